From an optimization exercise on the open Yosys and OpenROAD flow, aimed at small area, a short achievable clock period and few clock cycles; shortcuts taken in it are not production practice. Where RTL was checked, it was by simulation tests only, not by an equivalence proof against the original. The runs stand in the order in which they began. Some may have run side by side, so a run need not build on the results above it, and the first need not be the original design. Not every run is shown, and edits may drop behaviour that the tests do not exercise. No functional check of the RTL was part of runs 1 to 3, 5 to 7, 9 and 10. No activity file was given, so power comes from the tool's default toggle rates.

[design/flow/run.sh]
#!/bin/bash
# synth_recipe.tcl (not shown) runs the flow's synth.tcl, then flattens the netlist and writes it again
# the make line also repeats each setting of config.mk as NAME=value (left out here)
make -C /OpenROAD-flow-scripts/flow DESIGN_CONFIG=/design/flow/config.mk WORK_HOME=/design/flow/orfs CLKGATE_MAP_FILE= SYNTH_SCRIPT=/design/flow/synth_recipe.tcl finish
[design/flow/constraint.sdc]
create_clock -name core_clock -period 11.0 [get_ports {clk}]
set_input_delay 2.2000 -clock core_clock [delete_from_list [all_inputs] [get_ports {clk}]]
set_output_delay 2.2000 -clock core_clock [all_outputs]
set_load 0.01 [all_outputs]
[design/flow/design.v]
module video_entropy_coder (
    input  wire        clk,
    input  wire        rst,
    input  wire        cmd_valid,
    output wire        cmd_ready,
    input  wire [31:0] cmd,
    input  wire        coef_valid,
    output wire        coef_ready,
    input  wire [15:0] coef,
    output reg         tok_valid,
    output reg  [2:0]  tok_kind,
    output reg  [20:0] tok_val,
    output reg  [5:0]  tok_run,
    output reg  [3:0]  tok_len,
    output reg         tok_tab,
    output reg         diag_valid
);
    localparam [2:0] K_DC_LUMA   = 3'd0;
    localparam [2:0] K_DC_CHROMA = 3'd1;
    localparam [2:0] K_AC        = 3'd2;
    localparam [2:0] K_AC_FIRST  = 3'd3;
    localparam [2:0] K_MCODE     = 3'd4;
    localparam [2:0] K_BITS      = 3'd5;
    localparam [383:0] SCAN_ZIGZAG =
        384'hffedefdbdf35ba77e6b74efacec95e5cf59d92bcb9e31aa371538718d51b8a9c2885a4cc1442d2660611283089408040;
    localparam [383:0] SCAN_ALT =
        384'hff7be7fb6ba67d73c7796f75b65f34b24755386345714ef3ae3eb2aa26d33042c349a869c79e30a20651282241610200;
    localparam [2:0] S_IDLE = 3'd0;
    localparam [2:0] S_LOAD = 3'd1;
    localparam [2:0] S_DC   = 3'd2;
    localparam [2:0] S_WALK = 3'd3;
    localparam [2:0] S_EOB  = 3'd4;
    localparam [2:0] S_MV   = 3'd5;
    localparam [2:0] S_MVB  = 3'd6;
    reg [2:0] state;
    reg signed [15:0] pred0, pred1, pred2;
    reg               alt, ivlc, quiet;
    reg               intra;       
    reg [1:0]         cc;
    reg               a_cur;       
    reg               v_cur;       
    reg [3:0]         fcode;
    reg [19:0]        dmv_raw;
    reg [15:0] blk [0:63];
    reg [5:0]  cnt;                
    reg [5:0]  pos;                
    reg [5:0]  run;
    reg        first;
    reg [13:0] mv_res;
    reg [3:0]  mv_rsize;
    assign cmd_ready  = (state == S_IDLE);
    assign coef_ready = (state == S_LOAD);
    wire [3:0] op = cmd[31:28];
    wire [5:0]  nat_zz  = SCAN_ZIGZAG[pos*6 +: 6];
    wire [5:0]  nat_alt = SCAN_ALT[pos*6 +: 6];
    wire [5:0]  nat     = a_cur ? nat_alt : nat_zz;
    wire [15:0] level   = blk[nat];
    wire        nonzero = (level != 16'd0);
    reg signed [15:0] pred_sel;
    always @(*) begin
        case (cc)
            2'd0:    pred_sel = pred0;
            2'd1:    pred_sel = pred1;
            default: pred_sel = pred2;
        endcase
    end
    wire signed [15:0] dc_val  = blk[0];
    wire signed [16:0] dc_diff = {dc_val[15], dc_val} - {pred_sel[15], pred_sel};
    wire [3:0]         r_size = fcode - 4'd1;
    wire signed [21:0] f      = 22'sd1 << r_size;
    wire signed [21:0] vmax   = (f <<< 4) - 22'sd1;
    wire signed [21:0] vmin   = -(f <<< 4);
    wire signed [21:0] dv     = f <<< 5;
    wire signed [21:0] dmv    = {{2{dmv_raw[19]}}, dmv_raw};
    wire signed [21:0] d      = (dmv > vmax) ? dmv - dv :
                                (dmv < vmin) ? dmv + dv : dmv;
    wire               mv_out_of_range = (d < vmin) || (d > vmax);
    wire [21:0]        abs_d  = d[21] ? -d : d;
    wire [21:0]        temp   = abs_d + f - 22'd1;
    wire [21:0]        mag    = temp >> r_size;
    wire [21:0]        resid  = temp & (f - 22'd1);
    wire [21:0]        mcode  = d[21] ? -mag : mag;
    wire               mv_zero = (d == 22'sd0);
    always @(posedge clk) begin
        if (rst) begin
            state      <= S_IDLE;
            pred0      <= 16'sd0;
            pred1      <= 16'sd0;
            pred2      <= 16'sd0;
            alt        <= 1'b0;
            ivlc       <= 1'b0;
            quiet      <= 1'b0;
            tok_valid  <= 1'b0;
            diag_valid <= 1'b0;
        end else begin
            tok_valid  <= 1'b0;
            diag_valid <= 1'b0;
            case (state)
                S_IDLE: begin
                    if (cmd_valid) begin
                        case (op)
                            4'h1: begin
                                intra <= 1'b1;
                                cc    <= cmd[27:26];
                                a_cur <= alt;
                                v_cur <= ivlc;
                                cnt   <= 6'd0;
                                state <= S_LOAD;
                            end
                            4'h2: begin
                                intra <= 1'b0;
                                a_cur <= alt;
                                v_cur <= 1'b0;
                                cnt   <= 6'd0;
                                state <= S_LOAD;
                            end
                            4'h3: begin
                                fcode   <= cmd[27:24];
                                dmv_raw <= cmd[19:0];
                                state   <= S_MV;
                            end
                            4'h4: begin
                                alt   <= cmd[0];
                                ivlc  <= cmd[1];
                                quiet <= cmd[2];
                            end
                            4'h5: begin
                                case (cmd[27:26])
                                    2'd0:    pred0 <= cmd[15:0];
                                    2'd1:    pred1 <= cmd[15:0];
                                    default: pred2 <= cmd[15:0];
                                endcase
                            end
                            default: ;
                        endcase
                    end
                end
                S_LOAD: begin
                    if (coef_valid) begin
                        blk[cnt] <= coef;
                        cnt      <= cnt + 6'd1;
                        if (cnt == 6'd63) begin
                            run   <= 6'd0;
                            first <= 1'b0;
                            if (intra) begin
                                state <= S_DC;
                            end else begin
                                pos   <= 6'd0;
                                state <= S_WALK;
                            end
                        end
                    end
                end
                S_DC: begin
                    tok_valid <= 1'b1;
                    tok_kind  <= (cc == 2'd0) ? K_DC_LUMA : K_DC_CHROMA;
                    tok_val   <= {{4{dc_diff[16]}}, dc_diff};
                    case (cc)
                        2'd0:    pred0 <= dc_val;
                        2'd1:    pred1 <= dc_val;
                        default: pred2 <= dc_val;
                    endcase
                    pos   <= 6'd1;
                    state <= S_WALK;
                end
                S_WALK: begin
                    if (nonzero) begin
                        tok_valid <= 1'b1;
                        tok_kind  <= (intra || first) ? K_AC : K_AC_FIRST;
                        tok_val   <= {{5{level[15]}}, level};
                        tok_run   <= run;
                        tok_tab   <= v_cur;
                        first     <= 1'b1;
                        run       <= 6'd0;
                    end else begin
                        run <= run + 6'd1;
                    end
                    pos <= pos + 6'd1;
                    if (pos == 6'd63)
                        state <= S_EOB;
                end
                S_EOB: begin
                    tok_valid <= 1'b1;
                    tok_kind  <= K_BITS;
                    if (v_cur) begin
                        tok_val <= 21'd6;
                        tok_len <= 4'd4;
                    end else begin
                        tok_val <= 21'd2;
                        tok_len <= 4'd2;
                    end
                    state <= S_IDLE;
                end
                S_MV: begin
                    tok_valid  <= 1'b1;
                    tok_kind   <= K_MCODE;
                    tok_val    <= mcode[20:0];
                    diag_valid <= mv_out_of_range && !quiet;
                    mv_res     <= resid[13:0];
                    mv_rsize   <= r_size;
                    if (r_size != 4'd0 && !mv_zero)
                        state <= S_MVB;
                    else
                        state <= S_IDLE;
                end
                S_MVB: begin
                    tok_valid <= 1'b1;
                    tok_kind  <= K_BITS;
                    tok_val   <= {7'd0, mv_res};
                    tok_len   <= mv_rsize;
                    state     <= S_IDLE;
                end
                default: state <= S_IDLE;
            endcase
        end
    end
endmodule
[design/flow/config.mk]
export PLATFORM = sky130hd
export DESIGN_NAME = video_entropy_coder
export DESIGN_NICKNAME = video_entropy_coder
export VERILOG_FILES = /design/flow/design.v
export SDC_FILE = /design/flow/constraint.sdc
export NUM_CORES = 4
export LEC_CHECK = 0
export CAP_MARGIN = 20
export CORE_MARGIN = 2
export CORE_UTILIZATION = 40
export PLACE_DENSITY = 0.6
export SLEW_MARGIN = 20
==> out/results.tsv, run 1 <==
stage	metric	value	unit
global_routing	M2 GR Usage	33.5	%
global_routing	wire length of the first global-routing pass	232	mm
clock_tree	Reg clk slew, reported paths	0.06	ns
floorplan	row count	138	
clock_tree	CTS HTree Levels	3	
layout	Core Util, Final	45.5	%
sta	hold slack final	0.435	ns
power	VDD IR max	0.000128	V
clock_tree	clock sink total	1181	
synth	Synth area leaders	edfxtp_1 (59%), a211oi_1 (5.5%), nand2_1 (4.4%)	
setup_path	top cell family by delay on the critical path	compound AO/OA/AOI/OAI gates	
routing	mean routed wirelength per cell	22.5	um
routing	First-pass DRT Iterations	5	
sta	Max Clock Skew	0.0437	ns
global_routing	grt peak-use layer	met2	
power	Pleak	21.8	nW
placed_design	detailed placement HPWL	95.3	mm
sta	relative max-transition margin	21.9	%
global_routing	largest net degree at the start of global routing	157	
global_routing	Total GRT Usage	20.8	%
power	Reg power frac	50.2	%
floorplan	I/O pin cnt	91	
clock_tree	Root Driver	clkbuf_16	
setup_path	critical path type	register to register	
synth	post-synthesis cell count	4832	
clock_tree	total CTS buffers	121	
layout	Filler Cell Count	12735	
synth	fraction of registers with async set/reset	0	%
synth	#FFs+latches synth	1181	
global_routing	number of global-route vias before repair	37068	
global_routing	routing usage on met3	3.43	%
setup_path	WP buf/inv	8	
synth	Synth Area per Inst	11.8	um^2
routing	Post-DRT Antenna Nets	0	
power	share of power burned in combinational logic	9.5	%
floorplan	Die W	381	um
sta	period utilization	94.1	%
sta	Max Freq	0.0966	GHz
layout	share of layout cells above drive strength 1	9.32	%
synth	Mapped Area	56900	um^2
synth	proportion of netlist area held by the largest area contributor	59.4	%
floorplan	die height	381	um
synth	most numerous cell in the Yosys netlist	edfxtp_1	
routing	drt total wl	155	mm
routing	Detailed Route Iter0 Violations	3663	
setup_path	CP Capture Type	register	
global_routing	met1 Track Usage GR	29.2	%
outcome	outcome	complete, no violations	
synth	sequential share of the synthesized area	61.4	%
layout	Layout Nets	5125	
setup_path	crit path DAT	10.96	ns
sta	Slew @ Worst Pin	1.16	ns
sta	Final Hold Viols	0	
sta	Pins Over Slew Limit	0	
setup_path	CP dominant cell by count	ha_1	
placed_design	routability cong.	0.908	
synth	Synth top cells by count	edfxtp_1 (1,125), nand2_1 (662), a211oi_1 (418)	
synth	EDFF count, synth	1125	
global_routing	initial antenna violation count	7	
power	switching power	0.00241	W
placed_design	IO Port Bufs	86	
power	pwr dens	154	nW/um^2
power	switch share	24.3	%
setup_path	required time of the critical path	11.60	ns
routing	DR DRC count	0	
synth	biggest area consumer among synthesized cells	edfxtp_1	
synth	main flop type after synthesis	edfxtp_1	
synth	Ys Warns	1	
setup_path	maximum fanout along the worst path	10	
power	Int Pwr	0.00749	W
clock_tree	clock latency (worst-skew pair)	0.75	ns
clock_tree	clk buf depth	3	
layout	P&R area growth vs syn	13.1	%
run	max-capacitance violation count	0	
routing	Via Count	39177	
clock_tree	TritonCTS clock tree	built	
power	Clk pwr share	40.3	%
clock_tree	Hold Buf Count CTS	0	
floorplan	Starting Density	40.2	%
setup_path	Worst setup SP type	register	
sta	Final Critical Period	10.36	ns
setup_path	max incr delay on CP	0.55	ns
global_routing	total congestion overflow	0	
sta	setup violators final	0	
floorplan	CORE AREA	141000	um^2
worst_hold_path	HP Class	register to register	
setup_path	CP max stage cell	mux4_2	
routing	Vias/cell	5.69	
floorplan	DIE AREA	145000	um^2
synth	post-synth cell types	99	
-- cell families (layout without fill, tap and decap cells) --
family | after synthesis | count (layout) | synth area share (%)
and+or+nand+nor | 1478 | 1478 | 12.0
AOI/OAI and AO/OA | 1345 | 1345 | 16.4
DFF | 1181 | 1181 | 61.4
buffers and inverters | 471 | 638 | 3.13
adders and majority gates | 179 | 179 | 3.99
xor gates and xnor gates | 95 | 95 | 1.48
muxes | 83 | 83 | 1.62
other | 0 | 1 | 0
-- registers in the layout, indices dropped and copies added, names as in the netlist, 2 cells and up --
register / flops
tok_val: 21
run: 6
cc: 2
tok_run: 6
dmv_raw: 20
cnt: 6
pred0: 16
tok_len: 4
mv_rsize: 4
mv_res: 14
pred2: 16
blk: 1024
state: 3
fcode: 4
pred1: 16
pos: 6
tok_kind: 3
-- layout by cell type, fill, tap and decap left out, types with 107 or more instances in the layout --
cell type  count
a211oi_1     418
a21oi_1      283
a311oi_1     138
a31oi_1      150
and2_1       258
buf_4        172
clkbuf_16    121
edfxtp_1    1125
ha_1         173
inv_1        139
nand2_1      662
nor2_1       304
o21ai_0      107
-- cell type report --
cell class | count | area [um^2] | share of cell area [%]
antenna | 1 | 2.50 | 0.00389
clock buffer | 142 | 3110 | 4.83
clock inverter | 85 | 756 | 1.17
inverter | 144 | 541 | 0.840
multi-input combinational | 3180 | 20400 | 31.7
sequential | 1181 | 34900 | 54.3
tap | 1890 | 2360 | 3.68
timing repair buffer | 267 | 2250 | 3.49
-- worst paths after layout --
kind | start | end | slack, ns | depth (start not counted)
setup / recovery | fcode[1] | tok_val[20] | 0.64 | 45
hold / removal | alt | a_cur | 0.44 | 0
setup reg to reg | fcode[1] | tok_val[20] | 0.64 | 45
hold reg to reg | alt | a_cur | 0.44 | 0
-- power groups by stage --
| stage | Clock, W | Combinational (W) | Sequential, W |
|---|---|---|---|
| 2_1_floorplan | 0 | 0.000575 | 0.00506 |
| 3_3_place_gp | 0 | 0.000915 | 0.00506 |
| 3_5_place_dp | 0 | 0.000923 | 0.00507 |
| 4_1_cts | 0.00407 | 0.000928 | 0.00497 |
| 5_1_grt | 0.00424 | 0.00102 | 0.00497 |
| 6_report | 0.00399 | 0.000937 | 0.00497 |
-- worst register-to-register path: cells and delay by family, from the launching register on --
kind	cells	cell delay, ns
compound gates	13	3.27
simple gates	13	2.26
fa+ha+maj	6	1.72
buf+inv	8	1.28
mux	2	0.68
xor+xnor	3	0.53
flops	1	0.49
-- what timing repair did --
| action | in CTS | in global routing |
|---|---|---|
| resized for setup | 0 | 16 |
| endpoints found under the setup margin | 0 | 16 |
| setup buffers | 0 | 7 |
-- per-layer routing --
metal | routed length (um) | part of all wire, %
met5 | 0 | 0
met4 | 4070 | 2.6
met3 | 10200 | 6.6
met2 | 71900 | 46
met1 | 68900 | 44
-- per-stage QoR --
step / worst slack, ns / setup TNS (ns) / std cells / cell area (um^2) / total power [W]
floorplan: 0.00533 / 0 / 4832 / 56900 / 0.00563
global placement: 0.265 / 0 / 6655 / 60300 / 0.00598
detailed placement: 0.272 / 0 / 6655 / 60300 / 0.00599
CTS: 0.167 / 0 / 6882 / 64200 / 0.00997
global route: -0.0323 / -0.0767 / 6889 / 64300 / 0.0102
finish: 0.645 / 0 / 6890 / 64300 / 0.00990
==> run 2, diff against run 1 <==
==> design/flow/design.v (replaced) <==
module video_entropy_coder (
    input  wire        clk,
    input  wire        rst,
    input  wire        cmd_valid,
    output wire        cmd_ready,
    input  wire [31:0] cmd,
    input  wire        coef_valid,
    output wire        coef_ready,
    input  wire [15:0] coef,
    output reg         tok_valid,
    output reg  [2:0]  tok_kind,
    output reg  [20:0] tok_val,
    output reg  [5:0]  tok_run,
    output reg  [3:0]  tok_len,
    output reg         tok_tab,
    output reg         diag_valid
);
    localparam [2:0] K_DC_LUMA   = 3'd0;
    localparam [2:0] K_DC_CHROMA = 3'd1;
    localparam [2:0] K_AC        = 3'd2;
    localparam [2:0] K_AC_FIRST  = 3'd3;
    localparam [2:0] K_MCODE     = 3'd4;
    localparam [2:0] K_BITS      = 3'd5;
    localparam [383:0] SCAN_ZIGZAG =
        384'hffedefdbdf35ba77e6b74efacec95e5cf59d92bcb9e31aa371538718d51b8a9c2885a4cc1442d2660611283089408040;
    localparam [383:0] SCAN_ALT =
        384'hff7be7fb6ba67d73c7796f75b65f34b24755386345714ef3ae3eb2aa26d33042c349a869c79e30a20651282241610200;
    localparam [383:0] INV_ZIGZAG =
        384'hffeeb9c70923f7be32be5895f37cee9a1594db4b678174cad6ca1f6122c9ae979944c203a9d69034710271b3ce185040;
    localparam [383:0] INV_ALT =
        384'hffbc6d85d38dfbac2c81c3ccf79beb7db40bf38baa79a44adf3a63652243db2a22613202d67957547141d26916506100;
    localparam [3:0] S_IDLE = 4'd0;
    localparam [3:0] S_DC   = 4'd1;
    localparam [3:0] S_WALK = 4'd2;
    localparam [3:0] S_M1   = 4'd3;
    localparam [3:0] S_M2   = 4'd4;
    localparam [3:0] S_M3   = 4'd5;
    localparam [3:0] S_M4   = 4'd6;
    localparam [3:0] S_M5   = 4'd7;
    integer i;
    reg        c_v;
    reg [3:0]  c_op;
    reg [3:0]  c_hi;        
    reg [19:0] c_lo;        
    assign cmd_ready = ~c_v;
    reg        w0v, w1v;
    reg [15:0] w0d, w1d;
    reg        cready;
    wire       wfire = coef_valid & cready;
    wire       wtake;
    assign coef_ready = cready;
    always @(posedge clk) begin
        if (rst) begin
            w0v    <= 1'b0;
            w1v    <= 1'b0;
            cready <= 1'b1;
        end else begin
            if (~w0v | wtake) begin
                if (w1v) begin
                    w0d <= w1d;
                    w0v <= 1'b1;
                    w1v <= 1'b0;
                end else if (wfire) begin
                    w0d <= coef;
                    w0v <= 1'b1;
                end else begin
                    w0v <= 1'b0;
                end
            end else if (wfire) begin
                w1d <= coef;
                w1v <= 1'b1;
            end
            cready <= ~(w0v & ~wtake & (w1v | wfire));
        end
    end
    reg [15:0] blk [0:63];
    reg [63:0] tg;          
    reg [63:0] zp;          
    reg [5:0]  cnt;         
    reg [1:0]  k;           
    reg        e;           
    reg        rel0;        
    wire       wtag = e ^ (k != 2'd0);
    wire [63:0] eqv = ~(tg ^ {64{e}});
    wire       same = (k == 2'd0);
    wire [63:0] busy;
    assign busy[0] = eqv[0] & (zp[0] | ~rel0);
    assign busy[63:1] = eqv[63:1] & zp[63:1];
    wire [63:0] wsel = 64'd1 << cnt;
    wire        wok  = w0v & (k != 2'd2);
    wire [63:0] wen  = wsel & ~busy & {64{wok}};
    assign wtake = |wen;
    wire        wnz  = |w0d;
    wire        wlast = wtake & (cnt == 6'd63);
    reg        a_c;         
    wire [63:0] vn = (eqv & zp) | (~eqv & {64{same}});
    wire [63:0] pn = eqv & zp;
    wire [63:0] vs, ps;
    genvar q;
    generate
        for (q = 0; q < 64; q = q + 1) begin : g_perm
            assign vs[q] = a_c ? vn[SCAN_ALT[q*6 +: 6]] : vn[SCAN_ZIGZAG[q*6 +: 6]];
            assign ps[q] = a_c ? pn[SCAN_ALT[q*6 +: 6]] : pn[SCAN_ZIGZAG[q*6 +: 6]];
        end
    endgenerate
    wire [447:0] pl;
    assign pl[63:0] = vs;
    genvar lv;
    generate
        for (lv = 0; lv < 6; lv = lv + 1) begin : g_pfx
            for (q = 0; q < 64; q = q + 1) begin : g_bit
                if ((q >> lv) & 1)
                    assign pl[(lv+1)*64 + q] = pl[lv*64 + q] | pl[lv*64 + ((q >> lv) << lv) - 1];
                else
                    assign pl[(lv+1)*64 + q] = pl[lv*64 + q];
            end
        end
    endgenerate
    wire [63:0] pinc = pl[447:384];                     
    wire [63:0] pexc = {pinc[62:0], 1'b0};        
    wire [63:0] take_s = vs & ~pexc & ps;
    wire        any_v  = pinc[63];
    wire        tokgo  = |take_s;
    wire [63:0] take_n;
    generate
        for (q = 0; q < 64; q = q + 1) begin : g_iperm
            assign take_n[q] = a_c ? take_s[INV_ALT[q*6 +: 6]] : take_s[INV_ZIGZAG[q*6 +: 6]];
        end
    endgenerate
    reg [5:0] f_s, f_n;
    always @(*) begin
        f_s = 6'd0;
        f_n = 6'd0;
        for (i = 0; i < 64; i = i + 1) begin
            if (take_s[i]) f_s = f_s | i[5:0];
            if (take_n[i]) f_n = f_n | i[5:0];
        end
    end
    reg signed [15:0] pred0, pred1, pred2;
    reg               alt, ivlc, quiet;
    reg [3:0]         st;
    reg               intra_c, v_c, first_p;
    reg [1:0]         cc_c;
    reg [3:0]  m_r;
    reg [19:0] m_dmv;
    reg        m_hi, m_lo;
    reg [20:0] m_d;
    reg [20:0] m_t;
    reg        m_neg, m_nz, m_oor;
    reg [20:0] m_mag;
    reg [13:0] m_res;
    wire [3:0]  c_r    = c_hi - 4'd1;
    wire [20:0] c_dmv  = {c_lo[19], c_lo};
    wire [19:0] c_m4   = {20{1'b1}} << (c_r + 5'd4);        
    wire        c_s    = c_lo[19];
    wire        c_big  = |(c_lo & c_m4);
    wire        c_sml  = |(~c_lo & c_m4);
    wire [20:0] m_f    = 21'd1 << m_r;
    wire [20:0] m_dv   = m_f << 5;
    wire [20:0] m_dadd = m_hi ? (~m_dv + 21'd1) : (m_lo ? m_dv : 21'd0);
    wire [20:0] m_dn   = {m_dmv[19], m_dmv} + m_dadd;
    wire [20:0] m_m4   = {21{1'b1}} << (m_r + 5'd4);
    wire        d_neg  = m_d[20];
    wire        d_oor  = d_neg ? |(~m_d & m_m4) : |(m_d & m_m4);
    wire [20:0] m_tn   = (d_neg ? ~m_d : m_d) + (m_f - 21'd1) + {20'd0, d_neg};
    wire [20:0] m_magn = m_t >> m_r;
    wire [20:0] m_resn = m_t & (m_f - 21'd1);
    wire [20:0] m_code = (m_mag ^ {21{m_neg}}) + {20'd0, m_neg};
    reg signed [15:0] pred_sel;
    always @(*) begin
        case (cc_c)
            2'd0:    pred_sel = pred0;
            2'd1:    pred_sel = pred1;
            default: pred_sel = pred2;
        endcase
    end
    wire signed [15:0] blk0    = blk[0];
    wire signed [16:0] dc_diff = {blk0[15], blk0} - {pred_sel[15], pred_sel};
    wire               arr0    = ~same | eqv[0];
    reg        p_v;
    reg        p_ac;        
    reg [2:0]  p_kind;
    reg [20:0] p_data;
    reg [3:0]  p_len;
    reg        p_tab;
    reg        p_diag;
    reg        p_first;
    reg        p_intra;
    reg [5:0]  p_f, p_n;
    reg        do_dc, do_tok, do_eob;
    always @(*) begin
        do_dc  = (st == S_DC) & arr0;
        do_tok = (st == S_WALK) & tokgo;
        do_eob = (st == S_WALK) & ~tokgo & ~any_v & ~same;
    end
    wire [63:0] zclr = ({64{do_tok}} & take_n) | {63'd0, do_dc};
    always @(posedge clk) begin
        if (rst) begin
            c_v    <= 1'b0;
            tg     <= {64{1'b1}};
            zp     <= 64'd0;
            cnt    <= 6'd0;
            k      <= 2'd0;
            e      <= 1'b0;
            rel0   <= 1'b0;
            st     <= S_IDLE;
            pred0  <= 16'sd0;
            pred1  <= 16'sd0;
            pred2  <= 16'sd0;
            alt    <= 1'b0;
            ivlc   <= 1'b0;
            quiet  <= 1'b0;
            p_v    <= 1'b0;
        end else begin
            if (cmd_valid & ~c_v) begin
                c_v  <= 1'b1;
                c_op <= cmd[31:28];
                c_hi <= cmd[27:24];
                c_lo <= cmd[19:0];
            end
            tg <= (tg & ~wen) | (wen & {64{wtag}});
            zp <= (zp & ~zclr & ~wen) | (wen & {64{wnz}});
            if (wtake)
                cnt <= cnt + 6'd1;
            k <= k + {1'b0, wlast} - {1'b0, do_eob};
            if (do_eob)
                e <= ~e;
            p_v <= 1'b0;
            case (st)
                S_IDLE: begin
                    if (c_v) begin
                        c_v <= 1'b0;
                        case (c_op)
                            4'h1: begin
                                intra_c <= 1'b1;
                                cc_c    <= c_hi[3:2];
                                a_c     <= alt;
                                v_c     <= ivlc;
                                first_p <= 1'b1;
                                st      <= S_DC;
                            end
                            4'h2: begin
                                intra_c <= 1'b0;
                                a_c     <= alt;
                                v_c     <= 1'b0;
                                first_p <= 1'b1;
                                rel0    <= 1'b1;
                                st      <= S_WALK;
                            end
                            4'h3: begin
                                m_r   <= c_r;
                                m_dmv <= c_lo;
                                m_hi  <= ~c_s & c_big;
                                m_lo  <= c_s & c_sml;
                                st    <= S_M1;
                            end
                            4'h4: begin
                                alt   <= c_lo[0];
                                ivlc  <= c_lo[1];
                                quiet <= c_lo[2];
                            end
                            4'h5: begin
                                case (c_hi[3:2])
                                    2'd0:    pred0 <= c_lo[15:0];
                                    2'd1:    pred1 <= c_lo[15:0];
                                    default: pred2 <= c_lo[15:0];
                                endcase
                            end
                            default: ;
                        endcase
                    end
                end
                S_DC: begin
                    if (arr0) begin
                        p_v     <= 1'b1;
                        p_ac    <= 1'b0;
                        p_kind  <= (cc_c == 2'd0) ? K_DC_LUMA : K_DC_CHROMA;
                        p_data  <= {{4{dc_diff[16]}}, dc_diff};
                        p_diag  <= 1'b0;
                        case (cc_c)
                            2'd0:    pred0 <= blk0;
                            2'd1:    pred1 <= blk0;
                            default: pred2 <= blk0;
                        endcase
                        rel0 <= 1'b1;
                        st   <= S_WALK;
                    end
                end
                S_WALK: begin
                    if (tokgo) begin
                        p_v     <= 1'b1;
                        p_ac    <= 1'b1;
                        p_kind  <= (intra_c | ~first_p) ? K_AC : K_AC_FIRST;
                        p_tab   <= v_c;
                        p_diag  <= 1'b0;
                        p_first <= first_p;
                        p_intra <= intra_c;
                        p_f     <= f_s;
                        p_n     <= f_n;
                        first_p <= 1'b0;
                    end else if (~any_v & ~same) begin
                        p_v    <= 1'b1;
                        p_ac   <= 1'b0;
                        p_kind <= K_BITS;
                        p_data <= v_c ? 21'd6 : 21'd2;
                        p_len  <= v_c ? 4'd4 : 4'd2;
                        p_diag <= 1'b0;
                        rel0   <= 1'b0;
                        st     <= S_IDLE;
                    end
                end
                S_M1: begin
                    m_d <= m_dn;
                    st  <= S_M2;
                end
                S_M2: begin
                    m_t   <= m_tn;
                    m_neg <= d_neg;
                    m_nz  <= |m_d;
                    m_oor <= d_oor;
                    st    <= S_M3;
                end
                S_M3: begin
                    m_mag <= m_magn;
                    m_res <= m_resn[13:0];
                    st    <= S_M4;
                end
                S_M4: begin
                    p_v    <= 1'b1;
                    p_ac   <= 1'b0;
                    p_kind <= K_MCODE;
                    p_data <= m_nz ? m_code : 21'd0;
                    p_diag <= m_oor & ~quiet;
                    st     <= (m_r != 4'd0 && m_nz) ? S_M5 : S_IDLE;
                end
                S_M5: begin
                    p_v    <= 1'b1;
                    p_ac   <= 1'b0;
                    p_kind <= K_BITS;
                    p_data <= {7'd0, m_res};
                    p_len  <= m_r;
                    p_diag <= 1'b0;
                    st     <= S_IDLE;
                end
                default: st <= S_IDLE;
            endcase
        end
    end
    always @(posedge clk) begin
        if (wtake)
            blk[cnt] <= w0d;
    end
    reg  [5:0]  lastf;
    wire [15:0] level = blk[p_n];
    wire [5:0]  base  = p_first ? {6{~p_intra}} : lastf;
    always @(posedge clk) begin
        if (rst) begin
            tok_valid  <= 1'b0;
            diag_valid <= 1'b0;
        end else begin
            tok_valid  <= p_v;
            diag_valid <= p_v & p_diag;
        end
        tok_kind <= p_kind;
        tok_val  <= p_ac ? {{5{level[15]}}, level} : p_data;
        tok_run  <= p_f + ~base;
        tok_len  <= p_len;
        tok_tab  <= p_tab;
        if (p_v & p_ac)
            lastf <= p_f;
    end
endmodule
==> run 2 against run 1 <==
Net effect:
- via count increased by 6.6%
- global-route usage up 1.5 points
- still clean
- design area grew 18%
- worst hold slack got worse by 0.094 ns
- core utilization up 0.077 points
- flip-flop and latch count up 300
- critical path type unchanged
- synthesized cell count decreased by 4.3%
==> out/results.tsv, run 2 <==
stage	metric	value	unit
layout	max reg flops	1024	
synth	Synth area leaders	edfxtp_1 (56%), mux4_2 (11%), dfxtp_1 (7.0%)	
power	switch share	23.8	%
placed_design	IO Port Bufs	86	
sta	relative max-transition margin	28.8	%
worst_hold_path	HP Class	register to register	
floorplan	DIE AREA	171000	um^2
power	Pleak	24.8	nW
sta	Slew @ Worst Pin	1.06	ns
setup_path	Worst setup SP type	register	
global_routing	Total GRT Usage	22.3	%
worst_hold_path	Hold Path Origin	p_len[3]	
power	switching power	0.00296	W
sta	Fin Setup TNS	0	ns
synth	sequential share of the synthesized area	62.8	%
setup_path	required time of the critical path	11.62	ns
power	Reg power frac	51.0	%
power	VDD IR max	0.000151	V
synth	post-synth cell types	100	
sta	period utilization	58.1	%
synth	most numerous cell in the Yosys netlist	edfxtp_1	
synth	fraction of registers with async set/reset	0	%
floorplan	Starting Density	40.2	%
clock_tree	setup bufs post-CTS	0	
sta	Final Critical Period	6.40	ns
floorplan	Die W	414	um
sta	setup violators final	0	
routing	drt total wl	192	mm
clock_tree	Reg clk slew, reported paths	0.06	ns
layout	Filler Cell Count	14643	
clock_tree	cts repair resizes	0	
setup_path	flop-to-flop setup slack	4.60	ns
layout	share of layout cells above drive strength 1	17.3	%
layout	biggest regs	blk: 1024 flops, zp: 64 flops	
sta	Final Hold Viols	0	
sta	Max Freq	0.156	GHz
setup_path	crit path DAT	7.01	ns
setup_path	CP Capture Type	register	
run	max-capacitance violation count	0	
synth	EDFF count, synth	1247	
global_routing	wire length of the first global-routing pass	282	mm
placed_design	detailed placement HPWL	125	mm
synth	post-synthesis cell count	4623	
synth	Synth Area per Inst	14.5	um^2
sta	Max Clock Skew	0.0576	ns
routing	Detailed Route Iter0 Violations	4509	
setup_path	Reg2Reg Depth	17	
clock_tree	clk buf depth	3	
floorplan	I/O pin cnt	91	
synth	main flop type after synthesis	edfxtp_1	
layout	P&R area growth vs syn	13.3	%
synth	#FFs+latches synth	1481	
layout	most frequent cells in the layout	edfxtp_1 (1,247), mux4_2 (340), nand2_1 (306)	
synth	Mapped Area	67100	um^2
placed_design	placed cells	6788	
synth	Ys Warns	1	
floorplan	CORE AREA	167000	um^2
clock_tree	Root Driver	clkbuf_16	
layout	Layout Nets	4880	
power	Int Pwr	0.00950	W
synth	biggest area consumer among synthesized cells	edfxtp_1	
setup_path	RR Endpoint	k[1]	
global_routing	number of global-route vias before repair	40532	
sta	RSZ-0062 raised after global routing	no	
layout	Finished Layout Cells	7082	
outcome	outcome	complete, no violations	
floorplan	row count	150	
layout	Biggest register	blk	
power	share of power burned in combinational logic	6.6	%
routing	Via Count	41780	
global_routing	initial antenna violation count	3	
power	Clk pwr share	42.4	%
global_routing	largest net degree at the start of global routing	112	
worst_hold_path	hold path cells	0	
placed_design	routability cong.	0.967	
routing	Post-DRT Antenna Nets	0	
routing	mean routed wirelength per cell	27.1	um
routing	DR DRC count	0	
clock_tree	CTS HTree Levels	4	
global_routing	total congestion overflow	0	
setup_path	critical path type	register to register	
synth	proportion of netlist area held by the largest area contributor	55.8	%
floorplan	die height	414	um
clock_tree	total CTS buffers	159	
sta	Pins Over Slew Limit	0	
routing	Vias/cell	5.90	
clock_tree	clock sink total	1481	
clock_tree	TritonCTS clock tree	built	
setup_path	maximum fanout along the worst path	58	
worst_hold_path	hold endpoint	tok_len[3]	
setup_path	worst r2r src	e	
synth	Synth top cells by count	edfxtp_1 (1,247), mux4_2 (340), nor2_1 (310)	
layout	leading cell type in the layout, fill and taps excluded	edfxtp_1	
clock_tree	clock latency (worst-skew pair)	0.81	ns
clock_tree	Hold Buf Count CTS	0	
routing	First-pass DRT Iterations	5	
power	pwr dens	164	nW/um^2
[run 2: cell types whose count changed in the layout (fill, tap and decap cells not counted), moves of 80 or more]
| cell | previous run | this run |
|---|---|---|
| mux4_2 | 5 | 340 |
| mux2i_1 | 58 | 138 |
| and2_1 | 258 | 39 |
| a311oi_1 | 138 | 34 |
| dfxtp_1 | 56 | 233 |
| nand2_1 | 662 | 306 |
| a21oi_1 | 283 | 190 |
| nand3_1 | 45 | 166 |
| a211oi_1 | 418 | 71 |
| ha_1 | 173 | 79 |
| edfxtp_1 | 1125 | 1247 |
| a31oi_1 | 150 | 30 |
[run 2: through the flow]
step	hold WS, ns	setup slack, ns	cell area, um^2	power [W]	utilization (%)
floorplan	0.323	4.24	67100	0.00693	-
global placement	0.334	4.60	70800	0.00728	42.4
detailed placement	0.329	4.66	70800	0.00729	42.5
CTS	0.341	4.56	76000	0.0126	45.6
global route	0.345	4.22	76000	0.0129	45.6
finish	0.341	4.60	76000	0.0125	45.6
[run 2: kinds of logic (layout without fill, tap and decap cells)]
family | count (synthesis) | count (layout) | share of synthesized area [%]
buffers and inverters | 375 | 625 | 2.28
and+or+nand+nor | 1204 | 1204 | 8.82
xor gates and xnor gates | 175 | 175 | 2.35
AOI/OAI and AO/OA | 773 | 773 | 7.79
muxes | 530 | 530 | 14.3
adders and majority gates | 84 | 84 | 1.61
other | 1 | 6 | 0.00559
DFF | 1481 | 1481 | 62.8
[run 2: cell type report]
cell class	count	area (um^2)	share of cell area, %
antenna	3	7.51	0.00987
inverter	101	382	0.502
clock inverter	86	911	1.20
sequential	1481	42100	55.4
tap	2204	2760	3.63
multi-input combinational	2769	23600	31.0
clock buffer	205	4260	5.61
timing repair buffer	233	2010	2.64
[run 2: routing by layer]
layer,global-route usage (%),wire length [um],up-vias
li1,-,-,18503
met1,31.5,83000,21359
met2,35.6,90800,1626
met3,3.36,12100,292
met4,7.01,5860,0
met5,0,0,-
[run 2: how the worst max path moves through the flow]
stage                     startpoint        to  slack, ns  cells past startpoint
final                              e      k[1]       4.60                     17
after global routing               e      k[1]       4.22                     17
after CTS                          e      k[1]       4.56                     17
after detailed placement           e      k[1]       4.66                     17
after global placement             e      k[1]       4.60                     17
after floorplan                  rst  m_mag[0]       4.24                      3
[run 2: critical path, cell delays in order, from the launching register on]
cell and delay, ns:
dfxtp_4 0.72, buf_4 0.85, xor2_1 0.28, mux2i_1 0.49, nand2_1 0.10, a21oi_1 0.53, nand4_4 0.42, or4_1 0.60
buf_4 0.23, nor4_4 0.47, nand4_1 0.39, inv_1 0.26, ha_1 0.26, inv_1 0.06, ha_1 0.14, xor2_1 0.18
xnor2_1 0.14, nor2_1 0.05
[run 2: power groups by stage]
stage                     combinational, W  sequential, W  clock, W
after detailed placement          0.000813        0.00648         0
after global routing              0.000900        0.00637   0.00560
after CTS                         0.000822        0.00636   0.00539
after floorplan                   0.000448        0.00649         0
after global placement            0.000800        0.00647         0
final                             0.000818        0.00636   0.00529
==> run 3, diff against run 2 <==
==> design/flow/design.v (replaced) <==
module video_entropy_coder (
    input  wire        clk,
    input  wire        rst,
    input  wire        cmd_valid,
    output wire        cmd_ready,
    input  wire [31:0] cmd,
    input  wire        coef_valid,
    output wire        coef_ready,
    input  wire [15:0] coef,
    output reg         tok_valid,
    output reg  [2:0]  tok_kind,
    output reg  [20:0] tok_val,
    output reg  [5:0]  tok_run,
    output reg  [3:0]  tok_len,
    output reg         tok_tab,
    output reg         diag_valid
);
    localparam [2:0] K_DC_LUMA   = 3'd0;
    localparam [2:0] K_DC_CHROMA = 3'd1;
    localparam [2:0] K_AC        = 3'd2;
    localparam [2:0] K_AC_FIRST  = 3'd3;
    localparam [2:0] K_MCODE     = 3'd4;
    localparam [2:0] K_BITS      = 3'd5;
    localparam [383:0] SCAN_ZIGZAG =
        384'hffedefdbdf35ba77e6b74efacec95e5cf59d92bcb9e31aa371538718d51b8a9c2885a4cc1442d2660611283089408040;
    localparam [383:0] SCAN_ALT =
        384'hff7be7fb6ba67d73c7796f75b65f34b24755386345714ef3ae3eb2aa26d33042c349a869c79e30a20651282241610200;
    localparam [383:0] INV_ZIGZAG =
        384'hffeeb9c70923f7be32be5895f37cee9a1594db4b678174cad6ca1f6122c9ae979944c203a9d69034710271b3ce185040;
    localparam [383:0] INV_ALT =
        384'hffbc6d85d38dfbac2c81c3ccf79beb7db40bf38baa79a44adf3a63652243db2a22613202d67957547141d26916506100;
    localparam integer NSLOT = 45;
    localparam [383:0] CLS =
        384'h041041041b2caeaa689e69659238a181f79e75c6da6580585d63c92020565544d24503cf38d30b2892081c61440c2040;
    localparam [383:0] CLS_ZIGZAG =
        384'h041ae4a810698dd5dc8a80419e16d654e50f6a09acb257d925334718c48861e95e04244b14429005858f2430883c8040;
    localparam [383:0] CLS_ALT =
        384'h06b91d06a8dc5d538759406989b06885a3d33463052520678190667d82112c428340205e96cb2579804f24220158f200;
    localparam [3:0] S_IDLE = 4'd0;
    localparam [3:0] S_DC   = 4'd1;
    localparam [3:0] S_WALK = 4'd2;
    localparam [3:0] S_EOB  = 4'd3;
    localparam [3:0] S_M1   = 4'd4;
    localparam [3:0] S_M2   = 4'd5;
    localparam [3:0] S_M3   = 4'd6;
    localparam [3:0] S_M4   = 4'd7;
    localparam [3:0] S_M5   = 4'd8;
    integer i;
    genvar q;
    reg        c_v;
    reg [3:0]  c_op;
    reg [3:0]  c_hi;        
    reg [19:0] c_lo;        
    assign cmd_ready = ~c_v;
    reg        w0v, w1v;
    reg [15:0] w0d, w1d;
    reg        cready;
    wire       wfire = coef_valid & cready;
    wire       wtake;
    assign coef_ready = cready;
    always @(posedge clk) begin
        if (rst) begin
            w0v    <= 1'b0;
            w1v    <= 1'b0;
            cready <= 1'b1;
        end else begin
            if (~w0v | wtake) begin
                if (w1v) begin
                    w0d <= w1d;
                    w0v <= 1'b1;
                    w1v <= 1'b0;
                end else if (wfire) begin
                    w0d <= coef;
                    w0v <= 1'b1;
                end else begin
                    w0v <= 1'b0;
                end
            end else if (wfire) begin
                w1d <= coef;
                w1v <= 1'b1;
            end
            cready <= ~(w0v & ~wtake & (w1v | wfire));
        end
    end
    reg [15:0]  sv [0:NSLOT-1];    
    reg [NSLOT-1:0] occ;           
    reg [5:0]   cnt;               
    reg         lmode;             
    reg         afull;             
    reg [63:0]  a_pend;            
    reg [63:0]  s_pend;            
    reg [63:0]  s_arr;             
    reg         s_full;            
    reg         s_active;          
    reg         rel0;              
    reg         a_c;               
    wire        wnz   = |w0d;
    wire [63:0] wsel  = 64'd1 << cnt;
    wire [NSLOT-1:0] wcls;
    generate
        for (q = 0; q < NSLOT; q = q + 1) begin : g_wcls
            wire [63:0] mem;
            genvar n;
            for (n = 0; n < 64; n = n + 1) begin : g_m
                assign mem[n] = (CLS[n*6 +: 6] == q) ? wsel[n] : 1'b0;
            end
            assign wcls[q] = |mem;
        end
    endgenerate
    wire        hold0 = wsel[0] & ~lmode & s_active & ~rel0;
    wire        wstore = wnz | wsel[0];
    wire        wbusy = hold0 | (wstore & |(wcls & occ));
    assign      wtake = w0v & ~afull & ~wbusy;
    wire        wlast = cnt == 6'd63;
    wire [NSLOT-1:0] sen = wcls & {NSLOT{wtake & wstore}};
    wire [63:0] wsel_s;
    generate
        for (q = 0; q < 64; q = q + 1) begin : g_wss
            assign wsel_s[q] = a_c ? wsel[SCAN_ALT[q*6 +: 6]] : wsel[SCAN_ZIGZAG[q*6 +: 6]];
        end
    endgenerate
    wire        ls_w = wtake & lmode;
    wire        la_w = wtake & ~lmode;
    always @(posedge clk) begin
        for (i = 0; i < NSLOT; i = i + 1)
            if (sen[i])
                sv[i] <= w0d;
    end
    wire [63:0] vs = ~s_arr | s_pend;
    wire [447:0] pl;
    assign pl[63:0] = vs;
    genvar lv;
    generate
        for (lv = 0; lv < 6; lv = lv + 1) begin : g_pfx
            for (q = 0; q < 64; q = q + 1) begin : g_bit
                if ((q >> lv) & 1)
                    assign pl[(lv+1)*64 + q] = pl[lv*64 + q] | pl[lv*64 + ((q >> lv) << lv) - 1];
                else
                    assign pl[(lv+1)*64 + q] = pl[lv*64 + q];
            end
        end
    endgenerate
    wire [63:0] pinc   = pl[447:384];
    wire [63:0] pexc   = {pinc[62:0], 1'b0};
    wire [63:0] take_s = s_pend & ~pexc;
    wire        any_v  = pinc[63];
    wire        tokgo  = |take_s;
    reg  [5:0]  f_s;
    always @(*) begin
        f_s = 6'd0;
        for (i = 0; i < 64; i = i + 1)
            if (take_s[i]) f_s = f_s | i[5:0];
    end
    reg signed [15:0] pred0, pred1, pred2;
    reg               alt, ivlc, quiet;
    reg [3:0]         st;
    reg               intra_c, v_c, first_p;
    reg [1:0]         cc_c;
    reg [3:0]  m_r;
    reg [20:0] m_x;
    reg        m_hi, m_lo;
    reg        m_neg, m_nz, m_oor;
    reg [13:0] m_res;
    wire [3:0]  c_r    = c_hi - 4'd1;
    wire [19:0] c_m4   = {20{1'b1}} << (c_r + 5'd4);        
    wire        c_s    = c_lo[19];
    wire        c_big  = |(c_lo & c_m4);
    wire        c_sml  = |(~c_lo & c_m4);
    wire [20:0] m_f    = 21'd1 << m_r;
    wire [20:0] m_dv   = m_f << 5;
    wire [20:0] m_dadd = m_hi ? (~m_dv + 21'd1) : (m_lo ? m_dv : 21'd0);
    wire [20:0] m_m4   = {21{1'b1}} << (m_r + 5'd4);
    wire        d_neg  = m_x[20];
    wire        d_oor  = d_neg ? |(~m_x & m_m4) : |(m_x & m_m4);
    wire [20:0] m_tn   = (d_neg ? ~m_x : m_x) + (m_f - 21'd1) + {20'd0, d_neg};
    wire [20:0] m_code = (m_x ^ {21{m_neg}}) + {20'd0, m_neg};
    reg signed [15:0] pred_sel;
    always @(*) begin
        case (cc_c)
            2'd0:    pred_sel = pred0;
            2'd1:    pred_sel = pred1;
            default: pred_sel = pred2;
        endcase
    end
    wire signed [15:0] blk0    = sv[0];
    wire signed [16:0] dc_diff = {blk0[15], blk0} - {pred_sel[15], pred_sel};
    wire        blk_cmd  = (st == S_IDLE) & c_v & ((c_op == 4'h1) | (c_op == 4'h2));
    wire [63:0] a_next   = a_pend | (wsel & {64{la_w & wnz}});
    wire        a_done   = afull | (la_w & wlast);
    wire [63:0] thermo   = ~({64{1'b1}} << (cnt + {5'd0, la_w}));
    wire [63:0] arr_nat  = a_done ? {64{1'b1}} : thermo;
    wire [63:0] a_scan, r_scan;
    generate
        for (q = 0; q < 64; q = q + 1) begin : g_start
            assign a_scan[q] = alt ? a_next[SCAN_ALT[q*6 +: 6]]  : a_next[SCAN_ZIGZAG[q*6 +: 6]];
            assign r_scan[q] = alt ? arr_nat[SCAN_ALT[q*6 +: 6]] : arr_nat[SCAN_ZIGZAG[q*6 +: 6]];
        end
    endgenerate
    reg        p1_v, p1_first;      
    reg [5:0]  p1_f;
    reg        p2_v, p2_ac, p2_tab, p2_diag;
    reg [2:0]  p2_kind;
    reg [20:0] p2_data;
    reg [5:0]  p2_run, p2_slot;
    reg [3:0]  p2_len;
    reg [5:0]  lastf;
    wire [5:0] p1_slot = a_c ? CLS_ALT[p1_f*6 +: 6] : CLS_ZIGZAG[p1_f*6 +: 6];
    wire [5:0] p1_base = p1_first ? {6{~intra_c}} : lastf;
    wire [NSLOT-1:0] occ_clr;
    generate
        for (q = 0; q < NSLOT; q = q + 1) begin : g_oclr
            assign occ_clr[q] = p1_v & (p1_slot == q);
        end
    endgenerate
    wire do_dc = (st == S_DC) & s_arr[0];
    always @(posedge clk) begin
        if (rst) begin
            c_v      <= 1'b0;
            occ      <= {NSLOT{1'b0}};
            cnt      <= 6'd0;
            lmode    <= 1'b0;
            afull    <= 1'b0;
            a_pend   <= 64'd0;
            s_pend   <= 64'd0;
            s_arr    <= 64'd0;
            s_full   <= 1'b0;
            s_active <= 1'b0;
            rel0     <= 1'b0;
            st       <= S_IDLE;
            pred0    <= 16'sd0;
            pred1    <= 16'sd0;
            pred2    <= 16'sd0;
            alt      <= 1'b0;
            ivlc     <= 1'b0;
            quiet    <= 1'b0;
            p1_v     <= 1'b0;
            p2_v     <= 1'b0;
        end else begin
            if (cmd_valid & ~c_v) begin
                c_v  <= 1'b1;
                c_op <= cmd[31:28];
                c_hi <= cmd[27:24];
                c_lo <= cmd[19:0];
            end
            occ <= (occ & ~occ_clr & ~({NSLOT{do_dc}} & {{(NSLOT-1){1'b0}}, 1'b1}))
                 | (wcls & {NSLOT{wtake & wnz}});
            if (wtake)
                cnt <= cnt + 6'd1;
            if (blk_cmd) begin
                a_pend <= 64'd0;
                s_pend <= a_scan;
                s_arr  <= r_scan;
                s_full <= a_done;
                lmode  <= ~a_done;
                afull  <= 1'b0;
            end else begin
                if (la_w) begin
                    a_pend <= a_next;
                    if (wlast)
                        afull <= 1'b1;
                end
                s_pend <= (s_pend & ~({64{st == S_WALK}} & take_s) & ~{63'd0, do_dc})
                        | (wsel_s & {64{ls_w & wnz}});
                s_arr  <= s_arr | (wsel_s & {64{ls_w}});
                if (ls_w & wlast) begin
                    s_full <= 1'b1;
                    lmode  <= 1'b0;
                end
            end
            p1_v <= 1'b0;
            p2_v <= 1'b0;
            case (st)
                S_IDLE: begin
                    if (c_v) begin
                        c_v <= 1'b0;
                        case (c_op)
                            4'h1: begin
                                intra_c  <= 1'b1;
                                cc_c     <= c_hi[3:2];
                                a_c      <= alt;
                                v_c      <= ivlc;
                                first_p  <= 1'b1;
                                s_active <= 1'b1;
                                rel0     <= 1'b0;
                                st       <= S_DC;
                            end
                            4'h2: begin
                                intra_c  <= 1'b0;
                                a_c      <= alt;
                                v_c      <= 1'b0;
                                first_p  <= 1'b1;
                                s_active <= 1'b1;
                                rel0     <= 1'b1;
                                st       <= S_WALK;
                            end
                            4'h3: begin
                                m_r  <= c_r;
                                m_x  <= {c_lo[19], c_lo};
                                m_hi <= ~c_s & c_big;
                                m_lo <= c_s & c_sml;
                                st   <= S_M1;
                            end
                            4'h4: begin
                                alt   <= c_lo[0];
                                ivlc  <= c_lo[1];
                                quiet <= c_lo[2];
                            end
                            4'h5: begin
                                case (c_hi[3:2])
                                    2'd0:    pred0 <= c_lo[15:0];
                                    2'd1:    pred1 <= c_lo[15:0];
                                    default: pred2 <= c_lo[15:0];
                                endcase
                            end
                            default: ;
                        endcase
                    end
                end
                S_DC: begin
                    if (s_arr[0]) begin
                        p2_v    <= 1'b1;
                        p2_ac   <= 1'b0;
                        p2_kind <= (cc_c == 2'd0) ? K_DC_LUMA : K_DC_CHROMA;
                        p2_data <= {{4{dc_diff[16]}}, dc_diff};
                        p2_diag <= 1'b0;
                        case (cc_c)
                            2'd0:    pred0 <= blk0;
                            2'd1:    pred1 <= blk0;
                            default: pred2 <= blk0;
                        endcase
                        rel0 <= 1'b1;
                        st   <= S_WALK;
                    end
                end
                S_WALK: begin
                    if (tokgo) begin
                        p1_v     <= 1'b1;
                        p1_first <= first_p;
                        p1_f     <= f_s;
                        first_p  <= 1'b0;
                    end else if (~any_v & s_full) begin
                        st <= S_EOB;
                    end
                end
                S_EOB: begin
                    p2_v     <= 1'b1;
                    p2_ac    <= 1'b0;
                    p2_kind  <= K_BITS;
                    p2_data  <= v_c ? 21'd6 : 21'd2;
                    p2_len   <= v_c ? 4'd4 : 4'd2;
                    p2_diag  <= 1'b0;
                    s_active <= 1'b0;
                    rel0     <= 1'b0;
                    st       <= S_IDLE;
                end
                S_M1: begin
                    m_x <= m_x + m_dadd;
                    st  <= S_M2;
                end
                S_M2: begin
                    m_x   <= m_tn;
                    m_neg <= d_neg;
                    m_nz  <= |m_x;
                    m_oor <= d_oor;
                    st    <= S_M3;
                end
                S_M3: begin
                    m_x   <= m_x >> m_r;
                    m_res <= m_x[13:0] & (m_f[13:0] - 14'd1);
                    st    <= S_M4;
                end
                S_M4: begin
                    p2_v    <= 1'b1;
                    p2_ac   <= 1'b0;
                    p2_kind <= K_MCODE;
                    p2_data <= m_code;
                    p2_diag <= m_oor & ~quiet;
                    st      <= (m_r != 4'd0 && m_nz) ? S_M5 : S_IDLE;
                end
                S_M5: begin
                    p2_v    <= 1'b1;
                    p2_ac   <= 1'b0;
                    p2_kind <= K_BITS;
                    p2_data <= {7'd0, m_res};
                    p2_len  <= m_r;
                    p2_diag <= 1'b0;
                    st      <= S_IDLE;
                end
                default: st <= S_IDLE;
            endcase
            if (p1_v) begin
                p2_v    <= 1'b1;
                p2_ac   <= 1'b1;
                p2_kind <= (intra_c | ~p1_first) ? K_AC : K_AC_FIRST;
                p2_tab  <= v_c;
                p2_diag <= 1'b0;
                p2_run  <= p1_f + ~p1_base;
                p2_slot <= p1_slot;
                lastf   <= p1_f;
            end
        end
    end
    wire [15:0] level = sv[p2_slot];
    always @(posedge clk) begin
        if (rst) begin
            tok_valid  <= 1'b0;
            diag_valid <= 1'b0;
        end else begin
            tok_valid  <= p2_v;
            diag_valid <= p2_v & p2_diag;
        end
        tok_kind <= p2_kind;
        tok_val  <= p2_ac ? {{5{level[15]}}, level} : p2_data;
        tok_run  <= p2_run;
        tok_len  <= p2_len;
        tok_tab  <= p2_tab;
    end
endmodule
==> run 3 against run 2 <==
Net effect:
- worst hold slack got worse by 0.0023 ns
- critical path depth grew 2
- combinational power decreased by 38%
- die area down 13%
- clock power shrank 13%
- flip-flop and latch count is 249 lower
- global-route usage rose by 8.3 points
- sequential power fell by 21%
- core utilization is 0.67 points higher
- area after synthesis is 13% lower
- via count up 15%
- final cell count increased by 3.1%
==> out/results.tsv, run 3 <==
stage	metric	value	unit
synth	post-synth cell types	98	
synth	Synth top cells by count	edfxtp_1 (886), nor2_1 (437), nand2_1 (352)	
sta	Fin Setup TNS	0	ns
synth	biggest area consumer among synthesized cells	edfxtp_1	
sta	Slew @ Worst Pin	1.33	ns
routing	routed wl met2	100	mm
floorplan	die height	385	um
worst_hold_path	Hold Path Origin	p2_run[1]	
global_routing	largest net degree at the start of global routing	67	
synth	sequential share of the synthesized area	57.6	%
setup_path	Crit. Startpoint	cnt[2]	
routing	Post-DRT Antenna Nets	0	
synth	#FFs+latches synth	1232	
outcome	outcome	complete, no violations	
routing	Via Count	48167	
clock_tree	clock sink total	1232	
power	Clk pwr share	45.2	%
power	switch share	24.0	%
clock_tree	TritonCTS clock tree	built	
power	Int Pwr	0.00771	W
synth	fraction of registers with async set/reset	0	%
global_routing	wire length of the first global-routing pass	328	mm
power	VDD IR max	0.000155	V
layout	register area	33500	um^2
power	share of power burned in combinational logic	5.0	%
layout	share of layout cells above drive strength 1	11.0	%
clock_tree	clk buf depth	3	
clock_tree	cts repair resizes	0	
global_routing	number of global-route vias before repair	44887	
routing	Vias/cell	6.60	
sta	relative max-transition margin	10.8	%
routing	Detailed Route Iter0 Violations	7647	
synth	Synth area leaders	edfxtp_1 (46%), dfxtp_1 (12%), a22oi_1 (4.0%)	
clock_tree	clock latency (worst-skew pair)	0.82	ns
setup_path	flop-to-flop setup slack	4.51	ns
clock_tree	setup bufs post-CTS	0	
floorplan	DIE AREA	149000	um^2
floorplan	CORE AREA	144000	um^2
synth	proportion of netlist area held by the largest area contributor	45.7	%
setup_path	critical path endpoint	s_arr[46]	
power	switching power	0.00243	W
placed_design	Placed Area	62100	um^2
setup_path	critical path type	register to register	
sta	RSZ-0062 raised after global routing	no	
synth	Mapped Area	58200	um^2
layout	Filler Cell Count	13294	
global_routing	total congestion overflow	0	
layout	max reg flops	720	
routing	Top Layer Used	met5	
routing	drt total wl	232	mm
routing	mean routed wirelength per cell	31.8	um
layout	multi-input logic area	23300	um^2
sta	Max Freq	0.154	GHz
sta	Final Hold Viols	0	
setup_path	Worst setup SP type	register	
global_routing	Total GRT Usage	30.6	%
routing	DR WL met3	28.7	mm
placed_design	routability cong.	0.996	
clock_tree	Hold Buf Count CTS	0	
global_routing	initial antenna violation count	6	
placed_design	detailed placement HPWL	148	mm
power	Pleak	21.7	nW
layout	Layout Nets	5452	
layout	leading cell type in the layout, fill and taps excluded	edfxtp_1	
synth	post-synthesis cell count	5224	
worst_hold_path	HP Class	register to register	
routing	First-pass DRT Iterations	6	
clock_tree	CTS HTree Levels	4	
run	max-capacitance violation count	0	
clock_tree	Reg clk slew, reported paths	0.06	ns
routing	DR DRC count	0	
floorplan	Die W	385	um
setup_path	crit path DAT	7.18	ns
sta	Max Clock Skew	0.0604	ns
setup_path	worst r2r src	cnt[2]	
layout	Biggest register	sv	
setup_path	RR Endpoint	s_arr[46]	
layout	most frequent cells in the layout	edfxtp_1 (886), nor2_1 (399), nand2_1 (351)	
routing	wl on met1	89.8	mm
setup_path	maximum fanout along the worst path	33	
placed_design	IO Port Bufs	86	
floorplan	row count	139	
floorplan	Starting Density	40.4	%
synth	Ys Warns	2	
synth	Synth Area per Inst	11.1	um^2
power	pwr dens	152	nW/um^2
synth	most numerous cell in the Yosys netlist	edfxtp_1	
setup_path	CP Capture Type	register	
synth	EDFF count, synth	886	
layout	P&R area growth vs syn	14.4	%
power	Reg power frac	49.8	%
setup_path	required time of the critical path	11.68	ns
clock_tree	Root Driver	clkbuf_16	
floorplan	I/O pin cnt	91	
sta	period utilization	59.0	%
layout	cell area after layout	66600	um^2
sta	setup violators final	0	
setup_path	Reg2Reg Depth	19	
clock_tree	total CTS buffers	136	
sta	Final Critical Period	6.49	ns
synth	main flop type after synthesis	edfxtp_1	
sta	Pins Over Slew Limit	0	
-- run 3: cell count changes after synthesis, moves of 59 or more --
cell,change
dfxtp_1,+112
mux4_2,-326
o21ai_0,+121
a21oi_1,+123
mux2i_1,-66
nor2_1,+127
a22oi_1,+289
clkbuf_1,+97
edfxtp_1,-361
xnor2_1,-59
-- run 3: logic make-up after synthesis --
group / Yosys count / synth area share (%)
AO/OA/AOI/OAI: 1654 / 19.7
XOR/XNOR: 102 / 1.53
adder cells (fa/ha/maj): 109 / 2.39
buffers and inverters: 489 / 3.30
multiplexers: 122 / 2.48
flip-flops: 1232 / 57.6
AND/OR/NAND/NOR: 1516 / 13.0
-- run 3: how the worst min path moves through the flow --
stage / endpoint / cells after the start / slack [ns]
after floorplan: tok_kind[0] / 0 / 0.32
after global placement: tok_run[0] / 0 / 0.33
after detailed placement: tok_run[1] / 0 / 0.33
after CTS: tok_run[1] / 0 / 0.34
after global routing: tok_run[1] / 0 / 0.35
final: tok_run[1] / 0 / 0.34
-- run 3: routing by layer --
| metal | vias up | GRT usage [%] |
|---|---|---|
| li1 | 20499 | - |
| met1 | 23710 | 40.9 |
| met2 | 3246 | 45.8 |
| met3 | 706 | 8.10 |
| met4 | 6 | 15.2 |
| met5 | - | 0 |
-- run 3: worst max-delay path, cell delays in order, from the launching register on --
cell and delay (ns):
dfxtp_1 0.30, buf_4 0.36, inv_1 0.19, ha_1 0.53, nand2_1 0.28, o21ai_0 0.27, a2111oi_1 0.72, and4_1 0.29
buf_4 0.35, a21oi_1 0.10, nor2_1 0.12, ha_1 0.18, nand3_1 0.19, nor2_1 0.18, xnor2_1 0.13, buf_4 0.26
nor2_1 0.10, a31oi_4 0.83, nand2_1 0.64, o22ai_1 0.30
-- run 3: area by class of cell --
type | count | area share, %
sequential | 1232 | 50.4
clock buffer | 170 | 5.36
multi-input combinational | 3503 | 35.0
inverter | 133 | 0.750
antenna | 1 | 0.00376
tap | 1903 | 3.58
timing repair buffer | 286 | 3.57
clock inverter | 75 | 1.33
-- run 3: stage by stage --
stage,total power [W],utilization (%),hold slack [ns],std cells,worst slack (ns)
finish,0.0101,46.2,0.339,7303,4.51
CTS,0.0102,46.2,0.340,7301,4.83
global placement,0.00563,43.1,0.327,7054,4.94
floorplan,0.00542,-,0.323,5224,5.84
detailed placement,0.00564,43.1,0.327,7056,4.89
global route,0.0104,46.2,0.347,7302,4.31
-- run 3: power by group through the flow --
stage	logic [W]	registers (W)	clock network [W]
floorplan	0.000264	0.00515	0
global placement	0.000485	0.00515	0
detailed placement	0.000489	0.00515	0
CTS	0.000491	0.00505	0.00462
global route	0.000533	0.00505	0.00479
finish	0.000509	0.00505	0.00458
==> run 4, diff against run 3 <==
==> design/flow/design.v (replaced) <==
module video_entropy_coder (
    input  wire        clk,
    input  wire        rst,
    input  wire        cmd_valid,
    output wire        cmd_ready,
    input  wire [31:0] cmd,
    input  wire        coef_valid,
    output wire        coef_ready,
    input  wire [15:0] coef,
    output reg         tok_valid,
    output reg  [2:0]  tok_kind,
    output reg  [20:0] tok_val,
    output reg  [5:0]  tok_run,
    output reg  [3:0]  tok_len,
    output reg         tok_tab,
    output reg         diag_valid
);
    localparam [2:0] K_DC_LUMA   = 3'd0;
    localparam [2:0] K_DC_CHROMA = 3'd1;
    localparam [2:0] K_AC        = 3'd2;
    localparam [2:0] K_AC_FIRST  = 3'd3;
    localparam [2:0] K_MCODE     = 3'd4;
    localparam [2:0] K_BITS      = 3'd5;
    localparam [383:0] SCAN_ZIGZAG =
        384'hffedefdbdf35ba77e6b74efacec95e5cf59d92bcb9e31aa371538718d51b8a9c2885a4cc1442d2660611283089408040;
    localparam [383:0] SCAN_ALT =
        384'hff7be7fb6ba67d73c7796f75b65f34b24755386345714ef3ae3eb2aa26d33042c349a869c79e30a20651282241610200;
    localparam integer NSLOT = 45;
    localparam [383:0] CLS =
        384'h041041041b2caeaa689e69659238a181f79e75c6da6580585d63c92020565544d24503cf38d30b2892081c61440c2040;
    localparam [383:0] CLS_ZIGZAG =
        384'h041ae4a810698dd5dc8a80419e16d654e50f6a09acb257d925334718c48861e95e04244b14429005858f2430883c8040;
    localparam [383:0] CLS_ALT =
        384'h06b91d06a8dc5d538759406989b06885a3d33463052520678190667d82112c428340205e96cb2579804f24220158f200;
    localparam [4:0] S_IDLE = 5'd0;
    localparam [4:0] S_DC   = 5'd1;     
    localparam [4:0] S_DC1  = 5'd2;     
    localparam [4:0] S_DC2  = 5'd3;     
    localparam [4:0] S_DC3  = 5'd4;     
    localparam [4:0] S_DC4  = 5'd5;     
    localparam [4:0] S_WALK = 5'd6;
    localparam [4:0] S_EOB  = 5'd7;
    localparam [4:0] S_M0   = 5'd8;     
    localparam [4:0] S_M1   = 5'd9;     
    localparam [4:0] S_M2   = 5'd10;    
    localparam [4:0] S_M3   = 5'd11;    
    localparam [4:0] S_M4   = 5'd12;    
    localparam [4:0] S_M5   = 5'd13;    
    localparam [4:0] S_M6   = 5'd14;    
    localparam [4:0] S_M7   = 5'd15;    
    localparam [4:0] S_M8   = 5'd16;    
    localparam [4:0] S_M9   = 5'd17;    
    localparam [4:0] S_M10  = 5'd18;    
    localparam [4:0] S_M11  = 5'd19;    
    localparam [4:0] S_M12  = 5'd20;    
    integer i;
    genvar q, n;
    reg r1;                        
    always @(posedge clk)
        r1 <= rst;
    reg        c_v;
    reg [3:0]  c_op;
    reg [3:0]  c_hi;               
    reg [19:0] c_lo;               
    reg [4:0]  st;
    wire       fetch = (st == S_IDLE) & c_v & ~r1;
    reg        c_rdy;              
    assign cmd_ready = c_rdy;
    always @(posedge clk) begin
        if (rst) begin
            c_v   <= 1'b0;
            c_rdy <= 1'b1;
        end else if (fetch) begin
            c_v   <= 1'b0;
            c_rdy <= 1'b1;
        end else if (~c_v) begin
            c_v   <= cmd_valid;
            c_rdy <= ~cmd_valid;
        end
        if (~c_v) begin
            c_op <= cmd[31:28];
            c_hi <= cmd[27:24];
            c_lo <= cmd[19:0];
        end
    end
    reg [15:0] wb0, wb1;
    reg        wz0, wz1;           
    reg        wwp, wrp;           
    reg [1:0]  wcount;
    reg        cready;
    wire       wfire = coef_valid & cready;
    wire       wtake;
    wire       w0v = (wcount != 2'd0);
    wire [15:0] w0d = wrp ? wb1 : wb0;
    assign coef_ready = cready;
    always @(posedge clk) begin
        if (cready & ~wwp) begin
            wb0 <= coef;
            wz0 <= |coef;
        end
        if (cready & wwp) begin
            wb1 <= coef;
            wz1 <= |coef;
        end
        if (rst) begin
            wwp    <= 1'b0;
            wrp    <= 1'b0;
            wcount <= 2'd0;
            cready <= 1'b1;
        end else begin
            if (wfire) wwp <= ~wwp;
            if (wtake) wrp <= ~wrp;
            case ({wfire, wtake})
                2'b10:   wcount <= wcount + 2'd1;
                2'b01:   wcount <= wcount - 2'd1;
                default: ;
            endcase
            cready <= ~((wcount[1] | (wcount[0] & wfire)) & ~wtake);
        end
    end
    reg [15:0]  sv [0:NSLOT-1];    
    reg [NSLOT-1:0] occ;           
    reg [5:0]   cnt;               
    reg         lmode;             
    reg         afull;             
    reg [63:0]  a_pend;            
    reg [63:0]  s_pend;            
    reg [63:0]  s_arr;             
    reg         s_full;            
    reg         s_active;          
    reg         rel0;              
    reg         a_c;               
    reg         alt, ivlc, quiet;
    reg         wq_v;              
    reg [5:0]   wq_s;
    reg [15:0]  wq_d;
    wire        wnz   = wrp ? wz1 : wz0;
    wire [63:0] wsel  = 64'd1 << cnt;
    wire [5:0]  wslot = CLS[cnt*6 +: 6];
    reg  [NSLOT-1:0] wcls;
    wire [NSLOT-1:0] wcls_nx;
    generate
        for (q = 0; q < NSLOT; q = q + 1) begin : g_wcls
            wire [63:0] mem;
            for (n = 0; n < 64; n = n + 1) begin : g_m
                assign mem[n] = (CLS[n*6 +: 6] == q) ? wsel[(n + 63) % 64] : 1'b0;
            end
            assign wcls_nx[q] = |mem;
        end
    endgenerate
    wire        hold0  = wcls[0] & ~lmode & s_active & ~rel0;
    wire        wstore = wnz | wcls[0];
    wire        wbusy  = hold0 | (wstore & |(wcls & occ));
    assign      wtake  = w0v & ~afull & ~wbusy & ~r1;
    wire        wlast  = cnt == 6'd63;
    wire        ls_w   = wtake & lmode;
    wire        la_w   = wtake & ~lmode;
    always @(posedge clk) begin
        wq_v <= wtake & wstore;
        wq_s <= wslot;
        wq_d <= w0d;
        for (i = 0; i < NSLOT; i = i + 1)
            if (wq_v && wq_s == i)
                sv[i] <= wq_d;
    end
    wire [63:0] vs = ~s_arr | s_pend;
    wire [447:0] pl;
    assign pl[63:0] = vs;
    genvar lv;
    generate
        for (lv = 0; lv < 6; lv = lv + 1) begin : g_pfx
            for (q = 0; q < 64; q = q + 1) begin : g_bit
                if ((q >> lv) & 1)
                    assign pl[(lv+1)*64 + q] = pl[lv*64 + q] | pl[lv*64 + ((q >> lv) << lv) - 1];
                else
                    assign pl[(lv+1)*64 + q] = pl[lv*64 + q];
            end
        end
    endgenerate
    wire [63:0] pinc   = pl[447:384];
    wire [63:0] pexc   = {pinc[62:0], 1'b0};
    wire [63:0] take_s = s_pend & ~pexc;
    wire        any_v  = pinc[63];
    wire        tokgo  = |take_s;
    reg  [5:0]  f_s;
    always @(*) begin
        f_s = 6'd0;
        for (i = 0; i < 64; i = i + 1)
            if (take_s[i]) f_s = f_s | i[5:0];
    end
    wire        blk_cmd  = fetch & ((c_op == 4'h1) | (c_op == 4'h2));
    wire        x_alt    = blk_cmd ? alt : a_c;
    wire [63:0] valid_n  = afull ? {64{1'b1}} : ~({64{1'b1}} << cnt);
    wire [63:0] a_val    = a_pend & valid_n;
    wire [63:0] a_scan, r_scan, wsel_x;
    generate
        for (q = 0; q < 64; q = q + 1) begin : g_start
            assign a_scan[q] = alt ? a_val[SCAN_ALT[q*6 +: 6]]   : a_val[SCAN_ZIGZAG[q*6 +: 6]];
            assign r_scan[q] = alt ? valid_n[SCAN_ALT[q*6 +: 6]] : valid_n[SCAN_ZIGZAG[q*6 +: 6]];
            assign wsel_x[q] = x_alt ? wsel[SCAN_ALT[q*6 +: 6]]  : wsel[SCAN_ZIGZAG[q*6 +: 6]];
        end
    endgenerate
    wire        s_wr  = wtake & (lmode | blk_cmd);      
    wire        a_done = afull | (la_w & wlast);
    reg signed [15:0] pred0, pred1, pred2;
    reg               intra_c, v_c, first_p;
    reg [1:0]         cc_c;
    reg [3:0]  m_r;
    reg [20:0] m_x, m_y;
    reg        m_c;                                       
    reg        m_hi, m_lo;
    reg        m_neg, m_nz, m_oor;
    reg [13:0] m_res;
    wire [20:0] m_m4   = {21{1'b1}} << (m_r + 5'd4);      
    wire        m_s    = m_x[20];
    wire        m_big  = |(m_x & m_m4);                   
    wire        m_sml  = |(~m_x & m_m4);                  
    wire [20:0] m_dvp  = 21'd1 << (m_r + 5'd5);           
    wire [20:0] m_dvn  = {21{1'b1}} << (m_r + 5'd5);      
    wire [20:0] m_fm1  = ~({21{1'b1}} << m_r);            
    wire [11:0] m_lo_s = {1'b0, m_x[10:0]} + {1'b0, m_y[10:0]} + {11'd0, m_c};
    wire [9:0]  m_hi_s = m_x[20:11] + m_y[20:11] + {9'd0, m_c};
    reg signed [15:0] pred_sel;
    always @(*) begin
        case (cc_c)
            2'd0:    pred_sel = pred0;
            2'd1:    pred_sel = pred1;
            default: pred_sel = pred2;
        endcase
    end
    wire signed [15:0] blk0    = sv[0];
    reg        p1_v, p1_first;      
    reg [5:0]  p1_f;
    reg        p2_v, p2_ac, p2_tab, p2_diag;
    reg [2:0]  p2_kind;
    reg [20:0] p2_data;
    reg [5:0]  p2_run, p2_slot;
    reg [3:0]  p2_len;
    reg [5:0]  lastf;
    wire [5:0] p1_slot = a_c ? CLS_ALT[p1_f*6 +: 6] : CLS_ZIGZAG[p1_f*6 +: 6];
    wire [5:0] p1_base = p1_first ? {6{~intra_c}} : lastf;
    wire [NSLOT-1:0] occ_clr;
    generate
        for (q = 0; q < NSLOT; q = q + 1) begin : g_oclr
            assign occ_clr[q] = (p2_v & p2_ac & (p2_slot == q)) | ((q == 0) & (st == S_DC4));
        end
    endgenerate
    always @(posedge clk) begin
        s_pend <= (blk_cmd ? a_scan : (s_pend & ~({64{st == S_WALK}} & take_s) & ~{63'd0, st == S_DC4}))
                | (wsel_x & {64{s_wr & wnz}});
        s_arr  <= (blk_cmd ? r_scan : s_arr) | (wsel_x & {64{s_wr}});
        if (w0v & ~lmode & ~afull)
            a_pend[cnt] <= wnz;
        if (r1) begin
            occ      <= {NSLOT{1'b0}};
            cnt      <= 6'd0;
            wcls     <= {{(NSLOT-1){1'b0}}, 1'b1};
            lmode    <= 1'b0;
            afull    <= 1'b0;
            s_active <= 1'b0;
            rel0     <= 1'b0;
            st       <= S_IDLE;
            pred0    <= 16'sd0;
            pred1    <= 16'sd0;
            pred2    <= 16'sd0;
            alt      <= 1'b0;
            ivlc     <= 1'b0;
            quiet    <= 1'b0;
            p1_v     <= 1'b0;
            p2_v     <= 1'b0;
        end else begin
            occ <= (occ & ~occ_clr) | (wcls & {NSLOT{wtake & wnz}});
            if (wtake) begin
                cnt  <= cnt + 6'd1;
                wcls <= wcls_nx;
            end
            if (blk_cmd) begin
                s_full <= a_done;
                lmode  <= ~a_done;
                afull  <= 1'b0;
            end else begin
                if (la_w & wlast)
                    afull <= 1'b1;
                if (ls_w & wlast) begin
                    s_full <= 1'b1;
                    lmode  <= 1'b0;
                end
            end
            p1_v <= 1'b0;
            p2_v <= 1'b0;
            case (st)
                S_IDLE: begin
                    if (c_v) begin
                        case (c_op)
                            4'h1: begin
                                intra_c  <= 1'b1;
                                cc_c     <= c_hi[3:2];
                                a_c      <= alt;
                                v_c      <= ivlc;
                                first_p  <= 1'b1;
                                s_active <= 1'b1;
                                rel0     <= 1'b0;
                                st       <= S_DC;
                            end
                            4'h2: begin
                                intra_c  <= 1'b0;
                                a_c      <= alt;
                                v_c      <= 1'b0;
                                first_p  <= 1'b1;
                                s_active <= 1'b1;
                                rel0     <= 1'b1;
                                st       <= S_WALK;
                            end
                            4'h3: begin
                                m_r <= c_hi - 4'd1;
                                m_x <= {c_lo[19], c_lo};
                                st  <= S_M0;
                            end
                            4'h4: begin
                                alt   <= c_lo[0];
                                ivlc  <= c_lo[1];
                                quiet <= c_lo[2];
                            end
                            4'h5: begin
                                case (c_hi[3:2])
                                    2'd0:    pred0 <= c_lo[15:0];
                                    2'd1:    pred1 <= c_lo[15:0];
                                    default: pred2 <= c_lo[15:0];
                                endcase
                            end
                            default: ;
                        endcase
                    end
                end
                S_DC: begin
                    if (s_arr[0])
                        st <= S_DC1;
                end
                S_DC1: begin
                    m_x <= {{5{blk0[15]}}, blk0};
                    m_y <= ~{{5{pred_sel[15]}}, pred_sel};
                    m_c <= 1'b1;
                    st  <= S_DC2;
                end
                S_DC2: begin
                    {m_c, m_x[10:0]} <= m_lo_s;
                    st <= S_DC3;
                end
                S_DC3: begin
                    m_x[20:11] <= m_hi_s;
                    st <= S_DC4;
                end
                S_DC4: begin
                    p2_v    <= 1'b1;
                    p2_ac   <= 1'b0;
                    p2_kind <= (cc_c == 2'd0) ? K_DC_LUMA : K_DC_CHROMA;
                    p2_data <= m_x;
                    p2_diag <= 1'b0;
                    case (cc_c)
                        2'd0:    pred0 <= blk0;
                        2'd1:    pred1 <= blk0;
                        default: pred2 <= blk0;
                    endcase
                    rel0 <= 1'b1;
                    st   <= S_WALK;
                end
                S_WALK: begin
                    if (tokgo) begin
                        p1_v     <= 1'b1;
                        p1_first <= first_p;
                        p1_f     <= f_s;
                        first_p  <= 1'b0;
                    end else if (~any_v & s_full) begin
                        st <= S_EOB;
                    end
                end
                S_EOB: begin
                    p2_v     <= 1'b1;
                    p2_ac    <= 1'b0;
                    p2_kind  <= K_BITS;
                    p2_data  <= v_c ? 21'd6 : 21'd2;
                    p2_len   <= v_c ? 4'd4 : 4'd2;
                    p2_diag  <= 1'b0;
                    s_active <= 1'b0;
                    rel0     <= 1'b0;
                    st       <= S_IDLE;
                end
                S_M0: begin
                    m_hi <= ~m_s & m_big;
                    m_lo <= m_s & m_sml;
                    st   <= S_M1;
                end
                S_M1: begin
                    m_y <= m_hi ? m_dvn : (m_lo ? m_dvp : 21'd0);
                    m_c <= 1'b0;
                    st  <= S_M2;
                end
                S_M2: begin
                    {m_c, m_x[10:0]} <= m_lo_s;
                    st <= S_M3;
                end
                S_M3: begin
                    m_x[20:11] <= m_hi_s;
                    st <= S_M4;
                end
                S_M4: begin
                    m_x   <= m_s ? ~m_x : m_x;
                    m_y   <= m_fm1;
                    m_c   <= m_s;
                    m_neg <= m_s;
                    m_nz  <= |m_x;
                    m_oor <= m_s ? m_sml : m_big;
                    st    <= S_M5;
                end
                S_M5: begin
                    {m_c, m_x[10:0]} <= m_lo_s;
                    st <= S_M6;
                end
                S_M6: begin
                    m_x[20:11] <= m_hi_s;
                    st <= S_M7;
                end
                S_M7: begin
                    m_x   <= m_x >> m_r;
                    m_res <= m_x[13:0] & m_y[13:0];
                    st    <= S_M8;
                end
                S_M8: begin
                    m_x <= m_x ^ {21{m_neg}};
                    m_y <= 21'd0;
                    m_c <= m_neg;
                    st  <= S_M9;
                end
                S_M9: begin
                    {m_c, m_x[10:0]} <= m_lo_s;
                    st <= S_M10;
                end
                S_M10: begin
                    m_x[20:11] <= m_hi_s;
                    st <= S_M11;
                end
                S_M11: begin
                    p2_v    <= 1'b1;
                    p2_ac   <= 1'b0;
                    p2_kind <= K_MCODE;
                    p2_data <= m_x;
                    p2_diag <= m_oor & ~quiet;
                    st      <= (m_r != 4'd0 && m_nz) ? S_M12 : S_IDLE;
                end
                S_M12: begin
                    p2_v    <= 1'b1;
                    p2_ac   <= 1'b0;
                    p2_kind <= K_BITS;
                    p2_data <= {7'd0, m_res};
                    p2_len  <= m_r;
                    p2_diag <= 1'b0;
                    st      <= S_IDLE;
                end
                default: st <= S_IDLE;
            endcase
            if (p1_v) begin
                p2_v    <= 1'b1;
                p2_ac   <= 1'b1;
                p2_kind <= (intra_c | ~p1_first) ? K_AC : K_AC_FIRST;
                p2_tab  <= v_c;
                p2_diag <= 1'b0;
                p2_run  <= p1_f + ~p1_base;
                p2_slot <= p1_slot;
                lastf   <= p1_f;
            end
        end
    end
    wire [15:0] level = sv[p2_slot];
    always @(posedge clk) begin
        if (rst) begin
            tok_valid  <= 1'b0;
            diag_valid <= 1'b0;
        end else begin
            tok_valid  <= p2_v & ~r1;
            diag_valid <= p2_v & p2_diag & ~r1;
        end
        tok_kind <= p2_kind;
        tok_val  <= p2_ac ? {{5{level[15]}}, level} : p2_data;
        tok_run  <= p2_run;
        tok_len  <= p2_len;
        tok_tab  <= p2_tab;
    end
endmodule
==> run 4 against run 3 <==
Net effect:
- clock skew fell by 0.0024 ns
- power rose by 31%
- maximum frequency rose by 55%
- clock-buffer cell count rose by 15
- worst hold slack improved by 0.035 ns
==> out/results.tsv, run 4 <==
stage	metric	value	unit
clock_tree	clk buf depth	3	
worst_hold_path	hold path cells	0	
setup_path	crit path DAT	4.70	ns
synth	proportion of netlist area held by the largest area contributor	49.0	%
clock_tree	clock sink total	1329	
sta	Fin Setup TNS	0	ns
layout	register area	36400	um^2
synth	mux share of post-synthesis cell area	2.40	%
global_routing	wire length of the first global-routing pass	318	mm
clock_tree	Root Driver	clkbuf_16	
layout	Core Util, Final	45.9	%
clock_tree	total CTS buffers	141	
routing	Via Count	47585	
setup_path	worst path cell trace	buf_4 -> inv_1 -> ha_1 -> inv_1 -> nor2_1 -> o21ai_0 -> or4_1 -> o31a_1 -> o41a_1 -> or2_2	
floorplan	CORE AREA	148000	um^2
synth	Synth top cells by count	edfxtp_1 (975), nand2_1 (491), nor2_1 (465)	
synth	Compound-Gate Fraction of Synth Area	18.2	%
synth	adder-cell area share of the yosys netlist	1.61	%
global_routing	initial antenna violation count	8	
setup_path	required time of the critical path	11.53	ns
worst_hold_path	Hold Path Origin	p2_tab	
power	pwr dens	196	nW/um^2
synth	#FFs+latches synth	1329	
sta	Final Hold Viols	0	
routing	Vias/cell	6.48	
sta	Slew @ Worst Pin	1.18	ns
sta	period utilization	38.0	%
setup_path	RR Endpoint	m_oor	
clock_tree	Reg clk slew, reported paths	0.06	ns
global_routing	Total GRT Usage	28.9	%
layout	Layout Nets	5418	
setup_path	CP dominant cell by count	inv_1	
setup_path	flop-to-flop setup slack	6.82	ns
synth	sequential share of the synthesized area	60.9	%
layout	leading cell type in the layout, fill and taps excluded	edfxtp_1	
routing	Post-DRT Antenna Nets	0	
synth	Synth Area per Inst	11.2	um^2
floorplan	Starting Density	40.3	%
clock_tree	TritonCTS clock tree	built	
routing	DR DRC count	0	
placed_design	IO Port Bufs	86	
global_routing	number of global-route vias before repair	43647	
synth	post-synthesis cell count	5321	
setup_path	worst r2r src	m_r[2]	
layout	Filler Cell Count	13448	
sta	setup violators final	0	
sta	relative max-transition margin	21.4	%
synth	post-synth cell types	107	
setup_path	critical path type	register to register	
routing	drt total wl	226	mm
synth	most numerous cell in the Yosys netlist	edfxtp_1	
clock_tree	clock latency (worst-skew pair)	0.82	ns
worst_hold_path	HP Class	register to register	
sta	RSZ-0062 raised after global routing	no	
layout	Biggest register	sv	
clock_tree	setup bufs post-CTS	0	
run	max-capacitance violation count	0	
synth	EDFF count, synth	975	
power	VDD IR max	0.000152	V
synth	simple-gate share of the synthesized area	13.5	%
synth	largest family of logic cells by synthesized area	compound AO/OA/AOI/OAI gates	
setup_path	CP max stage cell	ha_1	
routing	mean routed wirelength per cell	30.7	um
synth	Mapped Area	59700	um^2
clock_tree	Hold Buf Count CTS	0	
routing	Detailed Route Iter0 Violations	7637	
synth	post-synthesis xor/xnor area fraction	0.587	%
layout	multi-input logic area	22300	um^2
power	Pleak	21.9	nW
worst_hold_path	hold endpoint	tok_tab	
setup_path	max incr delay on CP	0.81	ns
global_routing	total congestion overflow	0	
layout	P&R area growth vs syn	13.9	%
floorplan	row count	141	
synth	Ys Warns	2	
synth	fraction of registers with async set/reset	0	%
floorplan	DIE AREA	152000	um^2
sta	Final Critical Period	4.18	ns
setup_path	Reg2Reg Depth	10	
sta	hold slack final	0.374	ns
outcome	outcome	complete, no violations	
sta	Max Clock Skew	0.0580	ns
synth	Synth area leaders	edfxtp_1 (49%), dfxtp_1 (12%), a22oi_1 (4.8%)	
floorplan	I/O pin cnt	91	
routing	First-pass DRT Iterations	8	
sta	Max Freq	0.239	GHz
setup_path	CP Capture Type	register	
layout	most frequent cells in the layout	edfxtp_1 (975), nand2_1 (490), o21ai_0 (385)	
floorplan	die height	390	um
sta	Pins Over Slew Limit	0	
placed_design	detailed placement HPWL	143	mm
clock_tree	CTS HTree Levels	4	
layout	share of layout cells above drive strength 1	10.6	%
placed_design	routability cong.	0.990	
setup_path	maximum fanout along the worst path	36	
layout	max reg flops	720	
synth	main flop type after synthesis	edfxtp_1	
floorplan	Die W	390	um
setup_path	Worst setup SP type	register	
synth	biggest area consumer among synthesized cells	edfxtp_1	
clock_tree	cts repair resizes	0	
global_routing	largest net degree at the start of global routing	85	
run 4: logic make-up after synthesis:
family                     after synthesis
muxes                                  128
adders and majority gates               74
AOI/OAI and AO/OA                     1652
and+or+nand+nor                       1654
DFF                                   1329
xor gates and xnor gates                40
buffers and inverters                  444
run 4: per-stage QoR:
stage / cells / worst slack (ns) / power, W / cell area, um^2
floorplan: 5321 / 5.09 / 0.00751 / 59700
global placement: 7080 / 6.88 / 0.00828 / 63100
detailed placement: 7081 / 6.89 / 0.00833 / 63100
CTS: 7340 / 6.89 / 0.0133 / 68000
global route: 7340 / 6.62 / 0.0137 / 68000
finish: 7341 / 6.82 / 0.0133 / 68000
run 4: report_power, final:
group          internal, W  leakage (nW)  switching (W)  total [W]
combinational     0.000427          7.88       0.000939    0.00137
clock              0.00287          2.35        0.00214    0.00501
sequential         0.00617          11.7       0.000781    0.00695
total              0.00947          21.9        0.00386     0.0133
run 4: worst max path at each step:
stage	from	to	slack, ns	cells past startpoint
floorplan	afull	a_pend[0]	5.09	4
global placement	m_r[2]	m_oor	6.88	10
detailed placement	m_r[2]	m_oor	6.89	10
CTS	m_r[2]	m_oor	6.89	10
global route	m_r[2]	m_oor	6.62	10
finish	m_r[2]	m_oor	6.82	10
run 4: cell type report:
class	count	area share, %
diodes	1	0.00368
clock buffers	185	5.67
clock inverters	74	1.51
inverters	74	0.409
multi-input cells	3548	32.8
flip-flops and latches	1329	53.5
well taps	1930	3.55
repair buffers	200	2.54
run 4: critical path: cells and delay by family (launching register included):
family / cells / cell delay [ns]
compound gates: 3 / 0.79
buf+inv: 3 / 1.10
simple gates: 3 / 0.89
fa+ha+maj: 1 / 0.81
flops: 1 / 0.32
run 4: routing by layer:
metal	vias up	share of wire (%)	track usage, %
met3	524	12	6.49
met1	23417	41	41.3
met2	3299	43	42.1
met4	0	4.6	12.3
met5	-	0	0
li1	20345	-	-
Testbench counts for the RTL of run 4, summed over its fixed seeds: cycles 101,329.
==> run 5, diff against run 4 <==
--- a/design/flow/design.v
+++ b/design/flow/design.v
@@ -27,11 +27,11 @@
         384'hff7be7fb6ba67d73c7796f75b65f34b24755386345714ef3ae3eb2aa26d33042c349a869c79e30a20651282241610200;
     localparam integer NSLOT = 45;
     localparam [383:0] CLS =
-        384'h041041041b2caeaa689e69659238a181f79e75c6da6580585d63c92020565544d24503cf38d30b2892081c61440c2040;
+        384'ha6b0932cd20805d1649612c11277287cd0880ea6e36914017872604e60da656b0eae9aa118c4948a80a155828f5e5340;
     localparam [383:0] CLS_ZIGZAG =
-        384'h041ae4a810698dd5dc8a80419e16d654e50f6a09acb257d925334718c48861e95e04244b14429005858f2430883c8040;
+        384'ha6b0447424c59c37aa7242cd9686c76465898df84820b35a82c315612393442048426ad428f8a90c16aaa17942861340;
     localparam [383:0] CLS_ALT =
-        384'h06b91d06a8dc5d538759406989b06885a3d33463052520678190667d82112c428340205e96cb2579804f24220158f200;
+        384'ha41103add9ea7991951d608571b4e4a2326c31848a80e2e57da3613514eb50f897a664022c82012010eaa2508d6a1840;
     localparam [4:0] S_IDLE = 5'd0;
     localparam [4:0] S_DC   = 5'd1;     
     localparam [4:0] S_DC1  = 5'd2;     
@@ -39,7 +39,8 @@
     localparam [4:0] S_DC3  = 5'd4;     
     localparam [4:0] S_DC4  = 5'd5;     
     localparam [4:0] S_WALK = 5'd6;
-    localparam [4:0] S_EOB  = 5'd7;
+    localparam [4:0] S_EOB  = 5'd7;     
+    localparam [4:0] S_EOB2 = 5'd21;    
     localparam [4:0] S_M0   = 5'd8;     
     localparam [4:0] S_M1   = 5'd9;     
     localparam [4:0] S_M2   = 5'd10;    
@@ -131,12 +132,8 @@
     reg         rel0;              
     reg         a_c;               
     reg         alt, ivlc, quiet;
-    reg         wq_v;              
-    reg [5:0]   wq_s;
-    reg [15:0]  wq_d;
     wire        wnz   = wrp ? wz1 : wz0;
     wire [63:0] wsel  = 64'd1 << cnt;
-    wire [5:0]  wslot = CLS[cnt*6 +: 6];
     reg  [NSLOT-1:0] wcls;
     wire [NSLOT-1:0] wcls_nx;
     generate
@@ -156,12 +153,9 @@
     wire        ls_w   = wtake & lmode;
     wire        la_w   = wtake & ~lmode;
     always @(posedge clk) begin
-        wq_v <= wtake & wstore;
-        wq_s <= wslot;
-        wq_d <= w0d;
         for (i = 0; i < NSLOT; i = i + 1)
-            if (wq_v && wq_s == i)
-                sv[i] <= wq_d;
+            if (wcls[i] & wtake & wstore)
+                sv[i] <= w0d;
     end
     wire [63:0] vs = ~s_arr | s_pend;
     wire [447:0] pl;
@@ -192,15 +186,16 @@
     wire        x_alt    = blk_cmd ? alt : a_c;
     wire [63:0] valid_n  = afull ? {64{1'b1}} : ~({64{1'b1}} << cnt);
     wire [63:0] a_val    = a_pend & valid_n;
-    wire [63:0] a_scan, r_scan, wsel_x;
+    wire        s_wr  = wtake & (lmode | blk_cmd);      
+    wire [63:0] u_pend = ({64{blk_cmd}} & a_val)   | (wsel & {64{s_wr & wnz}});
+    wire [63:0] u_arr  = ({64{blk_cmd}} & valid_n) | (wsel & {64{s_wr}});
+    wire [63:0] x_pend, x_arr;
     generate
         for (q = 0; q < 64; q = q + 1) begin : g_start
-            assign a_scan[q] = alt ? a_val[SCAN_ALT[q*6 +: 6]]   : a_val[SCAN_ZIGZAG[q*6 +: 6]];
-            assign r_scan[q] = alt ? valid_n[SCAN_ALT[q*6 +: 6]] : valid_n[SCAN_ZIGZAG[q*6 +: 6]];
-            assign wsel_x[q] = x_alt ? wsel[SCAN_ALT[q*6 +: 6]]  : wsel[SCAN_ZIGZAG[q*6 +: 6]];
+            assign x_pend[q] = x_alt ? u_pend[SCAN_ALT[q*6 +: 6]] : u_pend[SCAN_ZIGZAG[q*6 +: 6]];
+            assign x_arr[q]  = x_alt ? u_arr[SCAN_ALT[q*6 +: 6]]  : u_arr[SCAN_ZIGZAG[q*6 +: 6]];
         end
     endgenerate
-    wire        s_wr  = wtake & (lmode | blk_cmd);      
     wire        a_done = afull | (la_w & wlast);
     reg signed [15:0] pred0, pred1, pred2;
     reg               intra_c, v_c, first_p;
@@ -210,7 +205,6 @@
     reg        m_c;                                       
     reg        m_hi, m_lo;
     reg        m_neg, m_nz, m_oor;
-    reg [13:0] m_res;
     wire [20:0] m_m4   = {21{1'b1}} << (m_r + 5'd4);      
     wire        m_s    = m_x[20];
     wire        m_big  = |(m_x & m_m4);                   
@@ -218,8 +212,10 @@
     wire [20:0] m_dvp  = 21'd1 << (m_r + 5'd5);           
     wire [20:0] m_dvn  = {21{1'b1}} << (m_r + 5'd5);      
     wire [20:0] m_fm1  = ~({21{1'b1}} << m_r);            
-    wire [11:0] m_lo_s = {1'b0, m_x[10:0]} + {1'b0, m_y[10:0]} + {11'd0, m_c};
-    wire [9:0]  m_hi_s = m_x[20:11] + m_y[20:11] + {9'd0, m_c};
+    wire        m_y0   = (st == S_M9) | (st == S_M10);    
+    wire [20:0] m_yo   = m_y & {21{~m_y0}};
+    wire [11:0] m_lo_s = {1'b0, m_x[10:0]} + {1'b0, m_yo[10:0]} + {11'd0, m_c};
+    wire [9:0]  m_hi_s = m_x[20:11] + m_yo[20:11] + {9'd0, m_c};
     reg signed [15:0] pred_sel;
     always @(*) begin
         case (cc_c)
@@ -231,24 +227,21 @@
     wire signed [15:0] blk0    = sv[0];
     reg        p1_v, p1_first;      
     reg [5:0]  p1_f;
-    reg        p2_v, p2_ac, p2_tab, p2_diag;
-    reg [2:0]  p2_kind;
-    reg [20:0] p2_data;
+    reg        p2_v, p2_tab, p2_afirst;
     reg [5:0]  p2_run, p2_slot;
-    reg [3:0]  p2_len;
     reg [5:0]  lastf;
     wire [5:0] p1_slot = a_c ? CLS_ALT[p1_f*6 +: 6] : CLS_ZIGZAG[p1_f*6 +: 6];
     wire [5:0] p1_base = p1_first ? {6{~intra_c}} : lastf;
     wire [NSLOT-1:0] occ_clr;
     generate
         for (q = 0; q < NSLOT; q = q + 1) begin : g_oclr
-            assign occ_clr[q] = (p2_v & p2_ac & (p2_slot == q)) | ((q == 0) & (st == S_DC4));
+            assign occ_clr[q] = (p2_v & (p2_slot == q)) | ((q == 0) & (st == S_DC4));
         end
     endgenerate
     always @(posedge clk) begin
-        s_pend <= (blk_cmd ? a_scan : (s_pend & ~({64{st == S_WALK}} & take_s) & ~{63'd0, st == S_DC4}))
-                | (wsel_x & {64{s_wr & wnz}});
-        s_arr  <= (blk_cmd ? r_scan : s_arr) | (wsel_x & {64{s_wr}});
+        s_pend <= (s_pend & ~{64{blk_cmd}} & ~({64{st == S_WALK}} & take_s) & ~{63'd0, st == S_DC4})
+                | x_pend;
+        s_arr  <= (s_arr & ~{64{blk_cmd}}) | x_arr;
         if (w0v & ~lmode & ~afull)
             a_pend[cnt] <= wnz;
         if (r1) begin
@@ -351,11 +344,6 @@
                     st <= S_DC4;
                 end
                 S_DC4: begin
-                    p2_v    <= 1'b1;
-                    p2_ac   <= 1'b0;
-                    p2_kind <= (cc_c == 2'd0) ? K_DC_LUMA : K_DC_CHROMA;
-                    p2_data <= m_x;
-                    p2_diag <= 1'b0;
                     case (cc_c)
                         2'd0:    pred0 <= blk0;
                         2'd1:    pred1 <= blk0;
@@ -375,12 +363,9 @@
                     end
                 end
                 S_EOB: begin
-                    p2_v     <= 1'b1;
-                    p2_ac    <= 1'b0;
-                    p2_kind  <= K_BITS;
-                    p2_data  <= v_c ? 21'd6 : 21'd2;
-                    p2_len   <= v_c ? 4'd4 : 4'd2;
-                    p2_diag  <= 1'b0;
+                    st <= S_EOB2;
+                end
+                S_EOB2: begin
                     s_active <= 1'b0;
                     rel0     <= 1'b0;
                     st       <= S_IDLE;
@@ -422,12 +407,11 @@
                 end
                 S_M7: begin
                     m_x   <= m_x >> m_r;
-                    m_res <= m_x[13:0] & m_y[13:0];
+                    m_y   <= m_x & m_y;                   
                     st    <= S_M8;
                 end
                 S_M8: begin
                     m_x <= m_x ^ {21{m_neg}};
-                    m_y <= 21'd0;
                     m_c <= m_neg;
                     st  <= S_M9;
                 end
@@ -440,30 +424,17 @@
                     st <= S_M11;
                 end
                 S_M11: begin
-                    p2_v    <= 1'b1;
-                    p2_ac   <= 1'b0;
-                    p2_kind <= K_MCODE;
-                    p2_data <= m_x;
-                    p2_diag <= m_oor & ~quiet;
                     st      <= (m_r != 4'd0 && m_nz) ? S_M12 : S_IDLE;
                 end
                 S_M12: begin
-                    p2_v    <= 1'b1;
-                    p2_ac   <= 1'b0;
-                    p2_kind <= K_BITS;
-                    p2_data <= {7'd0, m_res};
-                    p2_len  <= m_r;
-                    p2_diag <= 1'b0;
                     st      <= S_IDLE;
                 end
                 default: st <= S_IDLE;
             endcase
             if (p1_v) begin
-                p2_v    <= 1'b1;
-                p2_ac   <= 1'b1;
-                p2_kind <= (intra_c | ~p1_first) ? K_AC : K_AC_FIRST;
-                p2_tab  <= v_c;
-                p2_diag <= 1'b0;
+                p2_v      <= 1'b1;
+                p2_afirst <= ~intra_c & p1_first;
+                p2_tab    <= v_c;
                 p2_run  <= p1_f + ~p1_base;
                 p2_slot <= p1_slot;
                 lastf   <= p1_f;
@@ -471,18 +442,28 @@
         end
     end
     wire [15:0] level = sv[p2_slot];
+    wire        d_dc  = (st == S_DC4);
+    wire        d_eob = (st == S_EOB2);
+    wire        d_mc  = (st == S_M11);
+    wire        d_mb  = (st == S_M12);
+    wire        d_v   = d_dc | d_eob | d_mc | d_mb;
     always @(posedge clk) begin
         if (rst) begin
             tok_valid  <= 1'b0;
             diag_valid <= 1'b0;
         end else begin
-            tok_valid  <= p2_v & ~r1;
-            diag_valid <= p2_v & p2_diag & ~r1;
+            tok_valid  <= (p2_v | d_v) & ~r1;
+            diag_valid <= d_mc & m_oor & ~quiet & ~r1;
+        end
+        if (p2_v) begin
+            tok_kind <= p2_afirst ? K_AC_FIRST : K_AC;
+            tok_val  <= {{5{level[15]}}, level};
+        end else begin
+            tok_kind <= d_dc ? {2'b00, cc_c != 2'd0} : (d_mc ? K_MCODE : K_BITS);
+            tok_val  <= d_eob ? (v_c ? 21'd6 : 21'd2) : (d_mb ? m_y : m_x);
         end
-        tok_kind <= p2_kind;
-        tok_val  <= p2_ac ? {{5{level[15]}}, level} : p2_data;
         tok_run  <= p2_run;
-        tok_len  <= p2_len;
+        tok_len  <= d_eob ? (v_c ? 4'd4 : 4'd2) : m_r;
         tok_tab  <= p2_tab;
     end
 endmodule
==> run 5 against run 4 <==
Net effect:
- still clean on timing, DRC and antenna
- first-iteration DRC count rose by 0.80%
- area after synthesis fell by 3.3%
- critical path depth rose by 3
- maximum frequency fell by 14%
- worst hold slack got worse by 0.035 ns
- non-clock buffer count up 30
- synthesized cell count is 5.4% lower
- design area fell by 3.8%
- core utilization is 0.33 points lower
- via count shrank 3.4%
- power is 0.26% lower
- largest power group unchanged
- highest routed layer unchanged
==> out/results.tsv, run 5 <==
stage	metric	value	unit
outcome	outcome	complete, no violations	
placed_design	routability cong.	0.974	
clock_tree	TritonCTS clock tree	built	
sta	Slew @ Worst Pin	1.18	ns
setup_path	RR Endpoint	m_x[10]	
global_routing	largest net degree at the start of global routing	79	
synth	fraction of registers with async set/reset	0	%
clock_tree	clock latency (worst-skew pair)	0.81	ns
setup_path	Reg2Reg Depth	13	
sta	setup ws final	6.13	ns
clock_tree	Hold Buf Count CTS	0	
placed_design	post-place setup slack	6.18	ns
power	pwr dens	203	nW/um^2
run	max-capacitance violation count	0	
clock_tree	setup bufs post-CTS	0	
setup_path	Crit. Startpoint	st[1]	
setup_path	required time of the critical path	11.54	ns
synth	#FFs+latches synth	1263	
routing	Detailed Route Iter0 Violations	7698	
global_routing	Total GRT Usage	30.0	%
floorplan	row count	139	
floorplan	die height	384	um
routing	First-pass DRT Iterations	9	
sta	Pins Over Slew Limit	0	
global_routing	total congestion overflow	0	
synth	post-synth cell types	108	
sta	setup violators final	0	
setup_path	flop-to-flop setup slack	6.13	ns
global_routing	number of global-route vias before repair	41885	
layout	leading cell type in the layout, fill and taps excluded	edfxtp_1	
worst_hold_path	HP Class	register to register	
clock_tree	total CTS buffers	140	
routing	Vias/cell	6.50	
synth	Synth top cells by count	edfxtp_1 (932), nand2_1 (441), nor2_1 (419)	
clock_tree	clock sink total	1263	
clock_tree	Reg clk slew, reported paths	0.06	ns
sta	Max Clock Skew	0.0455	ns
sta	Max Freq	0.205	GHz
sta	Fin Setup TNS	0	ns
sta	Final Critical Period	4.87	ns
setup_path	maximum fanout along the worst path	25	
synth	post-synthesis cell count	5034	
clock_tree	Root Driver	clkbuf_16	
layout	most frequent cells in the layout	edfxtp_1 (932), nand2_1 (441), a22oi_1 (412)	
synth	proportion of netlist area held by the largest area contributor	48.5	%
clock_tree	CTS HTree Levels	4	
layout	P&R area growth vs syn	13.3	%
setup_path	critical path type	register to register	
synth	main flop type after synthesis	edfxtp_1	
sta	relative max-transition margin	20.4	%
synth	sequential share of the synthesized area	59.9	%
layout	Biggest register	sv	
synth	Synth Area per Inst	11.5	um^2
placed_design	IO Port Bufs	86	
routing	Via Count	45984	
setup_path	crit path DAT	5.42	ns
global_routing	wire length of the first global-routing pass	316	mm
routing	Post-DRT Antenna Nets	0	
synth	biggest area consumer among synthesized cells	edfxtp_1	
sta	period utilization	44.3	%
placed_design	detailed placement HPWL	146	mm
synth	most numerous cell in the Yosys netlist	edfxtp_1	
layout	max reg flops	720	
routing	DR DRC count	0	
sta	Final Hold Viols	0	
power	Pleak	21.6	nW
setup_path	worst r2r src	st[1]	
floorplan	DIE AREA	147000	um^2
setup_path	Worst setup SP type	register	
power	VDD IR max	0.000126	V
floorplan	CORE AREA	143000	um^2
clock_tree	cts repair resizes	0	
floorplan	Starting Density	40.2	%
routing	drt total wl	226	mm
synth	Mapped Area	57700	um^2
synth	Ys Warns	2	
setup_path	critical path endpoint	m_x[10]	
layout	Layout Nets	5189	
sta	RSZ-0062 raised after global routing	no	
synth	EDFF count, synth	932	
global_routing	initial antenna violation count	7	
floorplan	Die W	384	um
layout	share of layout cells above drive strength 1	10.2	%
setup_path	CP Capture Type	register	
routing	mean routed wirelength per cell	32.0	um
floorplan	I/O pin cnt	91	
synth	Synth area leaders	edfxtp_1 (48%), dfxtp_1 (11%), a22oi_1 (5.4%)	
clock_tree	clk buf depth	3	
## run 5: cell types whose count changed after synthesis, moves of 46 or more
| cell | before | now |
|---|---|---|
| nand4_1 | 82 | 132 |
| nor2_1 | 465 | 419 |
| buf_2 | 7 | 63 |
| a211oi_1 | 115 | 164 |
| nand2_1 | 491 | 441 |
| clkbuf_1 | 323 | 236 |
| a21oi_1 | 348 | 192 |
| o21ai_0 | 386 | 271 |
| and2_1 | 23 | 91 |
## run 5: metal layers
layer,GRT usage (%),routed length [um]
met4,11.4,9380
met5,0,0
met3,6.88,27400
met2,44.7,98500
met1,42.4,91000
## run 5: cell families (layout without fill, tap and decap cells)
| family | after synthesis | after routing | synth area share (%) |
|---|---|---|---|
| and+or+nand+nor | 1598 | 1598 | 14.1 |
| AOI/OAI and AO/OA | 1512 | 1512 | 18.2 |
| DFF | 1263 | 1263 | 59.9 |
| buffers and inverters | 407 | 540 | 2.84 |
| muxes | 147 | 147 | 2.84 |
| adders and majority gates | 72 | 72 | 1.62 |
| xor gates and xnor gates | 35 | 35 | 0.531 |
| other | 0 | 3 | 0 |
## run 5: critical path, cell delays in order (launching register included)
cell       delay (ns)
dfxtp_1          0.83
nand2b_1         0.32
a21o_1           0.69
and2_1           0.24
fa_1             0.19
inv_1            0.06
fa_1             0.44
nor2b_1          0.12
o21ai_0          0.10
a21boi_0         0.30
o31ai_1          0.18
a2111oi_0        0.57
mux2i_1          0.14
a2111o_1         0.42
## run 5: per-stage QoR
| stage | cells | power (W) | util, % | hold slack (ns) | cell area, um^2 |
|---|---|---|---|---|---|
| 2_1_floorplan | 5034 | 0.00765 | - | 0.323 | 57700 |
| 3_3_place_gp | 6825 | 0.00860 | 42.4 | 0.327 | 60900 |
| 3_5_place_dp | 6825 | 0.00864 | 42.4 | 0.327 | 60900 |
| 4_1_cts | 7068 | 0.0132 | 45.6 | 0.340 | 65400 |
| 5_1_grt | 7070 | 0.0137 | 45.6 | 0.345 | 65400 |
| 6_report | 7073 | 0.0133 | 45.6 | 0.339 | 65400 |
## run 5: final cells by class
class	instances	area, um^2
diodes	3	7.51
clock buffers	192	3950
clock inverters	51	538
fillers	13192	78100
inverters	67	251
multi-input cells	3364	21700
flip-flops and latches	1263	34600
well taps	1903	2380
repair buffers	230	1950
## run 5: where the power goes
group / internal (W) / switching [W] / total, W / leakage (nW)
clock network: 0.00267 / 0.00198 / 0.00465 / 2.18
registers: 0.00603 / 0.000493 / 0.00652 / 11.1
logic: 0.000591 / 0.00154 / 0.00213 / 8.26
## run 5: worst min-delay path by stage
stage / endpoint / cells past startpoint / from
finish: tok_run[0] / 0 / p2_run[0]
floorplan: tok_run[0] / 0 / p2_run[0]
detailed placement: tok_run[0] / 0 / p2_run[0]
CTS: tok_run[0] / 0 / p2_run[0]
global placement: tok_run[5] / 0 / p2_run[5]
global route: tok_run[0] / 0 / p2_run[0]
==> run 6, diff against run 5 <==
==> design/flow/flow/run.sh (new file) <==
#!/bin/bash
# The standard layout (standard.sh: ORFS synthesis to final layout,
# unchanged), with the setup timing repair aimed below the design's clock
# period: repair_timing is asked for SETUP_SLACK_MARGIN ns of setup slack at
# the design's clock and constraints. The SDC is not changed.
set -o pipefail
export SETUP_SLACK_MARGIN=7.2
bash standard.sh > standard.log 2>&1
==> design/flow/standard.sh (new file) <==
#!/bin/bash
# synth_recipe.tcl (not shown) runs the flow's synth.tcl, then flattens the netlist and writes it again
# the make line also repeats each setting of config.mk as NAME=value (left out here)
make -C /OpenROAD-flow-scripts/flow DESIGN_CONFIG=/design/flow/config.mk WORK_HOME=/design/flow/orfs CLKGATE_MAP_FILE= SYNTH_SCRIPT=/design/flow/synth_recipe.tcl "${@:-finish}"
removed: design/flow/run.sh
==> run 6 against run 5 <==
Net effect:
- worst setup slack improved by 1.0 ns
- die area unchanged
- combinational power about the same
- routed wire length down 0.91%
- sequential share of layout area is 0.21 points lower
- non-clock buffer count is 3 higher
- clock-buffer cell count down 7
- synthesized cell count did not move
- largest power group unchanged
- highest routed layer is now met5
==> out/results.tsv, run 6 <==
stage	metric	value	unit
sta	period utilization	35.1	%
power	switching power	0.00399	W
routing	drt total wl	224	mm
global_routing	initial antenna violation count	6	
sta	Final Critical Period	3.87	ns
clock_tree	Reg clk slew, reported paths	0.07	ns
global_routing	number of global-route vias before repair	42257	
clock_tree	TritonCTS clock tree	built	
placed_design	detailed placement HPWL	145	mm
floorplan	Die W	384	um
power	VDD IR max	0.000182	V
power	switch share	29.8	%
setup_path	Worst setup SP type	register	
power	Reg power frac	48.5	%
synth	Synth top cells by count	edfxtp_1 (932), nand2_1 (441), nor2_1 (419)	
setup_path	max incr delay on CP	0.44	ns
layout	P&R area growth vs syn	13.8	%
sta	Pins Over Slew Limit	0	
sta	relative max-transition margin	18.0	%
synth	#FFs+latches synth	1263	
floorplan	DIE AREA	147000	um^2
layout	Filler Cell Count	13136	
placed_design	IO Port Bufs	86	
synth	sequential share of the synthesized area	59.9	%
layout	cell area after layout	65700	um^2
power	Int Pwr	0.00938	W
setup_path	maximum fanout along the worst path	30	
layout	most frequent cells in the layout	edfxtp_1 (932), nand2_1 (438), a22oi_1 (412)	
layout	leading cell type in the layout, fill and taps excluded	edfxtp_1	
routing	Detailed Route Iter0 Violations	7305	
routing	Via Count	46052	
setup_path	critical path type	register to register	
worst_hold_path	HP Class	register to register	
layout	share of layout cells above drive strength 1	10.9	%
synth	main flop type after synthesis	edfxtp_1	
floorplan	I/O pin cnt	91	
synth	most numerous cell in the Yosys netlist	edfxtp_1	
setup_path	worst path cell trace	buf_6 -> nand2b_4 -> a21o_4 -> and2_1 -> fa_1 -> inv_1 -> fa_1 -> nor2b_1 -> o21ai_0 -> a21boi_1 -> o31ai_2 -> buf_4 -> a2111oi_2 -> mux2i_1 -> a2111o_1	
floorplan	die height	384	um
floorplan	Starting Density	40.2	%
global_routing	largest net degree at the start of global routing	143	
routing	First-pass DRT Iterations	6	
clock_tree	CTS HTree Levels	4	
routing	DR DRC count	0	
run	max-capacitance violation count	0	
synth	post-synthesis cell count	5034	
routing	Post-DRT Antenna Nets	0	
setup_path	crit path DAT	4.39	ns
setup_path	CP dominant cell by count	fa_1	
synth	EDFF count, synth	932	
placed_design	routability cong.	1.01	
sta	setup violators final	0	
synth	Mapped Area	57700	um^2
global_routing	total congestion overflow	0	
clock_tree	clock sink total	1263	
setup_path	CP Capture Type	register	
clock_tree	clock latency (worst-skew pair)	0.78	ns
sta	Slew @ Worst Pin	1.22	ns
floorplan	CORE AREA	143000	um^2
power	pwr dens	204	nW/um^2
clock_tree	total CTS buffers	138	
global_routing	Total GRT Usage	29.6	%
layout	Layout Nets	5192	
synth	Synth area leaders	edfxtp_1 (48%), dfxtp_1 (11%), a22oi_1 (5.4%)	
synth	Synth Area per Inst	11.5	um^2
power	share of power burned in combinational logic	16.1	%
synth	fraction of registers with async set/reset	0	%
routing	mean routed wirelength per cell	31.6	um
setup_path	top cell family by delay on the critical path	compound AO/OA/AOI/OAI gates	
setup_path	CP max stage cell	fa_1	
layout	Biggest register	sv	
floorplan	row count	139	
synth	biggest area consumer among synthesized cells	edfxtp_1	
sta	Fin Setup TNS	0	ns
global_routing	wire length of the first global-routing pass	314	mm
placed_design	Placed Area	60900	um^2
routing	Vias/cell	6.50	
synth	Ys Warns	2	
clock_tree	Root Driver	clkbuf_16	
setup_path	required time of the critical path	11.53	ns
sta	Max Clock Skew	0.0289	ns
sta	RSZ-0062 raised after global routing	yes	
synth	post-synth cell types	108	
power	Clk pwr share	35.4	%
setup_path	WP buf/inv	3	
layout	max reg flops	720	
synth	proportion of netlist area held by the largest area contributor	48.5	%
clock_tree	clk buf depth	3	
outcome	outcome	complete, no violations	
sta	Final Hold Viols	0	
sta	Max Freq	0.259	GHz
power	Pleak	21.8	nW
clock_tree	Hold Buf Count CTS	0	
==> run 6: cell count changes in the layout (fill, tap and decap cells not counted), moves of 5 or more <==
| cell | before | now |
|---|---|---|
| clkdlybuf4s50_1 | 86 | 47 |
| dlygate4sd2_1 | 0 | 39 |
| and2_4 | 0 | 18 |
| and2_2 | 24 | 7 |
| clkinv_1 | 15 | 24 |
| bufinv_16 | 6 | 13 |
| clkbuf_1 | 37 | 30 |
| buf_6 | 0 | 6 |
| nor3_1 | 76 | 70 |
| nor3_2 | 4 | 10 |
| buf_4 | 143 | 138 |
| clkbuf_16 | 149 | 144 |
| nor2_2 | 34 | 29 |
==> run 6: cells by family after synthesis <==
| family | after synthesis | share of synthesized area [%] |
|---|---|---|
| simple gates | 1598 | 14.1 |
| buf+inv | 407 | 2.84 |
| mux | 147 | 2.84 |
| compound gates | 1512 | 18.2 |
| fa+ha+maj | 72 | 1.62 |
| xor+xnor | 35 | 0.531 |
| flops | 1263 | 59.9 |
==> run 6: worst paths after layout <==
path,from,endpoint,slack (ns),cells after the start
setup / recovery,st[0],m_x[10],7.13,15
hold reg to reg,p2_run[3],tok_run[3],0.34,0
setup reg to reg,st[0],m_x[10],7.13,15
hold / removal,p2_run[3],tok_run[3],0.34,0
==> run 6: final cells by class <==
class | instances | area (um^2) | share of cell area [%]
inverters | 67 | 251 | 0.383
diodes | 5 | 12.5 | 0.0190
flip-flops and latches | 1263 | 34600 | 52.7
well taps | 1903 | 2380 | 3.62
repair buffers | 233 | 1970 | 3.00
clock buffers | 185 | 3860 | 5.88
clock inverters | 65 | 698 | 1.06
multi-input cells | 3366 | 21900 | 33.3
==> run 6: what timing repair did <==
action                     4_1_cts  5_1_grt
cloned                           1        1
gates resized for setup         71       37
pin swaps                        0        2
setup buffers                    0        7
setup endpoints to repair      287      300
hold endpoints to repair         0        0
==> run 6: per-stage QoR <==
| stage | power [W] | setup WS [ns] | util, % | hold slack, ns | instances |
|---|---|---|---|---|---|
| 6_report | 0.0134 | 7.13 | 45.8 | 0.336 | 7087 |
| 5_1_grt | 0.0138 | 7.03 | 45.8 | 0.343 | 7082 |
| 4_1_cts | 0.0133 | 6.95 | 45.6 | 0.340 | 7074 |
| 3_5_place_dp | 0.00862 | 6.30 | 42.4 | 0.327 | 6823 |
| 3_3_place_gp | 0.00857 | 6.26 | 42.4 | 0.327 | 6823 |
| 2_1_floorplan | 0.00764 | 7.29 | - | 0.323 | 5034 |
==> run 6: power groups by stage <==
| stage | logic (W) | registers [W] | clock network (W) |
|---|---|---|---|
| after floorplan | 0.00137 | 0.00627 | 0 |
| after global routing | 0.00230 | 0.00650 | 0.00495 |
| after CTS | 0.00208 | 0.00645 | 0.00477 |
| after global placement | 0.00204 | 0.00654 | 0 |
| final | 0.00216 | 0.00648 | 0.00474 |
| after detailed placement | 0.00207 | 0.00655 | 0 |
==> run 6: metal layers <==
layer / wire length [um] / global-route usage (%) / up-vias
li1: - / - / 19723
met1: 90900 / 42.0 / 22814
met2: 96300 / 43.5 / 3018
met3: 27000 / 7.25 / 491
met4: 9910 / 11.6 / 6
met5: 118 / 0 / -
==> run 7, diff against run 6 <==
--- a/design/flow/design.v
+++ b/design/flow/design.v
@@ -27,11 +27,11 @@
         384'hff7be7fb6ba67d73c7796f75b65f34b24755386345714ef3ae3eb2aa26d33042c349a869c79e30a20651282241610200;
     localparam integer NSLOT = 45;
     localparam [383:0] CLS =
-        384'ha6b0932cd20805d1649612c11277287cd0880ea6e36914017872604e60da656b0eae9aa118c4948a80a155828f5e5340;
+        384'h127b2650b08205d7e49612c216772818d1240ea6e36914257882604e6045656b0eae909f1cc49489d72755828f5cb840;
     localparam [383:0] CLS_ZIGZAG =
-        384'ha6b0447424c59c37aa7242cd9686c76465898df84820b35a82c315612393442048426ad428f8a90c16aaa17942861340;
+        384'h12704576c99f9c37aa72450b9686c86475898c684208b35a82c3156123934440a4426ad428f8a90651427572dc7e7840;
     localparam [383:0] CLS_ALT =
-        384'ha41103add9ea7991951d608571b4e4a2326c31848a80e2e57da3613514eb50f897a664022c82012010eaa2508d6a1840;
+        384'h1011439dd9ea7991d5216b1f71b9a4a2326c31848a80e52519a2e13514eb50f897a664042c208292504274b72115f9c0;
     localparam [4:0] S_IDLE = 5'd0;
     localparam [4:0] S_DC   = 5'd1;     
     localparam [4:0] S_DC1  = 5'd2;     
@@ -41,6 +41,9 @@
     localparam [4:0] S_WALK = 5'd6;
     localparam [4:0] S_EOB  = 5'd7;     
     localparam [4:0] S_EOB2 = 5'd21;    
+    localparam [4:0] S_MA   = 5'd22;    
+    localparam [4:0] S_MB   = 5'd23;    
+    localparam [4:0] S_START = 5'd24;   
     localparam [4:0] S_M0   = 5'd8;     
     localparam [4:0] S_M1   = 5'd9;     
     localparam [4:0] S_M2   = 5'd10;    
@@ -49,9 +52,6 @@
     localparam [4:0] S_M5   = 5'd13;    
     localparam [4:0] S_M6   = 5'd14;    
     localparam [4:0] S_M7   = 5'd15;    
-    localparam [4:0] S_M8   = 5'd16;    
-    localparam [4:0] S_M9   = 5'd17;    
-    localparam [4:0] S_M10  = 5'd18;    
     localparam [4:0] S_M11  = 5'd19;    
     localparam [4:0] S_M12  = 5'd20;    
     integer i;
@@ -130,10 +130,19 @@
     reg         s_full;            
     reg         s_active;          
     reg         rel0;              
-    reg         a_c;               
     reg         alt, ivlc, quiet;
     wire        wnz   = wrp ? wz1 : wz0;
-    wire [63:0] wsel  = 64'd1 << cnt;
+    wire [7:0]  c_hi1 = 8'd1 << cnt[5:3];
+    wire [7:0]  c_lo1 = 8'd1 << cnt[2:0];
+    wire [7:0]  c_hit = ~({8{1'b1}} << cnt[5:3]);         
+    wire [7:0]  c_lot = ~({8{1'b1}} << cnt[2:0]);
+    wire [63:0] wsel, c_therm;
+    generate
+        for (q = 0; q < 64; q = q + 1) begin : g_dec
+            assign wsel[q]    = c_hi1[q/8] & c_lo1[q%8];
+            assign c_therm[q] = c_hit[q/8] | (c_hi1[q/8] & c_lot[q%8]);
+        end
+    endgenerate
     reg  [NSLOT-1:0] wcls;
     wire [NSLOT-1:0] wcls_nx;
     generate
@@ -182,9 +191,8 @@
         for (i = 0; i < 64; i = i + 1)
             if (take_s[i]) f_s = f_s | i[5:0];
     end
-    wire        blk_cmd  = fetch & ((c_op == 4'h1) | (c_op == 4'h2));
-    wire        x_alt    = blk_cmd ? alt : a_c;
-    wire [63:0] valid_n  = afull ? {64{1'b1}} : ~({64{1'b1}} << cnt);
+    reg         blk_cmd;           
+    wire [63:0] valid_n  = {64{afull}} | c_therm;
     wire [63:0] a_val    = a_pend & valid_n;
     wire        s_wr  = wtake & (lmode | blk_cmd);      
     wire [63:0] u_pend = ({64{blk_cmd}} & a_val)   | (wsel & {64{s_wr & wnz}});
@@ -192,8 +200,8 @@
     wire [63:0] x_pend, x_arr;
     generate
         for (q = 0; q < 64; q = q + 1) begin : g_start
-            assign x_pend[q] = x_alt ? u_pend[SCAN_ALT[q*6 +: 6]] : u_pend[SCAN_ZIGZAG[q*6 +: 6]];
-            assign x_arr[q]  = x_alt ? u_arr[SCAN_ALT[q*6 +: 6]]  : u_arr[SCAN_ZIGZAG[q*6 +: 6]];
+            assign x_pend[q] = alt ? u_pend[SCAN_ALT[q*6 +: 6]] : u_pend[SCAN_ZIGZAG[q*6 +: 6]];
+            assign x_arr[q]  = alt ? u_arr[SCAN_ALT[q*6 +: 6]]  : u_arr[SCAN_ZIGZAG[q*6 +: 6]];
         end
     endgenerate
     wire        a_done = afull | (la_w & wlast);
@@ -207,15 +215,13 @@
     reg        m_neg, m_nz, m_oor;
     wire [20:0] m_m4   = {21{1'b1}} << (m_r + 5'd4);      
     wire        m_s    = m_x[20];
-    wire        m_big  = |(m_x & m_m4);                   
-    wire        m_sml  = |(~m_x & m_m4);                  
+    wire        m_big  = |(m_x & m_y);                    
+    wire        m_sml  = |(~m_x & m_y);                   
     wire [20:0] m_dvp  = 21'd1 << (m_r + 5'd5);           
     wire [20:0] m_dvn  = {21{1'b1}} << (m_r + 5'd5);      
     wire [20:0] m_fm1  = ~({21{1'b1}} << m_r);            
-    wire        m_y0   = (st == S_M9) | (st == S_M10);    
-    wire [20:0] m_yo   = m_y & {21{~m_y0}};
-    wire [11:0] m_lo_s = {1'b0, m_x[10:0]} + {1'b0, m_yo[10:0]} + {11'd0, m_c};
-    wire [9:0]  m_hi_s = m_x[20:11] + m_yo[20:11] + {9'd0, m_c};
+    wire [11:0] m_lo_s = {1'b0, m_x[10:0]} + {1'b0, m_y[10:0]} + {11'd0, m_c};
+    wire [9:0]  m_hi_s = m_x[20:11] + m_y[20:11] + {9'd0, m_c};
     reg signed [15:0] pred_sel;
     always @(*) begin
         case (cc_c)
@@ -230,7 +236,7 @@
     reg        p2_v, p2_tab, p2_afirst;
     reg [5:0]  p2_run, p2_slot;
     reg [5:0]  lastf;
-    wire [5:0] p1_slot = a_c ? CLS_ALT[p1_f*6 +: 6] : CLS_ZIGZAG[p1_f*6 +: 6];
+    wire [5:0] p1_slot = alt ? CLS_ALT[p1_f*6 +: 6] : CLS_ZIGZAG[p1_f*6 +: 6];
     wire [5:0] p1_base = p1_first ? {6{~intra_c}} : lastf;
     wire [NSLOT-1:0] occ_clr;
     generate
@@ -261,6 +267,7 @@
             quiet    <= 1'b0;
             p1_v     <= 1'b0;
             p2_v     <= 1'b0;
+            blk_cmd  <= 1'b0;
         end else begin
             occ <= (occ & ~occ_clr) | (wcls & {NSLOT{wtake & wnz}});
             if (wtake) begin
@@ -279,30 +286,27 @@
                     lmode  <= 1'b0;
                 end
             end
-            p1_v <= 1'b0;
-            p2_v <= 1'b0;
+            p1_v    <= 1'b0;
+            p2_v    <= 1'b0;
+            blk_cmd <= 1'b0;
             case (st)
                 S_IDLE: begin
                     if (c_v) begin
                         case (c_op)
                             4'h1: begin
-                                intra_c  <= 1'b1;
-                                cc_c     <= c_hi[3:2];
-                                a_c      <= alt;
-                                v_c      <= ivlc;
-                                first_p  <= 1'b1;
-                                s_active <= 1'b1;
-                                rel0     <= 1'b0;
-                                st       <= S_DC;
+                                intra_c <= 1'b1;
+                                cc_c    <= c_hi[3:2];
+                                v_c     <= ivlc;
+                                first_p <= 1'b1;
+                                blk_cmd <= 1'b1;
+                                st      <= S_START;
                             end
                             4'h2: begin
-                                intra_c  <= 1'b0;
-                                a_c      <= alt;
-                                v_c      <= 1'b0;
-                                first_p  <= 1'b1;
-                                s_active <= 1'b1;
-                                rel0     <= 1'b1;
-                                st       <= S_WALK;
+                                intra_c <= 1'b0;
+                                v_c     <= 1'b0;
+                                first_p <= 1'b1;
+                                blk_cmd <= 1'b1;
+                                st      <= S_START;
                             end
                             4'h3: begin
                                 m_r <= c_hi - 4'd1;
@@ -325,6 +329,11 @@
                         endcase
                     end
                 end
+                S_START: begin
+                    s_active <= 1'b1;
+                    rel0     <= ~intra_c;
+                    st       <= intra_c ? S_DC : S_WALK;
+                end
                 S_DC: begin
                     if (s_arr[0])
                         st <= S_DC1;
@@ -371,6 +380,10 @@
                     st       <= S_IDLE;
                 end
                 S_M0: begin
+                    m_y <= m_m4;
+                    st  <= S_MA;
+                end
+                S_MA: begin
                     m_hi <= ~m_s & m_big;
                     m_lo <= m_s & m_sml;
                     st   <= S_M1;
@@ -386,12 +399,16 @@
                 end
                 S_M3: begin
                     m_x[20:11] <= m_hi_s;
-                    st <= S_M4;
+                    st <= S_MB;
+                end
+                S_MB: begin
+                    m_y <= m_m4;
+                    st  <= S_M4;
                 end
                 S_M4: begin
                     m_x   <= m_s ? ~m_x : m_x;
-                    m_y   <= m_fm1;
-                    m_c   <= m_s;
+                    m_y   <= m_s ? 21'd0 : m_fm1;
+                    m_c   <= 1'b0;
                     m_neg <= m_s;
                     m_nz  <= |m_x;
                     m_oor <= m_s ? m_sml : m_big;
@@ -407,21 +424,8 @@
                 end
                 S_M7: begin
                     m_x   <= m_x >> m_r;
-                    m_y   <= m_x & m_y;                   
-                    st    <= S_M8;
-                end
-                S_M8: begin
-                    m_x <= m_x ^ {21{m_neg}};
-                    m_c <= m_neg;
-                    st  <= S_M9;
-                end
-                S_M9: begin
-                    {m_c, m_x[10:0]} <= m_lo_s;
-                    st <= S_M10;
-                end
-                S_M10: begin
-                    m_x[20:11] <= m_hi_s;
-                    st <= S_M11;
+                    m_y   <= m_x & m_fm1;
+                    st    <= S_M11;
                 end
                 S_M11: begin
                     st      <= (m_r != 4'd0 && m_nz) ? S_M12 : S_IDLE;
@@ -460,7 +464,7 @@
             tok_val  <= {{5{level[15]}}, level};
         end else begin
             tok_kind <= d_dc ? {2'b00, cc_c != 2'd0} : (d_mc ? K_MCODE : K_BITS);
-            tok_val  <= d_eob ? (v_c ? 21'd6 : 21'd2) : (d_mb ? m_y : m_x);
+            tok_val  <= d_eob ? (v_c ? 21'd6 : 21'd2) : (d_mb ? m_y : (m_x ^ {21{d_mc & m_neg}}));
         end
         tok_run  <= p2_run;
         tok_len  <= d_eob ? (v_c ? 4'd4 : 4'd2) : m_r;
--- a/design/flow/flow/run.sh
+++ b/design/flow/flow/run.sh
@@ -4,5 +4,5 @@
 # period: repair_timing is asked for SETUP_SLACK_MARGIN ns of setup slack at
 # the design's clock and constraints. The SDC is not changed.
 set -o pipefail
-export SETUP_SLACK_MARGIN=7.2
+export SETUP_SLACK_MARGIN=7.5
 bash standard.sh > standard.log 2>&1
==> run 7 against run 6 <==
Net effect:
- worst hold slack got worse by 0.024 ns
- register-to-register slack improved by 0.32 ns
- maximum frequency increased by 9.0%
- final cell count decreased by 2.0%
- global-route usage decreased by 1.3 points
- clock-buffer cell count increased by 1
- sequential power increased by 1%
- highest routed layer unchanged
==> out/results.tsv, run 7 <==
stage	metric	value	unit
outcome	outcome	complete, no violations	
synth	post-synth cell types	95	
synth	biggest area consumer among synthesized cells	edfxtp_1	
setup_path	flop-to-flop setup slack	7.45	ns
layout	share of layout cells above drive strength 1	12.5	%
layout	P&R area growth vs syn	14.2	%
power	switch share	31.3	%
routing	drt total wl	213	mm
placed_design	IO Port Bufs	86	
placed_design	post-place setup slack	6.62	ns
clock_tree	total CTS buffers	138	
setup_path	Reg2Reg Depth	8	
floorplan	CORE AREA	141000	um^2
routing	Post-DRT Antenna Nets	0	
layout	Layout Nets	5096	
power	share of power burned in combinational logic	19.4	%
synth	Synth top cells by count	edfxtp_1 (931), a22oi_1 (408), nor2_1 (401)	
sta	setup violators final	0	
synth	Ys Warns	2	
global_routing	total congestion overflow	0	
routing	First-pass DRT Iterations	7	
global_routing	initial antenna violation count	7	
synth	Synth area leaders	edfxtp_1 (49%), dfxtp_1 (12%), a22oi_1 (5.4%)	
global_routing	Total GRT Usage	28.3	%
sta	period utilization	32.2	%
sta	RSZ-0062 raised after global routing	yes	
floorplan	row count	138	
synth	Mapped Area	56800	um^2
routing	routed wl met2	93.3	mm
worst_hold_path	hold endpoint	tok_run[0]	
sta	Max Freq	0.282	GHz
floorplan	die height	381	um
sta	Slew @ Worst Pin	1.19	ns
synth	proportion of netlist area held by the largest area contributor	49.2	%
sta	Final Critical Period	3.55	ns
synth	EDFF count, synth	931	
clock_tree	clock sink total	1263	
sta	Pins Over Slew Limit	0	
global_routing	largest net degree at the start of global routing	74	
power	Reg power frac	47.6	%
floorplan	DIE AREA	145000	um^2
routing	DR WL met3	26.9	mm
layout	max reg flops	720	
power	Pleak	21.8	nW
synth	fraction of registers with async set/reset	0	%
sta	relative max-transition margin	20.9	%
synth	most numerous cell in the Yosys netlist	edfxtp_1	
setup_path	CP Capture Type	register	
layout	Biggest register	sv	
routing	Via Count	44536	
power	Clk pwr share	33.1	%
synth	#FFs+latches synth	1263	
run	max-capacitance violation count	0	
layout	Filler Cell Count	12986	
synth	Synth Area per Inst	11.6	um^2
setup_path	required time of the critical path	11.40	ns
setup_path	max incr delay on CP	0.85	ns
setup_path	crit path DAT	3.94	ns
clock_tree	Root Driver	clkbuf_16	
worst_hold_path	HP Class	register to register	
synth	sequential share of the synthesized area	60.9	%
placed_design	detailed placement HPWL	135	mm
clock_tree	clock latency (worst-skew pair)	0.80	ns
placed_design	Placed Area	59900	um^2
sta	Final Hold Viols	0	
clock_tree	TritonCTS clock tree	built	
layout	most frequent cells in the layout	edfxtp_1 (931), a22oi_1 (406), nand2_1 (359)	
layout	register area	34600	um^2
global_routing	wire length of the first global-routing pass	299	mm
routing	DR DRC count	0	
sta	setup ws final	7.45	ns
synth	main flop type after synthesis	edfxtp_1	
sta	Fin Setup TNS	0	ns
routing	Top Layer Used	met5	
setup_path	worst r2r src	wcls[27]	
setup_path	worst path cell trace	a22o_1 -> a221oi_1 -> nand4_1 -> nor3_1 -> nand2_1 -> a21oi_2 -> buf_4 -> and2_2	
floorplan	Die W	381	um
clock_tree	Hold Buf Count CTS	0	
routing	Detailed Route Iter0 Violations	6869	
floorplan	Starting Density	40.2	%
clock_tree	CTS HTree Levels	4	
floorplan	I/O pin cnt	91	
routing	Vias/cell	6.41	
synth	post-synthesis cell count	4887	
setup_path	maximum fanout along the worst path	44	
sta	Max Clock Skew	0.0341	ns
power	VDD IR max	0.000149	V
setup_path	Worst setup SP type	register	
layout	Core Util, Final	45.9	%
global_routing	number of global-route vias before repair	41155	
setup_path	critical path type	register to register	
power	switching power	0.00432	W
layout	leading cell type in the layout, fill and taps excluded	edfxtp_1	
setup_path	CP max stage cell	and2_2	
placed_design	routability cong.	0.945	
layout	multi-input logic area	21000	um^2
routing	mean routed wirelength per cell	30.6	um
worst_hold_path	hold path cells	0	
clock_tree	clk buf depth	3	
power	pwr dens	213	nW/um^2
layout	cell area after layout	64800	um^2
power	Int Pwr	0.00948	W
setup_path	RR Endpoint	sv[44][14]	
clock_tree	Reg clk slew, reported paths	0.06	ns
worst_hold_path	Hold Path Origin	p2_run[0]	
routing	wl on met1	84.1	mm
==> run 7: cell types whose count changed after synthesis, sizes merged, moves of 26 or more <==
| cell | change |
|---|---|
| buf | -46 |
| nand4 | -40 |
| inv | +59 |
| a31oi | +36 |
| clkbuf | +26 |
| a211oi | -89 |
| o21ai | +45 |
| nor2 | -28 |
| xnor2 | +26 |
| nand2 | -80 |
| a21oi | +34 |
| nand3 | -73 |
==> run 7: final cells by class <==
cell class | count | share of cell area, %
Inverter | 124 | 0.733
Timing Repair inverter | 1 | 0.00772
Tap cell | 1890 | 3.65
Sequential cell | 1263 | 53.4
Clock inverter | 59 | 0.768
Timing Repair Buffer | 243 | 3.07
Multi-Input combinational cell | 3180 | 32.4
Antenna cell | 2 | 0.00772
Clock buffer | 186 | 6.00
==> run 7: cells by family after synthesis <==
kind of cell	count (synthesis)	share of synthesized area, %
multiplexers	154	3.01
AO/OA/AOI/OAI	1559	18.6
buffers and inverters	444	3.06
AND/OR/NAND/NOR	1313	11.3
flip-flops	1263	60.9
adder cells (fa/ha/maj)	93	2.11
XOR/XNOR	61	0.941
==> run 7: metal layers <==
metal / vias to the layer above / global-route usage [%]
li1: 19069 / -
met1: 22047 / 39.4
met2: 2937 / 42.6
met3: 479 / 7.20
met4: 4 / 10.5
met5: - / 0
==> run 7: repair_timing <==
item,4_1_cts,5_1_grt
endpoints found under the setup margin,168,428
setup buffers,28,12
resized for setup,209,23
pin swaps,6,8
cloned,0,1
==> run 7: critical path: cells and delay by family, from the launching register on <==
family	cells	cell delay [ns]
simple gates	4	1.68
buf+inv	1	0.39
flops	1	0.35
compound gates	3	0.71
==> run 7: power groups by stage <==
stage                     sequential, W  combinational (W)  clock, W
after floorplan                 0.00643            0.00173         0
after global placement          0.00662            0.00253         0
after detailed placement        0.00663            0.00257         0
after CTS                       0.00654            0.00258   0.00460
after global routing            0.00661            0.00288   0.00477
final                           0.00656            0.00267   0.00457
==> run 7: per-stage QoR <==
| stage | std cells | hold slack, ns | power, W |
|---|---|---|---|
| after global placement | 6660 | 0.329 | 0.00915 |
| after floorplan | 4887 | 0.323 | 0.00815 |
| final | 6948 | 0.312 | 0.0138 |
| after CTS | 6933 | 0.300 | 0.0137 |
| after global routing | 6946 | 0.326 | 0.0143 |
| after detailed placement | 6660 | 0.327 | 0.00920 |
==> run 7: worst max path at each step <==
| stage | start | end | slack, ns | cells after the start |
|---|---|---|---|---|
| CTS | tok_valid | tok_valid | 7.45 | 1 |
| finish | wcls[27] | sv[44][14] | 7.45 | 8 |
| floorplan | coef_valid | wcount[1] | 7.88 | 4 |
| global placement | st[0] | s_pend[55] | 6.66 | 7 |
| global route | wcls[6] | sv[44][14] | 7.43 | 8 |
| detailed placement | st[0] | s_pend[55] | 6.62 | 7 |
==> run 8, diff against run 7 <==
--- a/design/flow/design.v
+++ b/design/flow/design.v
@@ -30,6 +30,10 @@
         384'h127b2650b08205d7e49612c216772818d1240ea6e36914257882604e6045656b0eae909f1cc49489d72755828f5cb840;
     localparam [383:0] CLS_ZIGZAG =
         384'h12704576c99f9c37aa72450b9686c86475898c684208b35a82c3156123934440a4426ad428f8a90651427572dc7e7840;
+    localparam [383:0] FRONT_ZIGZAG =
+        384'hffeeb9c709238e38e38e38955555555555545145145144ca28a28a28a2892492492492030c30c30c30c2082082082040;
+    localparam [383:0] FRONT_ALT =
+        384'hffbc6d85d38d34d34d34d34c30c30c30c30b2cb2cb2cb2ca28a28a28a2430c30c30c30c2082082082081041041041040;
     localparam [383:0] CLS_ALT =
         384'h1011439dd9ea7991d5216b1f71b9a4a2326c31848a80e52519a2e13514eb50f897a664042c208292504274b72115f9c0;
     localparam [4:0] S_IDLE = 5'd0;
@@ -126,7 +130,6 @@
     reg         afull;             
     reg [63:0]  a_pend;            
     reg [63:0]  s_pend;            
-    reg [63:0]  s_arr;             
     reg         s_full;            
     reg         s_active;          
     reg         rel0;              
@@ -166,9 +169,21 @@
             if (wcls[i] & wtake & wstore)
                 sv[i] <= w0d;
     end
-    wire [63:0] vs = ~s_arr | s_pend;
+    reg  [5:0]  front;
+    wire [5:0]  cnt1    = cnt + 6'd1;
+    wire [5:0]  front_0 = alt ? FRONT_ALT[cnt*6 +: 6]  : FRONT_ZIGZAG[cnt*6 +: 6];
+    wire [5:0]  front_1 = alt ? FRONT_ALT[cnt1*6 +: 6] : FRONT_ZIGZAG[cnt1*6 +: 6];
+    wire [7:0]  f_hi1 = 8'd1 << front[5:3];
+    wire [7:0]  f_hit = ~({8{1'b1}} << front[5:3]);
+    wire [7:0]  f_lot = ~({8{1'b1}} << front[2:0]);
+    wire [63:0] s_arr;
+    generate
+        for (q = 0; q < 64; q = q + 1) begin : g_arr
+            assign s_arr[q] = s_full | f_hit[q/8] | (f_hi1[q/8] & f_lot[q%8]);
+        end
+    endgenerate
     wire [447:0] pl;
-    assign pl[63:0] = vs;
+    assign pl[63:0] = s_pend;
     genvar lv;
     generate
         for (lv = 0; lv < 6; lv = lv + 1) begin : g_pfx
@@ -182,7 +197,7 @@
     endgenerate
     wire [63:0] pinc   = pl[447:384];
     wire [63:0] pexc   = {pinc[62:0], 1'b0};
-    wire [63:0] take_s = s_pend & ~pexc;
+    wire [63:0] take_s = s_pend & ~pexc & s_arr;
     wire        any_v  = pinc[63];
     wire        tokgo  = |take_s;
     reg  [5:0]  f_s;
@@ -196,12 +211,10 @@
     wire [63:0] a_val    = a_pend & valid_n;
     wire        s_wr  = wtake & (lmode | blk_cmd);      
     wire [63:0] u_pend = ({64{blk_cmd}} & a_val)   | (wsel & {64{s_wr & wnz}});
-    wire [63:0] u_arr  = ({64{blk_cmd}} & valid_n) | (wsel & {64{s_wr}});
-    wire [63:0] x_pend, x_arr;
+    wire [63:0] x_pend;
     generate
         for (q = 0; q < 64; q = q + 1) begin : g_start
             assign x_pend[q] = alt ? u_pend[SCAN_ALT[q*6 +: 6]] : u_pend[SCAN_ZIGZAG[q*6 +: 6]];
-            assign x_arr[q]  = alt ? u_arr[SCAN_ALT[q*6 +: 6]]  : u_arr[SCAN_ZIGZAG[q*6 +: 6]];
         end
     endgenerate
     wire        a_done = afull | (la_w & wlast);
@@ -247,12 +260,12 @@
     always @(posedge clk) begin
         s_pend <= (s_pend & ~{64{blk_cmd}} & ~({64{st == S_WALK}} & take_s) & ~{63'd0, st == S_DC4})
                 | x_pend;
-        s_arr  <= (s_arr & ~{64{blk_cmd}}) | x_arr;
         if (w0v & ~lmode & ~afull)
             a_pend[cnt] <= wnz;
         if (r1) begin
             occ      <= {NSLOT{1'b0}};
             cnt      <= 6'd0;
+            front    <= 6'd0;
             wcls     <= {{(NSLOT-1){1'b0}}, 1'b1};
             lmode    <= 1'b0;
             afull    <= 1'b0;
@@ -270,6 +283,7 @@
             blk_cmd  <= 1'b0;
         end else begin
             occ <= (occ & ~occ_clr) | (wcls & {NSLOT{wtake & wnz}});
+            front <= wtake ? front_1 : front_0;
             if (wtake) begin
                 cnt  <= cnt + 6'd1;
                 wcls <= wcls_nx;
@@ -335,7 +349,7 @@
                     st       <= intra_c ? S_DC : S_WALK;
                 end
                 S_DC: begin
-                    if (s_arr[0])
+                    if (s_full | (cnt != 6'd0))
                         st <= S_DC1;
                 end
                 S_DC1: begin
==> run 8 against run 7 <==
Net effect:
- core utilization is 0.22 points higher
- worst setup slack worse by 0.021 ns
- maximum frequency is 0.59% lower
- clock power is 4% lower
- register-to-register slack worse by 0.02 ns
- critical endpoint is now first_p
- flip-flop and latch count is 58 lower
- via count is 3.9% lower
- sequential power is 2% lower
- highest routed layer unchanged
- area after synthesis is 3.6% lower
==> out/results.tsv, run 8 <==
stage	metric	value	unit
outcome	outcome	complete, no violations	
layout	P&R area growth vs syn	14.3	%
sta	setup violators final	0	
placed_design	post-place setup slack	6.91	ns
layout	Inserted Diodes	0	
global_routing	total congestion overflow	0	
setup_path	crit path DAT	4.12	ns
synth	EDFF count, synth	931	
floorplan	I/O pin cnt	91	
synth	#FFs+latches synth	1205	
layout	cell area after layout	62600	um^2
sta	RSZ-0062 raised after global routing	yes	
power	VDD IR max	0.000142	V
routing	Via Count	42787	
power	Pleak	20.7	nW
layout	biggest regs	sv: 720 flops, a_pend: 64 flops, s_pend: 64 flops	
sta	setup ws final	7.43	ns
clock_tree	Hold Buf Count CTS	0	
synth	post-synth cell types	102	
setup_path	worst path cell trace	buf_4 -> or3_4 -> a21oi_1 -> or4b_2 -> a21o_1 -> o31ai_1 -> or4_1 -> nand4b_1 -> o211a_1 -> or2_1	
clock_tree	clock sink total	1205	
synth	proportion of netlist area held by the largest area contributor	51.1	%
layout	most frequent cells in the layout	edfxtp_1 (931), nor2_1 (383), nand2_1 (360)	
clock_tree	Root Driver	clkbuf_16	
routing	drt total wl	204	mm
sta	Final Critical Period	3.57	ns
synth	Synth top cells by count	edfxtp_1 (931), nor2_1 (427), nand2_1 (363)	
floorplan	die height	374	um
synth	Compound-Gate Fraction of Synth Area	18.1	%
sta	Max Clock Skew	0.0294	ns
global_routing	Total GRT Usage	28.4	%
clock_tree	total CTS buffers	133	
global_routing	initial antenna violation count	4	
synth	sequential share of the synthesized area	61.1	%
synth	Synth area leaders	edfxtp_1 (51%), dfxtp_1 (10%), a22oi_1 (3.3%)	
synth	largest family of logic cells by synthesized area	compound AO/OA/AOI/OAI gates	
clock_tree	clk buf depth	3	
layout	Layout Nets	4945	
clock_tree	clock latency (worst-skew pair)	0.80	ns
routing	mean routed wirelength per cell	30.7	um
routing	Detailed Route Iter0 Violations	6464	
synth	post-synthesis cell count	4717	
sta	Pins Over Slew Limit	0	
placed_design	routability cong.	0.993	
synth	biggest area consumer among synthesized cells	edfxtp_1	
clock_tree	Reg clk slew, reported paths	0.06	ns
run	max-capacitance violation count	0	
floorplan	Starting Density	40.4	%
synth	Synth Area per Inst	11.6	um^2
clock_tree	CTS HTree Levels	4	
synth	simple-gate share of the synthesized area	12.2	%
synth	post-synthesis xor/xnor area fraction	0.990	%
setup_path	max incr delay on CP	0.64	ns
routing	DR DRC count	0	
routing	First-pass DRT Iterations	6	
synth	Ys Warns	2	
floorplan	Die W	374	um
setup_path	CP Capture Type	register	
global_routing	wire length of the first global-routing pass	289	mm
layout	share of layout cells above drive strength 1	12.6	%
sta	Final Hold Viols	0	
routing	Post-DRT Antenna Nets	0	
global_routing	number of global-route vias before repair	40040	
synth	adder-cell area share of the yosys netlist	2.33	%
layout	leading cell type in the layout, fill and taps excluded	edfxtp_1	
synth	mux share of post-synthesis cell area	2.57	%
layout	Biggest register	sv	
sta	Slew @ Worst Pin	1.16	ns
synth	fraction of registers with async set/reset	0	%
floorplan	row count	135	
floorplan	CORE AREA	136000	um^2
sta	period utilization	32.4	%
floorplan	DIE AREA	140000	um^2
sta	relative max-transition margin	22.3	%
sta	Max Freq	0.280	GHz
setup_path	critical path type	register to register	
placed_design	detailed placement HPWL	130	mm
routing	Vias/cell	6.41	
power	pwr dens	215	nW/um^2
synth	Mapped Area	54700	um^2
worst_hold_path	HP Class	register to register	
sta	Fin Setup TNS	0	ns
setup_path	flop-to-flop setup slack	7.43	ns
synth	main flop type after synthesis	edfxtp_1	
setup_path	CP max stage cell	or4_1	
setup_path	Worst setup SP type	register	
placed_design	Placed Area	58000	um^2
setup_path	required time of the critical path	11.56	ns
setup_path	maximum fanout along the worst path	28	
clock_tree	TritonCTS clock tree	built	
synth	most numerous cell in the Yosys netlist	edfxtp_1	
placed_design	IO Port Bufs	86	
layout	max reg flops	720	
sta	hold slack final	0.339	ns
global_routing	largest net degree at the start of global routing	100	
-- run 8: where the power goes --
group / total, W / switching, W / internal [W]
sequential: 0.00640 / 0.000505 / 0.00589
combinational: 0.00268 / 0.00189 / 0.000795
clock: 0.00439 / 0.00190 / 0.00249
-- run 8: per-stage QoR --
stage          instances  total power (W)  util [%]
2_1_floorplan       4717          0.00791         -
3_5_place_dp        6424          0.00904      42.8
3_3_place_gp        6423          0.00898      42.8
6_report            6670           0.0135      46.1
4_1_cts             6661           0.0134      46.0
5_1_grt             6670           0.0139      46.1
-- run 8: cell families (layout without fill, tap and decap cells) --
family / count (synthesis) / in the layout
flip-flops: 1205 / 1205
AO/OA/AOI/OAI: 1457 / 1457
AND/OR/NAND/NOR: 1389 / 1391
multiplexers: 124 / 124
buffers and inverters: 382 / 552
XOR/XNOR: 61 / 61
adder cells (fa/ha/maj): 99 / 99
-- run 8: timing repair --
action | 4_1_cts | 5_1_grt
endpoints found under the setup margin | 863 | 180
resized for setup | 250 | 37
pin swaps | 3 | 6
cloned | 2 | 1
setup buffers | 5 | 7
endpoints found under the hold margin | 0 | 0
-- run 8: final cells by class --
type	count	area, um^2
fill	12248	73100
clock buffer	159	3490
timing repair buffer	231	1860
inverter	91	342
sequential	1205	33500
clock inverter	71	716
tap	1781	2230
multi-input combinational	3132	20400
-- run 8: worst max-delay path, delay by kind of cell (launching register included) --
family / cells / cell delay, ns
DFF: 1 / 0.35
AOI/OAI and AO/OA: 4 / 0.81
and+or+nand+nor: 5 / 1.89
buffers and inverters: 1 / 0.25
-- run 8: path summary, 6_finish.rpt --
check               from      end  depth (start not counted)
setup / recovery  s_full  first_p                         10
hold / removal    p2_tab  tok_tab                          0
setup reg to reg  s_full  first_p                         10
hold reg to reg   p2_tab  tok_tab                          0
-- run 8: per-layer routing --
metal | share of wire (%) | wire length, um | up-vias | global-route usage, %
met2 | 44 | 90800 | 2678 | 43.6
met1 | 40 | 81000 | 21148 | 38.7
li1 | - | - | 18460 | -
met5 | 0.0044 | 9 | - | 0
met4 | 4.8 | 9870 | 2 | 12.3
met3 | 11 | 22800 | 499 | 6.36
Testbench counts for the RTL of run 8, summed over its fixed seeds: cycles 99,114.
==> run 9, diff against run 8 <==
--- a/design/flow/design.v
+++ b/design/flow/design.v
@@ -162,11 +162,13 @@
     wire        wbusy  = hold0 | (wstore & |(wcls & occ));
     assign      wtake  = w0v & ~afull & ~wbusy & ~r1;
     wire        wlast  = cnt == 6'd63;
+    wire        wgo    = w0v & wstore & ~afull & ~r1 & ~hold0;
+    wire [NSLOT-1:0] sen = wcls & ~occ & {NSLOT{wgo}};
     wire        ls_w   = wtake & lmode;
     wire        la_w   = wtake & ~lmode;
     always @(posedge clk) begin
         for (i = 0; i < NSLOT; i = i + 1)
-            if (wcls[i] & wtake & wstore)
+            if (sen[i])
                 sv[i] <= w0d;
     end
     reg  [5:0]  front;
@@ -209,7 +211,7 @@
     reg         blk_cmd;           
     wire [63:0] valid_n  = {64{afull}} | c_therm;
     wire [63:0] a_val    = a_pend & valid_n;
-    wire        s_wr  = wtake & (lmode | blk_cmd);      
+    wire        s_wr  = w0v & ~afull & (lmode | blk_cmd);
     wire [63:0] u_pend = ({64{blk_cmd}} & a_val)   | (wsel & {64{s_wr & wnz}});
     wire [63:0] x_pend;
     generate
--- a/design/flow/config.mk
+++ b/design/flow/config.mk
@@ -8,5 +8,6 @@
 export CAP_MARGIN = 20
 export CORE_MARGIN = 2
 export CORE_UTILIZATION = 40
+export CTS_BUF_LIST = sky130_fd_sc_hd__clkbuf_8
 export PLACE_DENSITY = 0.6
 export SLEW_MARGIN = 20
==> run 9 against run 8 <==
Net effect:
- maximum frequency increased by 0.74%
- sequential power decreased by 0.9%
- non-clock buffer count increased by 18
- routed wire length increased by 0.80%
- critical path type is now register to output pin
==> out/results.tsv, run 9 <==
stage	metric	value	unit
synth	Mapped Area	54600	um^2
placed_design	IO Port Bufs	86	
clock_tree	clk buf depth	3	
setup_path	crit path DAT	1.34	ns
clock_tree	clock latency (worst-skew pair)	0.91	ns
synth	sequential share of the synthesized area	61.3	%
sta	RSZ-0062 raised after global routing	yes	
setup_path	top cell family by delay on the critical path	flip-flops	
layout	leading cell type in the layout, fill and taps excluded	edfxtp_1	
routing	DR DRC count	0	
layout	biggest regs	sv: 720 flops, a_pend: 64 flops, s_pend: 64 flops	
layout	P&R area growth vs syn	14.2	%
global_routing	largest net degree at the start of global routing	77	
placed_design	detailed placement HPWL	130	mm
synth	main flop type after synthesis	edfxtp_1	
power	Int Pwr	0.00845	W
setup_path	maximum fanout along the worst path	1	
setup_path	WP buf/inv	1	
routing	mean routed wirelength per cell	30.4	um
synth	Ys Warns	2	
routing	Vias/cell	6.41	
sta	Slew @ Worst Pin	1.16	ns
setup_path	CP Capture Type	output pin	
sta	period utilization	32.2	%
power	Pleak	20.8	nW
synth	most numerous cell in the Yosys netlist	edfxtp_1	
run	max-capacitance violation count	0	
routing	Detailed Route Iter0 Violations	6997	
floorplan	row count	135	
power	VDD IR max	0.000115	V
routing	Post-DRT Antenna Nets	0	
global_routing	wire length of the first global-routing pass	290	mm
outcome	outcome	complete, no violations	
setup_path	required time of the critical path	8.80	ns
setup_path	worst r2r src	p2_slot[4]	
layout	max reg flops	720	
clock_tree	TritonCTS clock tree	built	
setup_path	worst path cell trace	buf_6	
sta	Fin Setup TNS	0	ns
layout	Layout Nets	4995	
global_routing	Total GRT Usage	28.5	%
setup_path	CP max stage cell	dfxtp_2	
clock_tree	Hold Buf Count CTS	0	
floorplan	DIE AREA	139000	um^2
synth	proportion of netlist area held by the largest area contributor	51.2	%
routing	First-pass DRT Iterations	8	
clock_tree	clock sink total	1205	
synth	biggest area consumer among synthesized cells	edfxtp_1	
clock_tree	Root Driver	clkbuf_8	
routing	Via Count	43483	
synth	EDFF count, synth	931	
sta	hold slack final	0.343	ns
worst_hold_path	Hold Path Origin	p2_run[3]	
floorplan	Die W	373	um
synth	post-synthesis cell count	4705	
floorplan	Starting Density	40.3	%
power	Reg power frac	51.2	%
floorplan	I/O pin cnt	91	
clock_tree	total CTS buffers	199	
synth	#FFs+latches synth	1205	
routing	drt total wl	206	mm
clock_tree	CTS HTree Levels	4	
sta	Final Hold Viols	0	
sta	relative max-transition margin	22.4	%
power	share of power burned in combinational logic	17.9	%
power	switching power	0.00391	W
layout	share of layout cells above drive strength 1	14.1	%
layout	Biggest register	sv	
power	switch share	31.6	%
setup_path	Crit. Startpoint	diag_valid	
layout	Filler Cell Count	12477	
sta	Max Clock Skew	0.0509	ns
layout	most frequent cells in the layout	edfxtp_1 (931), nand2_1 (424), nor2_1 (339)	
power	pwr dens	198	nW/um^2
setup_path	Worst setup SP type	register	
power	Clk pwr share	30.8	%
placed_design	Placed Area	58100	um^2
synth	fraction of registers with async set/reset	0	%
setup_path	critical path type	register to output pin	
sta	Pins Over Slew Limit	0	
synth	Synth Area per Inst	11.6	um^2
synth	post-synth cell types	90	
global_routing	number of global-route vias before repair	39923	
synth	Synth top cells by count	edfxtp_1 (931), nand2_1 (425), nor2_1 (376)	
placed_design	post-place setup slack	6.75	ns
synth	Synth area leaders	edfxtp_1 (51%), dfxtp_1 (10%), o21ai_0 (3.0%)	
sta	setup violators final	0	
floorplan	die height	373	um
sta	Max Freq	0.282	GHz
setup_path	max incr delay on CP	0.35	ns
placed_design	routability cong.	0.967	
worst_hold_path	HP Class	register to register	
global_routing	total congestion overflow	0	
floorplan	CORE AREA	135000	um^2
layout	cell area after layout	62300	um^2
sta	setup ws final	7.46	ns
clock_tree	Reg clk slew, reported paths	0.06	ns
global_routing	initial antenna violation count	10	
sta	Final Critical Period	3.54	ns
## run 9: per-stage QoR
stage,instances,utilization [%],total power (W)
2_1_floorplan,4705,-,0.00757
3_3_place_gp,6410,42.9,0.00846
3_5_place_dp,6410,42.9,0.00851
4_1_cts,6777,45.8,0.0123
5_1_grt,6787,46.0,0.0128
6_report,6788,46.0,0.0124
## run 9: logic make-up (layout without fill, tap and decap cells)
group,count (synthesis),after routing,synth area share [%]
fa+ha+maj,99,99,2.34
buf+inv,407,707,2.83
flops,1205,1205,61.3
simple gates,1392,1392,12.3
other cells,0,2,0
mux,107,107,2.15
xor+xnor,67,67,1.08
compound gates,1428,1428,18.1
## run 9: area by class of cell
type | instances | area (um^2) | area share (%)
antenna | 2 | 5.00 | 0.00803
clock buffer | 216 | 2970 | 4.77
clock inverter | 146 | 801 | 1.28
inverter | 96 | 373 | 0.598
multi-input combinational | 3093 | 20400 | 32.7
sequential | 1205 | 33500 | 53.7
tap | 1781 | 2230 | 3.57
timing repair buffer | 249 | 2080 | 3.33
## run 9: final timing paths
kind | cells past startpoint | endpoint | slack, ns
hold reg to reg | 0 | tok_run[3] | 0.34
setup reg to reg | 8 | tok_val[0] | 7.52
hold / removal | 0 | tok_run[3] | 0.34
setup / recovery | 1 | diag_valid | 7.46
## run 9: worst reg2reg max path, stage by stage (launching register included)
cell and delay [ns]:
edfxtp_1 0.46, or2_2 0.51, nor2_2 0.30, buf_4 0.29
a22o_1 0.26, a221oi_1 0.28, nand4_1 0.25, nor4_2 0.63
o22ai_1 0.32
## run 9: repair_timing
item / 4_1_cts / 5_1_grt
gates resized for setup: 220 / 61
endpoints found under the setup margin: 173 / 75
pin swaps: 3 / 4
setup buffers: 5 / 9
## run 9: metal layers
metal  routed length, um  track usage, %  vias to the layer above  part of all wire, %
met5                  27               0                        -                0.013
met4                8780            11.4                        4                  4.3
met3               22900            5.85                      505                   11
met2               90900            43.0                     2763                   44
met1               83500            40.1                    21580                   41
li1                    -               -                    18631                    -
## run 9: power groups by stage
stage / clock network, W / registers (W) / logic (W)
floorplan: 0 / 0.00613 / 0.00144
global placement: 0 / 0.00638 / 0.00209
detailed placement: 0 / 0.00639 / 0.00212
CTS: 0.00386 / 0.00630 / 0.00214
global route: 0.00405 / 0.00637 / 0.00239
finish: 0.00381 / 0.00634 / 0.00222
==> run 10, diff against run 9 <==
--- a/design/flow/config.mk
+++ b/design/flow/config.mk
@@ -8,6 +8,7 @@
 export CAP_MARGIN = 20
 export CORE_MARGIN = 2
 export CORE_UTILIZATION = 40
-export CTS_BUF_LIST = sky130_fd_sc_hd__clkbuf_8
+export CTS_CLUSTER_DIAMETER = 80
+export CTS_CLUSTER_SIZE = 24
 export PLACE_DENSITY = 0.6
 export SLEW_MARGIN = 20
==> run 10 against run 9 <==
Net effect:
- still clean
- area after synthesis is the same
- sequential power is essentially flat
- maximum frequency shrank 1.2%
- clock skew shrank 0.0021 ns
- power shrank 6.8%
- synthesized cell count is the same
- clock power shrank 21%
==> out/results.tsv, run 10 <==
stage	metric	value	unit
outcome	outcome	complete, no violations	
setup_path	Reg2Reg Depth	8	
power	Reg power frac	54.8	%
power	Clk pwr share	26.2	%
setup_path	required time of the critical path	11.49	ns
sta	setup violators final	0	
layout	cell area after layout	60800	um^2
global_routing	total congestion overflow	0	
synth	Mapped Area	54600	um^2
global_routing	Total GRT Usage	28.1	%
sta	period utilization	32.6	%
routing	mean routed wirelength per cell	31.1	um
setup_path	Worst setup SP type	register	
setup_path	Crit. Startpoint	front[5]	
layout	share of layout cells above drive strength 1	11.2	%
synth	Ys Warns	2	
worst_hold_path	hold path cells	0	
clock_tree	total CTS buffers	72	
power	switch share	32.0	%
synth	adder-cell area share of the yosys netlist	2.34	%
run	max-capacitance violation count	0	
sta	Max Clock Skew	0.0488	ns
synth	Synth Area per Inst	11.6	um^2
synth	most numerous cell in the Yosys netlist	edfxtp_1	
global_routing	largest net degree at the start of global routing	77	
power	Pleak	19.6	nW
global_routing	initial antenna violation count	7	
routing	First-pass DRT Iterations	6	
setup_path	worst r2r src	front[5]	
layout	multi-input logic area	20300	um^2
setup_path	CP Capture Type	register	
floorplan	CORE AREA	135000	um^2
power	pwr dens	190	nW/um^2
routing	Detailed Route Iter0 Violations	6974	
floorplan	I/O pin cnt	91	
placed_design	placed cells	6410	
worst_hold_path	HP Class	register to register	
layout	Layout Nets	4866	
power	switching power	0.00369	W
power	total power	0.0115	W
placed_design	Placed Area	58100	um^2
clock_tree	Reg clk slew, reported paths	0.10	ns
clock_tree	clock sink total	1205	
layout	max reg flops	720	
floorplan	Die W	373	um
routing	DR DRC count	0	
floorplan	DIE AREA	139000	um^2
power	Int Pwr	0.00784	W
clock_tree	clk buf depth	3	
clock_tree	Hold Buf Count CTS	0	
clock_tree	clock latency (worst-skew pair)	0.72	ns
layout	register area	33500	um^2
synth	EDFF count, synth	931	
synth	largest family of logic cells by synthesized area	compound AO/OA/AOI/OAI gates	
clock_tree	Root Driver	clkbuf_16	
floorplan	die height	373	um
floorplan	row count	135	
setup_path	crit path DAT	4.07	ns
power	VDD IR max	0.000120	V
sta	Pins Over Slew Limit	0	
layout	most frequent cells in the layout	edfxtp_1 (931), nand2_1 (424), nor2_1 (339)	
synth	post-synthesis cell count	4705	
sta	Final Critical Period	3.58	ns
layout	Filler Cell Count	12496	
synth	sequential share of the synthesized area	61.3	%
sta	Max Freq	0.279	GHz
sta	Fin Setup TNS	0	ns
floorplan	Starting Density	40.3	%
layout	P&R area growth vs syn	11.3	%
synth	main flop type after synthesis	edfxtp_1	
power	share of power burned in combinational logic	19.0	%
sta	Slew @ Worst Pin	1.14	ns
layout	leading cell type in the layout, fill and taps excluded	edfxtp_1	
sta	relative max-transition margin	23.6	%
routing	Via Count	42622	
setup_path	critical path type	register to register	
global_routing	wire length of the first global-routing pass	286	mm
routing	drt total wl	203	mm
worst_hold_path	Hold Path Origin	p2_run[3]	
synth	post-synth cell types	90	
sta	Final Hold Viols	0	
routing	Post-DRT Antenna Nets	0	
worst_hold_path	hold endpoint	tok_run[3]	
synth	#FFs+latches synth	1205	
placed_design	routability cong.	0.967	
synth	Synth area leaders	edfxtp_1 (51%), dfxtp_1 (10%), o21ai_0 (3.0%)	
clock_tree	CTS HTree Levels	3	
synth	simple-gate share of the synthesized area	12.3	%
placed_design	detailed placement HPWL	130	mm
routing	Vias/cell	6.51	
clock_tree	TritonCTS clock tree	built	
global_routing	number of global-route vias before repair	38558	
sta	RSZ-0062 raised after global routing	yes	
synth	Compound-Gate Fraction of Synth Area	18.1	%
synth	proportion of netlist area held by the largest area contributor	51.2	%
layout	Core Util, Final	44.8	%
setup_path	maximum fanout along the worst path	18	
synth	biggest area consumer among synthesized cells	edfxtp_1	
synth	mux share of post-synthesis cell area	2.15	%
placed_design	IO Port Bufs	86	
layout	Biggest register	sv	
layout	Finished Layout Cells	6543	
synth	Synth top cells by count	edfxtp_1 (931), nand2_1 (425), nor2_1 (376)	
synth	fraction of registers with async set/reset	0	%
layout	biggest regs	sv: 720 flops, a_pend: 64 flops, s_pend: 64 flops	
setup_path	flop-to-flop setup slack	7.42	ns
setup_path	RR Endpoint	first_p	
synth	post-synthesis xor/xnor area fraction	1.08	%
-- run 10: changes by cell type in the layout (fill, tap and decap cells not counted), sizes merged --
cell,change
clkbuf,-125
clkinvlp,-2
clkdlybuf4s15,+17
inv,-63
buf,-27
bufinv,-3
clkinv,-43
dlygate4sd2,+2
diode,-1
-- run 10: cell families after synthesis --
logic type,after synthesis
xor+xnor,67
buf+inv,407
flops,1205
mux,107
simple gates,1392
compound gates,1428
fa+ha+maj,99
-- run 10: layout make-up --
class	instances	share of cell area (%)
Tap cell	1781	3.67
Inverter	96	0.608
Timing Repair Buffer	247	3.28
Multi-Input combinational cell	3093	33.5
Clock inverter	35	0.762
Clock buffer	85	3.08
Antenna cell	1	0.00412
Sequential cell	1205	55.1
-- run 10: per-layer routing --
metal,vias up,track usage [%],wire [um]
met4,0,9.37,7710
met2,2713,43.1,90600
met3,373,4.94,22200
met1,21259,40.3,82800
li1,18277,-,-
met5,-,0,0
-- run 10: through the flow --
step	setup slack, ns	hold WS (ns)
after global routing	7.36	0.362
after CTS	7.50	0.346
after detailed placement	6.75	0.329
after global placement	6.67	0.328
final	7.42	0.345
after floorplan	7.61	0.323
-- run 10: what timing repair did --
action,in CTS,in global routing
pin swaps,3,2
gates resized for setup,153,41
setup buffers,6,6
setup endpoints to repair,177,45
-- run 10: worst max-delay path by stage --
stage / slack [ns] / to / cells after the start
final: 7.42 / first_p / 8
after global routing: 7.36 / front[1] / 12
after CTS: 7.50 / tok_kind[0] / 1
after detailed placement: 6.75 / front[1] / 11
after global placement: 6.67 / front[1] / 11
after floorplan: 7.61 / sv[10][0] / 7
-- run 10: power groups by stage --
stage / Clock, W / Sequential [W] / Combinational (W)
global placement: 0 / 0.00638 / 0.00209
global route: 0.00320 / 0.00635 / 0.00237
floorplan: 0 / 0.00613 / 0.00144
detailed placement: 0 / 0.00639 / 0.00212
finish: 0.00302 / 0.00632 / 0.00219
CTS: 0.00306 / 0.00629 / 0.00214
-- run 10: critical path, stage by stage, from the launching register on --
cell,delay [ns]
dfxtp_1,0.61
or2_2,0.48
o2111ai_1,0.17
o21ai_0,0.18
a221oi_1,0.49
o32a_1,0.27
or4b_1,0.56
o31a_1,0.34
or2_1,0.25
==> run 11, diff against run 10 <==
--- a/design/flow/design.v
+++ b/design/flow/design.v
@@ -63,30 +63,21 @@
     reg r1;                        
     always @(posedge clk)
         r1 <= rst;
-    reg        c_v;
-    reg [3:0]  c_op;
-    reg [3:0]  c_hi;               
-    reg [19:0] c_lo;               
-    reg [4:0]  st;
-    wire       fetch = (st == S_IDLE) & c_v & ~r1;
-    reg        c_rdy;              
+    reg  [4:0] st;
+    reg        c_rdy;
+    wire [3:0] c_op  = cmd[31:28];
+    wire [3:0] c_hi  = cmd[27:24];
+    wire [19:0] c_lo = cmd[19:0];
+    wire       fetch = (st == S_IDLE) & cmd_valid & c_rdy;
+    wire       st_idle_nx;        
     assign cmd_ready = c_rdy;
     always @(posedge clk) begin
-        if (rst) begin
-            c_v   <= 1'b0;
-            c_rdy <= 1'b1;
-        end else if (fetch) begin
-            c_v   <= 1'b0;
+        if (rst)
+            c_rdy <= 1'b0;
+        else if (r1)
             c_rdy <= 1'b1;
-        end else if (~c_v) begin
-            c_v   <= cmd_valid;
-            c_rdy <= ~cmd_valid;
-        end
-        if (~c_v) begin
-            c_op <= cmd[31:28];
-            c_hi <= cmd[27:24];
-            c_lo <= cmd[19:0];
-        end
+        else
+            c_rdy <= st_idle_nx;
     end
     reg [15:0] wb0, wb1;
     reg        wz0, wz1;           
@@ -172,9 +163,7 @@
                 sv[i] <= w0d;
     end
     reg  [5:0]  front;
-    wire [5:0]  cnt1    = cnt + 6'd1;
     wire [5:0]  front_0 = alt ? FRONT_ALT[cnt*6 +: 6]  : FRONT_ZIGZAG[cnt*6 +: 6];
-    wire [5:0]  front_1 = alt ? FRONT_ALT[cnt1*6 +: 6] : FRONT_ZIGZAG[cnt1*6 +: 6];
     wire [7:0]  f_hi1 = 8'd1 << front[5:3];
     wire [7:0]  f_hit = ~({8{1'b1}} << front[5:3]);
     wire [7:0]  f_lot = ~({8{1'b1}} << front[2:0]);
@@ -221,7 +210,8 @@
     endgenerate
     wire        a_done = afull | (la_w & wlast);
     reg signed [15:0] pred0, pred1, pred2;
-    reg               intra_c, v_c, first_p;
+    reg               intra_c, v_c;
+    reg               seen;        
     reg [1:0]         cc_c;
     reg [3:0]  m_r;
     reg [20:0] m_x, m_y;
@@ -246,13 +236,13 @@
         endcase
     end
     wire signed [15:0] blk0    = sv[0];
-    reg        p1_v, p1_first;      
+    reg        p1_v;                
     reg [5:0]  p1_f;
     reg        p2_v, p2_tab, p2_afirst;
     reg [5:0]  p2_run, p2_slot;
     reg [5:0]  lastf;
     wire [5:0] p1_slot = alt ? CLS_ALT[p1_f*6 +: 6] : CLS_ZIGZAG[p1_f*6 +: 6];
-    wire [5:0] p1_base = p1_first ? {6{~intra_c}} : lastf;
+    wire [5:0] p1_base = seen ? lastf : {6{~intra_c}};
     wire [NSLOT-1:0] occ_clr;
     generate
         for (q = 0; q < NSLOT; q = q + 1) begin : g_oclr
@@ -285,7 +275,7 @@
             blk_cmd  <= 1'b0;
         end else begin
             occ <= (occ & ~occ_clr) | (wcls & {NSLOT{wtake & wnz}});
-            front <= wtake ? front_1 : front_0;
+            front <= front_0;
             if (wtake) begin
                 cnt  <= cnt + 6'd1;
                 wcls <= wcls_nx;
@@ -307,20 +297,18 @@
             blk_cmd <= 1'b0;
             case (st)
                 S_IDLE: begin
-                    if (c_v) begin
+                    if (fetch) begin
                         case (c_op)
                             4'h1: begin
                                 intra_c <= 1'b1;
                                 cc_c    <= c_hi[3:2];
                                 v_c     <= ivlc;
-                                first_p <= 1'b1;
                                 blk_cmd <= 1'b1;
                                 st      <= S_START;
                             end
                             4'h2: begin
                                 intra_c <= 1'b0;
                                 v_c     <= 1'b0;
-                                first_p <= 1'b1;
                                 blk_cmd <= 1'b1;
                                 st      <= S_START;
                             end
@@ -379,10 +367,7 @@
                 end
                 S_WALK: begin
                     if (tokgo) begin
-                        p1_v     <= 1'b1;
-                        p1_first <= first_p;
-                        p1_f     <= f_s;
-                        first_p  <= 1'b0;
+                        p1_v <= 1'b1;
                     end else if (~any_v & s_full) begin
                         st <= S_EOB;
                     end
@@ -452,15 +437,26 @@
                 default: st <= S_IDLE;
             endcase
             if (p1_v) begin
-                p2_v      <= 1'b1;
-                p2_afirst <= ~intra_c & p1_first;
-                p2_tab    <= v_c;
-                p2_run  <= p1_f + ~p1_base;
-                p2_slot <= p1_slot;
-                lastf   <= p1_f;
+                p2_v  <= 1'b1;
+                lastf <= p1_f;
             end
+            if (st == S_START)
+                seen <= 1'b0;
+            else if (p1_v)
+                seen <= 1'b1;
         end
     end
+    always @(posedge clk) begin
+        p1_f      <= f_s;
+        p2_afirst <= ~intra_c & ~seen;
+        p2_tab    <= v_c;
+        p2_run    <= p1_f + ~p1_base;
+        p2_slot   <= p1_slot;
+    end
+    wire st_undef = (st == 5'd16) | (st == 5'd17) | (st == 5'd18) | (st >= 5'd25);
+    assign st_idle_nx = ((st == S_IDLE) & ~(fetch & ((c_op == 4'h1) | (c_op == 4'h2) | (c_op == 4'h3))))
+                      | (st == S_EOB2) | (st == S_M12) | st_undef
+                      | ((st == S_M11) & ~((m_r != 4'd0) & m_nz));
     wire [15:0] level = sv[p2_slot];
     wire        d_dc  = (st == S_DC4);
     wire        d_eob = (st == S_EOB2);
==> run 11 against run 10 <==
Net effect:
- power increased by 4.4%
- critical path type unchanged
- clock-buffer cell count is 1 higher
- combinational power grew 38%
- core utilization increased by 0.37 points
- critical path depth increased by 1
- via count decreased by 2.0%
- sequential power fell by 6.3%
- final cell count fell by 0.92%
- highest routed layer unchanged
- clock skew increased by 0.0014 ns
==> out/results.tsv, run 11 <==
stage	metric	value	unit
placed_design	IO Port Bufs	86	
synth	Synth top cells by count	edfxtp_1 (882), nor2_1 (428), a22oi_1 (410)	
synth	post-synth cell types	87	
power	switch share	35.3	%
synth	largest family of logic cells by synthesized area	compound AO/OA/AOI/OAI gates	
synth	fraction of registers with async set/reset	0	%
setup_path	required time of the critical path	11.63	ns
placed_design	post-place setup slack	6.31	ns
global_routing	initial antenna violation count	6	
clock_tree	clk buf depth	3	
layout	leading cell type in the layout, fill and taps excluded	edfxtp_1	
clock_tree	TritonCTS clock tree	built	
outcome	outcome	complete, no violations	
sta	Max Clock Skew	0.0502	ns
floorplan	row count	133	
floorplan	Starting Density	40.4	%
run	max-capacitance violation count	0	
layout	Layout Nets	4823	
clock_tree	clock latency (worst-skew pair)	0.75	ns
routing	DR DRC count	0	
synth	#FFs+latches synth	1175	
global_routing	met1 Track Usage GR	40.2	%
routing	Detailed Route Iter0 Violations	6820	
worst_hold_path	hold endpoint	tok_run[1]	
clock_tree	CTS HTree Levels	3	
routing	Via Count	41780	
setup_path	max incr delay on CP	0.66	ns
power	switching power	0.00425	W
sta	Pins Over Slew Limit	0	
power	Int Pwr	0.00779	W
synth	sequential share of the synthesized area	60.7	%
sta	period utilization	31.7	%
synth	Mapped Area	53300	um^2
routing	drt total wl	203	mm
worst_hold_path	hold path cells	0	
clock_tree	Root Driver	clkbuf_16	
synth	Ys Warns	2	
synth	EDFF count, synth	882	
synth	mux share of post-synthesis cell area	2.92	%
synth	biggest area consumer among synthesized cells	edfxtp_1	
worst_hold_path	Hold Path Origin	p2_run[1]	
routing	mean routed wirelength per cell	31.4	um
setup_path	flop-to-flop setup slack	7.52	ns
synth	Synth Area per Inst	11.4	um^2
setup_path	CP Capture Type	register	
synth	proportion of netlist area held by the largest area contributor	49.7	%
floorplan	CORE AREA	132000	um^2
synth	simple-gate share of the synthesized area	12.9	%
layout	Biggest register	sv	
synth	post-synthesis cell count	4661	
clock_tree	Hold Buf Count CTS	0	
setup_path	Reg2Reg Depth	9	
setup_path	worst r2r src	s_full	
sta	Max Freq	0.287	GHz
synth	Synth area leaders	edfxtp_1 (50%), dfxtp_1 (11%), a22oi_1 (5.8%)	
synth	main flop type after synthesis	edfxtp_1	
setup_path	maximum fanout along the worst path	8	
global_routing	total congestion overflow	0	
synth	Compound-Gate Fraction of Synth Area	17.4	%
placed_design	routability cong.	0.966	
global_routing	routing usage on met3	6.17	%
synth	post-synthesis xor/xnor area fraction	0.986	%
setup_path	WP buf/inv	1	
power	Reg power frac	49.2	%
layout	P&R area growth vs syn	11.8	%
synth	most numerous cell in the Yosys netlist	edfxtp_1	
floorplan	I/O pin cnt	91	
layout	cell area after layout	59600	um^2
layout	max reg flops	720	
clock_tree	clock sink total	1175	
sta	RSZ-0062 raised after global routing	yes	
global_routing	wire length of the first global-routing pass	287	mm
clock_tree	Reg clk slew, reported paths	0.10	ns
power	VDD IR max	0.000156	V
synth	adder-cell area share of the yosys netlist	2.35	%
setup_path	worst path cell trace	buf_4 -> a21oi_1 -> o21ai_0 -> a211o_1 -> a2bb2oi_1 -> a2111oi_0 -> o22a_1 -> nand3_1 -> o21a_1	
setup_path	CP max stage cell	a2111oi_0	
layout	biggest regs	sv: 720 flops, a_pend: 64 flops, s_pend: 64 flops	
worst_hold_path	HP Class	register to register	
sta	setup ws final	7.52	ns
global_routing	grt peak-use layer	met2	
routing	First-pass DRT Iterations	9	
floorplan	Die W	369	um
power	pwr dens	202	nW/um^2
setup_path	critical path type	register to register	
global_routing	M2 GR Usage	45.0	%
global_routing	number of global-route vias before repair	38407	
sta	Slew @ Worst Pin	1.23	ns
routing	Vias/cell	6.44	
floorplan	die height	369	um
setup_path	top cell family by delay on the critical path	compound AO/OA/AOI/OAI gates	
placed_design	detailed placement HPWL	129	mm
routing	Post-DRT Antenna Nets	0	
setup_path	RR Endpoint	p1_v	
layout	most frequent cells in the layout	edfxtp_1 (882), a22oi_1 (410), nand2_1 (397)	
power	Pleak	19.2	nW
global_routing	Total GRT Usage	29.1	%
sta	Final Critical Period	3.48	ns
power	share of power burned in combinational logic	25.1	%
setup_path	Worst setup SP type	register	
setup_path	crit path DAT	4.12	ns
sta	Final Hold Viols	0	
power	Clk pwr share	25.7	%
layout	share of layout cells above drive strength 1	11.7	%
sta	relative max-transition margin	18.0	%
global_routing	largest net degree at the start of global routing	93	
placed_design	Placed Area	56800	um^2
clock_tree	total CTS buffers	72	
floorplan	DIE AREA	136000	um^2
sta	Fin Setup TNS	0	ns
sta	setup violators final	0	
[run 11: metrics by stage]
stage	hold WS, ns	total power [W]	utilization, %	cells
after floorplan	0.310	0.00759	-	4661
after global placement	0.311	0.00886	43.1	6336
after detailed placement	0.312	0.00889	43.1	6336
after CTS	0.334	0.0119	45.1	6469
after global routing	0.342	0.0124	45.2	6480
final	0.332	0.0120	45.2	6483
[run 11: kinds of logic after synthesis]
group | Yosys count
flops | 1175
buf+inv | 386
compound gates | 1379
fa+ha+maj | 97
simple gates | 1424
mux | 140
xor+xnor | 60
[run 11: power by group through the flow]
stage,combinational (W),sequential [W],clock (W)
global route,0.00321,0.00596,0.00328
floorplan,0.00176,0.00583,0
CTS,0.00292,0.00590,0.00312
global placement,0.00287,0.00599,0
detailed placement,0.00289,0.00600,0
finish,0.00302,0.00592,0.00310
[run 11: how the worst max path moves through the flow]
stage | from | cells after the start | end
5_1_grt | front[2] | 8 | p1_v
3_5_place_dp | cmd_valid | 5 | m_x[7]
2_1_floorplan | cmd_valid | 4 | m_x[0]
6_report | s_full | 9 | p1_v
3_3_place_gp | cmd_valid | 5 | m_x[7]
4_1_cts | tok_valid | 1 | tok_valid
[run 11: repair_timing]
item / 4_1_cts / 5_1_grt
cloned: 1 / 3
endpoints found under the setup margin: 146 / 139
setup buffers: 7 / 8
gates resized for setup: 172 / 58
pin swaps: 2 / 6
[run 11: area by class of cell]
type / count / area (um^2)
flip-flops and latches: 1175 / 32400
fillers: 12201 / 72200
inverters: 81 / 308
clock buffers: 86 / 1900
well taps: 1755 / 2200
multi-input cells: 3101 / 20200
diodes: 3 / 7.51
repair buffers: 243 / 2000
clock inverters: 39 / 587
[run 11: layer usage]
metal  up-vias  part of all wire, %
met5         -                    0
met4         0                  4.2
met3       416                   11
met2      2509                   45
met1     20871                   40
li1      17984                    -
[run 11: worst register-to-register path, stage by stage (launching register included)]
cell	delay [ns]
edfxtp_1	0.55
buf_4	0.24
a21oi_1	0.52
o21ai_0	0.30
a211o_1	0.35
a2bb2oi_1	0.16
a2111oi_0	0.66
o22a_1	0.27
nand3_1	0.14
o21a_1	0.22
Testbench counts for the RTL of run 11, summed over its fixed seeds: cycles 99,164.
==> run 12, diff against run 11 <==
--- a/design/flow/flow/run.sh
+++ b/design/flow/flow/run.sh
@@ -4,5 +4,5 @@
 # period: repair_timing is asked for SETUP_SLACK_MARGIN ns of setup slack at
 # the design's clock and constraints. The SDC is not changed.
 set -o pipefail
-export SETUP_SLACK_MARGIN=7.5
+export SETUP_SLACK_MARGIN=7.7
 bash standard.sh > standard.log 2>&1
--- a/design/flow/config.mk
+++ b/design/flow/config.mk
@@ -7,8 +7,8 @@
 export LEC_CHECK = 0
 export CAP_MARGIN = 20
 export CORE_MARGIN = 2
-export CORE_UTILIZATION = 40
+export CORE_UTILIZATION = 55
 export CTS_CLUSTER_DIAMETER = 80
 export CTS_CLUSTER_SIZE = 24
-export PLACE_DENSITY = 0.6
+export PLACE_DENSITY = 0.7
 export SLEW_MARGIN = 20
==> run 12 against run 11 <==
Net effect:
- die area is 27% lower
- critical path depth is 8 lower
- highest routed layer is now met5
- clock-buffer cell count is 3 higher
- design area is 1.2% lower
- largest power group unchanged
- clock power is 11% lower
- synthesized cell count stayed put
==> out/results.tsv, run 12 <==
stage	metric	value	unit
outcome	outcome	complete, no violations	
setup_path	top cell family by delay on the critical path	flip-flops	
sta	period utilization	30.7	%
global_routing	number of global-route vias before repair	38523	
sta	RSZ-0062 raised after global routing	yes	
sta	Pins Over Slew Limit	0	
placed_design	routability cong.	0.980	
sta	Max Freq	0.296	GHz
floorplan	Die W	315	um
routing	Post-DRT Antenna Nets	0	
clock_tree	clock latency (worst-skew pair)	0.70	ns
setup_path	WP buf/inv	1	
floorplan	die height	315	um
layout	most frequent cells in the layout	edfxtp_1 (882), a22oi_1 (410), nand2_1 (395)	
routing	Via Count	42135	
sta	relative max-transition margin	15.3	%
sta	Slew @ Worst Pin	1.26	ns
clock_tree	clock sink total	1175	
floorplan	row count	114	
global_routing	Total GRT Usage	37.9	%
clock_tree	Reg clk slew, reported paths	0.09	ns
placed_design	IO Port Bufs	86	
global_routing	largest net degree at the start of global routing	99	
routing	Detailed Route Iter0 Violations	7260	
setup_path	crit path DAT	1.17	ns
synth	EDFF count, synth	882	
floorplan	Starting Density	55.3	%
clock_tree	TritonCTS clock tree	built	
synth	proportion of netlist area held by the largest area contributor	49.7	%
global_routing	wire length of the first global-routing pass	272	mm
floorplan	DIE AREA	99400	um^2
setup_path	maximum fanout along the worst path	1	
setup_path	worst path cell trace	buf_6	
setup_path	critical path type	register to output pin	
synth	#FFs+latches synth	1175	
power	pwr dens	199	nW/um^2
layout	Finished Layout Cells	6000	
synth	biggest area consumer among synthesized cells	edfxtp_1	
layout	max reg flops	720	
setup_path	max incr delay on CP	0.40	ns
synth	post-synthesis cell count	4661	
routing	DR DRC count	0	
synth	Ys Warns	2	
layout	Biggest register	sv	
layout	Layout Nets	4826	
setup_path	Worst setup SP type	register	
sta	Max Clock Skew	0.0427	ns
global_routing	total congestion overflow	0	
sta	Final Critical Period	3.37	ns
synth	main flop type after synthesis	edfxtp_1	
sta	Final Hold Viols	0	
setup_path	flop-to-flop setup slack	7.67	ns
power	Pleak	19.1	nW
run	max-capacitance violation count	0	
synth	Mapped Area	53300	um^2
setup_path	CP Capture Type	output pin	
routing	Vias/cell	7.02	
global_routing	initial antenna violation count	5	
floorplan	I/O pin cnt	91	
synth	Synth top cells by count	edfxtp_1 (882), nor2_1 (428), a22oi_1 (410)	
synth	sequential share of the synthesized area	60.7	%
synth	fraction of registers with async set/reset	0	%
routing	First-pass DRT Iterations	7	
clock_tree	total CTS buffers	66	
layout	biggest regs	sv: 720 flops, a_pend: 64 flops, s_pend: 64 flops	
worst_hold_path	HP Class	register to register	
clock_tree	Root Driver	clkbuf_16	
sta	setup violators final	0	
layout	share of layout cells above drive strength 1	12.4	%
routing	mean routed wirelength per cell	32.0	um
synth	post-synth cell types	87	
clock_tree	clk buf depth	3	
layout	P&R area growth vs syn	10.5	%
placed_design	placed cells	5863	
power	VDD IR max	0.000159	V
clock_tree	Hold Buf Count CTS	0	
clock_tree	CTS HTree Levels	3	
synth	Synth area leaders	edfxtp_1 (50%), dfxtp_1 (11%), a22oi_1 (5.8%)	
routing	drt total wl	192	mm
sta	Fin Setup TNS	0	ns
synth	Synth Area per Inst	11.4	um^2
synth	most numerous cell in the Yosys netlist	edfxtp_1	
placed_design	detailed placement HPWL	122	mm
setup_path	required time of the critical path	8.80	ns
layout	leading cell type in the layout, fill and taps excluded	edfxtp_1	
floorplan	CORE AREA	96400	um^2
setup_path	CP max stage cell	dfxtp_4	
## run 12: cell types whose count changed in the layout (fill, tap and decap cells not counted), sizes merged
cell	before	now
o21a	7	9
clkdlybuf4s15	2	0
inv	98	92
clkdlybuf4s50	42	41
clkinv	16	9
bufinv	2	0
bufbuf	0	1
buf	182	203
dlygate4sd2	0	3
clkinvlp	4	3
clkbuf	98	91
dlymetal6s2s	5	0
## run 12: layout make-up
cell class	count	area, um^2
clock buffers	89	1780
fillers	7776	37500
diodes	3	7.51
clock inverters	23	299
inverters	81	308
multi-input cells	3103	20400
repair buffers	250	2120
well taps	1276	1600
flip-flops and latches	1175	32400
## run 12: final timing paths
check	from	endpoint	cells past startpoint
min	p2_run[4]	tok_run[4]	0
max reg2reg	wrp	wcount[1]	7
min reg2reg	p2_run[4]	tok_run[4]	0
max	tok_val[3]	tok_val[3]	1
## run 12: routing by layer
layer | GRT usage (%) | vias to the layer above | share of wire [%]
met1 | 51.6 | 20555 | 37
li1 | - | 18001 | -
met4 | 16.5 | 4 | 5.3
met2 | 57.7 | 3015 | 44
met5 | 0 | - | 0.014
met3 | 9.56 | 560 | 13
## run 12: cell families after synthesis
family / after synthesis / share of synthesized area, %
buffers and inverters: 386 / 2.76
AOI/OAI and AO/OA: 1379 / 17.4
muxes: 140 / 2.92
xor gates and xnor gates: 60 / 0.986
adders and majority gates: 97 / 2.35
DFF: 1175 / 60.7
and+or+nand+nor: 1424 / 12.9
## run 12: power breakdown
part / internal, W / leakage [nW] / switching (W) / total (W)
combinational: 0.000829 / 7.77 / 0.00222 / 0.00305
clock: 0.00120 / 1.00 / 0.00155 / 0.00275
sequential: 0.00560 / 10.4 / 0.000301 / 0.00590
total: 0.00764 / 19.1 / 0.00407 / 0.0117
## run 12: repair_timing
item	4_1_cts	5_1_grt
setup endpoints to repair	258	180
resized for setup	238	46
pin swaps	6	6
endpoints found under the hold margin	0	0
setup buffers	15	1
cloned	4	2
## run 12: metrics by stage
stage | utilization, % | total power [W] | area [um^2] | setup WS, ns | hold slack (ns)
after floorplan | - | 0.00760 | 53600 | 7.49 | 0.310
after global placement | 58.4 | 0.00879 | 56300 | 6.38 | 0.312
after detailed placement | 58.4 | 0.00883 | 56300 | 6.30 | 0.312
after CTS | 60.9 | 0.0115 | 58700 | 7.56 | 0.334
after global routing | 61.1 | 0.0120 | 58900 | 7.55 | 0.341
final | 61.1 | 0.0117 | 58900 | 7.63 | 0.331
==> run 13, diff against run 12 <==
--- a/design/flow/flow/run.sh
+++ b/design/flow/flow/run.sh
@@ -4,5 +4,5 @@
 # period: repair_timing is asked for SETUP_SLACK_MARGIN ns of setup slack at
 # the design's clock and constraints. The SDC is not changed.
 set -o pipefail
-export SETUP_SLACK_MARGIN=7.7
+export SETUP_SLACK_MARGIN=7.9
 bash standard.sh > standard.log 2>&1
--- a/design/flow/config.mk
+++ b/design/flow/config.mk
@@ -7,8 +7,8 @@
 export LEC_CHECK = 0
 export CAP_MARGIN = 20
 export CORE_MARGIN = 2
-export CORE_UTILIZATION = 55
+export CORE_UTILIZATION = 65
 export CTS_CLUSTER_DIAMETER = 80
 export CTS_CLUSTER_SIZE = 24
-export PLACE_DENSITY = 0.7
+export PLACE_DENSITY = 0.8
 export SLEW_MARGIN = 20
==> run 13 against run 12 <==
Net effect:
- clock skew is 0.0083 ns lower
- highest routed layer unchanged
- routed wire length is 2.8% lower
- via count is 2.6% higher
- worst setup slack worse by 0.022 ns
- first-iteration DRC count is 10% higher
- critical path depth stayed put
- design area is 1.0% higher
- clock power is 8.0% lower
- register-to-register slack better by 0.17 ns
- combinational power is 6% higher
==> out/results.tsv, run 13 <==
stage	metric	value	unit
placed_design	Placed Area	56300	um^2
synth	post-synth cell types	87	
synth	fraction of registers with async set/reset	0	%
routing	DR DRC count	0	
worst_hold_path	hold path cells	0	
layout	biggest regs	sv: 720 flops, a_pend: 64 flops, s_pend: 64 flops	
global_routing	number of global-route vias before repair	39267	
floorplan	I/O pin cnt	91	
setup_path	top cell family by delay on the critical path	flip-flops	
clock_tree	clock sink total	1175	
setup_path	max incr delay on CP	0.38	ns
routing	Vias/cell	7.42	
setup_path	crit path DAT	1.20	ns
sta	Final Critical Period	3.40	ns
layout	Core Util, Final	72.9	%
synth	#FFs+latches synth	1175	
layout	Biggest register	sv	
routing	First-pass DRT Iterations	7	
global_routing	Total GRT Usage	42.7	%
sta	RSZ-0062 raised after global routing	yes	
layout	Layout Nets	4854	
setup_path	CP max stage cell	dfxtp_4	
sta	period utilization	30.9	%
clock_tree	total CTS buffers	59	
setup_path	worst r2r src	p2_slot[4]	
synth	post-synthesis cell count	4661	
setup_path	CP Capture Type	output pin	
floorplan	Die W	290	um
setup_path	critical path type	register to output pin	
synth	Mapped Area	53300	um^2
layout	P&R area growth vs syn	11.6	%
sta	Pins Over Slew Limit	0	
setup_path	worst path cell trace	buf_6	
routing	Via Count	43242	
power	VDD IR max	0.000195	V
synth	EDFF count, synth	882	
global_routing	total congestion overflow	0	
worst_hold_path	HP Class	register to register	
layout	most frequent cells in the layout	edfxtp_1 (882), a22oi_1 (410), nand2_1 (394)	
sta	Final Hold Viols	0	
setup_path	RR Endpoint	tok_val[0]	
global_routing	initial antenna violation count	6	
clock_tree	TritonCTS clock tree	built	
floorplan	die height	290	um
clock_tree	clock latency (worst-skew pair)	0.71	ns
placed_design	IO Port Bufs	86	
setup_path	maximum fanout along the worst path	1	
placed_design	detailed placement HPWL	117	mm
clock_tree	CTS HTree Levels	2	
synth	proportion of netlist area held by the largest area contributor	49.7	%
floorplan	CORE AREA	81600	um^2
synth	Ys Warns	2	
global_routing	wire length of the first global-routing pass	265	mm
placed_design	placed cells	5653	
sta	Max Clock Skew	0.0344	ns
setup_path	Reg2Reg Depth	9	
routing	Detailed Route Iter0 Violations	8009	
setup_path	WP buf/inv	1	
sta	relative max-transition margin	24.3	%
layout	leading cell type in the layout, fill and taps excluded	edfxtp_1	
setup_path	required time of the critical path	8.80	ns
routing	Post-DRT Antenna Nets	0	
clock_tree	clk buf depth	3	
clock_tree	Root Driver	clkbuf_16	
placed_design	routability cong.	1.06	
layout	Filler Cell Count	5477	
global_routing	largest net degree at the start of global routing	94	
clock_tree	Reg clk slew, reported paths	0.09	ns
worst_hold_path	Hold Path Origin	p2_run[5]	
synth	sequential share of the synthesized area	60.7	%
worst_hold_path	hold endpoint	tok_run[5]	
outcome	outcome	complete, no violations	
floorplan	Starting Density	65.3	%
power	total power	0.0117	W
sta	Max Freq	0.294	GHz
setup_path	Worst path depth	1	
layout	max reg flops	720	
layout	share of layout cells above drive strength 1	14.1	%
synth	Synth Area per Inst	11.4	um^2
routing	drt total wl	187	mm
layout	Finished Layout Cells	5827	
power	pwr dens	196	nW/um^2
synth	biggest area consumer among synthesized cells	edfxtp_1	
floorplan	row count	105	
sta	setup violators final	0	
routing	mean routed wirelength per cell	32.1	um
setup_path	flop-to-flop setup slack	7.84	ns
synth	Synth top cells by count	edfxtp_1 (882), nor2_1 (428), a22oi_1 (410)	
floorplan	DIE AREA	84300	um^2
run	max-capacitance violation count	0	
synth	main flop type after synthesis	edfxtp_1	
sta	Slew @ Worst Pin	1.11	ns
sta	Fin Setup TNS	0	ns
synth	Synth area leaders	edfxtp_1 (50%), dfxtp_1 (11%), a22oi_1 (5.8%)	
setup_path	Worst setup SP type	register	
layout	cell area after layout	59500	um^2
synth	most numerous cell in the Yosys netlist	edfxtp_1	
power	Pleak	19.3	nW
run 13: power by group:
group / total [W] / switching (W) / internal (W) / leakage (nW)
sequential: 0.00593 / 0.000320 / 0.00561 / 10.4
clock: 0.00253 / 0.00145 / 0.00107 / 0.885
combinational: 0.00322 / 0.00230 / 0.000926 / 8.07
run 13: metal layers:
layer  track usage, %  wire (um)  vias to the layer above
met3             11.1      28300                      817
met2             63.8      80600                     3864
met1             57.2      64100                    20512
met4             24.2      13900                       10
li1                 -          -                    18039
met5                0         68                        -
run 13: repair_timing:
item,CTS,global route
setup endpoints to repair,836,192
hold buffers,0,0
pin swaps,15,28
cloned,5,6
resized for setup,291,131
setup buffers,27,23
run 13: cells by family after synthesis:
family | Yosys count | share of synthesized area (%)
buf+inv | 386 | 2.76
xor+xnor | 60 | 0.986
flops | 1175 | 60.7
mux | 140 | 2.92
compound gates | 1379 | 17.4
fa+ha+maj | 97 | 2.35
simple gates | 1424 | 12.9
run 13: layout make-up:
type / count / area, um^2 / share of cell area [%]
tap: 1070 / 1340 / 2.25
timing repair buffer: 284 / 2580 / 4.33
multi-input combinational: 3103 / 21000 / 35.2
antenna: 1 / 2.50 / 0.00421
sequential: 1175 / 32400 / 54.5
inverter: 81 / 315 / 0.530
timing repair inverter: 1 / 5.00 / 0.00841
clock buffer: 96 / 1660 / 2.79
clock inverter: 16 / 213 / 0.358
run 13: worst max path at each step:
stage / from / end / slack (ns)
2_1_floorplan: cmd[30] / m_x[0] / 7.49
3_3_place_gp: cmd[31] / m_x[10] / 6.42
3_5_place_dp: cmd[31] / m_x[6] / 6.43
4_1_cts: diag_valid / diag_valid / 7.59
5_1_grt: diag_valid / diag_valid / 7.59
6_report: diag_valid / diag_valid / 7.60
run 13: through the flow:
stage	setup slack (ns)	hold WS, ns
floorplan	7.49	0.310
global placement	6.42	0.311
detailed placement	6.43	0.314
CTS	7.59	0.332
global route	7.59	0.341
finish	7.60	0.329
==> run 14, diff against run 13 <==
--- a/design/flow/flow/run.sh
+++ b/design/flow/flow/run.sh
@@ -4,5 +4,5 @@
 # period: repair_timing is asked for SETUP_SLACK_MARGIN ns of setup slack at
 # the design's clock and constraints. The SDC is not changed.
 set -o pipefail
-export SETUP_SLACK_MARGIN=7.9
+export SETUP_SLACK_MARGIN=7.65
 bash standard.sh > standard.log 2>&1
--- a/design/flow/config.mk
+++ b/design/flow/config.mk
@@ -7,8 +7,9 @@
 export LEC_CHECK = 0
 export CAP_MARGIN = 20
 export CORE_MARGIN = 2
-export CORE_UTILIZATION = 65
+export CORE_UTILIZATION = 55
 export CTS_CLUSTER_DIAMETER = 80
 export CTS_CLUSTER_SIZE = 24
-export PLACE_DENSITY = 0.8
+export PLACE_DENSITY = 0.7
 export SLEW_MARGIN = 20
+export TNS_END_PERCENT = 20
==> run 14 against run 13 <==
Net effect:
- register-to-register slack got worse by 0.30 ns
- via count fell by 2.8%
- global-route usage is 5.0 points lower
- worst hold slack better by 0.0030 ns
- sequential power hardly changed
- largest power group unchanged
- flip-flop and latch count unchanged
- sequential share of layout area up 0.72 points
- synthesized cell count unchanged
==> out/results.tsv, run 14 <==
stage	metric	value	unit
run	max-capacitance violation count	0	
setup_path	CP Capture Type	output pin	
clock_tree	total CTS buffers	66	
synth	biggest area consumer among synthesized cells	edfxtp_1	
floorplan	CORE AREA	96400	um^2
outcome	outcome	complete, no violations	
synth	post-synthesis cell count	4661	
power	switch share	34.6	%
setup_path	CP max stage cell	dfxtp_1	
setup_path	worst r2r src	afull	
setup_path	Crit. Startpoint	tok_len[1]	
global_routing	wire length of the first global-routing pass	271	mm
setup_path	Reg2Reg Depth	7	
routing	drt total wl	191	mm
layout	biggest regs	sv: 720 flops, a_pend: 64 flops, s_pend: 64 flops	
sta	Max Freq	0.288	GHz
floorplan	Die W	315	um
global_routing	number of global-route vias before repair	38617	
routing	DR DRC count	0	
layout	Biggest register	sv	
synth	Synth Area per Inst	11.4	um^2
clock_tree	Hold Buf Count CTS	0	
power	switching power	0.00402	W
layout	P&R area growth vs syn	10.1	%
sta	Slew @ Worst Pin	1.31	ns
sta	relative max-transition margin	11.9	%
sta	Fin Setup TNS	0	ns
setup_path	Worst path depth	1	
clock_tree	clock sink total	1175	
power	Clk pwr share	23.7	%
clock_tree	clock latency (worst-skew pair)	0.68	ns
setup_path	WP buf/inv	1	
global_routing	total congestion overflow	0	
setup_path	max incr delay on CP	0.31	ns
floorplan	Starting Density	55.3	%
routing	Vias/cell	7.01	
floorplan	DIE AREA	99400	um^2
power	Reg power frac	51.0	%
power	share of power burned in combinational logic	25.3	%
synth	proportion of netlist area held by the largest area contributor	49.7	%
power	Int Pwr	0.00761	W
global_routing	largest net degree at the start of global routing	104	
layout	most frequent cells in the layout	edfxtp_1 (882), a22oi_1 (410), nand2_1 (396)	
routing	Detailed Route Iter0 Violations	7525	
global_routing	Total GRT Usage	37.7	%
setup_path	top cell family by delay on the critical path	flip-flops	
setup_path	RR Endpoint	sv[6][5]	
placed_design	IO Port Bufs	86	
clock_tree	clk buf depth	3	
placed_design	detailed placement HPWL	120	mm
clock_tree	Reg clk slew, reported paths	0.09	ns
layout	Filler Cell Count	7801	
sta	Final Hold Viols	0	
sta	Final Critical Period	3.47	ns
sta	RSZ-0062 raised after global routing	yes	
clock_tree	CTS HTree Levels	3	
layout	Core Util, Final	60.9	%
clock_tree	Root Driver	clkbuf_16	
setup_path	maximum fanout along the worst path	1	
setup_path	worst path cell trace	dlygate4sd2_1	
setup_path	required time of the critical path	8.80	ns
synth	Ys Warns	2	
clock_tree	TritonCTS clock tree	built	
synth	#FFs+latches synth	1175	
power	VDD IR max	0.000156	V
synth	Synth top cells by count	edfxtp_1 (882), nor2_1 (428), a22oi_1 (410)	
layout	Layout Nets	4823	
synth	Mapped Area	53300	um^2
sta	Pins Over Slew Limit	0	
synth	post-synth cell types	87	
floorplan	row count	114	
global_routing	initial antenna violation count	6	
setup_path	flop-to-flop setup slack	7.54	ns
sta	setup violators final	0	
floorplan	I/O pin cnt	91	
layout	leading cell type in the layout, fill and taps excluded	edfxtp_1	
routing	Via Count	42050	
setup_path	critical path type	register to output pin	
routing	mean routed wirelength per cell	31.9	um
layout	max reg flops	720	
synth	most numerous cell in the Yosys netlist	edfxtp_1	
routing	First-pass DRT Iterations	9	
routing	Post-DRT Antenna Nets	0	
setup_path	critical path endpoint	tok_len[1]	
synth	EDFF count, synth	882	
sta	Max Clock Skew	0.0442	ns
power	Pleak	19.1	nW
setup_path	Worst setup SP type	register	
synth	sequential share of the synthesized area	60.7	%
synth	main flop type after synthesis	edfxtp_1	
power	total power	0.0116	W
worst_hold_path	HP Class	register to register	
synth	Synth area leaders	edfxtp_1 (50%), dfxtp_1 (11%), a22oi_1 (5.8%)	
setup_path	crit path DAT	1.27	ns
sta	period utilization	31.5	%
synth	fraction of registers with async set/reset	0	%
floorplan	die height	315	um
sta	hold slack final	0.332	ns
layout	share of layout cells above drive strength 1	10.6	%
power	pwr dens	198	nW/um^2
placed_design	routability cong.	0.983	
==> run 14: cell families (layout without fill, tap and decap cells) <==
group / count (synthesis) / in the layout / synth area share, %
XOR/XNOR: 60 / 60 / 0.986
buffers and inverters: 386 / 442 / 2.76
AO/OA/AOI/OAI: 1379 / 1382 / 17.4
other: 0 / 1 / 0
multiplexers: 140 / 140 / 2.92
AND/OR/NAND/NOR: 1424 / 1424 / 12.9
adder cells (fa/ha/maj): 97 / 97 / 2.35
flip-flops: 1175 / 1175 / 60.7
==> run 14: power groups by stage <==
stage	combinational, W	sequential (W)	clock, W
floorplan	0.00176	0.00583	0
global placement	0.00276	0.00599	0
detailed placement	0.00279	0.00601	0
CTS	0.00282	0.00591	0.00276
global route	0.00309	0.00596	0.00290
finish	0.00294	0.00593	0.00276
==> run 14: metal layers <==
layer  global-route usage, %  vias to the layer above  share of wire [%]
met2                    57.4                     3129                 45
met1                    51.0                    20357                 36
met3                    8.62                      582                 13
met4                    18.5                        2                5.7
li1                        -                    17980                  -
met5                       0                        -             0.0068
==> run 14: cell type report <==
class,count,area (um^2),share of cell area [%]
inverters,81,304,0.518
clock inverters,25,295,0.503
flip-flops and latches,1175,32400,55.2
repair buffers,247,2170,3.69
well taps,1276,1600,2.72
clock buffers,89,1780,3.03
diodes,1,2.50,0.00426
multi-input cells,3103,20100,34.3
==> run 14: worst min-delay path by stage <==
| stage | from | endpoint | slack (ns) | cells past startpoint |
|---|---|---|---|---|
| 6_report | p2_run[1] | tok_run[1] | 0.33 | 0 |
| 3_5_place_dp | p2_run[2] | tok_run[2] | 0.31 | 0 |
| 3_3_place_gp | p2_tab | tok_tab | 0.31 | 0 |
| 5_1_grt | p2_run[0] | tok_run[0] | 0.34 | 0 |
| 4_1_cts | p2_run[0] | tok_run[0] | 0.33 | 0 |
| 2_1_floorplan | p2_run[0] | tok_run[0] | 0.31 | 0 |
==> run 14: through the flow <==
stage	worst slack, ns	instance area [um^2]	std cells
3_5_place_dp	6.46	56200	5861
3_3_place_gp	6.44	56200	5860
4_1_cts	7.45	58500	5986
5_1_grt	7.41	58700	5996
2_1_floorplan	7.49	53400	4661
6_report	7.53	58700	5997
==> run 14: repair_timing <==
item | 4_1_cts | 5_1_grt
cloned | 3 | 3
gates resized for setup | 151 | 30
pin swaps | 3 | 1
setup buffers | 8 | 6
setup endpoints to repair | 272 | 239
==> run 15, diff against run 14 <==
--- a/design/flow/flow/run.sh
+++ b/design/flow/flow/run.sh
@@ -4,5 +4,5 @@
 # period: repair_timing is asked for SETUP_SLACK_MARGIN ns of setup slack at
 # the design's clock and constraints. The SDC is not changed.
 set -o pipefail
-export SETUP_SLACK_MARGIN=7.65
+export SETUP_SLACK_MARGIN=7.7
 bash standard.sh > standard.log 2>&1
--- a/design/flow/config.mk
+++ b/design/flow/config.mk
@@ -8,8 +8,7 @@
 export CAP_MARGIN = 20
 export CORE_MARGIN = 2
 export CORE_UTILIZATION = 55
-export CTS_CLUSTER_DIAMETER = 80
-export CTS_CLUSTER_SIZE = 24
+export CTS_CLUSTER_DIAMETER = 70
+export CTS_CLUSTER_SIZE = 32
 export PLACE_DENSITY = 0.7
 export SLEW_MARGIN = 20
-export TNS_END_PERCENT = 20
==> run 15 against run 14 <==
Net effect:
- clock power grew 7%
- sequential power is essentially flat
- via count grew 0.41%
- worst hold slack lost 0.0011 ns
- combinational power grew 4%
- flip-flop and latch count is the same
- sequential share of layout area shrank 0.44 points
- maximum frequency grew 1.6%
- first-iteration DRC count shrank 4.0%
- worst setup slack gained 0.053 ns
- power grew 2.3%
- critical path type is now register to register
- largest cell class unchanged
- largest power group unchanged
==> out/results.tsv, run 15 <==
stage	metric	value	unit
outcome	outcome	complete, no violations	
clock_tree	CTS HTree Levels	3	
setup_path	critical path type	register to register	
sta	Max Freq	0.293	GHz
floorplan	Die W	315	um
layout	share of layout cells above drive strength 1	12.8	%
clock_tree	clk buf depth	3	
clock_tree	TritonCTS clock tree	built	
layout	Layout Nets	4831	
routing	mean routed wirelength per cell	32.0	um
sta	setup violators final	0	
layout	Biggest register	sv	
floorplan	DIE AREA	99400	um^2
routing	Post-DRT Antenna Nets	0	
power	VDD IR max	0.000229	V
sta	Max Clock Skew	0.0543	ns
setup_path	flop-to-flop setup slack	7.58	ns
clock_tree	clock sink total	1175	
floorplan	I/O pin cnt	91	
synth	Synth Area per Inst	11.4	um^2
power	pwr dens	201	nW/um^2
power	switch share	35.0	%
sta	Slew @ Worst Pin	1.29	ns
power	Pleak	19.3	nW
power	Reg power frac	49.7	%
routing	Detailed Route Iter0 Violations	7223	
clock_tree	Reg clk slew, reported paths	0.09	ns
floorplan	row count	114	
layout	P&R area growth vs syn	11.0	%
global_routing	largest net degree at the start of global routing	99	
synth	post-synth cell types	87	
routing	First-pass DRT Iterations	8	
clock_tree	Root Driver	clkbuf_16	
setup_path	crit path DAT	3.89	ns
layout	biggest regs	sv: 720 flops, a_pend: 64 flops, s_pend: 64 flops	
setup_path	Crit. Startpoint	p2_slot[1]	
sta	RSZ-0062 raised after global routing	yes	
sta	relative max-transition margin	13.1	%
global_routing	initial antenna violation count	3	
layout	leading cell type in the layout, fill and taps excluded	edfxtp_1	
floorplan	CORE AREA	96400	um^2
synth	Synth area leaders	edfxtp_1 (50%), dfxtp_1 (11%), a22oi_1 (5.8%)	
layout	max reg flops	720	
setup_path	Reg2Reg Depth	8	
synth	Mapped Area	53300	um^2
synth	post-synthesis cell count	4661	
global_routing	wire length of the first global-routing pass	271	mm
setup_path	critical path endpoint	tok_val[0]	
synth	sequential share of the synthesized area	60.7	%
synth	biggest area consumer among synthesized cells	edfxtp_1	
routing	Vias/cell	7.03	
power	total power	0.0119	W
synth	EDFF count, synth	882	
global_routing	number of global-route vias before repair	38478	
synth	Synth top cells by count	edfxtp_1 (882), nor2_1 (428), a22oi_1 (410)	
power	Clk pwr share	24.7	%
synth	fraction of registers with async set/reset	0	%
placed_design	IO Port Bufs	86	
clock_tree	total CTS buffers	66	
setup_path	CP Capture Type	register	
setup_path	required time of the critical path	11.47	ns
global_routing	Total GRT Usage	37.9	%
setup_path	worst r2r src	p2_slot[1]	
synth	Ys Warns	2	
synth	#FFs+latches synth	1175	
sta	Pins Over Slew Limit	0	
power	Int Pwr	0.00772	W
worst_hold_path	HP Class	register to register	
routing	drt total wl	192	mm
power	switching power	0.00417	W
sta	Fin Setup TNS	0	ns
placed_design	detailed placement HPWL	122	mm
floorplan	die height	315	um
layout	most frequent cells in the layout	edfxtp_1 (882), a22oi_1 (410), nand2_1 (396)	
run	max-capacitance violation count	0	
routing	DR DRC count	0	
placed_design	routability cong.	0.980	
synth	main flop type after synthesis	edfxtp_1	
clock_tree	clock latency (worst-skew pair)	0.72	ns
floorplan	Starting Density	55.3	%
sta	Final Critical Period	3.42	ns
synth	proportion of netlist area held by the largest area contributor	49.7	%
setup_path	Worst setup SP type	register	
power	share of power burned in combinational logic	25.6	%
sta	Final Hold Viols	0	
synth	most numerous cell in the Yosys netlist	edfxtp_1	
routing	Via Count	42222	
global_routing	total congestion overflow	0	
setup_path	maximum fanout along the worst path	32	
sta	period utilization	31.0	%
setup_path	RR Endpoint	tok_val[0]	
-- run 15: worst min path at each step --
| stage | start | slack [ns] | cells after the start | endpoint |
|---|---|---|---|---|
| floorplan | p2_run[0] | 0.31 | 0 | tok_run[0] |
| global placement | p2_run[2] | 0.31 | 0 | tok_run[2] |
| detailed placement | p2_run[5] | 0.31 | 0 | tok_run[5] |
| CTS | p2_run[5] | 0.34 | 0 | tok_run[5] |
| global route | p2_run[0] | 0.34 | 0 | tok_run[0] |
| finish | p2_run[1] | 0.33 | 0 | tok_run[1] |
-- run 15: cell families after synthesis --
family,Yosys count,synth area share (%)
adder cells (fa/ha/maj),97,2.35
XOR/XNOR,60,0.986
flip-flops,1175,60.7
AND/OR/NAND/NOR,1424,12.9
buffers and inverters,386,2.76
AO/OA/AOI/OAI,1379,17.4
multiplexers,140,2.92
-- run 15: through the flow --
stage               setup WS, ns  cell area (um^2)  util, %  cells  hold WS (ns)
floorplan                   7.49             53600        -   4661         0.310
global placement            6.38             56300     58.4   5863         0.312
detailed placement          6.30             56300     58.4   5863         0.312
CTS                         7.59             59000     61.1   5997         0.335
global route                7.59             59200     61.4   6006         0.342
finish                      7.58             59200     61.4   6008         0.331
-- run 15: final cells by class --
| class | count | area (um^2) |
|---|---|---|
| Timing Repair Buffer | 255 | 2140 |
| Fill cell | 7747 | 37300 |
| Clock buffer | 73 | 1740 |
| Multi-Input combinational cell | 3103 | 20400 |
| Sequential cell | 1175 | 32400 |
| Inverter | 81 | 308 |
| Clock inverter | 43 | 608 |
| Antenna cell | 2 | 5.00 |
| Tap cell | 1276 | 1600 |
-- run 15: repair_timing --
action	CTS	global route
hold buffers	0	0
setup buffers	14	7
gates resized for setup	236	45
pin swaps	6	7
endpoints found under the setup margin	247	168
cloned	4	2
-- run 15: routing by layer --
metal	routed length [um]	track usage (%)	up-vias
met5	13	0	-
met2	85500	57.4	3063
met3	25500	9.96	556
li1	-	-	18016
met1	71100	51.4	20585
met4	10100	17.1	2
-- run 15: critical path, stage by stage, from the launching register on --
cell and delay, ns:
dfxtp_1 0.36, or2_2 0.48, a31o_2 0.33, a21oi_4 0.14
clkbuf_8 0.35, nand3_1 0.12, or4_1 0.67, nor3_1 0.44
o22ai_1 0.30
-- run 15: power groups by stage --
stage / logic, W / registers [W] / clock network (W)
global route: 0.00320 / 0.00594 / 0.00308
detailed placement: 0.00285 / 0.00598 / 0
finish: 0.00305 / 0.00590 / 0.00294
CTS: 0.00290 / 0.00589 / 0.00295
global placement: 0.00282 / 0.00597 / 0
floorplan: 0.00177 / 0.00583 / 0
==> run 16, diff against run 15 <==
--- a/design/flow/config.mk
+++ b/design/flow/config.mk
@@ -7,8 +7,8 @@
 export LEC_CHECK = 0
 export CAP_MARGIN = 20
 export CORE_MARGIN = 2
-export CORE_UTILIZATION = 55
-export CTS_CLUSTER_DIAMETER = 70
-export CTS_CLUSTER_SIZE = 32
-export PLACE_DENSITY = 0.7
+export CORE_UTILIZATION = 60
+export CTS_CLUSTER_DIAMETER = 80
+export CTS_CLUSTER_SIZE = 24
+export PLACE_DENSITY = 0.75
 export SLEW_MARGIN = 20
==> run 16 against run 15 <==
Net effect:
- register-to-register slack better by 0.02 ns
- routed wire length down 0.70%
- design area down 0.58%
- via count up 1.4%
- power down 0.75%
- non-clock buffer count up 5
- clock power down 6%
- combinational power up 2%
- worst setup slack better by 0.024 ns
- clock skew down 0.0037 ns
- synthesized cell count unchanged
- flip-flop and latch count unchanged
- highest routed layer unchanged
==> out/results.tsv, run 16 <==
stage	metric	value	unit
clock_tree	CTS HTree Levels	3	
outcome	outcome	complete, no violations	
sta	RSZ-0062 raised after global routing	yes	
setup_path	worst r2r src	afull	
synth	post-synthesis cell count	4661	
routing	Via Count	42825	
global_routing	total congestion overflow	0	
synth	Synth area leaders	edfxtp_1 (50%), dfxtp_1 (11%), a22oi_1 (5.8%)	
setup_path	Reg2Reg Depth	8	
setup_path	top cell family by delay on the critical path	simple AND/OR/NAND/NOR gates	
synth	main flop type after synthesis	edfxtp_1	
setup_path	worst path cell trace	buf_4 -> o21bai_1 -> nor2_1 -> and2_0 -> nand2_1 -> o22ai_1 -> nand2_1 -> nand3_1	
synth	Synth top cells by count	edfxtp_1 (882), nor2_1 (428), a22oi_1 (410)	
power	VDD IR max	0.000202	V
layout	max reg flops	720	
setup_path	Worst setup SP type	register	
synth	EDFF count, synth	882	
clock_tree	TritonCTS clock tree	built	
sta	Slew @ Worst Pin	1.23	ns
synth	Mapped Area	53300	um^2
layout	leading cell type in the layout, fill and taps excluded	edfxtp_1	
setup_path	required time of the critical path	11.59	ns
layout	Inserted Diodes	0	
clock_tree	total CTS buffers	66	
synth	biggest area consumer among synthesized cells	edfxtp_1	
layout	P&R area growth vs syn	10.4	%
synth	proportion of netlist area held by the largest area contributor	49.7	%
global_routing	initial antenna violation count	5	
run	max-capacitance violation count	0	
synth	Ys Warns	2	
layout	most frequent cells in the layout	edfxtp_1 (882), a22oi_1 (410), nand2_1 (396)	
clock_tree	clock latency (worst-skew pair)	0.69	ns
global_routing	Total GRT Usage	41.2	%
global_routing	number of global-route vias before repair	39227	
routing	First-pass DRT Iterations	7	
floorplan	I/O pin cnt	91	
floorplan	CORE AREA	88200	um^2
clock_tree	Reg clk slew, reported paths	0.09	ns
worst_hold_path	hold endpoint	tok_run[4]	
sta	setup violators final	0	
routing	drt total wl	191	mm
synth	sequential share of the synthesized area	60.7	%
sta	Max Clock Skew	0.0506	ns
clock_tree	Root Driver	clkbuf_16	
setup_path	max incr delay on CP	0.78	ns
setup_path	Crit. Startpoint	afull	
synth	most numerous cell in the Yosys netlist	edfxtp_1	
sta	period utilization	30.8	%
synth	#FFs+latches synth	1175	
routing	mean routed wirelength per cell	32.4	um
layout	Core Util, Final	66.7	%
layout	Biggest register	sv	
setup_path	critical path type	register to register	
synth	post-synth cell types	87	
sta	Fin Setup TNS	0	ns
layout	share of layout cells above drive strength 1	12.5	%
sta	Pins Over Slew Limit	0	
sta	Max Freq	0.295	GHz
setup_path	crit path DAT	3.98	ns
floorplan	Starting Density	60.4	%
floorplan	Die W	302	um
worst_hold_path	hold path cells	0	
setup_path	WP buf/inv	1	
setup_path	RR Endpoint	s_pend[53]	
routing	DR DRC count	0	
clock_tree	Hold Buf Count CTS	0	
placed_design	routability cong.	1.02	
clock_tree	clock sink total	1175	
power	pwr dens	201	nW/um^2
global_routing	largest net degree at the start of global routing	100	
global_routing	wire length of the first global-routing pass	271	mm
worst_hold_path	HP Class	register to register	
worst_hold_path	Hold Path Origin	p2_run[4]	
layout	biggest regs	sv: 720 flops, a_pend: 64 flops, s_pend: 64 flops	
floorplan	DIE AREA	91200	um^2
placed_design	IO Port Bufs	86	
synth	fraction of registers with async set/reset	0	%
setup_path	CP dominant cell by count	nand2_1	
placed_design	detailed placement HPWL	120	mm
sta	relative max-transition margin	16.0	%
setup_path	flop-to-flop setup slack	7.61	ns
setup_path	CP Capture Type	register	
setup_path	CP max stage cell	o22ai_1	
power	Pleak	19.2	nW
synth	Synth Area per Inst	11.4	um^2
sta	Final Critical Period	3.39	ns
setup_path	maximum fanout along the worst path	23	
routing	Vias/cell	7.27	
routing	Post-DRT Antenna Nets	0	
clock_tree	clk buf depth	3	
layout	Layout Nets	4836	
sta	Final Hold Viols	0	
floorplan	die height	302	um
floorplan	row count	109	
routing	Detailed Route Iter0 Violations	7863	
==> run 16: changes by cell type in the layout (fill, tap and decap cells not counted), moves of 5 or more <==
cell      previous run  this run
buf_6               17        24
nor2_2              40        35
nor2_1             377       383
clkbuf_1             3        14
==> run 16: worst max path at each step <==
stage / endpoint / slack [ns] / cells after the start
finish: s_pend[53] / 7.61 / 8
floorplan: m_x[0] / 7.49 / 3
global route: wcount[1] / 7.53 / 9
detailed placement: pred0[12] / 6.34 / 9
CTS: wcount[1] / 7.52 / 9
global placement: pred0[11] / 6.38 / 9
==> run 16: report_power, final <==
part | internal [W] | switching [W]
Clock | 0.00122 | 0.00154
Sequential | 0.00561 | 0.000318
Combinational | 0.000861 | 0.00226
Total | 0.00769 | 0.00411
==> run 16: area by class of cell <==
type,instances,area [um^2]
sequential,1175,32400
fill,6544,29400
multi-input combinational,3103,20400
timing repair buffer,260,2180
clock buffer,82,1740
tap,1165,1460
clock inverter,23,347
inverter,81,304
==> run 16: repair_timing <==
item / CTS / global route
endpoints found under the hold margin: 0 / 0
resized for setup: 240 / 56
endpoints found under the setup margin: 221 / 162
cloned: 5 / 1
pin swaps: 7 / 9
setup buffers: 13 / 15
==> run 16: metal layers <==
| layer | up-vias | global-route usage [%] | wire length, um |
|---|---|---|---|
| met5 | - | 0 | 46 |
| met4 | 6 | 22.9 | 12700 |
| met3 | 708 | 10.0 | 26800 |
| met2 | 3541 | 61.9 | 83600 |
| met1 | 20567 | 55.2 | 67800 |
| li1 | 18003 | - | - |
==> run 16: worst register-to-register path: stages (launching register included) <==
cell and delay, ns:
dfxtp_1 0.31, buf_4 0.23, o21bai_1 0.43, nor2_1 0.67, and2_0 0.43, nand2_1 0.24, o22ai_1 0.78, nand2_1 0.14
nand3_1 0.11
==> run 16: per-stage QoR <==
stage / instances / power, W / setup WS, ns / area, um^2 / hold slack, ns
after global placement: 5750 / 0.00878 / 6.38 / 56100 / 0.310
after global routing: 5889 / 0.0121 / 7.53 / 58800 / 0.330
after CTS: 5873 / 0.0116 / 7.52 / 58500 / 0.333
final: 5889 / 0.0118 / 7.61 / 58800 / 0.332
after detailed placement: 5750 / 0.00884 / 6.34 / 56200 / 0.312
after floorplan: 4661 / 0.00760 / 7.49 / 53600 / 0.310
==> run 16: kinds of logic after synthesis <==
kind of cell             Yosys count  synth area share [%]
AO/OA/AOI/OAI                   1379                  17.4
adder cells (fa/ha/maj)           97                  2.35
buffers and inverters            386                  2.76
AND/OR/NAND/NOR                 1424                  12.9
XOR/XNOR                          60                 0.986
multiplexers                     140                  2.92
flip-flops                      1175                  60.7
==> run 17, diff against run 16 <==
--- a/design/flow/design.v
+++ b/design/flow/design.v
@@ -81,6 +81,7 @@
     end
     reg [15:0] wb0, wb1;
     reg        wz0, wz1;           
+    reg        hz;                 
     reg        wwp, wrp;           
     reg [1:0]  wcount;
     reg        cready;
@@ -106,6 +107,10 @@
         end else begin
             if (wfire) wwp <= ~wwp;
             if (wtake) wrp <= ~wrp;
+            if ((wcount == 2'd0) | ((wcount == 2'd1) & wtake))
+                hz <= |coef;
+            else if (wtake)
+                hz <= wrp ? wz0 : wz1;
             case ({wfire, wtake})
                 2'b10:   wcount <= wcount + 2'd1;
                 2'b01:   wcount <= wcount - 2'd1;
@@ -125,7 +130,7 @@
     reg         s_active;          
     reg         rel0;              
     reg         alt, ivlc, quiet;
-    wire        wnz   = wrp ? wz1 : wz0;
+    wire        wnz   = hz;
     wire [7:0]  c_hi1 = 8'd1 << cnt[5:3];
     wire [7:0]  c_lo1 = 8'd1 << cnt[2:0];
     wire [7:0]  c_hit = ~({8{1'b1}} << cnt[5:3]);         
--- a/design/flow/config.mk
+++ b/design/flow/config.mk
@@ -7,8 +7,8 @@
 export LEC_CHECK = 0
 export CAP_MARGIN = 20
 export CORE_MARGIN = 2
-export CORE_UTILIZATION = 60
+export CORE_UTILIZATION = 55
 export CTS_CLUSTER_DIAMETER = 80
 export CTS_CLUSTER_SIZE = 24
-export PLACE_DENSITY = 0.75
+export PLACE_DENSITY = 0.7
 export SLEW_MARGIN = 20
==> run 17 against run 16 <==
Net effect:
- die area increased by 9.4%
- worst hold slack got worse by 0.00088 ns
- first-iteration DRC count decreased by 14%
- flip-flop and latch count increased by 1
- highest routed layer unchanged
- largest power group unchanged
- worst setup slack got worse by 0.058 ns
- core utilization decreased by 5.6 points
- global-route usage decreased by 3.4 points
- sequential power increased by 3%
- design area increased by 0.18%
==> out/results.tsv, run 17 <==
stage	metric	value	unit
outcome	outcome	complete, no violations	
setup_path	max incr delay on CP	0.38	ns
clock_tree	clk buf depth	3	
global_routing	wire length of the first global-routing pass	273	mm
run	max-capacitance violation count	0	
clock_tree	TritonCTS clock tree	built	
sta	Fin Setup TNS	0	ns
setup_path	maximum fanout along the worst path	1	
routing	Top Layer Used	met5	
synth	Synth top cells by count	edfxtp_1 (883), nand2_1 (427), a22oi_1 (397)	
setup_path	Worst setup SP type	register	
layout	Filler Cell Count	7619	
floorplan	die height	316	um
layout	leading cell type in the layout, fill and taps excluded	edfxtp_1	
layout	max reg flops	720	
setup_path	critical path type	register to output pin	
setup_path	CP Capture Type	output pin	
global_routing	Total GRT Usage	37.7	%
routing	drt total wl	192	mm
sta	Pins Over Slew Limit	0	
setup_path	crit path DAT	1.25	ns
power	VDD IR max	0.000216	V
placed_design	routability cong.	0.995	
global_routing	initial antenna violation count	4	
sta	relative max-transition margin	20.1	%
floorplan	Starting Density	55.4	%
clock_tree	total CTS buffers	61	
layout	P&R area growth vs syn	10.1	%
setup_path	worst path cell trace	buf_6	
setup_path	WP buf/inv	1	
routing	DR WL met3	22.6	mm
sta	Max Freq	0.290	GHz
layout	Layout Nets	4882	
clock_tree	Hold Buf Count CTS	0	
routing	Post-DRT Antenna Nets	0	
synth	most numerous cell in the Yosys netlist	edfxtp_1	
synth	sequential share of the synthesized area	60.5	%
placed_design	detailed placement HPWL	123	mm
floorplan	I/O pin cnt	91	
layout	most frequent cells in the layout	edfxtp_1 (883), nand2_1 (425), a22oi_1 (397)	
sta	Max Clock Skew	0.0481	ns
setup_path	required time of the critical path	8.80	ns
layout	multi-input logic area	20400	um^2
sta	period utilization	31.4	%
floorplan	CORE AREA	96600	um^2
sta	Final Critical Period	3.45	ns
synth	EDFF count, synth	883	
global_routing	largest net degree at the start of global routing	92	
clock_tree	Root Driver	clkbuf_16	
synth	post-synthesis cell count	4712	
layout	biggest regs	sv: 720 flops, a_pend: 64 flops, s_pend: 64 flops	
routing	DR DRC count	0	
sta	Slew @ Worst Pin	1.19	ns
power	pwr dens	209	nW/um^2
clock_tree	clock sink total	1176	
synth	biggest area consumer among synthesized cells	edfxtp_1	
setup_path	top cell family by delay on the critical path	flip-flops	
layout	share of layout cells above drive strength 1	11.7	%
power	total power	0.0123	W
layout	register area	32400	um^2
routing	wl on met1	72.1	mm
floorplan	DIE AREA	99800	um^2
synth	Mapped Area	53500	um^2
placed_design	IO Port Bufs	86	
floorplan	row count	114	
synth	fraction of registers with async set/reset	0	%
layout	Biggest register	sv	
sta	RSZ-0062 raised after global routing	yes	
sta	Final Hold Viols	0	
synth	main flop type after synthesis	edfxtp_1	
global_routing	total congestion overflow	0	
floorplan	Die W	316	um
routing	Detailed Route Iter0 Violations	6737	
synth	#FFs+latches synth	1176	
sta	setup violators final	0	
power	Pleak	19.1	nW
synth	post-synth cell types	88	
clock_tree	Reg clk slew, reported paths	0.10	ns
worst_hold_path	HP Class	register to register	
routing	Vias/cell	7.00	
global_routing	number of global-route vias before repair	38626	
clock_tree	CTS HTree Levels	2	
routing	Via Count	42405	
synth	Synth Area per Inst	11.4	um^2
synth	proportion of netlist area held by the largest area contributor	49.5	%
synth	Synth area leaders	edfxtp_1 (50%), dfxtp_1 (11%), a22oi_1 (5.6%)	
synth	Ys Warns	2	
setup_path	CP max stage cell	dfxtp_4	
routing	First-pass DRT Iterations	7	
routing	mean routed wirelength per cell	31.7	um
routing	routed wl met2	85.9	mm
clock_tree	clock latency (worst-skew pair)	0.76	ns
==> run 17: changes by cell type in the layout (fill, tap and decap cells not counted), moves of 12 or more <==
| cell | previous run | this run |
|---|---|---|
| nor2_1 | 383 | 341 |
| nand2_1 | 396 | 425 |
| a211oi_1 | 68 | 49 |
| nand3b_1 | 8 | 20 |
| nor4_2 | 1 | 15 |
| a221oi_1 | 12 | 28 |
| a21oi_1 | 183 | 228 |
| mux2i_1 | 88 | 59 |
| clkbuf_1 | 14 | 33 |
| nand3_1 | 101 | 129 |
| o21ai_0 | 300 | 330 |
| a22oi_1 | 410 | 397 |
| a21oi_2 | 21 | 4 |
==> run 17: path summary, 6_finish.rpt <==
check / from / endpoint / slack, ns / cells past startpoint
max: tok_val[3] / tok_val[3] / 7.55 / 1
min: p2_run[0] / tok_run[0] / 0.33 / 0
max reg2reg: p2_slot[2] / tok_val[3] / 7.75 / 9
min reg2reg: p2_run[0] / tok_run[0] / 0.33 / 0
==> run 17: where the power goes <==
| group | leakage (nW) | internal [W] | total [W] | switching (W) |
|---|---|---|---|---|
| Combinational | 7.79 | 0.00104 | 0.00363 | 0.00258 |
| Clock | 0.931 | 0.00110 | 0.00263 | 0.00153 |
| Sequential | 10.4 | 0.00570 | 0.00607 | 0.000377 |
| Total | 19.1 | 0.00784 | 0.0123 | 0.00449 |
==> run 17: what timing repair did <==
action	in CTS	in global routing
pin swaps	5	1
setup endpoints to repair	165	113
cloned	1	0
gates resized for setup	229	38
setup buffers	16	0
==> run 17: cells by family after synthesis <==
group | share of synthesized area (%)
DFF | 60.5
muxes | 2.41
buffers and inverters | 2.77
AOI/OAI and AO/OA | 17.6
adders and majority gates | 2.45
xor gates and xnor gates | 0.949
and+or+nand+nor | 13.3
==> run 17: area by class of cell <==
type	count	area share, %
Sequential cell	1176	55.1
Multi-Input combinational cell	3144	34.6
Timing Repair Buffer	263	3.77
Clock buffer	95	2.84
Tap cell	1276	2.71
Inverter	82	0.524
Clock inverter	21	0.467
Antenna cell	2	0.00849
==> run 17: per-stage QoR <==
step / utilization, % / setup WS [ns] / instances / hold slack (ns) / area, um^2
6_report: 61.0 / 7.55 / 6059 / 0.331 / 58900
5_1_grt: 61.0 / 7.54 / 6057 / 0.339 / 58900
4_1_cts: 60.9 / 7.53 / 6057 / 0.336 / 58800
3_5_place_dp: 58.6 / 6.58 / 5924 / 0.313 / 56600
3_3_place_gp: 58.6 / 6.58 / 5923 / 0.312 / 56500
2_1_floorplan: - / 7.52 / 4712 / 0.310 / 53600
==> run 17: metal layers <==
layer | vias up | track usage, %
met3 | 577 | 8.22
met5 | - | 0
li1 | 18190 | -
met4 | 6 | 19.2
met1 | 20724 | 50.9
met2 | 2908 | 57.8
Testbench counts for the RTL of run 17, summed over its fixed seeds: cycles 99,164.

-- re-timing with driven ports --
How much do the figures lean on ideal ports? The routed layouts below were timed once more, with nothing changed but the port constraints. Step 1 assumes that a clkbuf_16 drives the clock port and a buf_2 every other input. Step 2, shift: input delay + t, output delay - t, t = (earliest + latest rising clock arrival at the registers) / 2. This alone moves slack from input paths to output paths. Three values: ideal, step 1, step 2; two values: the first two.
run | t, ns | slack for setup (ns) | worst hold slack (ns) | slew at the worst register clock pin (ns) | pins driven straight from the clock port
run 1 | 0.807 | 0.645 / 0.645 / 0.645 | 0.435 / 0.435 / 0.435 | 0.07 / 0.07 | 1
run 2 | 0.867 | 4.605 / 4.605 / 4.605 | 0.341 / 0.341 / 0.341 | 0.07 / 0.07 | 1
run 3 | 0.875 | 4.506 / 4.506 / 4.506 | 0.339 / 0.339 / 0.339 | 0.07 / 0.07 | 1
run 4 | 0.870 | 6.823 / 6.823 / 6.823 | 0.374 / 0.374 / 0.374 | 0.07 / 0.07 | 1
run 5 | 0.863 | 6.126 / 6.126 / 6.126 | 0.339 / 0.339 / 0.339 | 0.07 / 0.07 | 1
run 6 | 0.851 | 7.135 / 7.135 / 7.135 | 0.336 / 0.336 / 0.336 | 0.08 / 0.08 | 1
run 7 | 0.866 | 7.454 / 7.376 / 7.267 | 0.312 / 0.312 / 0.312 | 0.07 / 0.07 | 1
run 8 | 0.861 | 7.433 / 7.379 / 7.203 | 0.339 / 0.339 / 0.339 | 0.07 / 0.07 | 1
run 9 | 0.955 | 7.459 / 7.386 / 7.244 | 0.343 / 0.343 / 0.343 | 0.07 / 0.07 | 1
run 10 | 0.778 | 7.417 / 7.417 / 7.253 | 0.345 / 0.345 / 0.345 | 0.10 / 0.10 | 1
run 11 | 0.798 | 7.517 / 7.464 / 6.950 | 0.332 / 0.332 / 0.332 | 0.10 / 0.10 | 1
run 12 | 0.752 | 7.626 / 7.550 / 7.030 | 0.331 / 0.331 / 0.331 | 0.10 / 0.10 | 1
run 13 | 0.762 | 7.604 / 7.535 / 6.992 | 0.329 / 0.329 / 0.329 | 0.11 / 0.11 | 1
run 14 | 0.738 | 7.532 / 7.458 / 7.035 | 0.332 / 0.332 / 0.332 | 0.10 / 0.10 | 1
run 15 | 0.768 | 7.585 / 7.529 / 7.018 | 0.331 / 0.331 / 0.331 | 0.12 / 0.12 | 1
run 16 | 0.736 | 7.609 / 7.543 / 7.101 | 0.332 / 0.332 / 0.332 | 0.10 / 0.10 | 1
run 17 | 0.802 | 7.551 / 7.478 / 6.995 | 0.331 / 0.331 / 0.331 | 0.11 / 0.11 | 1
After both steps every run listed still meets setup and hold. The setup slack of run 13, which loses most, moves by -0.069 ns with the drivers and by -0.612 ns with both steps.
